What follows belongs to an exercise in optimizing a design on an open flow for a short achievable clock period and few clock cycles; a production flow would make more cautious choices.
Function was checked by simulation only, so behaviour that the tests miss may differ from the original.
Runs are listed by start time; runs that overlapped did not see each other's results, and the first one shown may already differ from the original design.
Some runs may be left out. An edit can pass the tests and still lose a function that they never use.

--- config.mk ---
export PLATFORM = sky130hd
export DESIGN_NAME = lm15_lge
export DESIGN_NICKNAME = lm15_lge
export VERILOG_FILES = /design/flow/design.v
export SDC_FILE = /design/flow/constraint.sdc
export NUM_CORES = 4
export LEC_CHECK = 0
export CAP_MARGIN = 20
export CORE_MARGIN = 2
export CORE_UTILIZATION = 40
export SLEW_MARGIN = 20
--- constraint.sdc ---
create_clock -name core_clock -period 10.0 [get_ports {clk}]
set_input_delay 2.0000 -clock core_clock [delete_from_list [all_inputs] [get_ports {clk}]]
set_output_delay 2.0000 -clock core_clock [all_outputs]
set_load 0.01 [all_outputs]
--- design.v ---
module lm15_lge (
    input  wire        clk,
    input  wire        rst,
    input  wire        cmd_valid,
    input  wire [87:0] cmd_word,
    output wire        busy,
    output reg         ill,
    output reg         lcd_ce,       
    output reg         lcd_rs,       
    output reg         tx_valid,
    output reg  [7:0]  tx_data,
    input  wire        tx_ready,
    output reg         mem_re,
    output reg  [1:0]  mem_space,    
    output reg  [15:0] mem_addr,
    input  wire [15:0] mem_rdata
);
    localparam [3:0] IL_TAG_YS_LO = 4'h4;
    localparam [3:0] IL_TAG_YS_HI = 4'h5;
    localparam [3:0] IL_TAG_YE_LO = 4'h6;
    localparam [3:0] IL_TAG_YE_HI = 4'h7;
    localparam [3:0] IL_TAG_MODE  = 4'h8;
    localparam [1:0] SP_FONT = 2'd0, SP_TEXT = 2'd1, SP_PIXB = 2'd2, SP_PIXT = 2'd3;
    localparam [2:0] CK_WIN = 3'd0, CK_CONTRAST = 3'd1, CK_LCDON = 3'd2,
                     CK_INV = 3'd3, CK_START = 3'd4, CK_INVL = 3'd5;
    localparam [1:0] SRC_FG = 2'd0, SRC_BG = 2'd1, SRC_GLYPH = 2'd2, SRC_MEM = 2'd3;
    localparam [5:0]
        S_IDLE    = 6'd0,
        S_DECODE  = 6'd1,
        S_DONE    = 6'd2,
        S_C_RS    = 6'd3,
        S_C_CE    = 6'd4,
        S_C_TX    = 6'd5,
        S_C_END   = 6'd6,
        S_C_RSD   = 6'd7,
        S_D_CE    = 6'd8,
        S_D_PAIR  = 6'd9,
        S_D_RD    = 6'd10,
        S_D_LAT   = 6'd11,
        S_D_TXH   = 6'd12,
        S_D_TXL   = 6'd13,
        S_D_END   = 6'd14,
        S_F_STREAM = 6'd15,
        S_R_NEXT  = 6'd16,
        S_B_STEP  = 6'd17,
        S_T_RDCH  = 6'd18,
        S_T_CH    = 6'd19,
        S_T_RDW   = 6'd20,
        S_T_W     = 6'd21,
        S_T_COL   = 6'd22,
        S_T_BITS  = 6'd23,
        S_T_NEXT  = 6'd24,
        S_T_SP    = 6'd25;
    reg [5:0] state;
    reg [5:0] ret;         
    reg [5:0] fill_ret;    
    reg [7:0]  op, a, b, c, d;
    reg [15:0] fg, bg;
    reg [7:0] wx, wy;
    reg [8:0] ww, wh;
    reg [2:0] ckind;
    reg [3:0] clen;
    reg [3:0] idx;
    reg [1:0]  src;
    reg [16:0] cnt;
    reg [15:0] pix;
    reg [15:0] pptr;       
    reg [1:0]  pspace;     
    reg [1:0] rpass;
    reg [7:0] bx, by, bx2, by2, bdx, bdy;
    reg       bsy;         
    reg signed [9:0] berr;
    reg [7:0]  tx_x;
    reg [10:0] gb;
    reg [7:0]  gw;
    reg [7:0]  col;
    reg [7:0]  bits;
    assign busy = (state != S_IDLE);
    wire [9:0] xs_full = {1'b0, wx, 1'b0} + 10'd6;
    wire [9:0] xe_full = ({2'b0, wx} + {1'b0, ww} - 10'd1) * 2 + 10'd7;
    wire [7:0] xs = xs_full[7:0];
    wire [7:0] xe = xe_full[7:0];
    wire [7:0] ys = wy;
    wire [9:0] ye_full = {2'b0, wy} + {1'b0, wh} - 10'd1;
    wire [7:0] ye = ye_full[7:0];
    wire [7:0] il_ye = a + b - 8'd1;
    reg [7:0] cbyte;
    always @(*) begin
        cbyte = 8'h00;
        case (ckind)
            CK_WIN: case (idx)
                4'd0: cbyte = 8'hF0;
                4'd1: cbyte = {4'h0, xs[3:0]};
                4'd2: cbyte = {4'h1, xs[7:4]};
                4'd3: cbyte = {4'h2, ys[3:0]};
                4'd4: cbyte = {4'h3, ys[7:4]};
                4'd5: cbyte = 8'hF5;
                4'd6: cbyte = {4'h0, xe[3:0]};
                4'd7: cbyte = {4'h1, xe[7:4]};
                4'd8: cbyte = {4'h2, ye[3:0]};
                default: cbyte = {4'h3, ye[7:4]};
            endcase
            CK_CONTRAST: case (idx)
                4'd0: cbyte = 8'hF4;
                4'd1: cbyte = {4'hB, a[7:4]};
                default: cbyte = {4'hA, a[3:0]};
            endcase
            CK_LCDON: case (idx)
                4'd0: cbyte = 8'hF0;
                default: cbyte = {7'b1000_000, a[0]};
            endcase
            CK_INV: case (idx)
                4'd0: cbyte = 8'hF0;
                default: cbyte = a[0] ? 8'h99 : 8'h91;
            endcase
            CK_START: case (idx)
                4'd0: cbyte = 8'hF0;
                4'd1: cbyte = {4'h4, a[3:0]};
                default: cbyte = {4'h5, a[7:4]};
            endcase
            default: case (idx)    
                4'd0: cbyte = 8'hF5;
                4'd1: cbyte = {IL_TAG_YS_LO, a[3:0]};
                4'd2: cbyte = {IL_TAG_YS_HI, a[7:4]};
                4'd3: cbyte = 8'hF5;
                4'd4: cbyte = {IL_TAG_YE_LO, il_ye[3:0]};
                4'd5: cbyte = {IL_TAG_YE_HI, il_ye[7:4]};
                4'd6: cbyte = 8'hF5;
                default: cbyte = {IL_TAG_MODE, 2'b00, c[1:0]};
            endcase
        endcase
    end
    reg [15:0] pcolor;
    always @(*) begin
        case (src)
            SRC_FG:    pcolor = fg;
            SRC_BG:    pcolor = bg;
            SRC_GLYPH: pcolor = bits[7] ? fg : bg;
            default:   pcolor = pix;
        endcase
    end
    wire [7:0] min_ac = (a < c) ? a : c;
    wire [7:0] min_bd = (b < d) ? b : d;
    wire [7:0] abs_ac = (a < c) ? (c - a) : (a - c);
    wire [7:0] abs_bd = (b < d) ? (d - b) : (b - d);
    wire       swp    = (a > c);
    wire [7:0] n_x    = swp ? c : a;
    wire [7:0] n_y    = swp ? d : b;
    wire [7:0] n_x2   = swp ? a : c;
    wire [7:0] n_y2   = swp ? b : d;
    wire [7:0] n_dx   = n_x2 - n_x;
    wire [7:0] n_dy   = (n_y < n_y2) ? (n_y2 - n_y) : (n_y - n_y2);
    wire       n_sy   = !(n_y < n_y2);
    wire signed [9:0] n_err = (n_dx > n_dy) ? $signed({3'b0, n_dx[7:1]})
                                            : -$signed({3'b0, n_dy[7:1]});
    wire signed [9:0] e2     = berr;
    wire signed [9:0] sdx    = $signed({2'b0, bdx});
    wire signed [9:0] sdy    = $signed({2'b0, bdy});
    wire              step_x = (e2 > -sdx);
    wire              step_y = (e2 < sdy);
    wire signed [9:0] err_a  = step_x ? (berr - sdy) : berr;
    wire signed [9:0] err_b  = step_y ? (err_a + sdx) : err_a;
    wire [7:0]        nbx    = step_x ? (bx + 8'd1) : bx;
    wire [7:0]        nby    = step_y ? (bsy ? (by - 8'd1) : (by + 8'd1)) : by;
    wire [10:0] rd_gb = ({3'b0, mem_rdata[7:0]} - 11'd32) * 11'd6;
    wire [10:0] col_addr = gb + 11'd1 + {3'b0, col};
    reg        f_go;
    reg [7:0]  f_x, f_y;
    reg [8:0]  f_w, f_h;
    reg [1:0]  f_src;
    reg [5:0]  f_ret;
    always @(*) begin
        f_go  = 1'b0;
        f_x   = a;
        f_y   = b;
        f_w   = {1'b0, c};
        f_h   = {1'b0, d};
        f_src = SRC_FG;
        f_ret = S_DONE;
        case (state)
            S_DECODE: case (op)
                8'h10: begin                     
                    f_go = 1'b1; f_w = 9'd1; f_h = 9'd1;
                end
                8'h11: begin                     
                    f_go = 1'b1;
                    if (b == d) begin
                        f_x = min_ac; f_w = {1'b0, abs_ac} + 9'd1; f_h = 9'd1;
                    end else if (a == c) begin
                        f_y = min_bd; f_w = 9'd1; f_h = {1'b0, abs_bd} + 9'd1;
                    end else begin
                        f_x = n_x; f_y = n_y; f_w = 9'd1; f_h = 9'd1;
                        f_ret = S_B_STEP;
                    end
                end
                8'h12: f_go = 1'b1;              
                8'h13: begin                     
                    f_go = 1'b1; f_h = 9'd1; f_ret = S_R_NEXT;
                end
                8'h14: begin                     
                    f_go = 1'b1; f_x = 8'd0; f_y = 8'd0; f_w = 9'd101; f_h = 9'd80;
                end
                8'h15, 8'h16: begin              
                    f_go = 1'b1; f_src = SRC_MEM;
                end
                default: ;
            endcase
            S_R_NEXT: begin
                f_go = (rpass != 2'd3);
                f_ret = S_R_NEXT;
                case (rpass)
                    2'd0: begin f_y = b + d - 8'd1; f_h = 9'd1; end   
                    2'd1: begin f_w = 9'd1; end                        
                    default: begin f_x = a + c - 8'd1; f_w = 9'd1; end  
                endcase
            end
            S_B_STEP: begin
                f_go = !(bx == bx2 && by == by2);
                f_x = nbx; f_y = nby; f_w = 9'd1; f_h = 9'd1;
                f_ret = S_B_STEP;
            end
            S_T_COL: begin
                f_go = (col == gw);              
                f_x = tx_x; f_w = 9'd1; f_h = 9'd8;
                f_src = SRC_BG; f_ret = S_T_SP;
            end
            S_T_BITS: begin
                f_go = 1'b1;
                f_x = tx_x; f_w = 9'd1; f_h = 9'd8;
                f_src = SRC_GLYPH; f_ret = S_T_NEXT;
            end
            default: ;
        endcase
    end
    always @(*) begin
        tx_valid  = 1'b0;
        tx_data   = 8'h00;
        mem_re    = 1'b0;
        mem_space = SP_FONT;
        mem_addr  = 16'h0000;
        case (state)
            S_C_TX:  begin tx_valid = 1'b1; tx_data = cbyte; end
            S_D_TXH: begin tx_valid = 1'b1; tx_data = pcolor[15:8]; end
            S_D_TXL: begin tx_valid = 1'b1; tx_data = pcolor[7:0]; end
            S_D_RD:  begin mem_re = 1'b1; mem_space = pspace; mem_addr = pptr; end
            S_T_RDCH: begin mem_re = 1'b1; mem_space = SP_TEXT; mem_addr = pptr; end
            S_T_RDW: begin mem_re = 1'b1; mem_space = SP_FONT; mem_addr = {5'b0, gb}; end
            S_T_COL: begin
                mem_re = (col != gw); mem_space = SP_FONT; mem_addr = {5'b0, col_addr};
            end
            default: ;
        endcase
    end
    always @(posedge clk) begin
        if (rst) begin
            state  <= S_IDLE;
            lcd_ce <= 1'b0;
            lcd_rs <= 1'b1;
            ill    <= 1'b0;
        end else begin
            case (state)
                S_IDLE: if (cmd_valid) begin
                    op <= cmd_word[87:80];
                    a  <= cmd_word[79:72];
                    b  <= cmd_word[71:64];
                    c  <= cmd_word[63:56];
                    d  <= cmd_word[55:48];
                    fg <= cmd_word[47:32];
                    bg <= cmd_word[31:16];
                    pptr <= cmd_word[15:0];
                    state <= S_DECODE;
                end
                S_DECODE: begin
                    ret <= S_DONE;
                    case (op)
                        8'h01: begin
                            wx <= a; wy <= b; ww <= {1'b0, c}; wh <= {1'b0, d};
                            ckind <= CK_WIN; clen <= 4'd10; state <= S_C_RS;
                        end
                        8'h02: begin ckind <= CK_CONTRAST; clen <= 4'd3; state <= S_C_RS; end
                        8'h03: begin ckind <= CK_LCDON;    clen <= 4'd2; state <= S_C_RS; end
                        8'h04: begin ckind <= CK_INV;      clen <= 4'd2; state <= S_C_RS; end
                        8'h05: begin ckind <= CK_START;    clen <= 4'd3; state <= S_C_RS; end
                        8'h06: begin ckind <= CK_INVL;     clen <= 4'd8; state <= S_C_RS; end
                        8'h10, 8'h12, 8'h14: ;           
                        8'h11: begin
                            bx <= n_x; by <= n_y; bx2 <= n_x2; by2 <= n_y2;
                            bdx <= n_dx; bdy <= n_dy; bsy <= n_sy; berr <= n_err;
                        end
                        8'h13: rpass <= 2'd0;
                        8'h15: pspace <= SP_PIXB;
                        8'h16: pspace <= SP_PIXT;
                        8'h20: begin
                            tx_x  <= a;
                            state <= S_T_RDCH;
                        end
                        default: begin
                            ill   <= 1'b1;
                            state <= S_DONE;
                        end
                    endcase
                end
                S_DONE: state <= S_IDLE;
                S_C_RS: begin lcd_rs <= 1'b0; state <= S_C_CE; end
                S_C_CE: begin lcd_ce <= 1'b1; idx <= 4'd0; state <= S_C_TX; end
                S_C_TX: if (tx_ready) begin
                    idx <= idx + 4'd1;
                    if (idx == clen - 4'd1) state <= S_C_END;
                end
                S_C_END: begin lcd_ce <= 1'b0; state <= S_C_RSD; end
                S_C_RSD: begin lcd_rs <= 1'b1; state <= ret; end
                S_F_STREAM: begin
                    cnt <= ww * wh;
                    ret <= fill_ret;
                    state <= S_D_CE;
                end
                S_D_CE: begin lcd_ce <= 1'b1; state <= S_D_PAIR; end
                S_D_PAIR: begin
                    if (cnt == 17'd0)       state <= S_D_END;
                    else if (src == SRC_MEM) state <= S_D_RD;
                    else                    state <= S_D_TXH;
                end
                S_D_RD:  state <= S_D_LAT;
                S_D_LAT: begin pix <= mem_rdata; state <= S_D_TXH; end
                S_D_TXH: if (tx_ready) state <= S_D_TXL;
                S_D_TXL: if (tx_ready) begin
                    cnt  <= cnt - 17'd1;
                    if (src == SRC_MEM) pptr <= pptr + 16'd1;
                    bits <= {bits[6:0], 1'b0};
                    state <= S_D_PAIR;
                end
                S_D_END: begin lcd_ce <= 1'b0; state <= ret; end
                S_R_NEXT: begin
                    rpass <= rpass + 2'd1;
                    if (rpass == 2'd3) state <= S_DONE;
                end
                S_B_STEP: begin
                    if (bx == bx2 && by == by2) state <= S_DONE;
                    else begin
                        berr <= err_b;
                        bx <= nbx;
                        by <= nby;
                    end
                end
                S_T_RDCH: state <= S_T_CH;
                S_T_CH: begin
                    if (mem_rdata[7:0] == 8'h00) state <= S_DONE;
                    else begin
                        pptr  <= pptr + 16'd1;
                        gb    <= rd_gb;
                        state <= S_T_RDW;
                    end
                end
                S_T_RDW: state <= S_T_W;
                S_T_W: begin
                    gw    <= mem_rdata[7:0];
                    col   <= 8'd0;
                    state <= S_T_COL;
                end
                S_T_COL: if (col != gw) state <= S_T_BITS;
                S_T_BITS: bits <= mem_rdata[7:0];
                S_T_NEXT: begin
                    tx_x  <= tx_x + 8'd1;
                    col   <= col + 8'd1;
                    state <= S_T_COL;
                end
                S_T_SP: begin
                    tx_x  <= tx_x + 8'd1;
                    state <= S_T_RDCH;
                end
                default: state <= S_IDLE;
            endcase
            if (f_go) begin
                wx <= f_x; wy <= f_y; ww <= f_w; wh <= f_h;
                src <= f_src;
                fill_ret <= f_ret;
                ckind <= CK_WIN;
                clen <= 4'd10;
                ret <= S_F_STREAM;
                state <= S_C_RS;
            end
        end
    end
endmodule
--- run.sh ---
#!/bin/bash
# synth_recipe.tcl (not shown) runs the flow's synth.tcl, then flattens the netlist and writes it again
# the make line also repeats each setting of config.mk as NAME=value (left out here)
make -C /OpenROAD-flow-scripts/flow DESIGN_CONFIG=/design/flow/config.mk WORK_HOME=/design/flow/orfs CLKGATE_MAP_FILE= SYNTH_SCRIPT=/design/flow/synth_recipe.tcl finish
==> results of run 1 <==
## worst reg2reg max path, stage by stage (launching register included)
cell and delay [ns]:
sky130_fd_sc_hd__edfxtp_1 0.54, sky130_fd_sc_hd__clkinv_1 0.45, sky130_fd_sc_hd__ha_1 0.51, sky130_fd_sc_hd__nor4_1 0.47, sky130_fd_sc_hd__and2_1 0.38, sky130_fd_sc_hd__a31oi_4 0.06, sky130_fd_sc_hd__buf_4 0.29, sky130_fd_sc_hd__mux2i_1 0.27
sky130_fd_sc_hd__inv_1 0.07, sky130_fd_sc_hd__ha_1 0.22, sky130_fd_sc_hd__o21a_1 0.26, sky130_fd_sc_hd__nor3_4 0.30, sky130_fd_sc_hd__inv_4 0.11, sky130_fd_sc_hd__mux2i_4 0.22, sky130_fd_sc_hd__a311o_1 0.39, sky130_fd_sc_hd__o21ai_0 0.39
sky130_fd_sc_hd__and2_1 0.23, sky130_fd_sc_hd__inv_1 0.06, sky130_fd_sc_hd__ha_1 0.32, sky130_fd_sc_hd__a21oi_1 0.16, sky130_fd_sc_hd__o21a_1 0.17, sky130_fd_sc_hd__nor2_1 0.05, sky130_fd_sc_hd__a211o_1 0.40, sky130_fd_sc_hd__nand2b_1 0.30
sky130_fd_sc_hd__nor3_1 0.29, sky130_fd_sc_hd__a211o_1 0.13
## final timing paths
path / start / end / cells past startpoint
worst max-delay path: a[1]$_DFFE_PP_ / berr[5]$_DFFE_PP_ / 25
worst min-delay path: lcd_rs$_SDFFE_PP1P_ / lcd_rs$_SDFFE_PP1P_ / 2
worst max register to register: a[1]$_DFFE_PP_ / berr[5]$_DFFE_PP_ / 25
worst min register to register: lcd_rs$_SDFFE_PP1P_ / lcd_rs$_SDFFE_PP1P_ / 2
## Yosys cell counts (18+ instances only)
cell                       instances  area, µm²
sky130_fd_sc_hd__inv_1           258        968
sky130_fd_sc_hd__o22ai_1          20        125
sky130_fd_sc_hd__nand2b_1         25        156
sky130_fd_sc_hd__nor2_1          241        905
sky130_fd_sc_hd__and2_1           23        144
sky130_fd_sc_hd__nor4_1           21        131
sky130_fd_sc_hd__edfxtp_1        278       8350
sky130_fd_sc_hd__nand3_1          54        270
sky130_fd_sc_hd__o21bai_1         18        135
sky130_fd_sc_hd__o21ai_0         151        756
sky130_fd_sc_hd__nand2_1         239        897
sky130_fd_sc_hd__nor2b_1          29        181
sky130_fd_sc_hd__clkbuf_1         89        334
sky130_fd_sc_hd__a31oi_1          23        144
sky130_fd_sc_hd__o221ai_1         26        228
sky130_fd_sc_hd__xor2_1           86        753
sky130_fd_sc_hd__mux2i_1          57        571
sky130_fd_sc_hd__a21o_1           34        255
sky130_fd_sc_hd__xnor2_1         119       1040
sky130_fd_sc_hd__a21oi_1         180        901
sky130_fd_sc_hd__ha_1            205       2560
sky130_fd_sc_hd__fa_1             63       1260
sky130_fd_sc_hd__nor3_1           52        260
## logic make-up (layout without fill, tap and decap cells)
kind of cell | Yosys count | count (layout) | synth area share, %
AOI/OAI and AO/OA | 628 | 628 | 17.1
xor gates and xnor gates | 206 | 206 | 7.57
adders and majority gates | 268 | 268 | 16.0
buffers and inverters | 373 | 505 | 5.94
DFF | 286 | 286 | 35.5
muxes | 70 | 70 | 3.04
other | 0 | 1 | 0
and+or+nand+nor | 770 | 770 | 14.9
## flip-flops by register name (all words and copies together) (netlist names), 9 cells and up
| name | flops |
|---|---|
| ww | 9 |
| bg | 16 |
| gb | 10 |
| pptr | 16 |
| berr | 10 |
| fg | 16 |
| cnt | 17 |
| pix | 16 |
| wh | 9 |
## metal layers
layer	track usage, %	part of all wire, %	vias to the layer above
met3	4.69	7.8	152
met5	0	0.017	-
met1	32.8	43	9709
met4	7.27	2.9	2
li1	-	-	9471
met2	39.4	46	792
## cell type report
cell class              count  area (µm²)  share of cell area (%)
multi-input cells        1942       14100                    51.2
flip-flops and latches    286        8510                    31.0
repair buffers            175        1670                    6.06
inverters                 263         990                    3.60
well taps                 773         967                    3.52
clock buffers              40         937                    3.41
clock inverters            27         320                    1.17
diodes                      1        2.50                 0.00911
## per-stage QoR
step	cell area, µm²	worst slack, ns
after floorplan	23900	1.77
after global placement	26200	3.11
after detailed placement	26200	2.89
after CTS	27400	2.88
after global routing	27500	2.37
final	27500	2.82
==> run_results.csv, run 1 <==
group,metric,value,unit
outcome,run_status,"no timing/DRC/antenna violations",
sta,report.final.hold_viol_count,0,
critical_path,worst_setup_path_end_kind,"register",
cts,cts_root_buf,"sky130_fd_sc_hd__clkbuf_16",
yosys,synth_edf_count,278,
critical_path,critical_path.max_stage_delay,0.54,ns
sta,post-route-min-period,7.18,ns
floorplan,die_height,249,µm
routing,vias,20126,
yosys,ys_ff_latch,286,
layout,syn2layout_area_growth,14.7,%
routing,route.antenna.remaining_nets,0,
grt,number_of_global_route_vias_before_repair,19657,
layout,num-fill-cells,5638,
sta,maxClockFrequency,0.139,GHz
cts,post_cts.resized_instances,0,
sta,slew_violations,0,
routing,drcViolationCount,0,
critical_path,worstPathRequired,10.44,ns
floorplan,die-area,61800,µm²
floorplan,core_area,59100,µm²
min_path,hold_path.class,"reg2reg",
cts,cts_tree,"done",
cts,htree_levels,2,
critical_path,critPathMaxFanout,34,
grt,antenna_found_initial,1,
cts,cts_setup_buffers,0,
grt,gr-total-overflow,0,
yosys,synthDistinctLibCells,93,
layout,final_util,46.4,%
routing,via_density_per_instance,5.74,
critical_path,worst-endpoint-arrival,7.63,ns
grt,grt_util_all_layers,24.2,%
sta,setup_viol,0,
yosys,netlist_area,23900,µm²
routing,drt-wirelength-per-cell,21.9,µm
floorplan,chipWidth,249,µm
critical_path,crit_slowest_cell,"sky130_fd_sc_hd__edfxtp_1",
yosys,yosys_warnings,1,
sta,rsz0062_at_grt,"no",
cts,cts.reportedPaths.clkPinSlew,0.06,ns
sta,worst_hold_slack,0.519,ns
yosys,yosysSeqAreaShare,35.5,%
sta,period_share,71.8,%
critical_path,critPathBufInv,5,
layout,drive_above_1_share,5.27,%
place,placement.io_buffers,139,
sta,worst_slew_margin_rel,24.9,%
cts,insertion_delay,0.59,ns
grt,grt_pass1_wl,116000,µm
floorplan,ports_placed_on_the_boundary,140,
routing,dr.pass1.iters,8,
cts,cts-hold-fix-buffers,0,
critical_path,timing.critical_path.mode_cell,"sky130_fd_sc_hd__ha_1",
yosys,synth_flop_cell,"sky130_fd_sc_hd__edfxtp_1",
layout,final_nets,3081,
place,detailedPlacementHpwl,59700,µm
grt,pin_count_of_the_biggest_net_entering_global_routing,50,
flow_run,timing.max_cap.violations,0,
sta,max_slew.worst_pin.slew,1.12,ns
place,gp_routability_congestion,0.966,
yosys,syn_area_per_cell,9.21,µm²
sta,fin_setup_tns,0,ns
yosys,synth_async_sr_flop_share,0,%
sta,worst_clock_skew,0.0373,ns
yosys,netlist_instances,2601,
place,place.detailed.instances,3438,
routing,drt_iter0_drc,2109,
floorplan,floorplan.rows,89,
cts,cts-root-to-sink-buffers,3,
critical_path,cp_top_family,"simple AND/OR/NAND/NOR gates",
routing,drt-total-wl,76700,µm
layout,highest_count_cells_in_the_layout_ignoring_fill_and_taps,"sky130_fd_sc_hd__edfxtp_1, sky130_fd_sc_hd__inv_1, sky130_fd_sc_hd__nand2_1",
layout,layoutNonFillerInstCount,3507,
critical_path,worstSetupPathType,"reg2reg",
layout,layout.cells.most_common,"sky130_fd_sc_hd__edfxtp_1",
critical_path,critPathLaunchType,"register",
cts,cts.sinks,286,
cts,cts_inserted_buffers,37,
critical_path,timing.reg2reg.setup_slack,2.82,ns
floorplan,start_util,40.5,%
Testbench counts, summed over its fixed seeds: cycles 345,900.
Power of run 1 is not shown: the default activity estimate is doubtful for this run.
==> run 2: changes to the inputs <==
==> design.v (replaced) <==
module lm15_lge (
    input  wire        clk,
    input  wire        rst,
    input  wire        cmd_valid,
    input  wire [87:0] cmd_word,
    output wire        busy,
    output reg         ill,
    output reg         lcd_ce,       
    output reg         lcd_rs,       
    output reg         tx_valid,
    output reg  [7:0]  tx_data,
    input  wire        tx_ready,
    output reg         mem_re,
    output reg  [1:0]  mem_space,    
    output reg  [15:0] mem_addr,
    input  wire [15:0] mem_rdata
);
    localparam [3:0] IL_TAG_YS_LO = 4'h4;
    localparam [3:0] IL_TAG_YS_HI = 4'h5;
    localparam [3:0] IL_TAG_YE_LO = 4'h6;
    localparam [3:0] IL_TAG_YE_HI = 4'h7;
    localparam [3:0] IL_TAG_MODE  = 4'h8;
    localparam [1:0] SP_FONT = 2'd0, SP_TEXT = 2'd1, SP_PIXB = 2'd2, SP_PIXT = 2'd3;
    reg        busy_r;
    reg        start;                  
    reg [7:0]  op, a, b, c, d;
    reg [15:0] fg, bg, ptr;
    assign busy = busy_r;
    wire take = cmd_valid & ~busy_r;
    always @(posedge clk) begin
        if (~busy_r) begin
            op  <= cmd_word[87:80];
            a   <= cmd_word[79:72];
            b   <= cmd_word[71:64];
            c   <= cmd_word[63:56];
            d   <= cmd_word[55:48];
            fg  <= cmd_word[47:32];
            bg  <= cmd_word[31:16];
            ptr <= cmd_word[15:0];
        end
    end
    reg        pv;                     
    reg [7:0]  px0, py0, px1, py1;     
    reg [8:0]  pw, ph;                 
    reg        pdata;                  
    reg        pmem;                   
    reg        pglyph;                 
    reg [7:0]  pbits;
    reg        dv;
    reg [79:0] dbytes;                 
    reg [8:0]  drem;                   
    reg        ddata, dzero, dmem, dglyph;
    reg [8:0]  dw, dh;
    reg [7:0]  dbits;
    wire       gen_load;               
    localparam [4:0]
        PR_IDLE  = 5'd0,
        PR_DEC   = 5'd1,
        PR_LINE  = 5'd2,               
        PR_L2    = 5'd3,               
        PR_L3    = 5'd4,               
        PR_B1    = 5'd5,               
        PR_B2    = 5'd6,               
        PR_B3    = 5'd7,               
        PR_B4    = 5'd8,               
        PR_R1    = 5'd9,
        PR_R2    = 5'd10,
        PR_R3    = 5'd11,
        PR_TRD   = 5'd12,              
        PR_TW1   = 5'd13,
        PR_TCH   = 5'd14,
        PR_TCH2  = 5'd15,
        PR_TGB   = 5'd16,
        PR_TRW   = 5'd17,
        PR_TW2   = 5'd18,
        PR_TWW   = 5'd19,
        PR_TCOL  = 5'd20,
        PR_TW3   = 5'd21,
        PR_TBITS = 5'd22,
        PR_TEMIT = 5'd23,
        PR_TSP   = 5'd24;
    reg [4:0]  pst;
    reg        prod_busy;
    reg [7:0]  lx, ly, lx2, ly2, ldx, ldy;
    reg        lsy;                    
    reg        lhv;                    
    reg signed [10:0] lerr;
    reg        lstx, lsty;
    reg [7:0]  rx1, ry1;
    reg [7:0]  sx;                     
    reg [7:0]  sy7;                    
    reg [15:0] sp;                     
    reg [7:0]  sch;
    reg [10:0] sgt;                    
    reg [10:0] sgb;                    
    reg [7:0]  sgw, scol, sbits;
    reg        f_on;
    reg [15:0] f_ptr;
    reg [1:0]  f_space;
    reg        s_re;
    reg [1:0]  s_space;
    reg [15:0] s_addr;
    always @(*) begin
        s_re = 1'b0; s_space = SP_FONT; s_addr = {5'b0, sgb};
        case (pst)
            PR_TRD:  begin s_re = 1'b1; s_space = SP_TEXT; s_addr = sp; end
            PR_TRW:  s_re = 1'b1;
            PR_TCOL: s_re = (scol != sgw);
            default: ;
        endcase
    end
    wire [7:0] ac1   = a + c - 8'd1;
    wire [7:0] bd1   = b + d - 8'd1;
    wire       swp   = (a > c);
    wire [7:0] il_ye = a + b - 8'd1;
    wire [7:0] n_x   = swp ? c : a;
    wire [7:0] n_x2  = swp ? a : c;
    wire       vmin  = (b > d);
    wire [7:0] n_y   = (a == c) ? (vmin ? d : b) : (swp ? d : b);
    wire [7:0] n_y2  = (a == c) ? (vmin ? b : d) : (swp ? b : d);
    wire [8:0] ldy_s = {1'b0, ly2} - {1'b0, ly};
    wire [8:0] ldy_n = {1'b0, ly} - {1'b0, ly2};
    wire signed [10:0] sdx = $signed({3'b0, ldx});
    wire signed [10:0] sdy = $signed({3'b0, ldy});
    wire [10:0] gb6 = {sgt[8:0], 2'b00} + {sgt[9:0], 1'b0};
    task set_p;
        input [7:0] x0, y0, x1, y1;
        input [8:0] w, h;
        input       dat, mem, gly;
        input [7:0] bt;
        begin
            pv <= 1'b1;
            px0 <= x0; py0 <= y0; px1 <= x1; py1 <= y1;
            pw <= w; ph <= h;
            pdata <= dat; pmem <= mem; pglyph <= gly; pbits <= bt;
        end
    endtask
    reg        raw_go;
    reg [79:0] raw_bytes;
    reg [8:0]  raw_rem;
    always @(*) begin
        raw_go    = 1'b0;
        raw_bytes = 80'd0;
        raw_rem   = 9'd0;
        if (pst == PR_DEC) case (op)
            8'h02: begin raw_go = 1'b1; raw_rem = 9'b11;
                raw_bytes[79:56] = {8'hF4, 4'hB, a[7:4], 4'hA, a[3:0]}; end
            8'h03: begin raw_go = 1'b1; raw_rem = 9'b1;
                raw_bytes[79:64] = {8'hF0, 7'b1000_000, a[0]}; end
            8'h04: begin raw_go = 1'b1; raw_rem = 9'b1;
                raw_bytes[79:64] = {8'hF0, a[0] ? 8'h99 : 8'h91}; end
            8'h05: begin raw_go = 1'b1; raw_rem = 9'b11;
                raw_bytes[79:56] = {8'hF0, 4'h4, a[3:0], 4'h5, a[7:4]}; end
            8'h06: begin raw_go = 1'b1; raw_rem = 9'b1111111;
                raw_bytes[79:16] = {8'hF5, IL_TAG_YS_LO, a[3:0], IL_TAG_YS_HI, a[7:4],
                                    8'hF5, IL_TAG_YE_LO, il_ye[3:0], IL_TAG_YE_HI, il_ye[7:4],
                                    8'hF5, IL_TAG_MODE, 2'b00, c[1:0]}; end
            default: ;
        endcase
    end
    always @(posedge clk) begin
        if (rst) begin
            pst       <= PR_IDLE;
            prod_busy <= 1'b0;
            pv        <= 1'b0;
            ill       <= 1'b0;
            f_on      <= 1'b0;
        end else begin
            if (take) begin
                pst       <= PR_DEC;
                prod_busy <= 1'b1;
                f_on      <= 1'b0;
            end else case (pst)
                PR_DEC: begin
                    rx1 <= ac1; ry1 <= bd1;
                    lx <= n_x; lx2 <= n_x2; ly <= n_y; ly2 <= n_y2;
                    lhv <= (a == c) | (b == d);
                    case (op)
                        8'h01: begin set_p(a, b, ac1, bd1, {1'b0, c}, {1'b0, d}, 1'b0, 1'b0, 1'b0, 8'd0);
                                     pst <= PR_IDLE; prod_busy <= 1'b0; end
                        8'h02, 8'h03, 8'h04, 8'h05, 8'h06: begin
                                     pst <= PR_IDLE; prod_busy <= 1'b0; end
                        8'h10: begin set_p(a, b, a, b, 9'd1, 9'd1, 1'b1, 1'b0, 1'b0, 8'd0);
                                     pst <= PR_IDLE; prod_busy <= 1'b0; end
                        8'h11: pst <= PR_LINE;
                        8'h12: begin set_p(a, b, ac1, bd1, {1'b0, c}, {1'b0, d}, 1'b1, 1'b0, 1'b0, 8'd0);
                                     pst <= PR_IDLE; prod_busy <= 1'b0; end
                        8'h13: begin set_p(a, b, ac1, b, {1'b0, c}, 9'd1, 1'b1, 1'b0, 1'b0, 8'd0);
                                     pst <= PR_R1; end
                        8'h14: begin set_p(8'd0, 8'd0, 8'd100, 8'd79, 9'd101, 9'd80, 1'b1, 1'b0, 1'b0, 8'd0);
                                     pst <= PR_IDLE; prod_busy <= 1'b0; end
                        8'h15, 8'h16: begin
                            set_p(a, b, ac1, bd1, {1'b0, c}, {1'b0, d}, 1'b1, 1'b1, 1'b0, 8'd0);
                            f_on <= 1'b1;
                            pst <= PR_IDLE; prod_busy <= 1'b0;
                        end
                        8'h20: begin
                            sx <= a; sy7 <= b + 8'd7; sp <= ptr;
                            pst <= PR_TRD;
                        end
                        default: begin
                            ill <= 1'b1;
                            pst <= PR_IDLE; prod_busy <= 1'b0;
                        end
                    endcase
                end
                PR_LINE: if (!pv) begin
                    if (lhv) begin
                        set_p(lx, ly, lx2, ly2, {1'b0, lx2 - lx} + 9'd1, {1'b0, ly2 - ly} + 9'd1,
                              1'b1, 1'b0, 1'b0, 8'd0);
                        pst <= PR_IDLE; prod_busy <= 1'b0;
                    end else begin
                        set_p(lx, ly, lx, ly, 9'd1, 9'd1, 1'b1, 1'b0, 1'b0, 8'd0);
                        pst <= PR_L2;
                    end
                end
                PR_L2: begin
                    ldx <= lx2 - lx;
                    lsy <= ldy_s[8];
                    ldy <= ldy_s[8] ? ldy_n[7:0] : ldy_s[7:0];
                    pst <= PR_L3;
                end
                PR_L3: begin
                    lerr <= (ldx > ldy) ? $signed({4'b0, ldx[7:1]}) : -$signed({4'b0, ldy[7:1]});
                    pst <= PR_B1;
                end
                PR_B1: begin
                    lstx <= (lerr > -sdx);
                    lsty <= (lerr < sdy);
                    pst <= PR_B2;
                end
                PR_B2: begin
                    if (lstx) begin lerr <= lerr - sdy; lx <= lx + 8'd1; end
                    pst <= PR_B3;
                end
                PR_B3: begin
                    if (lsty) begin lerr <= lerr + sdx; ly <= lsy ? (ly - 8'd1) : (ly + 8'd1); end
                    pst <= PR_B4;
                end
                PR_B4: if (!pv) begin
                    set_p(lx, ly, lx, ly, 9'd1, 9'd1, 1'b1, 1'b0, 1'b0, 8'd0);
                    if (lx == lx2 && ly == ly2) begin pst <= PR_IDLE; prod_busy <= 1'b0; end
                    else pst <= PR_B1;
                end
                PR_R1: if (!pv) begin
                    set_p(a, ry1, rx1, ry1, {1'b0, c}, 9'd1, 1'b1, 1'b0, 1'b0, 8'd0);
                    pst <= PR_R2;
                end
                PR_R2: if (!pv) begin
                    set_p(a, b, a, ry1, 9'd1, {1'b0, d}, 1'b1, 1'b0, 1'b0, 8'd0);
                    pst <= PR_R3;
                end
                PR_R3: if (!pv) begin
                    set_p(rx1, b, rx1, ry1, 9'd1, {1'b0, d}, 1'b1, 1'b0, 1'b0, 8'd0);
                    pst <= PR_IDLE; prod_busy <= 1'b0;
                end
                PR_TRD: begin
                    pst <= PR_TW1;
                end
                PR_TW1: pst <= PR_TCH;
                PR_TCH: begin sch <= mem_rdata[7:0]; pst <= PR_TCH2; end
                PR_TCH2: begin
                    if (sch == 8'h00) begin pst <= PR_IDLE; prod_busy <= 1'b0; end
                    else begin
                        sp  <= sp + 16'd1;
                        sgt <= {3'b000, sch} - 11'd32;
                        pst <= PR_TGB;
                    end
                end
                PR_TGB: begin sgb <= gb6; pst <= PR_TRW; end
                PR_TRW: begin
                    sgb <= sgb + 11'd1;
                    pst <= PR_TW2;
                end
                PR_TW2: pst <= PR_TWW;
                PR_TWW: begin sgw <= mem_rdata[7:0]; scol <= 8'd0; pst <= PR_TCOL; end
                PR_TCOL: begin
                    if (scol != sgw) begin
                        sgb <= sgb + 11'd1;
                        scol <= scol + 8'd1;
                        pst <= PR_TW3;
                    end else pst <= PR_TSP;
                end
                PR_TW3: pst <= PR_TBITS;
                PR_TBITS: begin sbits <= mem_rdata[7:0]; pst <= PR_TEMIT; end
                PR_TEMIT: if (!pv) begin
                    set_p(sx, b, sx, sy7, 9'd1, 9'd8, 1'b1, 1'b0, 1'b1, sbits);
                    sx  <= sx + 8'd1;
                    pst <= PR_TCOL;
                end
                PR_TSP: if (!pv) begin
                    set_p(sx, b, sx, sy7, 9'd1, 9'd8, 1'b1, 1'b0, 1'b1, 8'd0);
                    sx  <= sx + 8'd1;
                    pst <= PR_TRD;
                end
                default: pst <= PR_IDLE;
            endcase
            if (pv && !dv) pv <= 1'b0;
        end
    end
    wire [7:0] xs = {px0[6:0] + 7'd3, 1'b0};      
    wire [7:0] xe = {px1[6:0] + 7'd3, 1'b1};      
    always @(posedge clk) begin
        if (rst) begin
            dv <= 1'b0;
        end else begin
            if (gen_load) dv <= 1'b0;
            if (!dv && raw_go) begin
                dv     <= 1'b1;
                dbytes <= raw_bytes;
                drem   <= raw_rem;
                ddata  <= 1'b0;
            end else if (!dv && pv) begin
                dv     <= 1'b1;
                dbytes <= {8'hF0, 4'h0, xs[3:0], 4'h1, xs[7:4], 4'h2, py0[3:0], 4'h3, py0[7:4],
                           8'hF5, 4'h0, xe[3:0], 4'h1, xe[7:4], 4'h2, py1[3:0], 4'h3, py1[7:4]};
                drem   <= 9'h1FF;
                ddata  <= pdata;
                dzero  <= (pw == 9'd0) | (ph == 9'd0);
                dw     <= pw;
                dh     <= ph;
                dmem   <= pmem;
                dglyph <= pglyph;
                dbits  <= pbits;
            end
        end
    end
    reg [15:0] fq0, fq1, fq2, fq3;
    reg [1:0]  fwp, frp;
    reg [2:0]  fcnt;
    reg        rd_pend;                
    reg        f_iss;                  
    wire       fpop;
    reg [15:0] fhead;
    always @(*) begin
        case (frp)
            2'd0: fhead = fq0;
            2'd1: fhead = fq1;
            2'd2: fhead = fq2;
            default: fhead = fq3;
        endcase
    end
    wire [2:0] fcred = fcnt + {2'b0, rd_pend} + {2'b0, f_iss};
    wire       f_go  = f_on & busy_r & (fcred < 3'd4);
    always @(posedge clk) begin
        if (rst) begin
            fwp <= 2'd0; frp <= 2'd0; fcnt <= 3'd0;
            rd_pend <= 1'b0; f_iss <= 1'b0;
            mem_re <= 1'b0;
        end else begin
            if (take) begin
                fwp <= 2'd0; frp <= 2'd0; fcnt <= 3'd0;
                rd_pend <= 1'b0;
            end else begin
                rd_pend <= f_iss;
                if (rd_pend) begin
                    case (fwp)
                        2'd0: fq0 <= mem_rdata;
                        2'd1: fq1 <= mem_rdata;
                        2'd2: fq2 <= mem_rdata;
                        default: fq3 <= mem_rdata;
                    endcase
                    fwp <= fwp + 2'd1;
                end
                if (fpop) frp <= frp + 2'd1;
                fcnt <= fcnt + {2'b0, rd_pend} - {2'b0, fpop};
            end
            if (pst == PR_DEC) begin
                f_ptr <= ptr; f_space <= op[0] ? SP_PIXB : SP_PIXT;
            end
            f_iss <= f_go;
            if (f_go) begin
                mem_re <= 1'b1; mem_space <= f_space; mem_addr <= f_ptr;
                f_ptr <= f_ptr + 16'd1;
            end else begin
                mem_re <= s_re; mem_space <= s_space; mem_addr <= s_addr;
            end
        end
    end
    reg        g_idle, g_win, g_gap1, g_data, g_ce1, g_gap2;
    reg [79:0] wsh;
    reg [8:0]  wrem;
    reg        g_has, g_zero, g_mem, g_gly;
    reg [8:0]  g_w, g_cols, g_rows;
    reg [7:0]  g_bits;
    reg [15:0] pc;
    reg        hilo, lastp, col1;
    reg        o_last;
    reg        s_full;
    reg        s_ce, s_rs, s_txv, s_last;
    reg [7:0]  s_byte;
    wire gen_rdy = ~s_full;
    wire fin     = ~prod_busy & ~pv & ~dv;       
    reg        gv, b_ce, b_rs, b_txv, b_last;
    reg [7:0]  b_byte;
    always @(*) begin
        gv = 1'b0; b_ce = 1'b0; b_rs = 1'b1; b_txv = 1'b0; b_last = 1'b0;
        b_byte = hilo ? pc[7:0] : pc[15:8];
        if (g_win)  begin gv = 1'b1; b_ce = 1'b1; b_rs = 1'b0; b_txv = 1'b1; b_byte = wsh[79:72]; end
        if (g_gap1) begin gv = 1'b1; end
        if (g_data) begin gv = 1'b1; b_ce = 1'b1; b_txv = 1'b1; end
        if (g_ce1)  begin gv = 1'b1; b_ce = 1'b1; end
        if (g_gap2) begin gv = 1'b1; b_last = fin; end
        if (g_idle & busy_r & ~start & fin) begin gv = 1'b1; b_last = 1'b1; end
    end
    wire gstep = gen_rdy;
    assign gen_load = gstep & dv & (g_idle | g_gap2);
    wire [15:0] ncolor = g_mem ? fhead : ((g_gly & ~g_bits[7]) ? bg : fg);
    wire pair_next = (g_gap1 & ~g_zero) | (g_data & hilo & ~lastp);
    assign fpop = gstep & pair_next & g_mem;
    always @(posedge clk) begin
        if (rst) begin
            g_idle <= 1'b1; g_win <= 1'b0; g_gap1 <= 1'b0; g_data <= 1'b0;
            g_ce1 <= 1'b0; g_gap2 <= 1'b0;
        end else if (gstep) begin
            if (gen_load) begin
                g_idle <= 1'b0; g_win <= 1'b1; g_gap2 <= 1'b0;
                wsh <= dbytes; wrem <= drem;
                g_has <= ddata; g_zero <= dzero; g_mem <= dmem; g_gly <= dglyph;
                g_w <= dw; g_cols <= dw; g_rows <= dh; g_bits <= dbits;
            end else if (g_gap2) begin
                g_gap2 <= 1'b0; g_idle <= 1'b1;
            end
            if (g_win) begin
                wsh  <= {wsh[71:0], 8'h00};
                wrem <= {1'b0, wrem[8:1]};
                if (!wrem[0]) begin
                    g_win <= 1'b0;
                    if (g_has) g_gap1 <= 1'b1; else g_gap2 <= 1'b1;
                end
            end
            if (g_gap1) begin
                g_gap1 <= 1'b0;
                hilo   <= 1'b0;
                if (g_zero) g_ce1 <= 1'b1; else g_data <= 1'b1;
            end
            if (g_ce1) begin g_ce1 <= 1'b0; g_gap2 <= 1'b1; end
            if (g_data) begin
                hilo <= ~hilo;
                if (!hilo) begin
                    lastp <= (g_cols == 9'd1) & (g_rows == 9'd1);
                    col1  <= (g_cols == 9'd1);
                end else if (lastp) begin
                    g_data <= 1'b0; g_gap2 <= 1'b1;
                end else begin
                    if (col1) begin g_cols <= g_w; g_rows <= g_rows - 9'd1; end
                    else g_cols <= g_cols - 9'd1;
                end
            end
            if (pair_next) begin
                pc <= ncolor;
                if (g_gly) g_bits <= {g_bits[6:0], 1'b0};
            end
        end
    end
    wire o_adv = ~tx_valid | tx_ready;
    always @(posedge clk) begin
        if (rst) begin
            lcd_ce <= 1'b0; lcd_rs <= 1'b1; tx_valid <= 1'b0; tx_data <= 8'h00;
            s_full <= 1'b0;
            busy_r <= 1'b0;
            start  <= 1'b0;
        end else begin
            start <= take;
            if (take) busy_r <= 1'b1;
            if (o_adv) begin
                if (s_full) begin
                    lcd_ce <= s_ce; lcd_rs <= s_rs; tx_valid <= s_txv; tx_data <= s_byte;
                    s_full <= 1'b0;
                    if (s_last) busy_r <= 1'b0;
                end else if (gv) begin
                    lcd_ce <= b_ce; lcd_rs <= b_rs; tx_valid <= b_txv; tx_data <= b_byte;
                    if (b_last) busy_r <= 1'b0;
                end else begin
                    tx_valid <= 1'b0;
                end
            end else if (gv & ~s_full) begin
                s_full <= 1'b1;
                s_ce <= b_ce; s_rs <= b_rs; s_txv <= b_txv; s_byte <= b_byte; s_last <= b_last;
            end
        end
    end
endmodule
==> run 2 against run 1 <==
Largest cell class is now flip-flops and latches. Final area up 42%. Worst hold slack worse by 0.10 ns. Via count up 15%. Routed wire length increased by 20%. Synthesized cell count grew 12%. Sequential cell count rose by 391. Non-clock buffer count fell by 10. Die area is 41% higher. Synthesized area increased by 42%. First-iteration DRC count grew 6.5%.
==> run_results.csv, run 2 <==
group,metric,value,unit
yosys,synth_flop_cell,"sky130_fd_sc_hd__edfxtp_1",
layout,drive_above_1_share,7.63,%
sta,report.final.hold_viol_count,0,
sta,maxClockFrequency,0.234,GHz
layout,largest_register_ff_count,73,
cts,cts_inserted_buffers,76,
layout,layoutNonFillerInstCount,4227,
floorplan,chipWidth,296,µm
critical_path,worstPathRequired,10.22,ns
yosys,yosysSeqAreaShare,58.6,%
place,detailed_place.area,36600,µm²
yosys,yosysTopAreaCellShare,56.3,%
min_path,hold_path.class,"reg2reg",
yosys,synthTopCellsByArea,"sky130_fd_sc_hd__edfxtp_1, sky130_fd_sc_hd__ha_1, sky130_fd_sc_hd__nand2_1, sky130_fd_sc_hd__xnor2_1, sky130_fd_sc_hd__o21ai_0",
routing,route.antenna.remaining_nets,0,
critical_path,critPathLaunchType,"primary input",
sta,post-route-min-period,4.28,ns
sta,fin_setup_tns,0,ns
routing,vias,23226,
layout,largest_registers,"wsh x73, dbytes x47",
floorplan,die_height,296,µm
place,place.detailed.instances,4090,
layout,layout.cells.most_common,"sky130_fd_sc_hd__edfxtp_1",
layout,multiInputGateArea,13000,µm²
layout,layout.area.seq,19900,µm²
grt,pin_count_of_the_biggest_net_entering_global_routing,85,
layout,final_util,46.5,%
floorplan,ports_placed_on_the_boundary,140,
critical_path,worst_setup_path_end_kind,"register",
min_path,hold_path_startpoint,"dzero$_DFFE_PP_",
routing,drt_iter0_drc,2246,
outcome,run_status,"no timing/DRC/antenna violations",
sta,rsz0062_at_grt,"no",
yosys,netlist_instances,2912,
grt,number_of_global_route_vias_before_repair,22998,
place,detailedPlacementHpwl,67300,µm
yosys,syn_area_per_cell,11.7,µm²
min_path,min_to,"g_zero$_DFFE_PP_",
critical_path,critPathMaxFanout,21,
routing,via_density_per_instance,5.49,
routing,drcViolationCount,0,
grt,grt_util_all_layers,20.9,%
critical_path,reg2reg_from,"pst[1]$_SDFFE_PN0P_",
critical_path,timing.reg2reg.setup_slack,6.22,ns
layout,final_instance_area,39100,µm²
routing,drt-total-wl,92000,µm
cts,cts_setup_buffers,0,
grt,gr-total-overflow,0,
critical_path,r2r-end,"dbytes[10]$_SDFFCE_PP0P_",
yosys,yosys.cell_count.top_type,"sky130_fd_sc_hd__edfxtp_1",
critical_path,reg2regPathDepth,7,
place,placement.io_buffers,139,
cts,cts-root-to-sink-buffers,3,
yosys,ys_ff_latch,677,
sta,slew_violations,0,
cts,cts-hold-fix-buffers,0,
cts,insertion_delay,0.62,ns
yosys,yosys_warnings,1,
floorplan,core_area,84000,µm²
cts,post_cts.resized_instances,0,
routing,dr.pass1.iters,6,
yosys,netlist_area,34000,µm²
cts,cts.reportedPaths.clkPinSlew,0.06,ns
layout,regMostFlops,"wsh",
yosys,synthDistinctLibCells,90,
grt,grt_pass1_wl,140000,µm
floorplan,floorplan.rows,106,
layout,final_nets,3306,
yosys,synth_async_sr_flop_share,0,%
min_path,hold-path-cell-count,0,
cts,cts_tree,"done",
sta,worst_clock_skew,0.0256,ns
layout,highest_count_cells_in_the_layout_ignoring_fill_and_taps,"sky130_fd_sc_hd__edfxtp_1, sky130_fd_sc_hd__nand2_1, sky130_fd_sc_hd__nor2_1",
floorplan,die-area,87300,µm²
floorplan,start_util,40.5,%
cts,cts.sinks,677,
place,gp_routability_congestion,0.953,
sta,setup_viol,0,
flow_run,timing.max_cap.violations,0,
cts,htree_levels,3,
critical_path,critPathLaunch,"cmd_valid",
critical_path,worst-endpoint-arrival,4.50,ns
layout,syn2layout_area_growth,14.9,%
routing,drt-wirelength-per-cell,21.8,µm
layout,num-fill-cells,7508,
yosys,synth_edf_count,637,
yosys,netlist_top_cells_count,"sky130_fd_sc_hd__edfxtp_1, sky130_fd_sc_hd__nand2_1, sky130_fd_sc_hd__nor2_1",
yosys,post-synth-top-area-cell,"sky130_fd_sc_hd__edfxtp_1",
critical_path,worstSetupPathType,"in2reg",
sta,period_share,42.8,%
grt,antenna_found_initial,8,
cts,cts_root_buf,"sky130_fd_sc_hd__clkbuf_16",
sta,max_slew.worst_pin.slew,1.08,ns
sta,worst_slew_margin_rel,28.3,%
run 2: routing by layer:
| metal | global-route usage, % | wire length, µm | part of all wire (%) |
|---|---|---|---|
| met1 | 29.8 | 41600 | 45 |
| met2 | 33.2 | 42600 | 46 |
| met4 | 6.22 | 2190 | 2.4 |
| met3 | 3.10 | 5520 | 6.0 |
| met5 | 0 | 67 | 0.073 |
run 2: per-stage QoR:
| stage | hold WS, ns | setup WS, ns |
|---|---|---|
| floorplan | 0.400 | 1.40 |
| global placement | 0.408 | 5.12 |
| detailed placement | 0.406 | 4.89 |
| CTS | 0.418 | 5.60 |
| global route | 0.430 | 5.63 |
| finish | 0.418 | 5.72 |
run 2: cells by family after synthesis:
logic type | Yosys count | share of synthesized area (%)
fa+ha+maj | 164 | 6.26
mux | 104 | 3.24
buf+inv | 301 | 3.51
compound gates | 606 | 11.7
other cells | 1 | 0.0110
flops | 677 | 58.6
simple gates | 896 | 12.4
xor+xnor | 163 | 4.22
run 2: final cells by class:
cell class,count,area share (%)
diodes,1,0.00641
clock buffers,97,5.12
clock inverters,39,1.22
inverters,179,1.73
multi-input cells,1935,33.2
flip-flops and latches,677,51.0
well taps,1134,3.63
repair buffers,165,4.05
run 2: critical path: stages:
cell and delay [ns]:
sky130_fd_sc_hd__clkdlybuf4s50_1 0.56, sky130_fd_sc_hd__nand2_1 0.26, sky130_fd_sc_hd__nand2_1 0.38, sky130_fd_sc_hd__buf_4 0.40
sky130_fd_sc_hd__nor3b_1 0.87
run 2: how the worst max path moves through the flow:
stage / to / slack (ns) / cells after the start
after CTS: pw[0]$_DFFE_PP_ / 5.60 / 5
after global routing: sgb[2]$_DFFE_PP_ / 5.63 / 5
after detailed placement: pw[2]$_DFFE_PP_ / 4.89 / 5
after global placement: pw[2]$_DFFE_PP_ / 5.12 / 5
after floorplan: wrem[0]$_DFFE_PP_ / 1.40 / 3
final: py0[2]$_DFFE_PP_ / 5.72 / 5
Testbench counts for the RTL of run 2, summed over its fixed seeds: cycles 218,033.
Power of run 2 is not shown: the default activity estimate is doubtful for this run.
==> run 3: changes to the inputs <==
--- a/design.v
+++ b/design.v
@@ -45,13 +45,11 @@
     reg        pdata;                  
     reg        pmem;                   
     reg        pglyph;                 
-    reg [7:0]  pbits;
     reg        dv;
     reg [79:0] dbytes;                 
     reg [8:0]  drem;                   
     reg        ddata, dzero, dmem, dglyph;
     reg [8:0]  dw, dh;
-    reg [7:0]  dbits;
     wire       gen_load;               
     localparam [4:0]
         PR_IDLE  = 5'd0,
@@ -68,17 +66,17 @@
         PR_R3    = 5'd11,
         PR_TRD   = 5'd12,              
         PR_TW1   = 5'd13,
-        PR_TCH   = 5'd14,
-        PR_TCH2  = 5'd15,
-        PR_TGB   = 5'd16,
-        PR_TRW   = 5'd17,
-        PR_TW2   = 5'd18,
-        PR_TWW   = 5'd19,
-        PR_TCOL  = 5'd20,
-        PR_TW3   = 5'd21,
-        PR_TBITS = 5'd22,
-        PR_TEMIT = 5'd23,
-        PR_TSP   = 5'd24;
+        PR_TCH   = 5'd14,              
+        PR_TCH2  = 5'd15,              
+        PR_TRW   = 5'd16,              
+        PR_TW2   = 5'd17,
+        PR_TWW   = 5'd18,
+        PR_TCOL  = 5'd19,              
+        PR_TW3   = 5'd20,
+        PR_TBITS = 5'd21,
+        PR_TMB   = 5'd22,              
+        PR_TNXT  = 5'd23,              
+        PR_TSP   = 5'd24;              
     reg [4:0]  pst;
     reg        prod_busy;
     reg [7:0]  lx, ly, lx2, ly2, ldx, ldy;
@@ -94,6 +92,11 @@
     reg [10:0] sgt;                    
     reg [10:0] sgb;                    
     reg [7:0]  sgw, scol, sbits;
+    reg        mbv;
+    reg [7:0]  mb;
+    wire       mb_take;                
+    reg        mb_put;                 
+    reg [7:0]  mb_val;
     reg        f_on;
     reg [15:0] f_ptr;
     reg [1:0]  f_space;
@@ -103,6 +106,7 @@
     always @(*) begin
         s_re = 1'b0; s_space = SP_FONT; s_addr = {5'b0, sgb};
         case (pst)
+            PR_DEC:  begin s_re = (op == 8'h20); s_space = SP_TEXT; s_addr = ptr; end
             PR_TRD:  begin s_re = 1'b1; s_space = SP_TEXT; s_addr = sp; end
             PR_TRW:  s_re = 1'b1;
             PR_TCOL: s_re = (scol != sgw);
@@ -127,12 +131,11 @@
         input [7:0] x0, y0, x1, y1;
         input [8:0] w, h;
         input       dat, mem, gly;
-        input [7:0] bt;
         begin
             pv <= 1'b1;
             px0 <= x0; py0 <= y0; px1 <= x1; py1 <= y1;
             pw <= w; ph <= h;
-            pdata <= dat; pmem <= mem; pglyph <= gly; pbits <= bt;
+            pdata <= dat; pmem <= mem; pglyph <= gly;
         end
     endtask
     reg        raw_go;
@@ -166,37 +169,38 @@
             ill       <= 1'b0;
             f_on      <= 1'b0;
         end else begin
-            if (take) begin
-                pst       <= PR_DEC;
-                prod_busy <= 1'b1;
-                f_on      <= 1'b0;
-            end else case (pst)
+            if (!busy_r) f_on <= 1'b0;
+            case (pst)
+                PR_IDLE: if (take) begin
+                    pst       <= PR_DEC;
+                    prod_busy <= 1'b1;
+                end
                 PR_DEC: begin
                     rx1 <= ac1; ry1 <= bd1;
                     lx <= n_x; lx2 <= n_x2; ly <= n_y; ly2 <= n_y2;
                     lhv <= (a == c) | (b == d);
                     case (op)
-                        8'h01: begin set_p(a, b, ac1, bd1, {1'b0, c}, {1'b0, d}, 1'b0, 1'b0, 1'b0, 8'd0);
+                        8'h01: begin set_p(a, b, ac1, bd1, {1'b0, c}, {1'b0, d}, 1'b0, 1'b0, 1'b0);
                                      pst <= PR_IDLE; prod_busy <= 1'b0; end
                         8'h02, 8'h03, 8'h04, 8'h05, 8'h06: begin
                                      pst <= PR_IDLE; prod_busy <= 1'b0; end
-                        8'h10: begin set_p(a, b, a, b, 9'd1, 9'd1, 1'b1, 1'b0, 1'b0, 8'd0);
+                        8'h10: begin set_p(a, b, a, b, 9'd1, 9'd1, 1'b1, 1'b0, 1'b0);
                                      pst <= PR_IDLE; prod_busy <= 1'b0; end
                         8'h11: pst <= PR_LINE;
-                        8'h12: begin set_p(a, b, ac1, bd1, {1'b0, c}, {1'b0, d}, 1'b1, 1'b0, 1'b0, 8'd0);
+                        8'h12: begin set_p(a, b, ac1, bd1, {1'b0, c}, {1'b0, d}, 1'b1, 1'b0, 1'b0);
                                      pst <= PR_IDLE; prod_busy <= 1'b0; end
-                        8'h13: begin set_p(a, b, ac1, b, {1'b0, c}, 9'd1, 1'b1, 1'b0, 1'b0, 8'd0);
+                        8'h13: begin set_p(a, b, ac1, b, {1'b0, c}, 9'd1, 1'b1, 1'b0, 1'b0);
                                      pst <= PR_R1; end
-                        8'h14: begin set_p(8'd0, 8'd0, 8'd100, 8'd79, 9'd101, 9'd80, 1'b1, 1'b0, 1'b0, 8'd0);
+                        8'h14: begin set_p(8'd0, 8'd0, 8'd100, 8'd79, 9'd101, 9'd80, 1'b1, 1'b0, 1'b0);
                                      pst <= PR_IDLE; prod_busy <= 1'b0; end
                         8'h15, 8'h16: begin
-                            set_p(a, b, ac1, bd1, {1'b0, c}, {1'b0, d}, 1'b1, 1'b1, 1'b0, 8'd0);
+                            set_p(a, b, ac1, bd1, {1'b0, c}, {1'b0, d}, 1'b1, 1'b1, 1'b0);
                             f_on <= 1'b1;
                             pst <= PR_IDLE; prod_busy <= 1'b0;
                         end
                         8'h20: begin
                             sx <= a; sy7 <= b + 8'd7; sp <= ptr;
-                            pst <= PR_TRD;
+                            pst <= PR_TW1;
                         end
                         default: begin
                             ill <= 1'b1;
@@ -207,10 +211,10 @@
                 PR_LINE: if (!pv) begin
                     if (lhv) begin
                         set_p(lx, ly, lx2, ly2, {1'b0, lx2 - lx} + 9'd1, {1'b0, ly2 - ly} + 9'd1,
-                              1'b1, 1'b0, 1'b0, 8'd0);
+                              1'b1, 1'b0, 1'b0);
                         pst <= PR_IDLE; prod_busy <= 1'b0;
                     end else begin
-                        set_p(lx, ly, lx, ly, 9'd1, 9'd1, 1'b1, 1'b0, 1'b0, 8'd0);
+                        set_p(lx, ly, lx, ly, 9'd1, 9'd1, 1'b1, 1'b0, 1'b0);
                         pst <= PR_L2;
                     end
                 end
@@ -238,36 +242,39 @@
                     pst <= PR_B4;
                 end
                 PR_B4: if (!pv) begin
-                    set_p(lx, ly, lx, ly, 9'd1, 9'd1, 1'b1, 1'b0, 1'b0, 8'd0);
+                    set_p(lx, ly, lx, ly, 9'd1, 9'd1, 1'b1, 1'b0, 1'b0);
                     if (lx == lx2 && ly == ly2) begin pst <= PR_IDLE; prod_busy <= 1'b0; end
                     else pst <= PR_B1;
                 end
                 PR_R1: if (!pv) begin
-                    set_p(a, ry1, rx1, ry1, {1'b0, c}, 9'd1, 1'b1, 1'b0, 1'b0, 8'd0);
+                    set_p(a, ry1, rx1, ry1, {1'b0, c}, 9'd1, 1'b1, 1'b0, 1'b0);
                     pst <= PR_R2;
                 end
                 PR_R2: if (!pv) begin
-                    set_p(a, b, a, ry1, 9'd1, {1'b0, d}, 1'b1, 1'b0, 1'b0, 8'd0);
+                    set_p(a, b, a, ry1, 9'd1, {1'b0, d}, 1'b1, 1'b0, 1'b0);
                     pst <= PR_R3;
                 end
                 PR_R3: if (!pv) begin
-                    set_p(rx1, b, rx1, ry1, 9'd1, {1'b0, d}, 1'b1, 1'b0, 1'b0, 8'd0);
+                    set_p(rx1, b, rx1, ry1, 9'd1, {1'b0, d}, 1'b1, 1'b0, 1'b0);
                     pst <= PR_IDLE; prod_busy <= 1'b0;
                 end
-                PR_TRD: begin
-                    pst <= PR_TW1;
-                end
+                PR_TRD: pst <= PR_TW1;
                 PR_TW1: pst <= PR_TCH;
-                PR_TCH: begin sch <= mem_rdata[7:0]; pst <= PR_TCH2; end
+                PR_TCH: begin
+                    sch <= mem_rdata[7:0];
+                    sgt <= {3'b000, mem_rdata[7:0]} - 11'd32;
+                    pst <= PR_TCH2;
+                end
                 PR_TCH2: begin
                     if (sch == 8'h00) begin pst <= PR_IDLE; prod_busy <= 1'b0; end
-                    else begin
+                    else if (!pv) begin
+                        set_p(sx, b, sx, sy7, 9'd1, 9'd8, 1'b1, 1'b0, 1'b1);
+                        sx  <= sx + 8'd1;
                         sp  <= sp + 16'd1;
-                        sgt <= {3'b000, sch} - 11'd32;
-                        pst <= PR_TGB;
+                        sgb <= gb6;
+                        pst <= PR_TRW;
                     end
                 end
-                PR_TGB: begin sgb <= gb6; pst <= PR_TRW; end
                 PR_TRW: begin
                     sgb <= sgb + 11'd1;
                     pst <= PR_TW2;
@@ -282,22 +289,30 @@
                     end else pst <= PR_TSP;
                 end
                 PR_TW3: pst <= PR_TBITS;
-                PR_TBITS: begin sbits <= mem_rdata[7:0]; pst <= PR_TEMIT; end
-                PR_TEMIT: if (!pv) begin
-                    set_p(sx, b, sx, sy7, 9'd1, 9'd8, 1'b1, 1'b0, 1'b1, sbits);
+                PR_TBITS: begin sbits <= mem_rdata[7:0]; pst <= PR_TMB; end
+                PR_TMB: if (!mbv) pst <= PR_TNXT;
+                PR_TNXT: if (!pv) begin
+                    set_p(sx, b, sx, sy7, 9'd1, 9'd8, 1'b1, 1'b0, 1'b1);
                     sx  <= sx + 8'd1;
                     pst <= PR_TCOL;
                 end
-                PR_TSP: if (!pv) begin
-                    set_p(sx, b, sx, sy7, 9'd1, 9'd8, 1'b1, 1'b0, 1'b1, 8'd0);
-                    sx  <= sx + 8'd1;
-                    pst <= PR_TRD;
-                end
+                PR_TSP: if (!mbv) pst <= PR_TRD;
                 default: pst <= PR_IDLE;
             endcase
             if (pv && !dv) pv <= 1'b0;
         end
     end
+    always @(*) begin
+        mb_put = 1'b0;
+        mb_val = sbits;
+        if (pst == PR_TMB && !mbv) mb_put = 1'b1;
+        if (pst == PR_TSP && !mbv) begin mb_put = 1'b1; mb_val = 8'h00; end
+    end
+    always @(posedge clk) begin
+        if (rst) mbv <= 1'b0;
+        else if (mb_put) begin mbv <= 1'b1; mb <= mb_val; end
+        else if (mb_take) mbv <= 1'b0;
+    end
     wire [7:0] xs = {px0[6:0] + 7'd3, 1'b0};      
     wire [7:0] xe = {px1[6:0] + 7'd3, 1'b1};      
     always @(posedge clk) begin
@@ -321,7 +336,6 @@
                 dh     <= ph;
                 dmem   <= pmem;
                 dglyph <= pglyph;
-                dbits  <= pbits;
             end
         end
     end
@@ -348,20 +362,18 @@
             rd_pend <= 1'b0; f_iss <= 1'b0;
             mem_re <= 1'b0;
         end else begin
-            if (take) begin
+            if (rd_pend) case (fwp)
+                2'd0: fq0 <= mem_rdata;
+                2'd1: fq1 <= mem_rdata;
+                2'd2: fq2 <= mem_rdata;
+                default: fq3 <= mem_rdata;
+            endcase
+            if (!busy_r) begin
                 fwp <= 2'd0; frp <= 2'd0; fcnt <= 3'd0;
                 rd_pend <= 1'b0;
             end else begin
                 rd_pend <= f_iss;
-                if (rd_pend) begin
-                    case (fwp)
-                        2'd0: fq0 <= mem_rdata;
-                        2'd1: fq1 <= mem_rdata;
-                        2'd2: fq2 <= mem_rdata;
-                        default: fq3 <= mem_rdata;
-                    endcase
-                    fwp <= fwp + 2'd1;
-                end
+                if (rd_pend) fwp <= fwp + 2'd1;
                 if (fpop) frp <= frp + 2'd1;
                 fcnt <= fcnt + {2'b0, rd_pend} - {2'b0, fpop};
             end
@@ -385,27 +397,31 @@
     reg [7:0]  g_bits;
     reg [15:0] pc;
     reg        hilo, lastp, col1;
-    reg        o_last;
     reg        s_full;
     reg        s_ce, s_rs, s_txv, s_last;
     reg [7:0]  s_byte;
     wire gen_rdy = ~s_full;
     wire fin     = ~prod_busy & ~pv & ~dv;       
+    wire g_wait  = g_gap1 & g_gly & ~mbv;        
+    wire g_start = g_idle & dv;                  
     reg        gv, b_ce, b_rs, b_txv, b_last;
     reg [7:0]  b_byte;
     always @(*) begin
         gv = 1'b0; b_ce = 1'b0; b_rs = 1'b1; b_txv = 1'b0; b_last = 1'b0;
         b_byte = hilo ? pc[7:0] : pc[15:8];
-        if (g_win)  begin gv = 1'b1; b_ce = 1'b1; b_rs = 1'b0; b_txv = 1'b1; b_byte = wsh[79:72]; end
-        if (g_gap1) begin gv = 1'b1; end
-        if (g_data) begin gv = 1'b1; b_ce = 1'b1; b_txv = 1'b1; end
-        if (g_ce1)  begin gv = 1'b1; b_ce = 1'b1; end
-        if (g_gap2) begin gv = 1'b1; b_last = fin; end
+        if (g_win)   begin gv = 1'b1; b_ce = 1'b1; b_rs = 1'b0; b_txv = 1'b1; b_byte = wsh[79:72]; end
+        if (g_start) begin gv = 1'b1; b_ce = 1'b1; b_rs = 1'b0; b_txv = 1'b1; b_byte = dbytes[79:72]; end
+        if (g_gap1)  begin gv = ~g_wait; end
+        if (g_data)  begin gv = 1'b1; b_ce = 1'b1; b_txv = 1'b1; end
+        if (g_ce1)   begin gv = 1'b1; b_ce = 1'b1; end
+        if (g_gap2)  begin gv = 1'b1; b_last = fin; end
         if (g_idle & busy_r & ~start & fin) begin gv = 1'b1; b_last = 1'b1; end
     end
-    wire gstep = gen_rdy;
+    wire gstep = gen_rdy & ~g_wait;
     assign gen_load = gstep & dv & (g_idle | g_gap2);
-    wire [15:0] ncolor = g_mem ? fhead : ((g_gly & ~g_bits[7]) ? bg : fg);
+    assign mb_take  = gstep & g_gap1 & g_gly;
+    wire        cbit   = g_gap1 ? mb[7] : g_bits[7];
+    wire [15:0] ncolor = g_mem ? fhead : ((g_gly & ~cbit) ? bg : fg);
     wire pair_next = (g_gap1 & ~g_zero) | (g_data & hilo & ~lastp);
     assign fpop = gstep & pair_next & g_mem;
     always @(posedge clk) begin
@@ -415,9 +431,13 @@
         end else if (gstep) begin
             if (gen_load) begin
                 g_idle <= 1'b0; g_win <= 1'b1; g_gap2 <= 1'b0;
-                wsh <= dbytes; wrem <= drem;
+                if (g_idle) begin
+                    wsh <= {dbytes[71:0], 8'h00}; wrem <= {1'b0, drem[8:1]};
+                end else begin
+                    wsh <= dbytes; wrem <= drem;
+                end
                 g_has <= ddata; g_zero <= dzero; g_mem <= dmem; g_gly <= dglyph;
-                g_w <= dw; g_cols <= dw; g_rows <= dh; g_bits <= dbits;
+                g_w <= dw; g_cols <= dw; g_rows <= dh;
             end else if (g_gap2) begin
                 g_gap2 <= 1'b0; g_idle <= 1'b1;
             end
@@ -433,6 +453,7 @@
                 g_gap1 <= 1'b0;
                 hilo   <= 1'b0;
                 if (g_zero) g_ce1 <= 1'b1; else g_data <= 1'b1;
+                g_bits <= {mb[6:0], 1'b0};
             end
             if (g_ce1) begin g_ce1 <= 1'b0; g_gap2 <= 1'b1; end
             if (g_data) begin
@@ -446,11 +467,9 @@
                     if (col1) begin g_cols <= g_w; g_rows <= g_rows - 9'd1; end
                     else g_cols <= g_cols - 9'd1;
                 end
+                if (hilo) g_bits <= {g_bits[6:0], 1'b0};
             end
-            if (pair_next) begin
-                pc <= ncolor;
-                if (g_gly) g_bits <= {g_bits[6:0], 1'b0};
-            end
+            if (pair_next) pc <= ncolor;
         end
     end
     wire o_adv = ~tx_valid | tx_ready;
==> flow/run.sh (new file) <==
#!/bin/bash
# Standard layout, with the setup repair steps aiming at extra slack so that
# the resizer works on every path rather than only failing ones.
set -euo pipefail
bash standard.sh SETUP_SLACK_MARGIN=7 finish > flow_make.log 2>&1
==> standard.sh (new file) <==
#!/bin/bash
# synth_recipe.tcl (not shown) runs the flow's synth.tcl, then flattens the netlist and writes it again
# the make line also repeats each setting of config.mk as NAME=value (left out here)
make -C /OpenROAD-flow-scripts/flow DESIGN_CONFIG=/design/flow/config.mk WORK_HOME=/design/flow/orfs CLKGATE_MAP_FILE= SYNTH_SCRIPT=/design/flow/synth_recipe.tcl "${@:-finish}"
removed: run.sh
==> run 3 against run 2 <==
Still clean. Global-route usage is 0.98 points lower. Setup slack better by 1.1 ns. Worst hold slack better by 0.0064 ns. Synthesized area is 1.0% higher. Final area is 3.4% higher. Die area is 1.0% higher. Fmax is 34% higher. Routed wire length is 1.4% lower.
==> run_results.csv, run 3 <==
group,metric,value,unit
yosys,synth_flop_cell,"sky130_fd_sc_hd__edfxtp_1",
sta,setup_viol,0,
critical_path,critical_path.max_stage_delay,0.41,ns
routing,drt-wirelength-per-cell,20.6,µm
grt,grt_util_all_layers,20.0,%
yosys,synthTopCellsByArea,"sky130_fd_sc_hd__edfxtp_1, sky130_fd_sc_hd__ha_1, sky130_fd_sc_hd__nand2_1, sky130_fd_sc_hd__o21ai_0, sky130_fd_sc_hd__xnor2_1",
min_path,hold_path.class,"reg2reg",
cts,cts_root_buf,"sky130_fd_sc_hd__clkbuf_16",
layout,final_nets,3470,
grt,grt_pass1_wl,137000,µm
cts,cts_tree,"done",
yosys,netlist_area,34300,µm²
floorplan,start_util,40.3,%
sta,worst_slew_margin_rel,31.2,%
yosys,yosys_warnings,1,
place,gp_routability_congestion,0.921,
sta,period_share,32.0,%
floorplan,chipWidth,297,µm
yosys,synth_async_sr_flop_share,0,%
yosys,syn_area_per_cell,11.3,µm²
floorplan,die_height,297,µm
yosys,netlist_instances,3032,
cts,cts-root-to-sink-buffers,3,
cts,cts_inserted_buffers,77,
grt,antenna_found_initial,5,
floorplan,floorplan.rows,107,
layout,largest_registers,"wsh x73, dbytes x46",
cts,insertion_delay,0.64,ns
critical_path,cp_cell_sequence,"buf_2",
layout,drive_above_1_share,11.9,%
routing,drt_iter0_drc,2332,
yosys,ys_ff_latch,666,
layout,layout.cells.most_common,"sky130_fd_sc_hd__edfxtp_1",
floorplan,ports_placed_on_the_boundary,140,
sta,max_slew.worst_pin.slew,1.03,ns
sta,fin_setup_tns,0,ns
layout,regMostFlops,"wsh",
sta,slew_violations,0,
routing,route.antenna.remaining_nets,0,
layout,syn2layout_area_growth,17.7,%
place,detailedPlacementHpwl,63800,µm
cts,cts.sinks,666,
layout,highest_count_cells_in_the_layout_ignoring_fill_and_taps,"sky130_fd_sc_hd__edfxtp_1, sky130_fd_sc_hd__nand2_1, sky130_fd_sc_hd__o21ai_0",
grt,gr-total-overflow,0,
grt,pin_count_of_the_biggest_net_entering_global_routing,83,
critical_path,crit_slowest_cell,"sky130_fd_sc_hd__edfxtp_1",
sta,report.final.hold_viol_count,0,
sta,maxClockFrequency,0.313,GHz
routing,vias,24055,
critical_path,cp_top_family,"flip-flops",
outcome,run_status,"no timing/DRC/antenna violations",
layout,largest_register_ff_count,73,
place,placement.io_buffers,139,
sta,rsz0062_at_grt,"yes",
sta,post-route-min-period,3.20,ns
critical_path,worst-endpoint-arrival,1.20,ns
critical_path,critPathMaxFanout,1,
critical_path,critPathBufInv,1,
yosys,netlist_top_cells_count,"sky130_fd_sc_hd__edfxtp_1, sky130_fd_sc_hd__nand2_1, sky130_fd_sc_hd__o21ai_0",
floorplan,core_area,85100,µm²
routing,drcViolationCount,0,
critical_path,worstSetupPathType,"reg2out",
grt,number_of_global_route_vias_before_repair,22824,
routing,via_density_per_instance,5.46,
sta,worst_clock_skew,0.0259,ns
critical_path,worst_setup_path_end_kind,"output pin",
routing,dr.pass1.iters,6,
yosys,yosys.cell_count.top_type,"sky130_fd_sc_hd__edfxtp_1",
flow_run,timing.max_cap.violations,0,
yosys,yosysSeqAreaShare,57.0,%
yosys,synthDistinctLibCells,86,
yosys,yosysTopAreaCellShare,54.6,%
critical_path,worstPathRequired,8.00,ns
floorplan,die-area,88200,µm²
cts,cts-hold-fix-buffers,0,
cts,cts.reportedPaths.clkPinSlew,0.06,ns
routing,drt-total-wl,90700,µm
yosys,synth_edf_count,625,
cts,htree_levels,3,
yosys,post-synth-top-area-cell,"sky130_fd_sc_hd__edfxtp_1",
critical_path,critPathLaunchType,"register",
layout,num-fill-cells,7738,
[run 3: cell types whose count changed after synthesis, sizes merged, moves of 19 or more]
cell / before / now
o21ai: 185 / 232
clkbuf: 78 / 118
nor2: 198 / 227
mux2i: 58 / 85
and3: 43 / 20
buf: 44 / 24
a21oi: 132 / 151
[run 3: cell type report]
class                   count  area [µm²]  share of cell area, %
diodes                      1        2.50                0.00619
clock buffers              95        2060                   5.09
clock inverters            48         621                   1.54
inverters                 176         669                   1.66
multi-input cells        2052       14000                   34.6
flip-flops and latches    666       19600                   48.5
well taps                1144        1430                   3.54
repair buffers            223        2050                   5.07
[run 3: final timing paths]
kind,start,end,slack [ns],depth (start not counted)
setup reg to reg,ly2[0]$_DFFE_PP_,ph[6]$_DFFE_PP_,7.05,11
setup / recovery,mem_addr[1]$_DFFE_PN_,mem_addr[1],6.80,1
hold reg to reg,dglyph$_DFFE_PP_,g_gly$_DFFE_PP_,0.42,0
hold / removal,dglyph$_DFFE_PP_,g_gly$_DFFE_PP_,0.42,0
[run 3: cell families (layout without fill, tap and decap cells)]
family / after synthesis / after routing / synth area share [%]
xor gates and xnor gates: 169 / 169 / 4.31
adders and majority gates: 167 / 167 / 6.29
DFF: 666 / 666 / 57.0
other: 1 / 3 / 0.0109
buffers and inverters: 318 / 542 / 3.86
and+or+nand+nor: 905 / 907 / 12.1
AOI/OAI and AO/OA: 693 / 694 / 13.0
muxes: 113 / 113 / 3.40
[run 3: layer usage]
layer  track usage, %  share of wire, %  vias to the layer above
li1                 -                 -                    11521
met1             28.0                45                    11606
met2             31.0                45                      768
met3             3.63               6.5                      156
met4             7.19               3.3                        4
met5                0             0.034                        -
[run 3: metrics by stage]
stage | cells | setup slack [ns] | util (%) | instance area [µm²] | hold WS [ns]
after floorplan | 3033 | 5.36 | - | 34700 | 0.400
after detailed placement | 4210 | 5.67 | 43.6 | 37100 | 0.414
final | 4405 | 6.80 | 47.5 | 40400 | 0.424
after CTS | 4371 | 6.74 | 46.9 | 40000 | 0.415
after global placement | 4210 | 5.73 | 43.6 | 37100 | 0.402
after global routing | 4404 | 6.75 | 47.5 | 40400 | 0.434
[run 3: timing repair]
item                                    4_1_cts  5_1_grt
setup buffers                                16       29
gates cloned                                  2        2
gates resized for setup                     193       43
endpoints found under the hold margin         0        0
endpoints found under the setup margin      528      305
pin swaps                                     3        6
Testbench counts for the RTL of run 3, summed over its fixed seeds: cycles 215,838.
Power of run 3 is not shown: the default activity estimate is doubtful for this run.
==> run 4: changes to the inputs <==
--- a/design.v
+++ b/design.v
@@ -24,7 +24,8 @@
     reg        busy_r;
     reg        start;                  
     reg [7:0]  op, a, b, c, d;
-    reg [15:0] fg, bg, ptr;
+    reg [15:0] fg, bg;
+    reg [15:0] ptr;                    
     assign busy = busy_r;
     wire take = cmd_valid & ~busy_r;
     always @(posedge clk) begin
@@ -36,7 +37,6 @@
             d   <= cmd_word[55:48];
             fg  <= cmd_word[47:32];
             bg  <= cmd_word[31:16];
-            ptr <= cmd_word[15:0];
         end
     end
     reg        pv;                     
@@ -45,12 +45,15 @@
     reg        pdata;                  
     reg        pmem;                   
     reg        pglyph;                 
-    reg        dv;
+    reg        dv;                     
+    reg        dfree;                  
     reg [79:0] dbytes;                 
     reg [8:0]  drem;                   
     reg        ddata, dzero, dmem, dglyph;
     reg [8:0]  dw, dh;
     wire       gen_load;               
+    wire       win_shift;              
+    wire       win_last;               
     localparam [4:0]
         PR_IDLE  = 5'd0,
         PR_DEC   = 5'd1,
@@ -84,11 +87,6 @@
     reg        lhv;                    
     reg signed [10:0] lerr;
     reg        lstx, lsty;
-    reg [7:0]  rx1, ry1;
-    reg [7:0]  sx;                     
-    reg [7:0]  sy7;                    
-    reg [15:0] sp;                     
-    reg [7:0]  sch;
     reg [10:0] sgt;                    
     reg [10:0] sgb;                    
     reg [7:0]  sgw, scol, sbits;
@@ -98,7 +96,6 @@
     reg        mb_put;                 
     reg [7:0]  mb_val;
     reg        f_on;
-    reg [15:0] f_ptr;
     reg [1:0]  f_space;
     reg        s_re;
     reg [1:0]  s_space;
@@ -107,7 +104,7 @@
         s_re = 1'b0; s_space = SP_FONT; s_addr = {5'b0, sgb};
         case (pst)
             PR_DEC:  begin s_re = (op == 8'h20); s_space = SP_TEXT; s_addr = ptr; end
-            PR_TRD:  begin s_re = 1'b1; s_space = SP_TEXT; s_addr = sp; end
+            PR_TRD:  begin s_re = 1'b1; s_space = SP_TEXT; s_addr = ptr; end
             PR_TRW:  s_re = 1'b1;
             PR_TCOL: s_re = (scol != sgw);
             default: ;
@@ -127,6 +124,7 @@
     wire signed [10:0] sdx = $signed({3'b0, ldx});
     wire signed [10:0] sdy = $signed({3'b0, ldy});
     wire [10:0] gb6 = {sgt[8:0], 2'b00} + {sgt[9:0], 1'b0};
+    wire        s_nul = (sgt == 11'h7E0);               
     task set_p;
         input [7:0] x0, y0, x1, y1;
         input [8:0] w, h;
@@ -176,7 +174,6 @@
                     prod_busy <= 1'b1;
                 end
                 PR_DEC: begin
-                    rx1 <= ac1; ry1 <= bd1;
                     lx <= n_x; lx2 <= n_x2; ly <= n_y; ly2 <= n_y2;
                     lhv <= (a == c) | (b == d);
                     case (op)
@@ -190,6 +187,7 @@
                         8'h12: begin set_p(a, b, ac1, bd1, {1'b0, c}, {1'b0, d}, 1'b1, 1'b0, 1'b0);
                                      pst <= PR_IDLE; prod_busy <= 1'b0; end
                         8'h13: begin set_p(a, b, ac1, b, {1'b0, c}, 9'd1, 1'b1, 1'b0, 1'b0);
+                                     lx2 <= ac1; ly2 <= bd1;
                                      pst <= PR_R1; end
                         8'h14: begin set_p(8'd0, 8'd0, 8'd100, 8'd79, 9'd101, 9'd80, 1'b1, 1'b0, 1'b0);
                                      pst <= PR_IDLE; prod_busy <= 1'b0; end
@@ -199,7 +197,7 @@
                             pst <= PR_IDLE; prod_busy <= 1'b0;
                         end
                         8'h20: begin
-                            sx <= a; sy7 <= b + 8'd7; sp <= ptr;
+                            lx <= a; ly2 <= b + 8'd7;
                             pst <= PR_TW1;
                         end
                         default: begin
@@ -247,30 +245,28 @@
                     else pst <= PR_B1;
                 end
                 PR_R1: if (!pv) begin
-                    set_p(a, ry1, rx1, ry1, {1'b0, c}, 9'd1, 1'b1, 1'b0, 1'b0);
+                    set_p(a, ly2, lx2, ly2, {1'b0, c}, 9'd1, 1'b1, 1'b0, 1'b0);
                     pst <= PR_R2;
                 end
                 PR_R2: if (!pv) begin
-                    set_p(a, b, a, ry1, 9'd1, {1'b0, d}, 1'b1, 1'b0, 1'b0);
+                    set_p(a, b, a, ly2, 9'd1, {1'b0, d}, 1'b1, 1'b0, 1'b0);
                     pst <= PR_R3;
                 end
                 PR_R3: if (!pv) begin
-                    set_p(rx1, b, rx1, ry1, 9'd1, {1'b0, d}, 1'b1, 1'b0, 1'b0);
+                    set_p(lx2, b, lx2, ly2, 9'd1, {1'b0, d}, 1'b1, 1'b0, 1'b0);
                     pst <= PR_IDLE; prod_busy <= 1'b0;
                 end
                 PR_TRD: pst <= PR_TW1;
                 PR_TW1: pst <= PR_TCH;
                 PR_TCH: begin
-                    sch <= mem_rdata[7:0];
                     sgt <= {3'b000, mem_rdata[7:0]} - 11'd32;
                     pst <= PR_TCH2;
                 end
                 PR_TCH2: begin
-                    if (sch == 8'h00) begin pst <= PR_IDLE; prod_busy <= 1'b0; end
+                    if (s_nul) begin pst <= PR_IDLE; prod_busy <= 1'b0; end
                     else if (!pv) begin
-                        set_p(sx, b, sx, sy7, 9'd1, 9'd8, 1'b1, 1'b0, 1'b1);
-                        sx  <= sx + 8'd1;
-                        sp  <= sp + 16'd1;
+                        set_p(lx, b, lx, ly2, 9'd1, 9'd8, 1'b1, 1'b0, 1'b1);
+                        lx  <= lx + 8'd1;
                         sgb <= gb6;
                         pst <= PR_TRW;
                     end
@@ -292,14 +288,14 @@
                 PR_TBITS: begin sbits <= mem_rdata[7:0]; pst <= PR_TMB; end
                 PR_TMB: if (!mbv) pst <= PR_TNXT;
                 PR_TNXT: if (!pv) begin
-                    set_p(sx, b, sx, sy7, 9'd1, 9'd8, 1'b1, 1'b0, 1'b1);
-                    sx  <= sx + 8'd1;
+                    set_p(lx, b, lx, ly2, 9'd1, 9'd8, 1'b1, 1'b0, 1'b1);
+                    lx  <= lx + 8'd1;
                     pst <= PR_TCOL;
                 end
                 PR_TSP: if (!mbv) pst <= PR_TRD;
                 default: pst <= PR_IDLE;
             endcase
-            if (pv && !dv) pv <= 1'b0;
+            if (pv && dfree) pv <= 1'b0;
         end
     end
     always @(*) begin
@@ -317,16 +313,24 @@
     wire [7:0] xe = {px1[6:0] + 7'd3, 1'b1};      
     always @(posedge clk) begin
         if (rst) begin
-            dv <= 1'b0;
+            dv    <= 1'b0;
+            dfree <= 1'b1;
         end else begin
             if (gen_load) dv <= 1'b0;
-            if (!dv && raw_go) begin
+            if (win_shift) begin
+                dbytes <= {dbytes[71:0], 8'h00};
+                drem   <= {1'b0, drem[8:1]};
+                if (win_last) dfree <= 1'b1;
+            end
+            if (dfree && raw_go) begin
                 dv     <= 1'b1;
+                dfree  <= 1'b0;
                 dbytes <= raw_bytes;
                 drem   <= raw_rem;
                 ddata  <= 1'b0;
-            end else if (!dv && pv) begin
+            end else if (dfree && pv) begin
                 dv     <= 1'b1;
+                dfree  <= 1'b0;
                 dbytes <= {8'hF0, 4'h0, xs[3:0], 4'h1, xs[7:4], 4'h2, py0[3:0], 4'h3, py0[7:4],
                            8'hF5, 4'h0, xe[3:0], 4'h1, xe[7:4], 4'h2, py1[3:0], 4'h3, py1[7:4]};
                 drem   <= 9'h1FF;
@@ -360,7 +364,7 @@
         if (rst) begin
             fwp <= 2'd0; frp <= 2'd0; fcnt <= 3'd0;
             rd_pend <= 1'b0; f_iss <= 1'b0;
-            mem_re <= 1'b0;
+            mem_re <= 1'b0; mem_space <= SP_FONT; mem_addr <= 16'h0000;
         end else begin
             if (rd_pend) case (fwp)
                 2'd0: fq0 <= mem_rdata;
@@ -377,21 +381,20 @@
                 if (fpop) frp <= frp + 2'd1;
                 fcnt <= fcnt + {2'b0, rd_pend} - {2'b0, fpop};
             end
-            if (pst == PR_DEC) begin
-                f_ptr <= ptr; f_space <= op[0] ? SP_PIXB : SP_PIXT;
-            end
+            if (pst == PR_DEC) f_space <= op[0] ? SP_PIXB : SP_PIXT;
             f_iss <= f_go;
             if (f_go) begin
-                mem_re <= 1'b1; mem_space <= f_space; mem_addr <= f_ptr;
-                f_ptr <= f_ptr + 16'd1;
+                mem_re <= 1'b1; mem_space <= f_space; mem_addr <= ptr;
             end else begin
                 mem_re <= s_re; mem_space <= s_space; mem_addr <= s_addr;
             end
         end
     end
+    always @(posedge clk) begin
+        if (~busy_r) ptr <= cmd_word[15:0];
+        else if (f_go || (pst == PR_TCH2 && !s_nul && !pv)) ptr <= ptr + 16'd1;
+    end
     reg        g_idle, g_win, g_gap1, g_data, g_ce1, g_gap2;
-    reg [79:0] wsh;
-    reg [8:0]  wrem;
     reg        g_has, g_zero, g_mem, g_gly;
     reg [8:0]  g_w, g_cols, g_rows;
     reg [7:0]  g_bits;
@@ -409,8 +412,7 @@
     always @(*) begin
         gv = 1'b0; b_ce = 1'b0; b_rs = 1'b1; b_txv = 1'b0; b_last = 1'b0;
         b_byte = hilo ? pc[7:0] : pc[15:8];
-        if (g_win)   begin gv = 1'b1; b_ce = 1'b1; b_rs = 1'b0; b_txv = 1'b1; b_byte = wsh[79:72]; end
-        if (g_start) begin gv = 1'b1; b_ce = 1'b1; b_rs = 1'b0; b_txv = 1'b1; b_byte = dbytes[79:72]; end
+        if (g_win | g_start) begin gv = 1'b1; b_ce = 1'b1; b_rs = 1'b0; b_txv = 1'b1; b_byte = dbytes[79:72]; end
         if (g_gap1)  begin gv = ~g_wait; end
         if (g_data)  begin gv = 1'b1; b_ce = 1'b1; b_txv = 1'b1; end
         if (g_ce1)   begin gv = 1'b1; b_ce = 1'b1; end
@@ -418,8 +420,10 @@
         if (g_idle & busy_r & ~start & fin) begin gv = 1'b1; b_last = 1'b1; end
     end
     wire gstep = gen_rdy & ~g_wait;
-    assign gen_load = gstep & dv & (g_idle | g_gap2);
-    assign mb_take  = gstep & g_gap1 & g_gly;
+    assign gen_load  = gstep & dv & (g_idle | g_gap2);
+    assign win_shift = gstep & (g_win | g_start);
+    assign win_last  = ~drem[0];
+    assign mb_take   = gstep & g_gap1 & g_gly;
     wire        cbit   = g_gap1 ? mb[7] : g_bits[7];
     wire [15:0] ncolor = g_mem ? fhead : ((g_gly & ~cbit) ? bg : fg);
     wire pair_next = (g_gap1 & ~g_zero) | (g_data & hilo & ~lastp);
@@ -431,23 +435,14 @@
         end else if (gstep) begin
             if (gen_load) begin
                 g_idle <= 1'b0; g_win <= 1'b1; g_gap2 <= 1'b0;
-                if (g_idle) begin
-                    wsh <= {dbytes[71:0], 8'h00}; wrem <= {1'b0, drem[8:1]};
-                end else begin
-                    wsh <= dbytes; wrem <= drem;
-                end
                 g_has <= ddata; g_zero <= dzero; g_mem <= dmem; g_gly <= dglyph;
                 g_w <= dw; g_cols <= dw; g_rows <= dh;
             end else if (g_gap2) begin
                 g_gap2 <= 1'b0; g_idle <= 1'b1;
             end
-            if (g_win) begin
-                wsh  <= {wsh[71:0], 8'h00};
-                wrem <= {1'b0, wrem[8:1]};
-                if (!wrem[0]) begin
-                    g_win <= 1'b0;
-                    if (g_has) g_gap1 <= 1'b1; else g_gap2 <= 1'b1;
-                end
+            if (g_win & win_last) begin
+                g_win <= 1'b0;
+                if (g_has) g_gap1 <= 1'b1; else g_gap2 <= 1'b1;
             end
             if (g_gap1) begin
                 g_gap1 <= 1'b0;
==> run 4 against run 3 <==
Fmax about the same. Still clean on timing, DRC and antenna. Non-clock buffer count down 1. Die area down 14%. Worst hold slack better by 0.0012 ns. Global-route usage up 1.5 points. Synthesized cell count down 11%.
==> run_results.csv, run 4 <==
group,metric,value,unit
outcome,run_status,"no timing/DRC/antenna violations",
yosys,netlist_top_cells_count,"sky130_fd_sc_hd__edfxtp_1, sky130_fd_sc_hd__nor2_1, sky130_fd_sc_hd__nand2_1",
floorplan,ports_placed_on_the_boundary,140,
sta,fin_setup_tns,0,ns
yosys,yosysSeqAreaShare,54.2,%
yosys,yosys_warnings,1,
cts,cts.sinks,551,
cts,cts_tree,"done",
grt,gr-total-overflow,0,
layout,regMostFlops,"dbytes",
critical_path,worstSetupPathType,"reg2out",
sta,rsz0062_at_grt,"yes",
sta,max_slew.worst_pin.slew,1.01,ns
floorplan,die-area,75700,µm²
yosys,syn_area_per_cell,10.9,µm²
grt,grt_pass1_wl,125000,µm
layout,antenna-diode-count,0,
yosys,post-synth-top-area-cell,"sky130_fd_sc_hd__edfxtp_1",
sta,worst_clock_skew,0.0157,ns
layout,highest_count_cells_in_the_layout_ignoring_fill_and_taps,"sky130_fd_sc_hd__edfxtp_1, sky130_fd_sc_hd__nor2_1, sky130_fd_sc_hd__nand2_1",
critical_path,worstPathRequired,8.00,ns
cts,cts_inserted_buffers,59,
routing,via_density_per_instance,5.67,
critical_path,worst-endpoint-arrival,1.20,ns
floorplan,chipWidth,275,µm
grt,number_of_global_route_vias_before_repair,21045,
cts,cts-hold-fix-buffers,0,
cts,insertion_delay,0.64,ns
layout,largest_register_ff_count,72,
floorplan,start_util,40.4,%
yosys,synthDistinctLibCells,80,
routing,dr.pass1.iters,9,
layout,drive_above_1_share,12.1,%
critical_path,crit_slowest_cell,"sky130_fd_sc_hd__dfxtp_4",
routing,drt_iter0_drc,2349,
critical_path,cp_top_family,"flip-flops",
critical_path,worst_setup_path_end_kind,"output pin",
critical_path,critPathBufInv,2,
yosys,netlist_area,29400,µm²
routing,vias,21998,
routing,drt-wirelength-per-cell,21.6,µm
yosys,yosys.cell_count.top_type,"sky130_fd_sc_hd__edfxtp_1",
cts,cts.reportedPaths.clkPinSlew,0.06,ns
grt,antenna_found_initial,2,
floorplan,floorplan.rows,99,
cts,cts_root_buf,"sky130_fd_sc_hd__clkbuf_16",
routing,drt-total-wl,83600,µm
floorplan,die_height,275,µm
place,gp_routability_congestion,0.945,
routing,drcViolationCount,0,
sta,post-route-min-period,3.20,ns
layout,layout.cells.most_common,"sky130_fd_sc_hd__edfxtp_1",
yosys,ys_ff_latch,551,
critical_path,critPathLaunchType,"register",
yosys,synth_flop_cell,"sky130_fd_sc_hd__edfxtp_1",
flow_run,timing.max_cap.violations,0,
yosys,synthTopCellsByArea,"sky130_fd_sc_hd__edfxtp_1, sky130_fd_sc_hd__ha_1, sky130_fd_sc_hd__dfxtp_1, sky130_fd_sc_hd__nor2_1, sky130_fd_sc_hd__a21oi_1",
yosys,synth_async_sr_flop_share,0,%
critical_path,cp_cell_sequence,"buf_12, buf_6",
cts,cts-root-to-sink-buffers,3,
sta,setup_viol,0,
layout,syn2layout_area_growth,18.4,%
sta,worst_slew_margin_rel,32.2,%
min_path,hold_path.class,"reg2reg",
sta,maxClockFrequency,0.313,GHz
grt,grt_util_all_layers,21.5,%
floorplan,core_area,72800,µm²
place,placement.io_buffers,139,
sta,period_share,32.0,%
cts,htree_levels,2,
critical_path,critical_path.max_stage_delay,0.35,ns
critical_path,critPathMaxFanout,2,
grt,pin_count_of_the_biggest_net_entering_global_routing,44,
yosys,yosysTopAreaCellShare,50.1,%
yosys,netlist_instances,2703,
routing,route.antenna.remaining_nets,0,
yosys,synth_edf_count,491,
sta,slew_violations,0,
layout,final_nets,3143,
sta,report.final.hold_viol_count,0,
place,detailedPlacementHpwl,59100,µm
## run 4: kinds of logic after synthesis
family                   Yosys count  share of synthesized area, %
AO/OA/AOI/OAI                    617                          13.5
AND/OR/NAND/NOR                  827                          13.1
buffers and inverters            289                          3.82
multiplexers                     100                          3.50
flip-flops                       551                          54.2
XOR/XNOR                         152                          4.53
adder cells (fa/ha/maj)          167                          7.36
## run 4: per-layer routing
metal / routed length, µm / share of wire, % / global-route usage (%) / vias to the layer above
met5: 25 / 0.030 / 0 / -
met4: 2780 / 3.3 / 7.06 / 4
met3: 5920 / 7.1 / 3.79 / 169
met2: 38800 / 46 / 35.0 / 842
met1: 36000 / 43 / 29.1 / 10719
li1: - / - / - / 10264
## run 4: worst paths after layout
kind                                    endpoint                 from  depth (start not counted)  slack [ns]
worst max-delay path                        busy    busy_r$_SDFF_PP0_                          2        6.80
worst min-delay path             g_gly$_DFFE_PP_     dglyph$_DFFE_PP_                          0        0.43
worst max register to register  px1[0]$_DFFE_PP_  pst[1]$_SDFFE_PP0P_                          6        7.01
worst min register to register   g_gly$_DFFE_PP_     dglyph$_DFFE_PP_                          0        0.43
## run 4: timing repair
item / 4_1_cts / 5_1_grt
setup buffers: 16 / 41
setup endpoints to repair: 443 / 334
pin swaps: 2 / 8
gates resized for setup: 210 / 43
cloned: 8 / 1
## run 4: worst reg2reg max path: stages, from the launching register on
cell	delay (ns)
sky130_fd_sc_hd__dfxtp_2	0.60
sky130_fd_sc_hd__clkinvlp_4	0.41
sky130_fd_sc_hd__nor2_1	0.37
sky130_fd_sc_hd__a22oi_1	0.12
sky130_fd_sc_hd__nor3_1	0.79
sky130_fd_sc_hd__a222oi_1	0.26
sky130_fd_sc_hd__a21oi_1	0.27
## run 4: final cells by class
| class | count | area [µm²] |
|---|---|---|
| Tap cell | 959 | 1200 |
| Timing Repair Buffer | 222 | 2180 |
| Clock inverter | 45 | 467 |
| Multi-Input combinational cell | 1867 | 12900 |
| Sequential cell | 551 | 16000 |
| Fill cell | 6586 | 38000 |
| Inverter | 167 | 634 |
| Clock buffer | 66 | 1510 |
## run 4: through the flow
| stage | worst slack (ns) | utilization [%] | area (µm²) | hold WS (ns) | cells |
|---|---|---|---|---|---|
| 2_1_floorplan | 5.82 | - | 29700 | 0.400 | 2703 |
| 3_3_place_gp | 5.83 | 43.8 | 31900 | 0.409 | 3700 |
| 3_5_place_dp | 5.75 | 43.8 | 31900 | 0.415 | 3700 |
| 4_1_cts | 6.76 | 47.1 | 34300 | 0.430 | 3835 |
| 5_1_grt | 6.76 | 47.8 | 34800 | 0.433 | 3877 |
| 6_report | 6.80 | 47.8 | 34800 | 0.425 | 3877 |
Testbench counts for the RTL of run 4, summed over its fixed seeds: cycles 215,838.
Power of run 4 is not shown: the default activity estimate is doubtful for this run.
==> run 5: changes to the inputs <==
--- a/design.v
+++ b/design.v
@@ -22,14 +22,29 @@
     localparam [3:0] IL_TAG_MODE  = 4'h8;
     localparam [1:0] SP_FONT = 2'd0, SP_TEXT = 2'd1, SP_PIXB = 2'd2, SP_PIXT = 2'd3;
     reg        busy_r;
+    reg        idle_r;                 
     reg        start;                  
     reg [7:0]  op, a, b, c, d;
     reg [15:0] fg, bg;
     reg [15:0] ptr;                    
     assign busy = busy_r;
-    wire take = cmd_valid & ~busy_r;
+    wire take = cmd_valid & idle_r;
+    wire [7:0] cop = cmd_word[87:80];
+    wire early_op = (cop == 8'h01) | (cop == 8'h02) | (cop == 8'h03) | (cop == 8'h04) |
+                    (cop == 8'h05) | (cop == 8'h06) | (cop == 8'h10) | (cop == 8'h11) |
+                    (cop == 8'h12) | (cop == 8'h13) | (cop == 8'h14) | (cop == 8'h15) |
+                    (cop == 8'h16);
+    wire early = take & early_op;
+    wire [7:0] byte0 = {5'b11110, (cop == 8'h02) | (cop == 8'h06), 1'b0, (cop == 8'h06)};
+    reg        swp, aeqc, beqd, vmin;            
+    wire [7:0] cw_a = cmd_word[79:72], cw_b = cmd_word[71:64];
+    wire [7:0] cw_c = cmd_word[63:56], cw_d = cmd_word[55:48];
     always @(posedge clk) begin
-        if (~busy_r) begin
+        if (idle_r) begin
+            swp  <= (cw_a > cw_c);
+            aeqc <= (cw_a == cw_c);
+            beqd <= (cw_b == cw_d);
+            vmin <= (cw_b > cw_d);
             op  <= cmd_word[87:80];
             a   <= cmd_word[79:72];
             b   <= cmd_word[71:64];
@@ -57,7 +72,7 @@
     localparam [4:0]
         PR_IDLE  = 5'd0,
         PR_DEC   = 5'd1,
-        PR_LINE  = 5'd2,               
+        PR_DEC2  = 5'd2,               
         PR_L2    = 5'd3,               
         PR_L3    = 5'd4,               
         PR_B1    = 5'd5,               
@@ -84,7 +99,7 @@
     reg        prod_busy;
     reg [7:0]  lx, ly, lx2, ly2, ldx, ldy;
     reg        lsy;                    
-    reg        lhv;                    
+    reg        lbres;                  
     reg signed [10:0] lerr;
     reg        lstx, lsty;
     reg [10:0] sgt;                    
@@ -110,15 +125,14 @@
             default: ;
         endcase
     end
+    wire [7:0] il_ye = a + b - 8'd1;
     wire [7:0] ac1   = a + c - 8'd1;
     wire [7:0] bd1   = b + d - 8'd1;
-    wire       swp   = (a > c);
-    wire [7:0] il_ye = a + b - 8'd1;
+    wire       nysel = aeqc ? vmin : swp;
     wire [7:0] n_x   = swp ? c : a;
     wire [7:0] n_x2  = swp ? a : c;
-    wire       vmin  = (b > d);
-    wire [7:0] n_y   = (a == c) ? (vmin ? d : b) : (swp ? d : b);
-    wire [7:0] n_y2  = (a == c) ? (vmin ? b : d) : (swp ? b : d);
+    wire [7:0] n_y   = nysel ? d : b;
+    wire [7:0] n_y2  = nysel ? b : d;
     wire [8:0] ldy_s = {1'b0, ly2} - {1'b0, ly};
     wire [8:0] ldy_n = {1'b0, ly} - {1'b0, ly2};
     wire signed [10:0] sdx = $signed({3'b0, ldx});
@@ -136,65 +150,88 @@
             pdata <= dat; pmem <= mem; pglyph <= gly;
         end
     endtask
-    reg        raw_go;
-    reg [79:0] raw_bytes;
-    reg [8:0]  raw_rem;
+    reg        e_go;                   
+    reg [55:0] e_bytes;                
+    reg [8:0]  e_rem;
+    reg        e_data, e_zero;
+    reg [8:0]  e_w, e_h;
+    reg [7:0]  e_byte1, e_byte2;
+    reg        e_short1, e_short2;     
+    wire [7:0] ex0   = ((op == 8'h11) & swp) ? c : ((op == 8'h14) ? 8'd0 : a);
+    wire [6:0] xs3   = ex0[6:0] + 7'd3;                
+    wire [2:0] xs1   = ex0[2:0] + 3'd3;
+    reg  [7:0] e2b;                                    
+    wire [7:0] ex1   = lbres ? lx : lx2;
+    wire [7:0] ey1   = lbres ? ly : ly2;
+    wire [6:0] ex3   = ex1[6:0] + 7'd3;
+    wire [7:0] exe   = {ex3, 1'b1};                     
+    wire [8:0] lw    = {1'b0, lx2 - lx} + 9'd1;
+    wire [8:0] lh    = {1'b0, ly2 - ly} + 9'd1;
     always @(*) begin
-        raw_go    = 1'b0;
-        raw_bytes = 80'd0;
-        raw_rem   = 9'd0;
-        if (pst == PR_DEC) case (op)
-            8'h02: begin raw_go = 1'b1; raw_rem = 9'b11;
-                raw_bytes[79:56] = {8'hF4, 4'hB, a[7:4], 4'hA, a[3:0]}; end
-            8'h03: begin raw_go = 1'b1; raw_rem = 9'b1;
-                raw_bytes[79:64] = {8'hF0, 7'b1000_000, a[0]}; end
-            8'h04: begin raw_go = 1'b1; raw_rem = 9'b1;
-                raw_bytes[79:64] = {8'hF0, a[0] ? 8'h99 : 8'h91}; end
-            8'h05: begin raw_go = 1'b1; raw_rem = 9'b11;
-                raw_bytes[79:56] = {8'hF0, 4'h4, a[3:0], 4'h5, a[7:4]}; end
-            8'h06: begin raw_go = 1'b1; raw_rem = 9'b1111111;
-                raw_bytes[79:16] = {8'hF5, IL_TAG_YS_LO, a[3:0], IL_TAG_YS_HI, a[7:4],
-                                    8'hF5, IL_TAG_YE_LO, il_ye[3:0], IL_TAG_YE_HI, il_ye[7:4],
-                                    8'hF5, IL_TAG_MODE, 2'b00, c[1:0]}; end
+        e_byte1  = {4'h0, xs1, 1'b0};
+        e_byte2  = {4'h1, xs3[6:3]};
+        e_short1 = 1'b0;
+        e_short2 = 1'b0;
+        case (op)
+            8'h02: begin e_byte1 = {4'hB, a[7:4]}; e_byte2 = {4'hA, a[3:0]}; e_short2 = 1'b1; end
+            8'h03: begin e_byte1 = {7'b1000_000, a[0]}; e_short1 = 1'b1; end
+            8'h04: begin e_byte1 = a[0] ? 8'h99 : 8'h91; e_short1 = 1'b1; end
+            8'h05: begin e_byte1 = {IL_TAG_YS_LO, a[3:0]}; e_byte2 = {IL_TAG_YS_HI, a[7:4]};
+                         e_short2 = 1'b1; end
+            8'h06: begin e_byte1 = {IL_TAG_YS_LO, a[3:0]}; e_byte2 = {IL_TAG_YS_HI, a[7:4]}; end
             default: ;
         endcase
     end
+    always @(*) begin
+        e_go    = (pst == PR_DEC2);
+        e_rem   = 9'h03F;
+        e_bytes = {4'h2, ly[3:0], 4'h3, ly[7:4], 8'hF5,
+                   4'h0, exe[3:0], 4'h1, exe[7:4], 4'h2, ey1[3:0], 4'h3, ey1[7:4]};
+        e_w = {1'b0, c}; e_h = {1'b0, d};
+        e_data = 1'b1; e_zero = 1'b0;
+        case (op)
+            8'h01: e_data = 1'b0;
+            8'h06: begin
+                e_data  = 1'b0;
+                e_rem   = 9'h00F;
+                e_bytes = {8'hF5, IL_TAG_YE_LO, il_ye[3:0], IL_TAG_YE_HI, il_ye[7:4],
+                           8'hF5, IL_TAG_MODE, 2'b00, c[1:0], 16'h0000};
+            end
+            8'h10: begin e_w = 9'd1; e_h = 9'd1; end
+            8'h11: begin e_w = lbres ? 9'd1 : lw; e_h = lbres ? 9'd1 : lh; end
+            8'h13: begin e_h = 9'd1; e_zero = (c == 8'd0); end
+            8'h14: begin e_w = 9'd101; e_h = 9'd80; end
+            default: e_zero = (c == 8'd0) | (d == 8'd0);
+        endcase
+    end
     always @(posedge clk) begin
-        if (rst) begin
-            pst       <= PR_IDLE;
-            prod_busy <= 1'b0;
-            pv        <= 1'b0;
-            ill       <= 1'b0;
-            f_on      <= 1'b0;
-        end else begin
-            if (!busy_r) f_on <= 1'b0;
+        begin
+            if (idle_r) f_on <= 1'b0;
             case (pst)
                 PR_IDLE: if (take) begin
                     pst       <= PR_DEC;
                     prod_busy <= 1'b1;
                 end
                 PR_DEC: begin
-                    lx <= n_x; lx2 <= n_x2; ly <= n_y; ly2 <= n_y2;
-                    lhv <= (a == c) | (b == d);
+                    lx <= a; ly <= b; lx2 <= ac1; ly2 <= bd1;
+                    lbres <= (op == 8'h11) & ~aeqc & ~beqd;
+                    e2b   <= e_byte2;
+                    ldx <= ac1; ldy <= bd1;               
                     case (op)
-                        8'h01: begin set_p(a, b, ac1, bd1, {1'b0, c}, {1'b0, d}, 1'b0, 1'b0, 1'b0);
-                                     pst <= PR_IDLE; prod_busy <= 1'b0; end
-                        8'h02, 8'h03, 8'h04, 8'h05, 8'h06: begin
-                                     pst <= PR_IDLE; prod_busy <= 1'b0; end
-                        8'h10: begin set_p(a, b, a, b, 9'd1, 9'd1, 1'b1, 1'b0, 1'b0);
-                                     pst <= PR_IDLE; prod_busy <= 1'b0; end
-                        8'h11: pst <= PR_LINE;
-                        8'h12: begin set_p(a, b, ac1, bd1, {1'b0, c}, {1'b0, d}, 1'b1, 1'b0, 1'b0);
-                                     pst <= PR_IDLE; prod_busy <= 1'b0; end
-                        8'h13: begin set_p(a, b, ac1, b, {1'b0, c}, 9'd1, 1'b1, 1'b0, 1'b0);
-                                     lx2 <= ac1; ly2 <= bd1;
-                                     pst <= PR_R1; end
-                        8'h14: begin set_p(8'd0, 8'd0, 8'd100, 8'd79, 9'd101, 9'd80, 1'b1, 1'b0, 1'b0);
+                        8'h02, 8'h03, 8'h04, 8'h05: begin
                                      pst <= PR_IDLE; prod_busy <= 1'b0; end
+                        8'h01, 8'h06, 8'h12: pst <= PR_DEC2;
+                        8'h10: begin lx2 <= a; ly2 <= b; pst <= PR_DEC2; end
+                        8'h11: begin
+                            lx <= n_x; lx2 <= n_x2; ly <= n_y; ly2 <= n_y2;
+                            pst <= PR_DEC2;
+                        end
+                        8'h13: begin ly2 <= b; pst <= PR_DEC2; end
+                        8'h14: begin lx <= 8'd0; ly <= 8'd0; lx2 <= 8'd100; ly2 <= 8'd79;
+                                     pst <= PR_DEC2; end
                         8'h15, 8'h16: begin
-                            set_p(a, b, ac1, bd1, {1'b0, c}, {1'b0, d}, 1'b1, 1'b1, 1'b0);
                             f_on <= 1'b1;
-                            pst <= PR_IDLE; prod_busy <= 1'b0;
+                            pst <= PR_DEC2;
                         end
                         8'h20: begin
                             lx <= a; ly2 <= b + 8'd7;
@@ -206,15 +243,10 @@
                         end
                     endcase
                 end
-                PR_LINE: if (!pv) begin
-                    if (lhv) begin
-                        set_p(lx, ly, lx2, ly2, {1'b0, lx2 - lx} + 9'd1, {1'b0, ly2 - ly} + 9'd1,
-                              1'b1, 1'b0, 1'b0);
-                        pst <= PR_IDLE; prod_busy <= 1'b0;
-                    end else begin
-                        set_p(lx, ly, lx, ly, 9'd1, 9'd1, 1'b1, 1'b0, 1'b0);
-                        pst <= PR_L2;
-                    end
+                PR_DEC2: begin
+                    if (op == 8'h13) pst <= PR_R1;
+                    else if (op == 8'h11 && lbres) pst <= PR_L2;
+                    else begin pst <= PR_IDLE; prod_busy <= 1'b0; end
                 end
                 PR_L2: begin
                     ldx <= lx2 - lx;
@@ -245,15 +277,15 @@
                     else pst <= PR_B1;
                 end
                 PR_R1: if (!pv) begin
-                    set_p(a, ly2, lx2, ly2, {1'b0, c}, 9'd1, 1'b1, 1'b0, 1'b0);
+                    set_p(a, ldy, ldx, ldy, {1'b0, c}, 9'd1, 1'b1, 1'b0, 1'b0);
                     pst <= PR_R2;
                 end
                 PR_R2: if (!pv) begin
-                    set_p(a, b, a, ly2, 9'd1, {1'b0, d}, 1'b1, 1'b0, 1'b0);
+                    set_p(a, b, a, ldy, 9'd1, {1'b0, d}, 1'b1, 1'b0, 1'b0);
                     pst <= PR_R3;
                 end
                 PR_R3: if (!pv) begin
-                    set_p(lx2, b, lx2, ly2, 9'd1, {1'b0, d}, 1'b1, 1'b0, 1'b0);
+                    set_p(ldx, b, ldx, ldy, 9'd1, {1'b0, d}, 1'b1, 1'b0, 1'b0);
                     pst <= PR_IDLE; prod_busy <= 1'b0;
                 end
                 PR_TRD: pst <= PR_TW1;
@@ -297,6 +329,13 @@
             endcase
             if (pv && dfree) pv <= 1'b0;
         end
+        if (rst) begin
+            pst       <= PR_IDLE;
+            prod_busy <= 1'b0;
+            pv        <= 1'b0;
+            ill       <= 1'b0;
+            f_on      <= 1'b0;
+        end
     end
     always @(*) begin
         mb_put = 1'b0;
@@ -305,29 +344,30 @@
         if (pst == PR_TSP && !mbv) begin mb_put = 1'b1; mb_val = 8'h00; end
     end
     always @(posedge clk) begin
-        if (rst) mbv <= 1'b0;
-        else if (mb_put) begin mbv <= 1'b1; mb <= mb_val; end
+        if (mb_put) begin mbv <= 1'b1; mb <= mb_val; end
         else if (mb_take) mbv <= 1'b0;
+        if (rst) mbv <= 1'b0;
     end
     wire [7:0] xs = {px0[6:0] + 7'd3, 1'b0};      
     wire [7:0] xe = {px1[6:0] + 7'd3, 1'b1};      
     always @(posedge clk) begin
-        if (rst) begin
-            dv    <= 1'b0;
-            dfree <= 1'b1;
-        end else begin
+        begin
             if (gen_load) dv <= 1'b0;
             if (win_shift) begin
                 dbytes <= {dbytes[71:0], 8'h00};
                 drem   <= {1'b0, drem[8:1]};
                 if (win_last) dfree <= 1'b1;
             end
-            if (dfree && raw_go) begin
-                dv     <= 1'b1;
+            if (e_go) begin
                 dfree  <= 1'b0;
-                dbytes <= raw_bytes;
-                drem   <= raw_rem;
-                ddata  <= 1'b0;
+                dbytes <= {e_bytes, 24'h000000};
+                drem   <= e_rem;
+                ddata  <= e_data;
+                dzero  <= e_zero;
+                dw     <= e_w;
+                dh     <= e_h;
+                dmem   <= (op == 8'h15) | (op == 8'h16);
+                dglyph <= 1'b0;
             end else if (dfree && pv) begin
                 dv     <= 1'b1;
                 dfree  <= 1'b0;
@@ -342,6 +382,10 @@
                 dglyph <= pglyph;
             end
         end
+        if (rst) begin
+            dv    <= 1'b0;
+            dfree <= 1'b1;
+        end
     end
     reg [15:0] fq0, fq1, fq2, fq3;
     reg [1:0]  fwp, frp;
@@ -359,20 +403,16 @@
         endcase
     end
     wire [2:0] fcred = fcnt + {2'b0, rd_pend} + {2'b0, f_iss};
-    wire       f_go  = f_on & busy_r & (fcred < 3'd4);
+    wire       f_go  = f_on & ~idle_r & (fcred < 3'd4);
     always @(posedge clk) begin
-        if (rst) begin
-            fwp <= 2'd0; frp <= 2'd0; fcnt <= 3'd0;
-            rd_pend <= 1'b0; f_iss <= 1'b0;
-            mem_re <= 1'b0; mem_space <= SP_FONT; mem_addr <= 16'h0000;
-        end else begin
+        begin
             if (rd_pend) case (fwp)
                 2'd0: fq0 <= mem_rdata;
                 2'd1: fq1 <= mem_rdata;
                 2'd2: fq2 <= mem_rdata;
                 default: fq3 <= mem_rdata;
             endcase
-            if (!busy_r) begin
+            if (idle_r) begin
                 fwp <= 2'd0; frp <= 2'd0; fcnt <= 3'd0;
                 rd_pend <= 1'b0;
             end else begin
@@ -389,13 +429,18 @@
                 mem_re <= s_re; mem_space <= s_space; mem_addr <= s_addr;
             end
         end
+        if (rst) begin
+            fwp <= 2'd0; frp <= 2'd0; fcnt <= 3'd0;
+            rd_pend <= 1'b0; f_iss <= 1'b0;
+            mem_re <= 1'b0;
+        end
     end
     always @(posedge clk) begin
-        if (~busy_r) ptr <= cmd_word[15:0];
+        if (idle_r) ptr <= cmd_word[15:0];
         else if (f_go || (pst == PR_TCH2 && !s_nul && !pv)) ptr <= ptr + 16'd1;
     end
-    reg        g_idle, g_win, g_gap1, g_data, g_ce1, g_gap2;
-    reg        g_has, g_zero, g_mem, g_gly;
+    reg        g_idle, g_e1, g_e2, g_win, g_gap1, g_data, g_ce1, g_gap2;
+    reg        g_zero, g_mem, g_gly;
     reg [8:0]  g_w, g_cols, g_rows;
     reg [7:0]  g_bits;
     reg [15:0] pc;
@@ -413,11 +458,13 @@
         gv = 1'b0; b_ce = 1'b0; b_rs = 1'b1; b_txv = 1'b0; b_last = 1'b0;
         b_byte = hilo ? pc[7:0] : pc[15:8];
         if (g_win | g_start) begin gv = 1'b1; b_ce = 1'b1; b_rs = 1'b0; b_txv = 1'b1; b_byte = dbytes[79:72]; end
+        if (g_e1)    begin gv = 1'b1; b_ce = 1'b1; b_rs = 1'b0; b_txv = 1'b1; b_byte = e_byte1; end
+        if (g_e2)    begin gv = 1'b1; b_ce = 1'b1; b_rs = 1'b0; b_txv = 1'b1; b_byte = e2b; end
         if (g_gap1)  begin gv = ~g_wait; end
         if (g_data)  begin gv = 1'b1; b_ce = 1'b1; b_txv = 1'b1; end
         if (g_ce1)   begin gv = 1'b1; b_ce = 1'b1; end
         if (g_gap2)  begin gv = 1'b1; b_last = fin; end
-        if (g_idle & busy_r & ~start & fin) begin gv = 1'b1; b_last = 1'b1; end
+        if (g_idle & ~idle_r & ~start & fin) begin gv = 1'b1; b_last = 1'b1; end
     end
     wire gstep = gen_rdy & ~g_wait;
     assign gen_load  = gstep & dv & (g_idle | g_gap2);
@@ -429,20 +476,25 @@
     wire pair_next = (g_gap1 & ~g_zero) | (g_data & hilo & ~lastp);
     assign fpop = gstep & pair_next & g_mem;
     always @(posedge clk) begin
-        if (rst) begin
-            g_idle <= 1'b1; g_win <= 1'b0; g_gap1 <= 1'b0; g_data <= 1'b0;
-            g_ce1 <= 1'b0; g_gap2 <= 1'b0;
-        end else if (gstep) begin
+        if (gstep) begin
             if (gen_load) begin
                 g_idle <= 1'b0; g_win <= 1'b1; g_gap2 <= 1'b0;
-                g_has <= ddata; g_zero <= dzero; g_mem <= dmem; g_gly <= dglyph;
-                g_w <= dw; g_cols <= dw; g_rows <= dh;
             end else if (g_gap2) begin
                 g_gap2 <= 1'b0; g_idle <= 1'b1;
             end
+            if (g_e1) begin
+                g_e1 <= 1'b0;
+                if (e_short1) g_gap2 <= 1'b1; else g_e2 <= 1'b1;
+            end
+            if (g_e2) begin
+                g_e2 <= 1'b0;
+                if (e_short2) g_gap2 <= 1'b1; else g_win <= 1'b1;
+            end
             if (g_win & win_last) begin
                 g_win <= 1'b0;
-                if (g_has) g_gap1 <= 1'b1; else g_gap2 <= 1'b1;
+                if (ddata) g_gap1 <= 1'b1; else g_gap2 <= 1'b1;
+                g_zero <= dzero; g_mem <= dmem; g_gly <= dglyph;
+                g_w <= dw; g_cols <= dw; g_rows <= dh;
             end
             if (g_gap1) begin
                 g_gap1 <= 1'b0;
@@ -466,32 +518,44 @@
             end
             if (pair_next) pc <= ncolor;
         end
+        if (early) begin g_idle <= 1'b0; g_e1 <= 1'b1; end
+        if (rst) begin
+            g_idle <= 1'b1; g_e1 <= 1'b0; g_e2 <= 1'b0; g_win <= 1'b0; g_gap1 <= 1'b0; g_data <= 1'b0;
+            g_ce1 <= 1'b0; g_gap2 <= 1'b0;
+        end
     end
     wire o_adv = ~tx_valid | tx_ready;
     always @(posedge clk) begin
-        if (rst) begin
-            lcd_ce <= 1'b0; lcd_rs <= 1'b1; tx_valid <= 1'b0; tx_data <= 8'h00;
-            s_full <= 1'b0;
-            busy_r <= 1'b0;
-            start  <= 1'b0;
-        end else begin
+        begin
             start <= take;
-            if (take) busy_r <= 1'b1;
+            if (take) begin busy_r <= 1'b1; idle_r <= 1'b0; end
             if (o_adv) begin
                 if (s_full) begin
                     lcd_ce <= s_ce; lcd_rs <= s_rs; tx_valid <= s_txv; tx_data <= s_byte;
                     s_full <= 1'b0;
-                    if (s_last) busy_r <= 1'b0;
+                    if (s_last) begin busy_r <= 1'b0; idle_r <= 1'b1; end
                 end else if (gv) begin
                     lcd_ce <= b_ce; lcd_rs <= b_rs; tx_valid <= b_txv; tx_data <= b_byte;
-                    if (b_last) busy_r <= 1'b0;
+                    if (b_last) begin busy_r <= 1'b0; idle_r <= 1'b1; end
                 end else begin
                     tx_valid <= 1'b0;
                 end
             end else if (gv & ~s_full) begin
                 s_full <= 1'b1;
+            end
+            if (~s_full) begin
                 s_ce <= b_ce; s_rs <= b_rs; s_txv <= b_txv; s_byte <= b_byte; s_last <= b_last;
             end
+            if (early) begin
+                lcd_ce <= 1'b1; lcd_rs <= 1'b0; tx_valid <= 1'b1; tx_data <= byte0;
+            end
+        end
+        if (rst) begin
+            lcd_ce <= 1'b0; lcd_rs <= 1'b1; tx_valid <= 1'b0; tx_data <= 8'h00;
+            s_full <= 1'b0;
+            busy_r <= 1'b0;
+            idle_r <= 1'b1;
+            start  <= 1'b0;
         end
     end
 endmodule
==> run 5 against run 4 <==
Critical path type unchanged. Die area increased by 2.9%. First-iteration DRC count decreased by 0.55%. Worst hold slack improved by 0.0013 ns. Synthesized area increased by 2.9%. Final cell count increased by 4.4%. Utilization increased by 0.33 points. Non-clock buffer count increased by 8. Register-to-register slack about the same. Sequential cell count increased by 9. Routed wire length increased by 14%. Still clean.
==> run_results.csv, run 5 <==
group,metric,value,unit
cts,cts_inserted_buffers,61,
yosys,synth_edf_count,479,
routing,drt-wirelength-per-cell,23.5,µm
yosys,yosys_warnings,1,
yosys,yosysTopAreaCellShare,47.5,%
cts,cts_root_buf,"sky130_fd_sc_hd__clkbuf_16",
yosys,synthDistinctLibCells,83,
critical_path,critPathLaunchType,"register",
routing,dr.pass1.iters,6,
routing,drcViolationCount,0,
routing,via_density_per_instance,5.79,
layout,layoutNonFillerInstCount,4047,
cts,cts.sinks,560,
cts,cts.reportedPaths.clkPinSlew,0.06,ns
critical_path,cp_cell_sequence,"buf_6",
sta,fin_setup_tns,0,ns
yosys,synth_flop_cell,"sky130_fd_sc_hd__edfxtp_1",
floorplan,chipWidth,279,µm
routing,drt-total-wl,94900,µm
sta,post-route-min-period,3.12,ns
floorplan,die_height,279,µm
layout,drive_above_1_share,14.0,%
floorplan,core_area,74700,µm²
layout,regMostFlops,"dbytes",
sta,setup_viol,0,
yosys,netlist_top_cells_count,"sky130_fd_sc_hd__edfxtp_1, sky130_fd_sc_hd__nand2_1, sky130_fd_sc_hd__nor2_1",
yosys,ys_ff_latch,560,
layout,largest_register_ff_count,69,
cts,insertion_delay,0.67,ns
place,gp_routability_congestion,0.981,
critical_path,critPathBufInv,1,
floorplan,die-area,77900,µm²
sta,worst_clock_skew,0.0558,ns
place,place.detailed.instances,3865,
cts,htree_levels,2,
grt,gr-total-overflow,0,
grt,grt_pass1_wl,141000,µm
place,detailedPlacementHpwl,70100,µm
grt,antenna_found_initial,1,
critical_path,worst-endpoint-arrival,1.12,ns
sta,worst_slew_margin_rel,28.4,%
sta,worst_hold_slack,0.427,ns
layout,layout.cells.most_common,"sky130_fd_sc_hd__edfxtp_1",
sta,period_share,31.2,%
floorplan,floorplan.rows,100,
flow_run,timing.max_cap.violations,0,
cts,cts-root-to-sink-buffers,3,
cts,cts-hold-fix-buffers,0,
sta,max_slew.worst_pin.slew,1.07,ns
critical_path,crit_slowest_cell,"sky130_fd_sc_hd__dfxtp_4",
sta,maxClockFrequency,0.320,GHz
yosys,synthTopCellsByArea,"sky130_fd_sc_hd__edfxtp_1, sky130_fd_sc_hd__ha_1, sky130_fd_sc_hd__dfxtp_1, sky130_fd_sc_hd__nand2_1, sky130_fd_sc_hd__nor2_1",
yosys,synth_async_sr_flop_share,0,%
outcome,run_status,"no timing/DRC/antenna violations",
routing,drt_iter0_drc,2336,
critical_path,critical_path.max_stage_delay,0.36,ns
yosys,post-synth-top-area-cell,"sky130_fd_sc_hd__edfxtp_1",
grt,grt_util_all_layers,23.8,%
critical_path,cp_top_family,"flip-flops",
critical_path,worstPathRequired,8.00,ns
place,placement.io_buffers,139,
sta,report.final.hold_viol_count,0,
layout,final_util,48.2,%
yosys,yosys.cell_count.top_type,"sky130_fd_sc_hd__edfxtp_1",
floorplan,start_util,40.5,%
routing,route.antenna.remaining_nets,0,
layout,final_nets,3302,
layout,syn2layout_area_growth,18.9,%
sta,slew_violations,0,
grt,number_of_global_route_vias_before_repair,22599,
critical_path,worst-path-stages,1,
yosys,netlist_area,30300,µm²
min_path,hold-path-cell-count,0,
sta,rsz0062_at_grt,"yes",
min_path,hold_path.class,"reg2reg",
critical_path,reg2regPathDepth,5,
cts,cts_tree,"done",
floorplan,ports_placed_on_the_boundary,140,
routing,vias,23436,
yosys,netlist_instances,2854,
yosys,syn_area_per_cell,10.6,µm²
yosys,yosysSeqAreaShare,52.9,%
critical_path,worstSetupPathType,"reg2out",
layout,antenna-diode-count,0,
critical_path,critPathMaxFanout,2,
critical_path,worst_setup_path_end_kind,"output pin",
grt,pin_count_of_the_biggest_net_entering_global_routing,62,
layout,highest_count_cells_in_the_layout_ignoring_fill_and_taps,"sky130_fd_sc_hd__edfxtp_1, sky130_fd_sc_hd__nand2_1, sky130_fd_sc_hd__nor2_1",
==> run 5: cell types whose count changed after synthesis, moves of 20 or more <==
cell and delta:
sky130_fd_sc_hd__a211oi_1 +20, sky130_fd_sc_hd__a221oi_1 +27, sky130_fd_sc_hd__nand2_1 +39, sky130_fd_sc_hd__buf_2 -25, sky130_fd_sc_hd__dfxtp_1 +21, sky130_fd_sc_hd__a22oi_1 +22, sky130_fd_sc_hd__clkbuf_1 +23, sky130_fd_sc_hd__inv_1 +38
==> run 5: routing by layer <==
| metal | vias up | GRT usage [%] | share of wire [%] |
|---|---|---|---|
| met1 | 11493 | 32.6 | 43 |
| met2 | 946 | 38.8 | 47 |
| met4 | 0 | 6.78 | 2.7 |
| li1 | 10831 | - | - |
| met5 | - | 0 | 0 |
| met3 | 166 | 3.85 | 7.1 |
==> run 5: layout make-up <==
| type | count | area [µm²] |
|---|---|---|
| Clock buffer | 79 | 1690 |
| Tap cell | 969 | 1210 |
| Clock inverter | 37 | 528 |
| Fill cell | 6732 | 38700 |
| Timing Repair inverter | 1 | 5.00 |
| Sequential cell | 560 | 16100 |
| Multi-Input combinational cell | 1966 | 13600 |
| Inverter | 205 | 795 |
| Timing Repair Buffer | 230 | 2120 |
==> run 5: cells by family (layout without fill, tap and decap cells) <==
family,count (synthesis),in the layout,share of synthesized area [%]
mux,92,92,3.17
compound gates,684,684,14.7
simple gates,862,862,13.3
xor+xnor,159,159,4.60
buf+inv,328,552,4.19
flops,560,560,52.9
fa+ha+maj,169,169,7.23
==> run 5: what timing repair did <==
| item | 4_1_cts | 5_1_grt |
|---|---|---|
| gates cloned | 1 | 0 |
| setup buffers | 35 | 29 |
| endpoints found under the setup margin | 312 | 199 |
| pin swaps | 18 | 24 |
| gates resized for setup | 263 | 90 |
==> run 5: through the flow <==
step,instance area (µm²),worst slack [ns]
after global routing,36000,6.85
after CTS,35400,6.75
after floorplan,30400,6.54
after detailed placement,32700,5.45
after global placement,32700,5.50
final,36000,6.88
==> run 5: worst paths after layout <==
check | startpoint | end | slack, ns
worst max-delay path | tx_valid$_SDFFE_PP0P_ | tx_valid | 6.88
worst min-delay path | dglyph$_SDFFE_PP0P_ | g_gly$_DFFE_PP_ | 0.43
worst max register to register | op[5]$_DFFE_PP_ | lx2[1]$_DFFE_PP_ | 7.02
worst min register to register | dglyph$_SDFFE_PP0P_ | g_gly$_DFFE_PP_ | 0.43
Testbench counts for the RTL of run 5, summed over its fixed seeds: cycles 213,719.
Power of run 5 is not shown: the default activity estimate is doubtful for this run.
==> run 6: changes to the inputs <==
--- a/design.v
+++ b/design.v
@@ -35,6 +35,7 @@
                     (cop == 8'h12) | (cop == 8'h13) | (cop == 8'h14) | (cop == 8'h15) |
                     (cop == 8'h16);
     wire early = take & early_op;
+    wire stake = take & (cop == 8'h20);            
     wire [7:0] byte0 = {5'b11110, (cop == 8'h02) | (cop == 8'h06), 1'b0, (cop == 8'h06)};
     reg        swp, aeqc, beqd, vmin;            
     wire [7:0] cw_a = cmd_word[79:72], cw_b = cmd_word[71:64];
@@ -86,6 +87,7 @@
         PR_TW1   = 5'd13,
         PR_TCH   = 5'd14,              
         PR_TCH2  = 5'd15,              
+        PR_TGB   = 5'd25,              
         PR_TRW   = 5'd16,              
         PR_TW2   = 5'd17,
         PR_TWW   = 5'd18,
@@ -105,6 +107,10 @@
     reg [10:0] sgt;                    
     reg [10:0] sgb;                    
     reg [7:0]  sgw, scol, sbits;
+    reg        sfirst;                 
+    wire       s_ch0   = (mem_rdata[7:0] == 8'h00);
+    wire       s_at1   = (pst == PR_TCH) & sfirst;
+    wire       s_early = s_at1 & ~s_ch0;        
     reg        mbv;
     reg [7:0]  mb;
     wire       mb_take;                
@@ -118,7 +124,6 @@
     always @(*) begin
         s_re = 1'b0; s_space = SP_FONT; s_addr = {5'b0, sgb};
         case (pst)
-            PR_DEC:  begin s_re = (op == 8'h20); s_space = SP_TEXT; s_addr = ptr; end
             PR_TRD:  begin s_re = 1'b1; s_space = SP_TEXT; s_addr = ptr; end
             PR_TRW:  s_re = 1'b1;
             PR_TCOL: s_re = (scol != sgw);
@@ -235,7 +240,8 @@
                         end
                         8'h20: begin
                             lx <= a; ly2 <= b + 8'd7;
-                            pst <= PR_TW1;
+                            sfirst <= 1'b1;
+                            pst <= PR_TCH;
                         end
                         default: begin
                             ill <= 1'b1;
@@ -292,7 +298,17 @@
                 PR_TW1: pst <= PR_TCH;
                 PR_TCH: begin
                     sgt <= {3'b000, mem_rdata[7:0]} - 11'd32;
-                    pst <= PR_TCH2;
+                    sfirst <= 1'b0;
+                    if (!sfirst) pst <= PR_TCH2;
+                    else if (s_ch0) begin pst <= PR_IDLE; prod_busy <= 1'b0; end
+                    else begin
+                        lx  <= lx + 8'd1;
+                        pst <= PR_TGB;
+                    end
+                end
+                PR_TGB: begin
+                    sgb <= gb6;
+                    pst <= PR_TRW;
                 end
                 PR_TCH2: begin
                     if (s_nul) begin pst <= PR_IDLE; prod_busy <= 1'b0; end
@@ -348,6 +364,9 @@
         else if (mb_take) mbv <= 1'b0;
         if (rst) mbv <= 1'b0;
     end
+    wire [6:0] slx3 = lx[6:0] + 7'd3;
+    wire [7:0] sxs  = {slx3, 1'b0};                
+    wire [7:0] sxe  = {slx3, 1'b1};
     wire [7:0] xs = {px0[6:0] + 7'd3, 1'b0};      
     wire [7:0] xe = {px1[6:0] + 7'd3, 1'b1};      
     always @(posedge clk) begin
@@ -358,7 +377,19 @@
                 drem   <= {1'b0, drem[8:1]};
                 if (win_last) dfree <= 1'b1;
             end
-            if (e_go) begin
+            if (s_at1) begin
+                dfree  <= s_ch0;
+                dbytes <= {4'h0, sxs[3:0], 4'h1, sxs[7:4], 4'h2, b[3:0], 4'h3, b[7:4],
+                           8'hF5, 4'h0, sxe[3:0], 4'h1, sxe[7:4], 4'h2, ly2[3:0], 4'h3, ly2[7:4],
+                           8'h00};
+                drem   <= 9'h0FF;
+                ddata  <= 1'b1;
+                dzero  <= 1'b0;
+                dw     <= 9'd1;
+                dh     <= 9'd8;
+                dmem   <= 1'b0;
+                dglyph <= 1'b1;
+            end else if (e_go) begin
                 dfree  <= 1'b0;
                 dbytes <= {e_bytes, 24'h000000};
                 drem   <= e_rem;
@@ -423,7 +454,9 @@
             end
             if (pst == PR_DEC) f_space <= op[0] ? SP_PIXB : SP_PIXT;
             f_iss <= f_go;
-            if (f_go) begin
+            if (stake) begin
+                mem_re <= 1'b1; mem_space <= SP_TEXT; mem_addr <= cmd_word[15:0];
+            end else if (f_go) begin
                 mem_re <= 1'b1; mem_space <= f_space; mem_addr <= ptr;
             end else begin
                 mem_re <= s_re; mem_space <= s_space; mem_addr <= s_addr;
@@ -437,7 +470,7 @@
     end
     always @(posedge clk) begin
         if (idle_r) ptr <= cmd_word[15:0];
-        else if (f_go || (pst == PR_TCH2 && !s_nul && !pv)) ptr <= ptr + 16'd1;
+        else if (f_go || (pst == PR_TCH2 && !s_nul && !pv) || s_early) ptr <= ptr + 16'd1;
     end
     reg        g_idle, g_e1, g_e2, g_win, g_gap1, g_data, g_ce1, g_gap2;
     reg        g_zero, g_mem, g_gly;
@@ -519,6 +552,7 @@
             if (pair_next) pc <= ncolor;
         end
         if (early) begin g_idle <= 1'b0; g_e1 <= 1'b1; end
+        if (s_early) begin g_idle <= 1'b0; g_win <= 1'b1; end
         if (rst) begin
             g_idle <= 1'b1; g_e1 <= 1'b0; g_e2 <= 1'b0; g_win <= 1'b0; g_gap1 <= 1'b0; g_data <= 1'b0;
             g_ce1 <= 1'b0; g_gap2 <= 1'b0;
@@ -549,6 +583,9 @@
             if (early) begin
                 lcd_ce <= 1'b1; lcd_rs <= 1'b0; tx_valid <= 1'b1; tx_data <= byte0;
             end
+            if (s_early) begin
+                lcd_ce <= 1'b1; lcd_rs <= 1'b0; tx_valid <= 1'b1; tx_data <= 8'hF0;
+            end
         end
         if (rst) begin
             lcd_ce <= 1'b0; lcd_rs <= 1'b1; tx_valid <= 1'b0; tx_data <= 8'h00;
==> run 6 against run 5 <==
Clock skew down 0.0051 ns. Worst hold slack improved by 0.0026 ns. Final cell count is 8.3% higher. First-iteration DRC count is 27% higher. Sequential share of layout area decreased by 2.7 points. Synthesized area is 3.0% higher. Clock-buffer cell count up 1. Die area up 3.0%. Critical path depth unchanged. Setup slack lost 0.00070 ns. Via count is 8.1% higher. Global-route usage is 0.46 points higher. Largest cell class unchanged. Highest routed layer is now met5.
==> run_results.csv, run 6 <==
group,metric,value,unit
grt,pin_count_of_the_biggest_net_entering_global_routing,69,
min_path,hold_path_startpoint,"dmem$_SDFFE_PP0N_",
critical_path,worstPathRequired,8.00,ns
sta,max_slew.worst_pin.slew,1.01,ns
yosys,netlist_instances,3123,
cts,cts.sinks,561,
sta,maxClockFrequency,0.320,GHz
cts,htree_levels,2,
yosys,ys_ff_latch,561,
yosys,synth_async_sr_flop_share,0,%
min_path,hold_path.class,"reg2reg",
layout,final_nets,3566,
grt,gr-total-overflow,0,
critical_path,worst-endpoint-arrival,1.12,ns
place,dp_slack,5.35,ns
critical_path,critPathLaunch,"lcd_ce$_SDFFE_PP0P_",
floorplan,start_util,40.3,%
sta,fin_setup_tns,0,ns
place,detailedPlacementHpwl,72500,µm
critical_path,worst_setup_path_end_kind,"output pin",
place,gp_routability_congestion,0.967,
critical_path,critPathBufInv,1,
yosys,yosysSeqAreaShare,49.8,%
yosys,synth_flop_cell,"sky130_fd_sc_hd__edfxtp_1",
floorplan,core_area,77300,µm²
floorplan,ports_placed_on_the_boundary,140,
yosys,yosys_warnings,1,
critical_path,cp_cell_sequence,"buf_6",
routing,dr.pass1.iters,6,
layout,final_util,48.0,%
yosys,post-synth-top-area-cell,"sky130_fd_sc_hd__edfxtp_1",
sta,rsz0062_at_grt,"yes",
grt,number_of_global_route_vias_before_repair,23784,
yosys,yosysTopAreaCellShare,41.2,%
layout,largest_register_ff_count,70,
routing,vias,25337,
cts,cts_root_buf,"sky130_fd_sc_hd__clkbuf_16",
flow_run,timing.max_cap.violations,0,
cts,cts.reportedPaths.clkPinSlew,0.06,ns
yosys,synthDistinctLibCells,91,
outcome,run_status,"no timing/DRC/antenna violations",
floorplan,die_height,283,µm
sta,report.final.hold_viol_count,0,
sta,period_share,31.2,%
sta,worst_clock_skew,0.0507,ns
critical_path,critPathMaxFanout,2,
layout,layout.cells.most_common,"sky130_fd_sc_hd__edfxtp_1",
layout,num-fill-cells,7242,
sta,worst_slew_margin_rel,31.5,%
cts,cts_inserted_buffers,61,
floorplan,chipWidth,283,µm
layout,regMostFlops,"dbytes",
routing,drcViolationCount,0,
routing,via_density_per_instance,5.78,
layout,highest_count_cells_in_the_layout_ignoring_fill_and_taps,"sky130_fd_sc_hd__edfxtp_1, sky130_fd_sc_hd__nand2_1, sky130_fd_sc_hd__nor2_1",
floorplan,die-area,80200,µm²
grt,grt_pass1_wl,150000,µm
yosys,yosys.cell_count.top_type,"sky130_fd_sc_hd__edfxtp_1",
yosys,netlist_area,31200,µm²
layout,syn2layout_area_growth,19.0,%
layout,drive_above_1_share,13.9,%
critical_path,reg2reg_from,"ly[6]$_DFFE_PP_",
grt,grt_util_all_layers,24.2,%
critical_path,crit_slowest_cell,"sky130_fd_sc_hd__dfxtp_4",
routing,drt_iter0_drc,2973,
sta,post-route-min-period,3.12,ns
routing,drt-total-wl,100000,µm
critical_path,critPathLaunchType,"register",
yosys,syn_area_per_cell,9.98,µm²
critical_path,critical_path.max_stage_delay,0.36,ns
cts,insertion_delay,0.66,ns
yosys,synth_edf_count,428,
yosys,synthTopCellsByArea,"sky130_fd_sc_hd__edfxtp_1, sky130_fd_sc_hd__dfxtp_1, sky130_fd_sc_hd__ha_1, sky130_fd_sc_hd__nand2_1, sky130_fd_sc_hd__a21oi_1",
sta,slew_violations,0,
sta,setup_viol,0,
place,placement.io_buffers,139,
routing,drt-wirelength-per-cell,22.8,µm
sta,setup_slack,6.88,ns
cts,cts-root-to-sink-buffers,3,
critical_path,cp_top_family,"flip-flops",
yosys,netlist_top_cells_count,"sky130_fd_sc_hd__edfxtp_1, sky130_fd_sc_hd__nand2_1, sky130_fd_sc_hd__nor2_1",
critical_path,worstSetupPathType,"reg2out",
cts,cts_tree,"done",
floorplan,floorplan.rows,102,
grt,antenna_found_initial,2,
routing,route.antenna.remaining_nets,0,
-- run 6: worst reg2reg max path, stage by stage (launching register included) --
cell and delay, ns:
sky130_fd_sc_hd__edfxtp_1 0.55, sky130_fd_sc_hd__inv_1 0.16, sky130_fd_sc_hd__ha_1 0.46, sky130_fd_sc_hd__inv_1 0.16
sky130_fd_sc_hd__o21ba_2 0.23, sky130_fd_sc_hd__a21oi_1 0.16, sky130_fd_sc_hd__xor2_1 0.46, sky130_fd_sc_hd__xnor2_2 0.19
sky130_fd_sc_hd__a221oi_2 0.38, sky130_fd_sc_hd__a211oi_1 0.09
-- run 6: area by class of cell --
class                           count  area, µm²  area share, %
Sequential cell                   561      15600           42.0
Multi-Input combinational cell   2218      15000           40.3
Timing Repair Buffer              254       2290           6.17
Clock buffer                       80       1730           4.66
Tap cell                         1040       1300           3.51
Inverter                          192        753           2.03
Clock inverter                     36        507           1.37
Antenna cell                        1       2.50        0.00674
-- run 6: worst paths after layout --
kind	slack, ns	cells past startpoint	to
worst max-delay path	6.88	1	lcd_ce
worst min-delay path	0.43	0	g_mem$_DFFE_PP_
worst max register to register	7.01	9	dh[7]$_SDFFE_PP0N_
worst min register to register	0.43	0	g_mem$_DFFE_PP_
-- run 6: repair_timing --
item	in CTS	in global routing
gates cloned	1	0
hold buffers	0	0
setup buffers	41	29
gates resized for setup	274	106
setup endpoints to repair	304	209
pin swaps	17	22
-- run 6: per-layer routing --
layer | part of all wire [%] | GRT usage, % | wire (µm)
met1 | 44 | 34.7 | 43700
met4 | 3.8 | 8.77 | 3810
met3 | 8.6 | 3.74 | 8590
met5 | 0.012 | 0 | 12
met2 | 44 | 37.1 | 43900
-- run 6: per-stage QoR --
step / instance area, µm² / cells / hold slack [ns]
after CTS: 36700 / 4352 / 0.430
after floorplan: 31300 / 3123 / 0.408
after global placement: 33700 / 4194 / 0.416
final: 37100 / 4382 / 0.429
after detailed placement: 33700 / 4194 / 0.422
after global routing: 37100 / 4381 / 0.439
-- run 6: cells by family (layout without fill, tap and decap cells) --
logic type,count (synthesis),count (layout),share of synthesized area [%]
flops,561,561,49.8
buf+inv,345,562,4.28
compound gates,796,796,16.4
fa+ha+maj,170,170,7.06
xor+xnor,161,161,4.52
simple gates,995,996,14.9
mux,95,95,3.14
other cells,0,1,0
Testbench counts for the RTL of run 6, summed over its fixed seeds: cycles 213,075.
Power of run 6 is not shown: the default activity estimate is doubtful for this run.
==> run 7: changes to the inputs <==
--- a/design.v
+++ b/design.v
@@ -55,12 +55,6 @@
             bg  <= cmd_word[31:16];
         end
     end
-    reg        pv;                     
-    reg [7:0]  px0, py0, px1, py1;     
-    reg [8:0]  pw, ph;                 
-    reg        pdata;                  
-    reg        pmem;                   
-    reg        pglyph;                 
     reg        dv;                     
     reg        dfree;                  
     reg [79:0] dbytes;                 
@@ -108,6 +102,7 @@
     reg [10:0] sgb;                    
     reg [7:0]  sgw, scol, sbits;
     reg        sfirst;                 
+    reg        sz_r;                   
     wire       s_ch0   = (mem_rdata[7:0] == 8'h00);
     wire       s_at1   = (pst == PR_TCH) & sfirst;
     wire       s_early = s_at1 & ~s_ch0;        
@@ -144,17 +139,27 @@
     wire signed [10:0] sdy = $signed({3'b0, ldy});
     wire [10:0] gb6 = {sgt[8:0], 2'b00} + {sgt[9:0], 1'b0};
     wire        s_nul = (sgt == 11'h7E0);               
-    task set_p;
-        input [7:0] x0, y0, x1, y1;
-        input [8:0] w, h;
-        input       dat, mem, gly;
-        begin
-            pv <= 1'b1;
-            px0 <= x0; py0 <= y0; px1 <= x1; py1 <= y1;
-            pw <= w; ph <= h;
-            pdata <= dat; pmem <= mem; pglyph <= gly;
-        end
-    endtask
+    reg        q_go;
+    reg [7:0]  q_x0, q_y0, q_x1, q_y1;
+    reg [8:0]  q_w, q_h;
+    reg        q_gly;
+    always @(*) begin
+        q_go = 1'b0;
+        q_x0 = lx; q_y0 = b; q_x1 = lx; q_y1 = ly2;
+        q_w = 9'd1; q_h = 9'd8; q_gly = 1'b1;
+        case (pst)
+            PR_B4:  begin q_go = dfree; q_y0 = ly; q_y1 = ly; q_h = 9'd1; q_gly = 1'b0; end
+            PR_R1:  begin q_go = dfree; q_x0 = a; q_y0 = ldy; q_x1 = ldx; q_y1 = ldy;
+                          q_w = {1'b0, c}; q_h = 9'd1; q_gly = 1'b0; end
+            PR_R2:  begin q_go = dfree; q_x0 = a; q_x1 = a; q_y1 = ldy;
+                          q_h = {1'b0, d}; q_gly = 1'b0; end
+            PR_R3:  begin q_go = dfree; q_x0 = ldx; q_x1 = ldx; q_y1 = ldy;
+                          q_h = {1'b0, d}; q_gly = 1'b0; end
+            PR_TCH2: q_go = dfree & ~s_nul;
+            PR_TNXT: q_go = dfree;
+            default: ;
+        endcase
+    end
     reg        e_go;                   
     reg [55:0] e_bytes;                
     reg [8:0]  e_rem;
@@ -277,43 +282,38 @@
                     if (lsty) begin lerr <= lerr + sdx; ly <= lsy ? (ly - 8'd1) : (ly + 8'd1); end
                     pst <= PR_B4;
                 end
-                PR_B4: if (!pv) begin
-                    set_p(lx, ly, lx, ly, 9'd1, 9'd1, 1'b1, 1'b0, 1'b0);
+                PR_B4: if (dfree) begin
                     if (lx == lx2 && ly == ly2) begin pst <= PR_IDLE; prod_busy <= 1'b0; end
                     else pst <= PR_B1;
                 end
-                PR_R1: if (!pv) begin
-                    set_p(a, ldy, ldx, ldy, {1'b0, c}, 9'd1, 1'b1, 1'b0, 1'b0);
+                PR_R1: if (dfree) begin
                     pst <= PR_R2;
                 end
-                PR_R2: if (!pv) begin
-                    set_p(a, b, a, ldy, 9'd1, {1'b0, d}, 1'b1, 1'b0, 1'b0);
+                PR_R2: if (dfree) begin
                     pst <= PR_R3;
                 end
-                PR_R3: if (!pv) begin
-                    set_p(ldx, b, ldx, ldy, 9'd1, {1'b0, d}, 1'b1, 1'b0, 1'b0);
+                PR_R3: if (dfree) begin
                     pst <= PR_IDLE; prod_busy <= 1'b0;
                 end
                 PR_TRD: pst <= PR_TW1;
                 PR_TW1: pst <= PR_TCH;
                 PR_TCH: begin
-                    sgt <= {3'b000, mem_rdata[7:0]} - 11'd32;
+                    sgt    <= {3'b000, mem_rdata[7:0]} - 11'd32;
+                    sz_r   <= s_ch0;
                     sfirst <= 1'b0;
-                    if (!sfirst) pst <= PR_TCH2;
-                    else if (s_ch0) begin pst <= PR_IDLE; prod_busy <= 1'b0; end
+                    pst    <= sfirst ? PR_TGB : PR_TCH2;
+                end
+                PR_TGB: begin
+                    if (sz_r) begin pst <= PR_IDLE; prod_busy <= 1'b0; end
                     else begin
                         lx  <= lx + 8'd1;
-                        pst <= PR_TGB;
+                        sgb <= gb6;
+                        pst <= PR_TRW;
                     end
                 end
-                PR_TGB: begin
-                    sgb <= gb6;
-                    pst <= PR_TRW;
-                end
                 PR_TCH2: begin
                     if (s_nul) begin pst <= PR_IDLE; prod_busy <= 1'b0; end
-                    else if (!pv) begin
-                        set_p(lx, b, lx, ly2, 9'd1, 9'd8, 1'b1, 1'b0, 1'b1);
+                    else if (dfree) begin
                         lx  <= lx + 8'd1;
                         sgb <= gb6;
                         pst <= PR_TRW;
@@ -335,20 +335,17 @@
                 PR_TW3: pst <= PR_TBITS;
                 PR_TBITS: begin sbits <= mem_rdata[7:0]; pst <= PR_TMB; end
                 PR_TMB: if (!mbv) pst <= PR_TNXT;
-                PR_TNXT: if (!pv) begin
-                    set_p(lx, b, lx, ly2, 9'd1, 9'd8, 1'b1, 1'b0, 1'b1);
+                PR_TNXT: if (dfree) begin
                     lx  <= lx + 8'd1;
                     pst <= PR_TCOL;
                 end
                 PR_TSP: if (!mbv) pst <= PR_TRD;
                 default: pst <= PR_IDLE;
             endcase
-            if (pv && dfree) pv <= 1'b0;
         end
         if (rst) begin
             pst       <= PR_IDLE;
             prod_busy <= 1'b0;
-            pv        <= 1'b0;
             ill       <= 1'b0;
             f_on      <= 1'b0;
         end
@@ -367,8 +364,8 @@
     wire [6:0] slx3 = lx[6:0] + 7'd3;
     wire [7:0] sxs  = {slx3, 1'b0};                
     wire [7:0] sxe  = {slx3, 1'b1};
-    wire [7:0] xs = {px0[6:0] + 7'd3, 1'b0};      
-    wire [7:0] xe = {px1[6:0] + 7'd3, 1'b1};      
+    wire [7:0] xs = {q_x0[6:0] + 7'd3, 1'b0};     
+    wire [7:0] xe = {q_x1[6:0] + 7'd3, 1'b1};     
     always @(posedge clk) begin
         begin
             if (gen_load) dv <= 1'b0;
@@ -399,18 +396,18 @@
                 dh     <= e_h;
                 dmem   <= (op == 8'h15) | (op == 8'h16);
                 dglyph <= 1'b0;
-            end else if (dfree && pv) begin
+            end else if (q_go) begin
                 dv     <= 1'b1;
                 dfree  <= 1'b0;
-                dbytes <= {8'hF0, 4'h0, xs[3:0], 4'h1, xs[7:4], 4'h2, py0[3:0], 4'h3, py0[7:4],
-                           8'hF5, 4'h0, xe[3:0], 4'h1, xe[7:4], 4'h2, py1[3:0], 4'h3, py1[7:4]};
+                dbytes <= {8'hF0, 4'h0, xs[3:0], 4'h1, xs[7:4], 4'h2, q_y0[3:0], 4'h3, q_y0[7:4],
+                           8'hF5, 4'h0, xe[3:0], 4'h1, xe[7:4], 4'h2, q_y1[3:0], 4'h3, q_y1[7:4]};
                 drem   <= 9'h1FF;
-                ddata  <= pdata;
-                dzero  <= (pw == 9'd0) | (ph == 9'd0);
-                dw     <= pw;
-                dh     <= ph;
-                dmem   <= pmem;
-                dglyph <= pglyph;
+                ddata  <= 1'b1;
+                dzero  <= (q_w == 9'd0) | (q_h == 9'd0);
+                dw     <= q_w;
+                dh     <= q_h;
+                dmem   <= 1'b0;
+                dglyph <= q_gly;
             end
         end
         if (rst) begin
@@ -418,7 +415,7 @@
             dfree <= 1'b1;
         end
     end
-    reg [15:0] fq0, fq1, fq2, fq3;
+    reg [15:0] fq0, fq1, fq2;
     reg [1:0]  fwp, frp;
     reg [2:0]  fcnt;
     reg        rd_pend;                
@@ -429,27 +426,25 @@
         case (frp)
             2'd0: fhead = fq0;
             2'd1: fhead = fq1;
-            2'd2: fhead = fq2;
-            default: fhead = fq3;
+            default: fhead = fq2;
         endcase
     end
     wire [2:0] fcred = fcnt + {2'b0, rd_pend} + {2'b0, f_iss};
-    wire       f_go  = f_on & ~idle_r & (fcred < 3'd4);
+    wire       f_go  = f_on & ~idle_r & (fcred < 3'd3);
     always @(posedge clk) begin
         begin
             if (rd_pend) case (fwp)
                 2'd0: fq0 <= mem_rdata;
                 2'd1: fq1 <= mem_rdata;
-                2'd2: fq2 <= mem_rdata;
-                default: fq3 <= mem_rdata;
+                default: fq2 <= mem_rdata;
             endcase
             if (idle_r) begin
                 fwp <= 2'd0; frp <= 2'd0; fcnt <= 3'd0;
                 rd_pend <= 1'b0;
             end else begin
                 rd_pend <= f_iss;
-                if (rd_pend) fwp <= fwp + 2'd1;
-                if (fpop) frp <= frp + 2'd1;
+                if (rd_pend) fwp <= (fwp == 2'd2) ? 2'd0 : fwp + 2'd1;
+                if (fpop) frp <= (frp == 2'd2) ? 2'd0 : frp + 2'd1;
                 fcnt <= fcnt + {2'b0, rd_pend} - {2'b0, fpop};
             end
             if (pst == PR_DEC) f_space <= op[0] ? SP_PIXB : SP_PIXT;
@@ -470,7 +465,7 @@
     end
     always @(posedge clk) begin
         if (idle_r) ptr <= cmd_word[15:0];
-        else if (f_go || (pst == PR_TCH2 && !s_nul && !pv) || s_early) ptr <= ptr + 16'd1;
+        else if (f_go || (pst == PR_TCH2 && !s_nul && dfree) || (pst == PR_TGB && !sz_r)) ptr <= ptr + 16'd1;
     end
     reg        g_idle, g_e1, g_e2, g_win, g_gap1, g_data, g_ce1, g_gap2;
     reg        g_zero, g_mem, g_gly;
@@ -482,7 +477,7 @@
     reg        s_ce, s_rs, s_txv, s_last;
     reg [7:0]  s_byte;
     wire gen_rdy = ~s_full;
-    wire fin     = ~prod_busy & ~pv & ~dv;       
+    wire fin     = ~prod_busy & ~dv;             
     wire g_wait  = g_gap1 & g_gly & ~mbv;        
     wire g_start = g_idle & dv;                  
     reg        gv, b_ce, b_rs, b_txv, b_last;
==> run 7 against run 6 <==
Setup slack worse by 0.0093 ns. Via count is 4.8% lower. Critical path depth stayed put. Synthesized cell count is 5.6% lower. Register-to-register slack worse by 0.03 ns. Global-route usage is 1.1 points higher. Clock-buffer cell count is 3 lower. Fmax is 0.30% lower. Final cell count is 5.9% lower. Clock skew is 0.025 ns higher. First-iteration DRC count is 3.6% lower. Routed wire length is 3.5% lower. Highest routed layer unchanged.
==> run_results.csv, run 7 <==
group,metric,value,unit
outcome,run_status,"no timing/DRC/antenna violations",
sta,slew_violations,0,
critical_path,worstPathRequired,8.00,ns
cts,cts-hold-fix-buffers,0,
sta,report.final.hold_viol_count,0,
sta,rsz0062_at_grt,"yes",
floorplan,chipWidth,272,µm
yosys,synth_edf_count,364,
yosys,post-synth-top-area-cell,"sky130_fd_sc_hd__edfxtp_1",
critical_path,worst_setup_path_end_kind,"output pin",
min_path,hold_path_startpoint,"dbytes[20]$_SDFFE_PP0P_",
sta,post-route-min-period,3.13,ns
yosys,yosys.cell_count.top_type,"sky130_fd_sc_hd__edfxtp_1",
yosys,synth_async_sr_flop_share,0,%
floorplan,die_height,272,µm
layout,regMostFlops,"dbytes",
place,gp_routability_congestion,0.969,
yosys,yosysTopAreaCellShare,38.1,%
layout,num-fill-cells,6497,
cts,cts.sinks,496,
cts,htree_levels,2,
layout,layout.cells.most_common,"sky130_fd_sc_hd__edfxtp_1",
cts,cts_tree,"done",
critical_path,critPathBufInv,1,
floorplan,die-area,74000,µm²
layout,largest_register_ff_count,70,
routing,drcViolationCount,0,
critical_path,worst-endpoint-arrival,1.13,ns
sta,fin_setup_tns,0,ns
layout,final_util,48.0,%
yosys,ys_ff_latch,496,
min_path,min_to,"dbytes[28]$_SDFFE_PP1P_",
sta,period_share,31.3,%
critical_path,critPathMaxFanout,2,
critical_path,cp_top_family,"flip-flops",
floorplan,ports_placed_on_the_boundary,140,
critical_path,worstSetupPathType,"reg2out",
place,detailed_place.area,31100,µm²
layout,final_nets,3395,
critical_path,crit_slowest_cell,"sky130_fd_sc_hd__dfxtp_4",
floorplan,core_area,71200,µm²
sta,setup_slack,6.87,ns
critical_path,r2r-end,"lstx$_DFFE_PP_",
yosys,synth_flop_cell,"sky130_fd_sc_hd__edfxtp_1",
sta,max_slew.worst_pin.slew,1.13,ns
yosys,netlist_area,28700,µm²
routing,route.antenna.remaining_nets,0,
routing,vias,24133,
routing,drt-total-wl,96500,µm
layout,layout.area.seq,13600,µm²
yosys,synthTopCellsByArea,"sky130_fd_sc_hd__edfxtp_1, sky130_fd_sc_hd__dfxtp_1, sky130_fd_sc_hd__ha_1, sky130_fd_sc_hd__mux2i_1, sky130_fd_sc_hd__nand2_1",
sta,worst_slew_margin_rel,24.1,%
yosys,yosysSeqAreaShare,47.3,%
floorplan,floorplan.rows,98,
sta,setup_viol,0,
routing,drt_iter0_drc,2865,
routing,drt-wirelength-per-cell,23.4,µm
cts,insertion_delay,0.65,ns
cts,cts-root-to-sink-buffers,3,
critical_path,reg2reg_from,"ldx[5]$_DFFE_PP_",
grt,number_of_global_route_vias_before_repair,23095,
cts,cts_inserted_buffers,57,
yosys,yosys_warnings,1,
critical_path,reg2regPathDepth,7,
critical_path,critical_path.max_stage_delay,0.37,ns
min_path,hold-path-cell-count,2,
yosys,synthDistinctLibCells,93,
critical_path,timing.reg2reg.setup_slack,6.98,ns
place,placement.io_buffers,139,
layout,syn2layout_area_growth,19.0,%
grt,pin_count_of_the_biggest_net_entering_global_routing,67,
cts,cts_root_buf,"sky130_fd_sc_hd__clkbuf_16",
layout,antenna-diode-count,0,
sta,maxClockFrequency,0.319,GHz
routing,via_density_per_instance,5.85,
layout,multiInputGateArea,14400,µm²
min_path,hold_path.class,"reg2reg",
grt,antenna_found_initial,1,
yosys,netlist_instances,2947,
layout,drive_above_1_share,13.4,%
flow_run,timing.max_cap.violations,0,
grt,grt_pass1_wl,144000,µm
layout,final_instance_area,34200,µm²
place,detailedPlacementHpwl,68800,µm
cts,cts.reportedPaths.clkPinSlew,0.07,ns
floorplan,start_util,40.3,%
yosys,netlist_top_cells_count,"sky130_fd_sc_hd__edfxtp_1, sky130_fd_sc_hd__nand2_1, sky130_fd_sc_hd__nor2_1",
critical_path,critPathLaunchType,"register",
routing,dr.pass1.iters,6,
grt,grt_util_all_layers,25.3,%
yosys,syn_area_per_cell,9.75,µm²
place,dp_slack,5.69,ns
critical_path,cp_cell_sequence,"buf_6",
grt,gr-total-overflow,0,
layout,highest_count_cells_in_the_layout_ignoring_fill_and_taps,"sky130_fd_sc_hd__edfxtp_1, sky130_fd_sc_hd__nand2_1, sky130_fd_sc_hd__nor2_1",
sta,worst_clock_skew,0.0755,ns
## run 7: per-stage QoR
stage	cells	hold WS (ns)
2_1_floorplan	2947	0.409
3_3_place_gp	3922	0.432
3_5_place_dp	3923	0.423
4_1_cts	4083	0.418
5_1_grt	4122	0.459
6_report	4122	0.427
## run 7: worst min-delay path: cells and delay by family, from the launching register on
kind               cells  cell delay, ns
DFF                    1            0.33
and+or+nand+nor        1            0.06
AOI/OAI and AO/OA      1            0.06
## run 7: worst max path at each step
stage / endpoint / slack, ns / startpoint / cells past startpoint
3_3_place_gp: tx_data[5]$_SDFFE_PP0P_ / 5.79 / mem_rdata[0] / 8
4_1_cts: ill / 6.84 / ill$_SDFFE_PP0P_ / 1
6_report: ill / 6.87 / ill$_SDFFE_PP0P_ / 1
5_1_grt: ill / 6.84 / ill$_SDFFE_PP0P_ / 1
2_1_floorplan: vmin$_DFFE_PP_ / 6.72 / cmd_word[65] / 8
3_5_place_dp: tx_data[5]$_SDFFE_PP0P_ / 5.69 / mem_rdata[0] / 8
## run 7: layout make-up
| cell class | instances | area share (%) |
|---|---|---|
| Sequential cell | 496 | 39.8 |
| Inverter | 193 | 2.20 |
| Timing Repair Buffer | 267 | 6.91 |
| Clock buffer | 77 | 4.71 |
| Multi-Input combinational cell | 2107 | 42.0 |
| Timing Repair inverter | 1 | 0.0146 |
| Tap cell | 950 | 3.48 |
| Clock inverter | 31 | 0.827 |
## run 7: what timing repair did
item,CTS,global route
gates resized for setup,266,79
setup buffers,50,36
endpoints found under the setup margin,261,166
gates cloned,2,0
pin swaps,13,21
## run 7: logic make-up (layout without fill, tap and decap cells)
kind of cell,Yosys count,in the layout,synth area share [%]
multiplexers,123,123,4.31
buffers and inverters,345,569,4.68
flip-flops,496,496,47.3
adder cells (fa/ha/maj),164,164,7.40
XOR/XNOR,164,164,5.00
AO/OA/AOI/OAI,767,768,16.8
AND/OR/NAND/NOR,888,888,14.5
## run 7: metal layers
metal	vias to the layer above	GRT usage [%]	wire length, µm
li1	11068	-	-
met5	-	0	9
met3	244	5.13	8470
met2	1094	39.8	43300
met4	2	9.34	3950
met1	11725	34.5	40700
Testbench counts for the RTL of run 7, summed over its fixed seeds: cycles 213,075.
Power of run 7 is not shown: the default activity estimate is doubtful for this run.
==> run 8: changes to the inputs <==
--- a/config.mk
+++ b/config.mk
@@ -7,5 +7,6 @@
 export LEC_CHECK = 0
 export CAP_MARGIN = 20
 export CORE_MARGIN = 2
-export CORE_UTILIZATION = 40
+export CORE_UTILIZATION = 70
+export PLACE_DENSITY = 0.85
 export SLEW_MARGIN = 20
==> run 8 against run 7 <==
Sequential share of layout area increased by 0.73 points. Critical path depth increased by 7. Clock skew down 0.056 ns. Register-to-register slack got worse by 0.18 ns. Via count rose by 8.3%. Synthesized area is the same. Clock-buffer cell count fell by 5. Synthesized cell count unchanged. Still clean. Final area down 1.8%. Die area decreased by 42%. Routed wire length grew 3.9%.
==> run_results.csv, run 8 <==
group,metric,value,unit
outcome,run_status,"no timing/DRC/antenna violations",
yosys,post-synth-top-area-cell,"sky130_fd_sc_hd__edfxtp_1",
min_path,hold_path.class,"reg2reg",
floorplan,start_util,70.7,%
yosys,synth-compound-area-share,16.8,%
yosys,yosys.cell_count.top_type,"sky130_fd_sc_hd__edfxtp_1",
yosys,netlist_top_cells_count,"sky130_fd_sc_hd__edfxtp_1, sky130_fd_sc_hd__nand2_1, sky130_fd_sc_hd__nor2_1",
layout,regMostFlops,"dbytes",
yosys,adder_cell_share_of_the_synthesized_area,7.40,%
critical_path,worst_setup_path_end_kind,"register",
sta,setup_viol,0,
sta,setup_slack,6.80,ns
grt,pin_count_of_the_biggest_net_entering_global_routing,78,
layout,num-fill-cells,2280,
critical_path,critPathLaunch,"op[1]$_DFFE_PP_",
flow_run,timing.max_cap.violations,0,
routing,dr.pass1.iters,19,
yosys,synth_async_sr_flop_share,0,%
cts,cts-root-to-sink-buffers,3,
sta,worst_clock_skew,0.0196,ns
layout,final_instance_area,33600,µm²
grt,gr-total-overflow,0,
yosys,synthDistinctLibCells,93,
yosys,yosysTopAreaCellShare,38.1,%
sta,max_slew.worst_pin.slew,1.11,ns
cts,cts_root_buf,"sky130_fd_sc_hd__clkbuf_16",
sta,rsz0062_at_grt,"yes",
sta,fin_setup_tns,0,ns
cts,insertion_delay,0.62,ns
floorplan,chipWidth,207,µm
layout,final_nets,3387,
routing,drt-total-wl,100000,µm
place,dp_slack,5.76,ns
yosys,yosys_warnings,1,
place,detailed_place.area,30600,µm²
yosys,synthMuxAreaShare,4.31,%
place,detailedPlacementHpwl,66500,µm
yosys,syn_area_per_cell,9.75,µm²
floorplan,floorplan.rows,74,
layout,layout.cells.most_common,"sky130_fd_sc_hd__edfxtp_1",
floorplan,core_area,40600,µm²
routing,drt_iter0_drc,4656,
yosys,synth_flop_cell,"sky130_fd_sc_hd__edfxtp_1",
cts,cts_tree,"done",
critical_path,worst-endpoint-arrival,3.53,ns
sta,period_share,32.0,%
critical_path,worstPathRequired,10.33,ns
grt,grt_pass1_wl,144000,µm
grt,antenna_found_initial,3,
yosys,combinational_family_with_the_most_area_after_synthesis,"compound AO/OA/AOI/OAI gates",
sta,slew_violations,0,
yosys,yosysSeqAreaShare,47.3,%
yosys,synthXorXnorAreaFrac,5.00,%
critical_path,reg2reg_from,"op[1]$_DFFE_PP_",
sta,worst_hold_slack,0.439,ns
floorplan,ports_placed_on_the_boundary,140,
yosys,netlist_instances,2947,
place,placement.io_buffers,139,
layout,syn2layout_area_growth,16.9,%
routing,via_density_per_instance,7.08,
grt,number_of_global_route_vias_before_repair,24366,
sta,post-route-min-period,3.20,ns
cts,cts.sinks,496,
layout,highest_count_cells_in_the_layout_ignoring_fill_and_taps,"sky130_fd_sc_hd__edfxtp_1, sky130_fd_sc_hd__nand2_1, sky130_fd_sc_hd__nor2_1",
routing,drt-wirelength-per-cell,27.2,µm
yosys,synthTopCellsByArea,"sky130_fd_sc_hd__edfxtp_1, sky130_fd_sc_hd__dfxtp_1, sky130_fd_sc_hd__ha_1, sky130_fd_sc_hd__mux2i_1, sky130_fd_sc_hd__nand2_1",
layout,largest_register_ff_count,70,
yosys,netlist_area,28700,µm²
critical_path,critPathMaxFanout,9,
yosys,synth_edf_count,364,
routing,vias,26134,
yosys,ys_ff_latch,496,
critical_path,critPathLaunchType,"register",
min_path,hold_path_startpoint,"dmem$_SDFFE_PP0N_",
cts,cts_inserted_buffers,50,
cts,cts.reportedPaths.clkPinSlew,0.06,ns
floorplan,die-area,42700,µm²
grt,grt_util_all_layers,45.1,%
routing,route.antenna.remaining_nets,0,
yosys,synth_simple_gate_area_share,14.5,%
sta,maxClockFrequency,0.312,GHz
routing,drcViolationCount,0,
floorplan,die_height,207,µm
place,gp_routability_congestion,1.07,
layout,drive_above_1_share,13.8,%
sta,report.final.hold_viol_count,0,
critical_path,worstSetupPathType,"reg2reg",
cts,htree_levels,2,
sta,worst_slew_margin_rel,25.9,%
run 8: changes by cell type in the layout (fill, tap and decap cells not counted), sizes merged:
cell	previous run	this run
clkinvlp	10	4
dlygate4sd2	17	11
clkdlybuf4s50	78	73
dlymetal6s2s	0	5
clkbuf	86	82
buf	161	164
clkinv	21	19
a21boi	5	4
diode	0	1
inv	191	190
nor2	254	255
o21a	17	18
run 8: routing by layer:
metal	share of wire, %	wire length (µm)	global-route usage, %	vias to the layer above
met5	0.025	25	0	-
met4	5.6	5570	20.1	4
met3	14	14300	11.2	468
met2	45	44900	70.1	2293
met1	35	35400	60.3	12324
li1	-	-	-	11045
run 8: kinds of logic after synthesis:
group | Yosys count
AND/OR/NAND/NOR | 888
flip-flops | 496
buffers and inverters | 345
AO/OA/AOI/OAI | 767
XOR/XNOR | 164
adder cells (fa/ha/maj) | 164
multiplexers | 123
run 8: area by class of cell:
class | instances | area (µm²) | share of cell area (%)
Clock buffer | 72 | 1520 | 4.52
Sequential cell | 496 | 13600 | 40.6
Antenna cell | 1 | 2.50 | 0.00745
Timing Repair inverter | 1 | 5.00 | 0.0149
Tap cell | 532 | 666 | 1.98
Timing Repair Buffer | 265 | 2310 | 6.89
Clock inverter | 22 | 241 | 0.719
Multi-Input combinational cell | 2108 | 14500 | 43.1
Inverter | 193 | 747 | 2.22
run 8: metrics by stage:
| stage | util [%] | instances |
|---|---|---|
| CTS | 80.9 | 3640 |
| detailed placement | 75.3 | 3503 |
| floorplan | - | 2947 |
| finish | 82.6 | 3690 |
| global placement | 75.3 | 3503 |
| global route | 82.6 | 3689 |
run 8: final timing paths:
kind,to,slack (ns),depth (start not counted)
worst min register to register,g_mem$_DFFE_PP_,0.44,0
worst min-delay path,g_mem$_DFFE_PP_,0.44,0
worst max register to register,e2b[0]$_DFFE_PP_,6.80,8
worst max-delay path,e2b[0]$_DFFE_PP_,6.80,8
run 8: worst max-delay path, cell delays in order (launching register included):
cell                       delay [ns]
sky130_fd_sc_hd__edfxtp_1        0.45
sky130_fd_sc_hd__buf_4           0.20
sky130_fd_sc_hd__nor2b_1         0.41
sky130_fd_sc_hd__nand3_2         0.44
sky130_fd_sc_hd__o41ai_1         0.66
sky130_fd_sc_hd__o21a_1          0.25
sky130_fd_sc_hd__nor2_1          0.09
sky130_fd_sc_hd__xnor2_1         0.26
sky130_fd_sc_hd__o21ai_1         0.16
run 8: repair_timing:
action,in CTS,in global routing
hold buffers,0,0
endpoints found under the setup margin,267,160
gates resized for setup,262,115
pin swaps,17,35
setup buffers,42,47
gates cloned,1,2
Power of run 8 is not shown: the default activity estimate is doubtful for this run.

## separate check: timing with driven ports
The flow's constraints put no driver on any port. The routed layouts listed below were extracted and timed again, unchanged, in two steps. Step 1 assumes that a clkbuf_16 drives the clock port and a buf_2 every other input. Step 2 times the ports against the registers' clock, not the clock port: input delays grow and output delays shrink by t, the midpoint of the rising clock arrivals with the driver on. Three values: ideal ports, drivers, drivers and shift; two values: the first two.
run | t, ns | setup slack, ns | hold WS [ns] | worst setup path after step 2
run 1 | 0.631 | 2.818 / 2.818 / 2.818 | 0.519 / 0.519 / 0.519 | register to register
run 2 | 0.677 | 5.718 / 5.763 / 5.085 | 0.418 / 0.418 / 0.418 | input to register
run 3 | 0.690 | 6.804 / 6.737 / 6.388 | 0.424 / 0.424 / 0.424 | input to register
run 4 | 0.691 | 6.804 / 6.741 / 6.365 | 0.425 / 0.425 / 0.425 | input to register
run 5 | 0.705 | 6.877 / 6.816 / 6.257 | 0.427 / 0.427 / 0.427 | input to register
run 6 | 0.698 | 6.876 / 6.810 / 6.347 | 0.429 / 0.429 / 0.429 | input to register
run 7 | 0.675 | 6.867 / 6.806 / 6.349 | 0.427 / 0.427 / 0.427 | input to register
run 8 | 0.671 | 6.796 / 6.796 / 6.346 | 0.439 / 0.439 / 0.439 | input to register
After both steps every run listed still meets setup and hold. The setup slack of run 2, which loses most, moves by +0.045 ns with the drivers and by -0.633 ns with both steps.
